This design comes from an exercise in tuning for small area and a short achievable clock period on the open sky130 flow, not from production work. RTL that was checked went through simulation tests only; none was proved equivalent to the original. The runs stand in the order in which they began. Some may have run side by side, so a run need not build on the results above it, and the first need not be the original design. Some runs may be left out. An edit can pass the tests and still lose a function that they never use. The RTL of run 5 was laid out without a check of its function.

$ cat flow/design.v
module rmdo_pitch_rom (
    input  wire [9:0]  addr,
    output reg  [15:0] data
);
    always @(*) begin
        case (addr)
            10'd0: data = 16'd69;
            10'd1: data = 16'd69;
            10'd2: data = 16'd69;
            10'd3: data = 16'd70;
            10'd4: data = 16'd70;
            10'd5: data = 16'd71;
            10'd6: data = 16'd71;
            10'd7: data = 16'd71;
            10'd8: data = 16'd72;
            10'd9: data = 16'd72;
            10'd10: data = 16'd73;
            10'd11: data = 16'd73;
            10'd12: data = 16'd74;
            10'd13: data = 16'd74;
            10'd14: data = 16'd74;
            10'd15: data = 16'd75;
            10'd16: data = 16'd75;
            10'd17: data = 16'd76;
            10'd18: data = 16'd76;
            10'd19: data = 16'd77;
            10'd20: data = 16'd77;
            10'd21: data = 16'd77;
            10'd22: data = 16'd78;
            10'd23: data = 16'd78;
            10'd24: data = 16'd79;
            10'd25: data = 16'd79;
            10'd26: data = 16'd80;
            10'd27: data = 16'd80;
            10'd28: data = 16'd81;
            10'd29: data = 16'd81;
            10'd30: data = 16'd82;
            10'd31: data = 16'd82;
            10'd32: data = 16'd83;
            10'd33: data = 16'd83;
            10'd34: data = 16'd83;
            10'd35: data = 16'd84;
            10'd36: data = 16'd84;
            10'd37: data = 16'd85;
            10'd38: data = 16'd85;
            10'd39: data = 16'd86;
            10'd40: data = 16'd86;
            10'd41: data = 16'd87;
            10'd42: data = 16'd87;
            10'd43: data = 16'd88;
            10'd44: data = 16'd88;
            10'd45: data = 16'd89;
            10'd46: data = 16'd89;
            10'd47: data = 16'd90;
            10'd48: data = 16'd90;
            10'd49: data = 16'd91;
            10'd50: data = 16'd92;
            10'd51: data = 16'd92;
            10'd52: data = 16'd93;
            10'd53: data = 16'd93;
            10'd54: data = 16'd94;
            10'd55: data = 16'd94;
            10'd56: data = 16'd95;
            10'd57: data = 16'd95;
            10'd58: data = 16'd96;
            10'd59: data = 16'd96;
            10'd60: data = 16'd97;
            10'd61: data = 16'd98;
            10'd62: data = 16'd98;
            10'd63: data = 16'd99;
            10'd64: data = 16'd99;
            10'd65: data = 16'd100;
            10'd66: data = 16'd100;
            10'd67: data = 16'd101;
            10'd68: data = 16'd102;
            10'd69: data = 16'd102;
            10'd70: data = 16'd103;
            10'd71: data = 16'd103;
            10'd72: data = 16'd104;
            10'd73: data = 16'd105;
            10'd74: data = 16'd105;
            10'd75: data = 16'd106;
            10'd76: data = 16'd106;
            10'd77: data = 16'd107;
            10'd78: data = 16'd108;
            10'd79: data = 16'd108;
            10'd80: data = 16'd109;
            10'd81: data = 16'd110;
            10'd82: data = 16'd110;
            10'd83: data = 16'd111;
            10'd84: data = 16'd111;
            10'd85: data = 16'd112;
            10'd86: data = 16'd113;
            10'd87: data = 16'd113;
            10'd88: data = 16'd114;
            10'd89: data = 16'd115;
            10'd90: data = 16'd115;
            10'd91: data = 16'd116;
            10'd92: data = 16'd117;
            10'd93: data = 16'd117;
            10'd94: data = 16'd118;
            10'd95: data = 16'd119;
            10'd96: data = 16'd119;
            10'd97: data = 16'd120;
            10'd98: data = 16'd121;
            10'd99: data = 16'd121;
            10'd100: data = 16'd122;
            10'd101: data = 16'd123;
            10'd102: data = 16'd124;
            10'd103: data = 16'd124;
            10'd104: data = 16'd125;
            10'd105: data = 16'd126;
            10'd106: data = 16'd127;
            10'd107: data = 16'd127;
            10'd108: data = 16'd128;
            10'd109: data = 16'd129;
            10'd110: data = 16'd129;
            10'd111: data = 16'd130;
            10'd112: data = 16'd131;
            10'd113: data = 16'd132;
            10'd114: data = 16'd132;
            10'd115: data = 16'd133;
            10'd116: data = 16'd134;
            10'd117: data = 16'd135;
            10'd118: data = 16'd136;
            10'd119: data = 16'd136;
            10'd120: data = 16'd137;
            10'd121: data = 16'd138;
            10'd122: data = 16'd139;
            10'd123: data = 16'd140;
            10'd124: data = 16'd140;
            10'd125: data = 16'd141;
            10'd126: data = 16'd142;
            10'd127: data = 16'd143;
            10'd128: data = 16'd144;
            10'd129: data = 16'd144;
            10'd130: data = 16'd145;
            10'd131: data = 16'd146;
            10'd132: data = 16'd147;
            10'd133: data = 16'd148;
            10'd134: data = 16'd149;
            10'd135: data = 16'd150;
            10'd136: data = 16'd150;
            10'd137: data = 16'd151;
            10'd138: data = 16'd152;
            10'd139: data = 16'd153;
            10'd140: data = 16'd154;
            10'd141: data = 16'd155;
            10'd142: data = 16'd156;
            10'd143: data = 16'd157;
            10'd144: data = 16'd158;
            10'd145: data = 16'd158;
            10'd146: data = 16'd159;
            10'd147: data = 16'd160;
            10'd148: data = 16'd161;
            10'd149: data = 16'd162;
            10'd150: data = 16'd163;
            10'd151: data = 16'd164;
            10'd152: data = 16'd165;
            10'd153: data = 16'd166;
            10'd154: data = 16'd167;
            10'd155: data = 16'd168;
            10'd156: data = 16'd169;
            10'd157: data = 16'd170;
            10'd158: data = 16'd171;
            10'd159: data = 16'd172;
            10'd160: data = 16'd173;
            10'd161: data = 16'd174;
            10'd162: data = 16'd175;
            10'd163: data = 16'd176;
            10'd164: data = 16'd177;
            10'd165: data = 16'd178;
            10'd166: data = 16'd179;
            10'd167: data = 16'd180;
            10'd168: data = 16'd181;
            10'd169: data = 16'd182;
            10'd170: data = 16'd183;
            10'd171: data = 16'd184;
            10'd172: data = 16'd185;
            10'd173: data = 16'd186;
            10'd174: data = 16'd187;
            10'd175: data = 16'd188;
            10'd176: data = 16'd190;
            10'd177: data = 16'd191;
            10'd178: data = 16'd192;
            10'd179: data = 16'd193;
            10'd180: data = 16'd194;
            10'd181: data = 16'd195;
            10'd182: data = 16'd196;
            10'd183: data = 16'd197;
            10'd184: data = 16'd199;
            10'd185: data = 16'd200;
            10'd186: data = 16'd201;
            10'd187: data = 16'd202;
            10'd188: data = 16'd203;
            10'd189: data = 16'd204;
            10'd190: data = 16'd206;
            10'd191: data = 16'd207;
            10'd192: data = 16'd208;
            10'd193: data = 16'd209;
            10'd194: data = 16'd210;
            10'd195: data = 16'd212;
            10'd196: data = 16'd213;
            10'd197: data = 16'd214;
            10'd198: data = 16'd215;
            10'd199: data = 16'd216;
            10'd200: data = 16'd218;
            10'd201: data = 16'd219;
            10'd202: data = 16'd220;
            10'd203: data = 16'd222;
            10'd204: data = 16'd223;
            10'd205: data = 16'd224;
            10'd206: data = 16'd225;
            10'd207: data = 16'd227;
            10'd208: data = 16'd228;
            10'd209: data = 16'd229;
            10'd210: data = 16'd231;
            10'd211: data = 16'd232;
            10'd212: data = 16'd233;
            10'd213: data = 16'd235;
            10'd214: data = 16'd236;
            10'd215: data = 16'd237;
            10'd216: data = 16'd239;
            10'd217: data = 16'd240;
            10'd218: data = 16'd242;
            10'd219: data = 16'd243;
            10'd220: data = 16'd244;
            10'd221: data = 16'd246;
            10'd222: data = 16'd247;
            10'd223: data = 16'd249;
            10'd224: data = 16'd250;
            10'd225: data = 16'd252;
            10'd226: data = 16'd253;
            10'd227: data = 16'd254;
            10'd228: data = 16'd256;
            10'd229: data = 16'd257;
            10'd230: data = 16'd259;
            10'd231: data = 16'd260;
            10'd232: data = 16'd262;
            10'd233: data = 16'd263;
            10'd234: data = 16'd265;
            10'd235: data = 16'd267;
            10'd236: data = 16'd268;
            10'd237: data = 16'd270;
            10'd238: data = 16'd271;
            10'd239: data = 16'd273;
            10'd240: data = 16'd274;
            10'd241: data = 16'd276;
            10'd242: data = 16'd278;
            10'd243: data = 16'd279;
            10'd244: data = 16'd281;
            10'd245: data = 16'd282;
            10'd246: data = 16'd284;
            10'd247: data = 16'd286;
            10'd248: data = 16'd287;
            10'd249: data = 16'd289;
            10'd250: data = 16'd291;
            10'd251: data = 16'd292;
            10'd252: data = 16'd294;
            10'd253: data = 16'd296;
            10'd254: data = 16'd297;
            10'd255: data = 16'd299;
            10'd256: data = 16'd301;
            10'd257: data = 16'd303;
            10'd258: data = 16'd304;
            10'd259: data = 16'd306;
            10'd260: data = 16'd308;
            10'd261: data = 16'd310;
            10'd262: data = 16'd312;
            10'd263: data = 16'd313;
            10'd264: data = 16'd315;
            10'd265: data = 16'd317;
            10'd266: data = 16'd319;
            10'd267: data = 16'd321;
            10'd268: data = 16'd322;
            10'd269: data = 16'd324;
            10'd270: data = 16'd326;
            10'd271: data = 16'd328;
            10'd272: data = 16'd330;
            10'd273: data = 16'd332;
            10'd274: data = 16'd334;
            10'd275: data = 16'd336;
            10'd276: data = 16'd338;
            10'd277: data = 16'd340;
            10'd278: data = 16'd342;
            10'd279: data = 16'd344;
            10'd280: data = 16'd346;
            10'd281: data = 16'd348;
            10'd282: data = 16'd350;
            10'd283: data = 16'd352;
            10'd284: data = 16'd354;
            10'd285: data = 16'd356;
            10'd286: data = 16'd358;
            10'd287: data = 16'd360;
            10'd288: data = 16'd362;
            10'd289: data = 16'd364;
            10'd290: data = 16'd366;
            10'd291: data = 16'd368;
            10'd292: data = 16'd370;
            10'd293: data = 16'd373;
            10'd294: data = 16'd375;
            10'd295: data = 16'd377;
            10'd296: data = 16'd379;
            10'd297: data = 16'd381;
            10'd298: data = 16'd384;
            10'd299: data = 16'd386;
            10'd300: data = 16'd388;
            10'd301: data = 16'd390;
            10'd302: data = 16'd392;
            10'd303: data = 16'd395;
            10'd304: data = 16'd397;
            10'd305: data = 16'd399;
            10'd306: data = 16'd402;
            10'd307: data = 16'd404;
            10'd308: data = 16'd406;
            10'd309: data = 16'd409;
            10'd310: data = 16'd411;
            10'd311: data = 16'd413;
            10'd312: data = 16'd416;
            10'd313: data = 16'd418;
            10'd314: data = 16'd421;
            10'd315: data = 16'd423;
            10'd316: data = 16'd426;
            10'd317: data = 16'd428;
            10'd318: data = 16'd430;
            10'd319: data = 16'd433;
            10'd320: data = 16'd435;
            10'd321: data = 16'd438;
            10'd322: data = 16'd441;
            10'd323: data = 16'd443;
            10'd324: data = 16'd446;
            10'd325: data = 16'd448;
            10'd326: data = 16'd451;
            10'd327: data = 16'd453;
            10'd328: data = 16'd456;
            10'd329: data = 16'd459;
            10'd330: data = 16'd461;
            10'd331: data = 16'd464;
            10'd332: data = 16'd467;
            10'd333: data = 16'd469;
            10'd334: data = 16'd472;
            10'd335: data = 16'd475;
            10'd336: data = 16'd478;
            10'd337: data = 16'd480;
            10'd338: data = 16'd483;
            10'd339: data = 16'd486;
            10'd340: data = 16'd489;
            10'd341: data = 16'd492;
            10'd342: data = 16'd494;
            10'd343: data = 16'd497;
            10'd344: data = 16'd500;
            10'd345: data = 16'd503;
            10'd346: data = 16'd506;
            10'd347: data = 16'd509;
            10'd348: data = 16'd512;
            10'd349: data = 16'd515;
            10'd350: data = 16'd518;
            10'd351: data = 16'd521;
            10'd352: data = 16'd524;
            10'd353: data = 16'd527;
            10'd354: data = 16'd530;
            10'd355: data = 16'd533;
            10'd356: data = 16'd536;
            10'd357: data = 16'd539;
            10'd358: data = 16'd542;
            10'd359: data = 16'd546;
            10'd360: data = 16'd549;
            10'd361: data = 16'd552;
            10'd362: data = 16'd555;
            10'd363: data = 16'd558;
            10'd364: data = 16'd561;
            10'd365: data = 16'd565;
            10'd366: data = 16'd568;
            10'd367: data = 16'd571;
            10'd368: data = 16'd575;
            10'd369: data = 16'd578;
            10'd370: data = 16'd581;
            10'd371: data = 16'd585;
            10'd372: data = 16'd588;
            10'd373: data = 16'd591;
            10'd374: data = 16'd595;
            10'd375: data = 16'd598;
            10'd376: data = 16'd602;
            10'd377: data = 16'd605;
            10'd378: data = 16'd609;
            10'd379: data = 16'd612;
            10'd380: data = 16'd616;
            10'd381: data = 16'd619;
            10'd382: data = 16'd623;
            10'd383: data = 16'd627;
            10'd384: data = 16'd630;
            10'd385: data = 16'd634;
            10'd386: data = 16'd638;
            10'd387: data = 16'd641;
            10'd388: data = 16'd645;
            10'd389: data = 16'd649;
            10'd390: data = 16'd652;
            10'd391: data = 16'd656;
            10'd392: data = 16'd660;
            10'd393: data = 16'd664;
            10'd394: data = 16'd668;
            10'd395: data = 16'd672;
            10'd396: data = 16'd675;
            10'd397: data = 16'd679;
            10'd398: data = 16'd683;
            10'd399: data = 16'd687;
            10'd400: data = 16'd691;
            10'd401: data = 16'd695;
            10'd402: data = 16'd699;
            10'd403: data = 16'd703;
            10'd404: data = 16'd707;
            10'd405: data = 16'd712;
            10'd406: data = 16'd716;
            10'd407: data = 16'd720;
            10'd408: data = 16'd724;
            10'd409: data = 16'd728;
            10'd410: data = 16'd732;
            10'd411: data = 16'd737;
            10'd412: data = 16'd741;
            10'd413: data = 16'd745;
            10'd414: data = 16'd750;
            10'd415: data = 16'd754;
            10'd416: data = 16'd758;
            10'd417: data = 16'd763;
            10'd418: data = 16'd767;
            10'd419: data = 16'd771;
            10'd420: data = 16'd776;
            10'd421: data = 16'd780;
            10'd422: data = 16'd785;
            10'd423: data = 16'd789;
            10'd424: data = 16'd794;
            10'd425: data = 16'd799;
            10'd426: data = 16'd803;
            10'd427: data = 16'd808;
            10'd428: data = 16'd813;
            10'd429: data = 16'd817;
            10'd430: data = 16'd822;
            10'd431: data = 16'd827;
            10'd432: data = 16'd832;
            10'd433: data = 16'd836;
            10'd434: data = 16'd841;
            10'd435: data = 16'd846;
            10'd436: data = 16'd851;
            10'd437: data = 16'd856;
            10'd438: data = 16'd861;
            10'd439: data = 16'd866;
            10'd440: data = 16'd871;
            10'd441: data = 16'd876;
            10'd442: data = 16'd881;
            10'd443: data = 16'd886;
            10'd444: data = 16'd891;
            10'd445: data = 16'd896;
            10'd446: data = 16'd902;
            10'd447: data = 16'd907;
            10'd448: data = 16'd912;
            10'd449: data = 16'd917;
            10'd450: data = 16'd923;
            10'd451: data = 16'd928;
            10'd452: data = 16'd933;
            10'd453: data = 16'd939;
            10'd454: data = 16'd944;
            10'd455: data = 16'd950;
            10'd456: data = 16'd955;
            10'd457: data = 16'd961;
            10'd458: data = 16'd966;
            10'd459: data = 16'd972;
            10'd460: data = 16'd978;
            10'd461: data = 16'd983;
            10'd462: data = 16'd989;
            10'd463: data = 16'd995;
            10'd464: data = 16'd1000;
            10'd465: data = 16'd1006;
            10'd466: data = 16'd1012;
            10'd467: data = 16'd1018;
            10'd468: data = 16'd1024;
            10'd469: data = 16'd1030;
            10'd470: data = 16'd1036;
            10'd471: data = 16'd1042;
            10'd472: data = 16'd1048;
            10'd473: data = 16'd1054;
            10'd474: data = 16'd1060;
            10'd475: data = 16'd1066;
            10'd476: data = 16'd1072;
            10'd477: data = 16'd1078;
            10'd478: data = 16'd1085;
            10'd479: data = 16'd1091;
            10'd480: data = 16'd1097;
            10'd481: data = 16'd1104;
            10'd482: data = 16'd1110;
            10'd483: data = 16'd1117;
            10'd484: data = 16'd1123;
            10'd485: data = 16'd1129;
            10'd486: data = 16'd1136;
            10'd487: data = 16'd1143;
            10'd488: data = 16'd1149;
            10'd489: data = 16'd1156;
            10'd490: data = 16'd1163;
            10'd491: data = 16'd1169;
            10'd492: data = 16'd1176;
            10'd493: data = 16'd1183;
            10'd494: data = 16'd1190;
            10'd495: data = 16'd1197;
            10'd496: data = 16'd1204;
            10'd497: data = 16'd1211;
            10'd498: data = 16'd1218;
            10'd499: data = 16'd1225;
            10'd500: data = 16'd1232;
            10'd501: data = 16'd1239;
            10'd502: data = 16'd1246;
            10'd503: data = 16'd1253;
            10'd504: data = 16'd1261;
            10'd505: data = 16'd1268;
            10'd506: data = 16'd1275;
            10'd507: data = 16'd1283;
            10'd508: data = 16'd1290;
            10'd509: data = 16'd1297;
            10'd510: data = 16'd1305;
            10'd511: data = 16'd1313;
            10'd512: data = 16'd1320;
            10'd513: data = 16'd1328;
            10'd514: data = 16'd1335;
            10'd515: data = 16'd1343;
            10'd516: data = 16'd1351;
            10'd517: data = 16'd1359;
            10'd518: data = 16'd1367;
            10'd519: data = 16'd1375;
            10'd520: data = 16'd1383;
            10'd521: data = 16'd1391;
            10'd522: data = 16'd1399;
            10'd523: data = 16'd1407;
            10'd524: data = 16'd1415;
            10'd525: data = 16'd1423;
            10'd526: data = 16'd1431;
            10'd527: data = 16'd1440;
            10'd528: data = 16'd1448;
            10'd529: data = 16'd1456;
            10'd530: data = 16'd1465;
            10'd531: data = 16'd1473;
            10'd532: data = 16'd1482;
            10'd533: data = 16'd1490;
            10'd534: data = 16'd1499;
            10'd535: data = 16'd1508;
            10'd536: data = 16'd1516;
            10'd537: data = 16'd1525;
            10'd538: data = 16'd1534;
            10'd539: data = 16'd1543;
            10'd540: data = 16'd1552;
            10'd541: data = 16'd1561;
            10'd542: data = 16'd1570;
            10'd543: data = 16'd1579;
            10'd544: data = 16'd1588;
            10'd545: data = 16'd1597;
            10'd546: data = 16'd1607;
            10'd547: data = 16'd1616;
            10'd548: data = 16'd1625;
            10'd549: data = 16'd1635;
            10'd550: data = 16'd1644;
            10'd551: data = 16'd1654;
            10'd552: data = 16'd1663;
            10'd553: data = 16'd1673;
            10'd554: data = 16'd1683;
            10'd555: data = 16'd1692;
            10'd556: data = 16'd1702;
            10'd557: data = 16'd1712;
            10'd558: data = 16'd1722;
            10'd559: data = 16'd1732;
            10'd560: data = 16'd1742;
            10'd561: data = 16'd1752;
            10'd562: data = 16'd1762;
            10'd563: data = 16'd1772;
            10'd564: data = 16'd1783;
            10'd565: data = 16'd1793;
            10'd566: data = 16'd1803;
            10'd567: data = 16'd1814;
            10'd568: data = 16'd1824;
            10'd569: data = 16'd1835;
            10'd570: data = 16'd1845;
            10'd571: data = 16'd1856;
            10'd572: data = 16'd1867;
            10'd573: data = 16'd1878;
            10'd574: data = 16'd1889;
            10'd575: data = 16'd1900;
            10'd576: data = 16'd1911;
            10'd577: data = 16'd1922;
            10'd578: data = 16'd1933;
            10'd579: data = 16'd1944;
            10'd580: data = 16'd1955;
            10'd581: data = 16'd1967;
            10'd582: data = 16'd1978;
            10'd583: data = 16'd1989;
            10'd584: data = 16'd2001;
            10'd585: data = 16'd2013;
            10'd586: data = 16'd2024;
            10'd587: data = 16'd2036;
            10'd588: data = 16'd2048;
            10'd589: data = 16'd2060;
            10'd590: data = 16'd2071;
            10'd591: data = 16'd2083;
            10'd592: data = 16'd2096;
            10'd593: data = 16'd2108;
            10'd594: data = 16'd2120;
            10'd595: data = 16'd2132;
            10'd596: data = 16'd2145;
            10'd597: data = 16'd2157;
            10'd598: data = 16'd2169;
            10'd599: data = 16'd2182;
            10'd600: data = 16'd2195;
            10'd601: data = 16'd2207;
            10'd602: data = 16'd2220;
            10'd603: data = 16'd2233;
            10'd604: data = 16'd2246;
            10'd605: data = 16'd2259;
            10'd606: data = 16'd2272;
            10'd607: data = 16'd2285;
            10'd608: data = 16'd2298;
            10'd609: data = 16'd2312;
            10'd610: data = 16'd2325;
            10'd611: data = 16'd2339;
            10'd612: data = 16'd2352;
            10'd613: data = 16'd2366;
            10'd614: data = 16'd2380;
            10'd615: data = 16'd2393;
            10'd616: data = 16'd2407;
            10'd617: data = 16'd2421;
            10'd618: data = 16'd2435;
            10'd619: data = 16'd2449;
            10'd620: data = 16'd2463;
            10'd621: data = 16'd2478;
            10'd622: data = 16'd2492;
            10'd623: data = 16'd2506;
            10'd624: data = 16'd2521;
            10'd625: data = 16'd2536;
            10'd626: data = 16'd2550;
            10'd627: data = 16'd2565;
            10'd628: data = 16'd2580;
            10'd629: data = 16'd2595;
            10'd630: data = 16'd2610;
            10'd631: data = 16'd2625;
            10'd632: data = 16'd2640;
            10'd633: data = 16'd2656;
            10'd634: data = 16'd2671;
            10'd635: data = 16'd2686;
            10'd636: data = 16'd2702;
            10'd637: data = 16'd2718;
            10'd638: data = 16'd2733;
            10'd639: data = 16'd2749;
            10'd640: data = 16'd2765;
            10'd641: data = 16'd2781;
            10'd642: data = 16'd2797;
            10'd643: data = 16'd2813;
            10'd644: data = 16'd2830;
            10'd645: data = 16'd2846;
            10'd646: data = 16'd2863;
            10'd647: data = 16'd2879;
            10'd648: data = 16'd2896;
            10'd649: data = 16'd2913;
            10'd650: data = 16'd2930;
            10'd651: data = 16'd2947;
            10'd652: data = 16'd2964;
            10'd653: data = 16'd2981;
            10'd654: data = 16'd2998;
            10'd655: data = 16'd3015;
            10'd656: data = 16'd3033;
            10'd657: data = 16'd3050;
            10'd658: data = 16'd3068;
            10'd659: data = 16'd3086;
            10'd660: data = 16'd3104;
            10'd661: data = 16'd3122;
            10'd662: data = 16'd3140;
            10'd663: data = 16'd3158;
            10'd664: data = 16'd3176;
            10'd665: data = 16'd3195;
            10'd666: data = 16'd3213;
            10'd667: data = 16'd3232;
            10'd668: data = 16'd3251;
            10'd669: data = 16'd3269;
            10'd670: data = 16'd3288;
            10'd671: data = 16'd3307;
            10'd672: data = 16'd3327;
            10'd673: data = 16'd3346;
            10'd674: data = 16'd3365;
            10'd675: data = 16'd3385;
            10'd676: data = 16'd3404;
            10'd677: data = 16'd3424;
            10'd678: data = 16'd3444;
            10'd679: data = 16'd3464;
            10'd680: data = 16'd3484;
            10'd681: data = 16'd3504;
            10'd682: data = 16'd3524;
            10'd683: data = 16'd3545;
            10'd684: data = 16'd3565;
            10'd685: data = 16'd3586;
            10'd686: data = 16'd3607;
            10'd687: data = 16'd3628;
            10'd688: data = 16'd3649;
            10'd689: data = 16'd3670;
            10'd690: data = 16'd3691;
            10'd691: data = 16'd3712;
            10'd692: data = 16'd3734;
            10'd693: data = 16'd3756;
            10'd694: data = 16'd3777;
            10'd695: data = 16'd3799;
            10'd696: data = 16'd3821;
            10'd697: data = 16'd3843;
            10'd698: data = 16'd3866;
            10'd699: data = 16'd3888;
            10'd700: data = 16'd3910;
            10'd701: data = 16'd3933;
            10'd702: data = 16'd3956;
            10'd703: data = 16'd3979;
            10'd704: data = 16'd4002;
            10'd705: data = 16'd4025;
            10'd706: data = 16'd4048;
            10'd707: data = 16'd4072;
            10'd708: data = 16'd4095;
            10'd709: data = 16'd4119;
            10'd710: data = 16'd4143;
            10'd711: data = 16'd4167;
            10'd712: data = 16'd4191;
            10'd713: data = 16'd4215;
            10'd714: data = 16'd4240;
            10'd715: data = 16'd4264;
            10'd716: data = 16'd4289;
            10'd717: data = 16'd4314;
            10'd718: data = 16'd4339;
            10'd719: data = 16'd4364;
            10'd720: data = 16'd4389;
            10'd721: data = 16'd4415;
            10'd722: data = 16'd4440;
            10'd723: data = 16'd4466;
            10'd724: data = 16'd4492;
            10'd725: data = 16'd4518;
            10'd726: data = 16'd4544;
            10'd727: data = 16'd4570;
            10'd728: data = 16'd4597;
            10'd729: data = 16'd4624;
            10'd730: data = 16'd4650;
            10'd731: data = 16'd4677;
            10'd732: data = 16'd4704;
            10'd733: data = 16'd4732;
            10'd734: data = 16'd4759;
            10'd735: data = 16'd4787;
            10'd736: data = 16'd4814;
            10'd737: data = 16'd4842;
            10'd738: data = 16'd4870;
            10'd739: data = 16'd4899;
            10'd740: data = 16'd4927;
            10'd741: data = 16'd4955;
            10'd742: data = 16'd4984;
            10'd743: data = 16'd5013;
            10'd744: data = 16'd5042;
            10'd745: data = 16'd5071;
            10'd746: data = 16'd5101;
            10'd747: data = 16'd5130;
            10'd748: data = 16'd5160;
            10'd749: data = 16'd5190;
            10'd750: data = 16'd5220;
            10'd751: data = 16'd5250;
            10'd752: data = 16'd5280;
            10'd753: data = 16'd5311;
            10'd754: data = 16'd5342;
            10'd755: data = 16'd5373;
            10'd756: data = 16'd5404;
            10'd757: data = 16'd5435;
            10'd758: data = 16'd5467;
            10'd759: data = 16'd5498;
            10'd760: data = 16'd5530;
            10'd761: data = 16'd5562;
            10'd762: data = 16'd5594;
            10'd763: data = 16'd5627;
            10'd764: data = 16'd5659;
            10'd765: data = 16'd5692;
            10'd766: data = 16'd5725;
            10'd767: data = 16'd5758;
            10'd768: data = 16'd5792;
            10'd769: data = 16'd5825;
            10'd770: data = 16'd5859;
            10'd771: data = 16'd5893;
            10'd772: data = 16'd5927;
            10'd773: data = 16'd5961;
            10'd774: data = 16'd5996;
            10'd775: data = 16'd6031;
            10'd776: data = 16'd6066;
            10'd777: data = 16'd6101;
            10'd778: data = 16'd6136;
            10'd779: data = 16'd6172;
            10'd780: data = 16'd6207;
            10'd781: data = 16'd6243;
            10'd782: data = 16'd6280;
            10'd783: data = 16'd6316;
            10'd784: data = 16'd6353;
            10'd785: data = 16'd6389;
            10'd786: data = 16'd6426;
            10'd787: data = 16'd6464;
            10'd788: data = 16'd6501;
            10'd789: data = 16'd6539;
            10'd790: data = 16'd6577;
            10'd791: data = 16'd6615;
            10'd792: data = 16'd6653;
            10'd793: data = 16'd6692;
            10'd794: data = 16'd6730;
            10'd795: data = 16'd6769;
            10'd796: data = 16'd6809;
            10'd797: data = 16'd6848;
            10'd798: data = 16'd6888;
            10'd799: data = 16'd6928;
            10'd800: data = 16'd6968;
            10'd801: data = 16'd7008;
            10'd802: data = 16'd7049;
            10'd803: data = 16'd7089;
            10'd804: data = 16'd7131;
            10'd805: data = 16'd7172;
            10'd806: data = 16'd7213;
            10'd807: data = 16'd7255;
            10'd808: data = 16'd7297;
            10'd809: data = 16'd7339;
            10'd810: data = 16'd7382;
            10'd811: data = 16'd7425;
            10'd812: data = 16'd7468;
            10'd813: data = 16'd7511;
            10'd814: data = 16'd7555;
            10'd815: data = 16'd7598;
            10'd816: data = 16'd7642;
            10'd817: data = 16'd7687;
            10'd818: data = 16'd7731;
            10'd819: data = 16'd7776;
            10'd820: data = 16'd7821;
            10'd821: data = 16'd7866;
            10'd822: data = 16'd7912;
            10'd823: data = 16'd7958;
            10'd824: data = 16'd8004;
            10'd825: data = 16'd8050;
            10'd826: data = 16'd8097;
            10'd827: data = 16'd8144;
            10'd828: data = 16'd8191;
            10'd829: data = 16'd8238;
            10'd830: data = 16'd8286;
            10'd831: data = 16'd8334;
            10'd832: data = 16'd8382;
            10'd833: data = 16'd8431;
            10'd834: data = 16'd8480;
            10'd835: data = 16'd8529;
            10'd836: data = 16'd8578;
            10'd837: data = 16'd8628;
            10'd838: data = 16'd8678;
            10'd839: data = 16'd8728;
            10'd840: data = 16'd8779;
            10'd841: data = 16'd8830;
            10'd842: data = 16'd8881;
            10'd843: data = 16'd8932;
            10'd844: data = 16'd8984;
            10'd845: data = 16'd9036;
            10'd846: data = 16'd9088;
            10'd847: data = 16'd9141;
            10'd848: data = 16'd9194;
            10'd849: data = 16'd9247;
            10'd850: data = 16'd9301;
            10'd851: data = 16'd9355;
            10'd852: data = 16'd9409;
            10'd853: data = 16'd9463;
            10'd854: data = 16'd9518;
            10'd855: data = 16'd9573;
            10'd856: data = 16'd9629;
            10'd857: data = 16'd9684;
            10'd858: data = 16'd9741;
            10'd859: data = 16'd9797;
            10'd860: data = 16'd9854;
            10'd861: data = 16'd9911;
            10'd862: data = 16'd9968;
            10'd863: data = 16'd10026;
            10'd864: data = 16'd10084;
            10'd865: data = 16'd10142;
            10'd866: data = 16'd10201;
            10'd867: data = 16'd10260;
            10'd868: data = 16'd10320;
            10'd869: data = 16'd10380;
            10'd870: data = 16'd10440;
            10'd871: data = 16'd10500;
            10'd872: data = 16'd10561;
            10'd873: data = 16'd10622;
            10'd874: data = 16'd10684;
            10'd875: data = 16'd10746;
            10'd876: data = 16'd10808;
            10'd877: data = 16'd10870;
            10'd878: data = 16'd10933;
            10'd879: data = 16'd10997;
            10'd880: data = 16'd11060;
            10'd881: data = 16'd11125;
            10'd882: data = 16'd11189;
            10'd883: data = 16'd11254;
            10'd884: data = 16'd11319;
            10'd885: data = 16'd11385;
            10'd886: data = 16'd11451;
            10'd887: data = 16'd11517;
            10'd888: data = 16'd11584;
            10'd889: data = 16'd11651;
            10'd890: data = 16'd11718;
            10'd891: data = 16'd11786;
            10'd892: data = 16'd11854;
            10'd893: data = 16'd11923;
            10'd894: data = 16'd11992;
            10'd895: data = 16'd12062;
            10'd896: data = 16'd12131;
            10'd897: data = 16'd12202;
            10'd898: data = 16'd12272;
            10'd899: data = 16'd12343;
            10'd900: data = 16'd12415;
            10'd901: data = 16'd12487;
            10'd902: data = 16'd12559;
            10'd903: data = 16'd12632;
            10'd904: data = 16'd12705;
            10'd905: data = 16'd12779;
            10'd906: data = 16'd12853;
            10'd907: data = 16'd12927;
            10'd908: data = 16'd13002;
            10'd909: data = 16'd13077;
            10'd910: data = 16'd13153;
            10'd911: data = 16'd13229;
            10'd912: data = 16'd13306;
            10'd913: data = 16'd13383;
            10'd914: data = 16'd13461;
            10'd915: data = 16'd13539;
            10'd916: data = 16'd13617;
            10'd917: data = 16'd13696;
            10'd918: data = 16'd13775;
            10'd919: data = 16'd13855;
            10'd920: data = 16'd13935;
            10'd921: data = 16'd14016;
            10'd922: data = 16'd14097;
            10'd923: data = 16'd14179;
            10'd924: data = 16'd14261;
            10'd925: data = 16'd14344;
            10'd926: data = 16'd14427;
            10'd927: data = 16'd14510;
            10'd928: data = 16'd14594;
            10'd929: data = 16'd14679;
            10'd930: data = 16'd14764;
            10'd931: data = 16'd14849;
            10'd932: data = 16'd14935;
            10'd933: data = 16'd15022;
            10'd934: data = 16'd15109;
            10'd935: data = 16'd15197;
            10'd936: data = 16'd15285;
            10'd937: data = 16'd15373;
            10'd938: data = 16'd15462;
            10'd939: data = 16'd15552;
            10'd940: data = 16'd15642;
            10'd941: data = 16'd15732;
            10'd942: data = 16'd15824;
            10'd943: data = 16'd15915;
            10'd944: data = 16'd16007;
            10'd945: data = 16'd16100;
            10'd946: data = 16'd16193;
            10'd947: data = 16'd16287;
            10'd948: data = 16'd16382;
            10'd949: data = 16'd16477;
            10'd950: data = 16'd16572;
            10'd951: data = 16'd16668;
            10'd952: data = 16'd16765;
            10'd953: data = 16'd16862;
            10'd954: data = 16'd16959;
            10'd955: data = 16'd17058;
            10'd956: data = 16'd17156;
            10'd957: data = 16'd17256;
            10'd958: data = 16'd17356;
            10'd959: data = 16'd17456;
            10'd960: data = 16'd17557;
            10'd961: data = 16'd17659;
            10'd962: data = 16'd17761;
            10'd963: data = 16'd17864;
            10'd964: data = 16'd17968;
            10'd965: data = 16'd18072;
            10'd966: data = 16'd18177;
            10'd967: data = 16'd18282;
            10'd968: data = 16'd18388;
            10'd969: data = 16'd18494;
            10'd970: data = 16'd18601;
            10'd971: data = 16'd18709;
            10'd972: data = 16'd18818;
            10'd973: data = 16'd18927;
            10'd974: data = 16'd19036;
            10'd975: data = 16'd19146;
            10'd976: data = 16'd19257;
            10'd977: data = 16'd19369;
            10'd978: data = 16'd19481;
            10'd979: data = 16'd19594;
            10'd980: data = 16'd19708;
            10'd981: data = 16'd19822;
            10'd982: data = 16'd19936;
            10'd983: data = 16'd20052;
            10'd984: data = 16'd20168;
            10'd985: data = 16'd20285;
            10'd986: data = 16'd20402;
            10'd987: data = 16'd20521;
            10'd988: data = 16'd20640;
            10'd989: data = 16'd20759;
            10'd990: data = 16'd20879;
            10'd991: data = 16'd21000;
            10'd992: data = 16'd21122;
            10'd993: data = 16'd21244;
            10'd994: data = 16'd21367;
            10'd995: data = 16'd21491;
            10'd996: data = 16'd21616;
            10'd997: data = 16'd21741;
            10'd998: data = 16'd21867;
            10'd999: data = 16'd21994;
            10'd1000: data = 16'd22121;
            10'd1001: data = 16'd22249;
            10'd1002: data = 16'd22378;
            10'd1003: data = 16'd22508;
            10'd1004: data = 16'd22638;
            10'd1005: data = 16'd22769;
            10'd1006: data = 16'd22901;
            10'd1007: data = 16'd23034;
            10'd1008: data = 16'd23167;
            10'd1009: data = 16'd23301;
            10'd1010: data = 16'd23436;
            10'd1011: data = 16'd23572;
            10'd1012: data = 16'd23709;
            10'd1013: data = 16'd23846;
            10'd1014: data = 16'd23984;
            10'd1015: data = 16'd24123;
            10'd1016: data = 16'd24263;
            10'd1017: data = 16'd24403;
            10'd1018: data = 16'd24545;
            10'd1019: data = 16'd24687;
            10'd1020: data = 16'd24830;
            10'd1021: data = 16'd24974;
            10'd1022: data = 16'd25118;
            10'd1023: data = 16'd25264;
            default: data = 16'd0;
        endcase
    end
endmodule
module rmdo_core (
    input  wire        clk,
    input  wire        rst,
    input  wire        tick,
    input  wire        cmd_valid,
    input  wire [31:0] cmd_word,
    output wire [7:0]  out_sample,
    output wire [31:0] result
);
    localparam [15:0] PT_RESET = 16'd69;    
    reg [15:0] lphase, fphase, offcur, offmeas;
    reg [15:0] wrap, negwrap;
    reg [15:0] rtarget, rcurrent, rstart;
    reg [31:0] rremain, rtotal;
    reg        rmode;
    reg [7:0]  out_r;
    reg [31:0] result_r;
    assign out_sample = out_r;
    assign result     = result_r;
    wire [3:0]  op    = cmd_word[31:28];
    wire [11:0] dur   = cmd_word[27:16];
    wire [15:0] v16   = cmd_word[15:0];
    wire [6:0]  note  = cmd_word[6:0];
    wire [10:0] v11   = cmd_word[10:0];
    wire [9:0]  code  = cmd_word[9:0];
    wire [3:0]  regno = cmd_word[3:0];
    wire is_sett_imm   = (op == 4'h1) && (cmd_word[27:16] == 12'd0);
    wire is_sett_glide = (op == 4'h2);
    wire is_setn_imm   = (op == 4'h3) && (cmd_word[27:7]  == 21'd0);
    wire is_setn_glide = (op == 4'h4) && (cmd_word[15:7]  == 9'd0);
    wire is_wroff      = (op == 4'h5) && (cmd_word[27:16] == 12'd0);
    wire is_wrfold     = (op == 4'h6) && (cmd_word[27:11] == 17'd0);
    wire is_lkcode     = (op == 4'h7) && (cmd_word[27:10] == 18'd0);
    wire is_lknote     = (op == 4'h8) && (cmd_word[27:7]  == 21'd0);
    wire is_rdreg      = (op == 4'h9) && (cmd_word[27:4]  == 24'd0);
    wire [6:0] note_cl  = (note < 7'd24) ? 7'd24 : (note > 7'd84) ? 7'd84 : note;
    wire [5:0] midi_idx = note_cl - 7'd24;
    wire [9:0] midi_code;
    wire [9:0] rom_addr = is_lkcode ? code : midi_code;
    wire [15:0] rom_data;
    rmdo_midi_rom  u_midi  (.idx(midi_idx), .code(midi_code));
    rmdo_pitch_rom u_pitch (.addr(rom_addr), .data(rom_data));
    wire [18:0] glide_num   = dur * 19'd125 + 19'd3;
    wire [16:0] glide_ticks = glide_num[18:2];
    reg [15:0] n_lphase, n_fphase, n_offcur, n_offmeas;
    reg [15:0] n_wrap, n_negwrap;
    reg [15:0] n_rtarget, n_rcurrent, n_rstart;
    reg [31:0] n_rremain, n_rtotal;
    reg        n_rmode;
    reg [7:0]  n_out;
    reg [31:0] n_result;
    reg        st_en, st_glide;
    reg [15:0] st_target;
    reg [9:0]  fold_c;
    reg [15:0] fold_w;
    reg [16:0] k;
    reg [16:0] d;           
    reg [15:0] d_mag;
    reg [32:0] dk;
    reg [32:0] q;
    reg [31:0] fprod;
    reg        pl, pf, rpol, pol2;
    reg [7:0]  xl, xf;
    reg [15:0] sqr_l, sqr_f;
    reg [6:0]  ml, mf;
    reg [13:0] rprod;
    reg [6:0]  rm;
    reg [15:0] thr;
    reg [22:0] sprod;
    reg [16:0] s;
    reg [7:0]  r;
    reg [6:0]  f;
    always @(*) begin
        n_lphase   = lphase;
        n_fphase   = fphase;
        n_offcur   = offcur;
        n_offmeas  = offmeas;
        n_wrap     = wrap;
        n_negwrap  = negwrap;
        n_rtarget  = rtarget;
        n_rcurrent = rcurrent;
        n_rstart   = rstart;
        n_rremain  = rremain;
        n_rtotal   = rtotal;
        n_rmode    = rmode;
        n_out      = out_r;
        n_result   = result_r;
        st_en     = 1'b0;
        st_glide  = 1'b0;
        st_target = 16'd0;
        fold_c    = 10'd0;
        fold_w    = 16'd0;
        if (cmd_valid) begin
            if (is_sett_imm)   begin st_en = 1'b1; st_glide = 1'b0; st_target = v16;      end
            if (is_sett_glide) begin st_en = 1'b1; st_glide = 1'b1; st_target = v16;      end
            if (is_setn_imm)   begin st_en = 1'b1; st_glide = 1'b0; st_target = rom_data; end
            if (is_setn_glide) begin st_en = 1'b1; st_glide = 1'b1; st_target = rom_data; end
            if (is_wroff)
                n_offmeas = v16;
            if (is_wrfold) begin
                fold_c    = (v11 > 11'd1023) ? 10'd1023 : v11[9:0];
                fold_w    = 16'd64 + {7'd0, fold_c[9:1]};
                if (fold_w > 16'd511)
                    fold_w = 16'd511;
                n_wrap    = fold_w;
                n_negwrap = ((fold_w >> 1) > 16'd64) ? (fold_w >> 1) : 16'd64;
            end
            if (is_lkcode || is_lknote)
                n_result = {16'd0, rom_data};
            if (is_rdreg) begin
                case (regno)
                    4'd0:    n_result = {16'd0, lphase};
                    4'd1:    n_result = {16'd0, fphase};
                    4'd2:    n_result = {16'd0, offcur};
                    4'd3:    n_result = {16'd0, offmeas};
                    4'd4:    n_result = {16'd0, wrap};
                    4'd5:    n_result = {16'd0, negwrap};
                    4'd6:    n_result = {16'd0, rtarget};
                    4'd7:    n_result = {16'd0, rcurrent};
                    4'd8:    n_result = rremain;
                    4'd9:    n_result = {31'd0, rmode};
                    4'd10:   n_result = {24'd0, out_r};
                    4'd11:   n_result = {16'd0, rstart};
                    4'd12:   n_result = rtotal;
                    default: n_result = 32'd0;
                endcase
            end
            if (st_en) begin
                n_rtarget = st_target;
                if (!st_glide || dur == 12'd0) begin
                    n_rcurrent = st_target;
                    n_rstart   = st_target;
                    n_rtotal   = 32'd0;
                    n_rremain  = 32'd0;
                    n_rmode    = 1'b0;
                end else begin
                    n_rstart   = rcurrent;
                    n_rtotal   = {15'd0, glide_ticks};
                    n_rremain  = {15'd0, glide_ticks};
                    n_rmode    = 1'b1;
                end
            end
        end
        k     = 17'd0;
        d     = 17'd0;
        d_mag = 16'd0;
        dk    = 33'd0;
        q     = 33'd0;
        if (tick) begin
            if (n_rremain == 32'd0 || n_rcurrent == n_rtarget) begin
                n_rremain = 32'd0;
            end else begin
                n_rremain  = n_rremain - 32'd1;
                k          = n_rtotal[16:0] - n_rremain[16:0];
                d          = {1'b0, n_rtarget} - {1'b0, n_rstart};
                d_mag      = d[16] ? (~d[15:0] + 16'd1) : d[15:0];
                dk         = d_mag * k;
                q          = dk / n_rtotal[16:0];
                n_rcurrent = d[16] ? (n_rstart - q[15:0]) : (n_rstart + q[15:0]);
            end
            n_lphase = n_lphase + n_rcurrent;
            if (n_offcur < n_offmeas)
                n_offcur = n_offcur + 16'd1;
            else if (n_offcur > n_offmeas)
                n_offcur = n_offcur - 16'd1;
            fprod    = n_lphase * n_offcur;
            n_fphase = n_lphase + fprod[23:8];
            pl    = n_lphase[15];
            xl    = n_lphase[14:7];
            sqr_l = xl * (8'd255 - xl);
            ml    = sqr_l[13:7];
            pf    = n_fphase[15];
            xf    = n_fphase[14:7];
            sqr_f = xf * (8'd255 - xf);
            mf    = sqr_f[13:7];
            rprod = ml * mf;
            rm    = rprod[13:7];
            rpol  = pl ^ pf;
            thr   = rpol ? n_negwrap : n_wrap;
            sprod = rm * thr[8:0];
            s     = sprod[22:6];
            r     = s[7:0];
            pol2  = rpol ^ s[8];
            f     = r[7] ? ~r[6:0] : r[6:0];
            n_out = pol2 ? (8'd128 - {1'b0, f}) : (8'd128 + {1'b0, f});
        end
    end
    always @(posedge clk) begin
        if (rst) begin
            lphase   <= 16'd0;
            fphase   <= 16'd0;
            offcur   <= 16'd0;
            offmeas  <= 16'd0;
            wrap     <= 16'd64;
            negwrap  <= 16'd64;
            rtarget  <= PT_RESET;
            rcurrent <= PT_RESET;
            rstart   <= PT_RESET;
            rremain  <= 32'd0;
            rtotal   <= 32'd0;
            rmode    <= 1'b0;
            out_r    <= 8'd128;
            result_r <= 32'd0;
        end else begin
            lphase   <= n_lphase;
            fphase   <= n_fphase;
            offcur   <= n_offcur;
            offmeas  <= n_offmeas;
            wrap     <= n_wrap;
            negwrap  <= n_negwrap;
            rtarget  <= n_rtarget;
            rcurrent <= n_rcurrent;
            rstart   <= n_rstart;
            rremain  <= n_rremain;
            rtotal   <= n_rtotal;
            rmode    <= n_rmode;
            out_r    <= n_out;
            result_r <= n_result;
        end
    end
endmodule
module rmdo_midi_rom (
    input  wire [5:0] idx,
    output wire [9:0] code
);
    assign code = idx * 10'd10;
endmodule
$ cat flow/run.sh
#!/bin/bash
# synth_recipe.tcl (not shown) runs the flow's synth.tcl, then flattens the netlist and writes it again
# the make line also repeats each setting of config.mk as NAME=value (left out here)
make -C /OpenROAD-flow-scripts/flow DESIGN_CONFIG=/design/flow/config.mk WORK_HOME=/design/flow/orfs CLKGATE_MAP_FILE= SYNTH_SCRIPT=/design/flow/synth_recipe.tcl finish
$ cat flow/config.mk
export PLATFORM = sky130hd
export DESIGN_NAME = rmdo_core
export DESIGN_NICKNAME = rmdo_core
export VERILOG_FILES = /design/flow/design.v
export SDC_FILE = /design/flow/constraint.sdc
export NUM_CORES = 4
export LEC_CHECK = 0
export CAP_MARGIN = 20
export CORE_MARGIN = 2
export CORE_UTILIZATION = 40
export SLEW_MARGIN = 20
export SYNTH_MEMORY_MAX_BITS = 32768
$ cat flow/constraint.sdc
create_clock -name core_clock -period 180.0 [get_ports {clk}]
set_input_delay 36.0000 -clock core_clock [delete_from_list [all_inputs] [get_ports {clk}]]
set_output_delay 36.0000 -clock core_clock [all_outputs]
set_load 0.01 [all_outputs]
==> results of run 1 <==
## through the flow
step	hold slack, ps	cells	setup WS, ps	area (um2)	util [%]
final	470	12700	8300	82100	45.4
after CTS	469	12500	752	79600	44.0
after global placement	445	12500	3340	78600	43.5
after detailed placement	460	12500	671	78700	43.5
after global routing	482	12700	-436	82100	45.4
after floorplan	446	10100	2540	73000	-
## layout by cell type (no fill, tap or decap), types with 125 or more instances in the layout
cell,n
buf_4,527
a21oi_1,672
a21o_1,139
nor2_1,1111
and2_1,125
xor2_1,171
o211ai_1,127
nor3_1,368
nand2_1,1059
nand3_1,207
o21ai_0,434
ha_1,907
o21a_1,239
inv_1,832
xnor2_1,268
fa_1,527
dfxtp_1,221
## flip-flops by register name (all words and copies together), names as in the netlist
register  count
fphase       16
lphase       16
negwrap       9
offcur       16
offmeas      16
out_r         8
rcurrent     16
result_r     32
rmode         1
rremain      32
rstart       16
rtarget      16
rtotal       17
wrap         10
## cell usage after synthesis (40+ instances only)
cell / n / area [um2]
nand3_1: 211 / 1060
xnor2_1: 284 / 2490
a211oi_1: 127 / 953
fa_1: 528 / 10600
o211ai_1: 127 / 953
a21o_1: 143 / 1070
o31ai_1: 128 / 961
o21ai_0: 477 / 2390
inv_1: 841 / 3160
a311oi_1: 40 / 350
or3_1: 60 / 375
nor2b_1: 101 / 632
a31oi_1: 113 / 707
and3_1: 72 / 450
o21a_1: 239 / 1790
mux2i_1: 74 / 741
dfxtp_1: 221 / 4420
a221oi_1: 72 / 631
or2_2: 99 / 619
and2_1: 127 / 795
a22o_1: 41 / 359
xor2_1: 179 / 1570
o22ai_1: 46 / 288
buf_1: 64 / 240
nand2b_1: 114 / 713
nor4_1: 51 / 319
a22oi_1: 52 / 390
a21oi_1: 736 / 3680
mux2_2: 104 / 1170
nand2_1: 1073 / 4030
nor2_1: 1145 / 4300
ha_1: 915 / 11400
o21bai_1: 59 / 443
nand4_1: 67 / 419
nor3_1: 382 / 1910
clkbuf_1: 440 / 1650
## cell families after synthesis
family                   Yosys count  share of synthesized area [%]
AO/OA/AOI/OAI                   2800                           25.6
XOR/XNOR                         466                           5.63
adder cells (fa/ha/maj)         1444                           30.2
buffers and inverters           1383                           7.17
flip-flops                       221                           6.06
multiplexers                     180                           2.66
AND/OR/NAND/NOR                 3610                           22.7
## routing by layer
layer,part of all wire (%),wire [um],vias up,global-route usage (%)
met1,41,137000,38700,44.7
met4,6.0,20100,2,16.7
met3,9.1,30200,903,5.25
li1,-,-,36100,-
met2,44,145000,4061,53.1
met5,0.0024,8,-,0
## cell type report
cell class              instances  area, um2  share of cell area [%]
repair inverters                1       5.00                 0.00610
inverters                     852       3230                    3.94
clock inverters                12        119                   0.145
multi-input cells            8506      65000                    79.1
clock buffers                  36        779                   0.950
repair buffers                656       5600                    6.82
diodes                          5       12.5                  0.0152
well taps                    2370       2970                    3.61
flip-flops and latches        221       4420                    5.39
## repair_timing
item	4_1_cts	5_1_grt
gates resized for setup	0	401
endpoints found under the setup margin	0	8
setup buffers	0	97
==> metrics.csv, run 1 <==
metric,value,unit
global-route wire length before repair,485000,um
WL final,332000,um
worst-skew pair later-pin latency,580,ps
Syn Inst Count,10100,
register area share after synthesis,6.06,%
final hold viol count,0,
R2R cell count,665,
R2R Path End,out_r[4],
die height,431,um
H-tree levels,1,
Final #Nets,11700,
CP endpoint,out_r[4],
post-route ant nets,0,
CTS root buf,clkbuf_16,
worst hold path class,flop to flop,
DRC viols,0,
hold path endpoint,result_r[20],
# setup viols final,0,
critical path launch point type,primary input,
top achievable clock speed,5.82,MHz
CTS max path bufs,3,
Port-buffer cells,75,
R2R Setup Slk,48680,ps
buffers plus inverters on the worst setup path,61,
CP Data Required Time,180460,ps
final period utilization,95.4,%
first drt pass iteration count,9,
gr ovfl total,0,
crit path max fanout,102,
initial antenna violation count,6,
Worst-Margin Slew,1250,ps
vias per cell,6.30,
CTS tree,done,
Crit-path slowest cell,o311ai_0,
row cnt,156,
Area Growth Syn to Fin,12.5,%
setup TNS,0,ps
I/O pins,76,
critical path class,primary input to flop,
CORE AREA,181000,um2
cts hold-fix bufs,0,
DPL Wire Length,253000,um
most frequent CP cell,o21a_1,
Worst path depth,677,
GRT Total Usage,33.7,%
fill cell count,18400,
DIE WIDTH,431,um
hold depth,2,
CTS Sinks,221,
Synth async-reset ratio,0,%
Yosys cell types,123,
total CTS buffers,27,
DR WL/cell,26.2,um
Post-Syn Area,73000,um2
vias,79700,
outcome,"complete, no violations",
layout cell share with drive strength beyond 1,11.7,%
Slowest Stage Delay on Critical Path,940,ps
"Largest delay share family, worst path",compound AO/OA/AOI/OAI gates,
Final Skew,20.1,ps
crit path from,cmd_word[3],
Yosys warning count,2,
WP data arrival,172160,ps
Worst Setup End Kind,flop,
DIE AREA,186000,um2
number of synthesized flops with an enable pin,0,
Routability Congestion,1.04,
clock slew at reported path FFs,60,ps
Synth Area per Inst,7.22,um2
"Top FF cell, synth",dfxtp_1,
Worst slew margin,16.8,%
DRT iter0 DRCs,8343,
Slew Limit Fails,0,
Hold Startpoint,result_r[20],
initial core utilization,40.3,%
Final min period,171700,ps
max cap viols,0,
Reg2Reg Launch Point,rremain[2],
largest net degree at the start of global routing,120,
synthesized flop and latch total,221,
number of global-route vias before repair,76800,
Power of run 1 is not shown: the default activity estimate is doubtful for this run.
==> inputs of run 2 (changes only) <==
==> flow/design.v (replaced) <==
module rmdo_pitch_base (
    input  wire [6:0]  r,
    output reg  [16:0] b
);
    always @(*) begin
        case (r)
            7'd0: b = 17'd35114;
            7'd1: b = 17'd35318;
            7'd2: b = 17'd35522;
            7'd3: b = 17'd35728;
            7'd4: b = 17'd35935;
            7'd5: b = 17'd36143;
            7'd6: b = 17'd36353;
            7'd7: b = 17'd36563;
            7'd8: b = 17'd36775;
            7'd9: b = 17'd36988;
            7'd10: b = 17'd37202;
            7'd11: b = 17'd37418;
            7'd12: b = 17'd37635;
            7'd13: b = 17'd37853;
            7'd14: b = 17'd38072;
            7'd15: b = 17'd38292;
            7'd16: b = 17'd38514;
            7'd17: b = 17'd38737;
            7'd18: b = 17'd38962;
            7'd19: b = 17'd39188;
            7'd20: b = 17'd39415;
            7'd21: b = 17'd39643;
            7'd22: b = 17'd39872;
            7'd23: b = 17'd40103;
            7'd24: b = 17'd40336;
            7'd25: b = 17'd40569;
            7'd26: b = 17'd40804;
            7'd27: b = 17'd41041;
            7'd28: b = 17'd41279;
            7'd29: b = 17'd41518;
            7'd30: b = 17'd41758;
            7'd31: b = 17'd42000;
            7'd32: b = 17'd42243;
            7'd33: b = 17'd42488;
            7'd34: b = 17'd42734;
            7'd35: b = 17'd42982;
            7'd36: b = 17'd43231;
            7'd37: b = 17'd43481;
            7'd38: b = 17'd43733;
            7'd39: b = 17'd43987;
            7'd40: b = 17'd44241;
            7'd41: b = 17'd44498;
            7'd42: b = 17'd44755;
            7'd43: b = 17'd45015;
            7'd44: b = 17'd45275;
            7'd45: b = 17'd45538;
            7'd46: b = 17'd45802;
            7'd47: b = 17'd46067;
            7'd48: b = 17'd46334;
            7'd49: b = 17'd46602;
            7'd50: b = 17'd46872;
            7'd51: b = 17'd47144;
            7'd52: b = 17'd47417;
            7'd53: b = 17'd47691;
            7'd54: b = 17'd47968;
            7'd55: b = 17'd48246;
            7'd56: b = 17'd48525;
            7'd57: b = 17'd48806;
            7'd58: b = 17'd49089;
            7'd59: b = 17'd49373;
            7'd60: b = 17'd49659;
            7'd61: b = 17'd49947;
            7'd62: b = 17'd50236;
            7'd63: b = 17'd50527;
            7'd64: b = 17'd50821;
            7'd65: b = 17'd51115;
            7'd66: b = 17'd51411;
            7'd67: b = 17'd51709;
            7'd68: b = 17'd52008;
            7'd69: b = 17'd52309;
            7'd70: b = 17'd52613;
            7'd71: b = 17'd52917;
            7'd72: b = 17'd53224;
            7'd73: b = 17'd53532;
            7'd74: b = 17'd53843;
            7'd75: b = 17'd54154;
            7'd76: b = 17'd54468;
            7'd77: b = 17'd54784;
            7'd78: b = 17'd55101;
            7'd79: b = 17'd55420;
            7'd80: b = 17'd55741;
            7'd81: b = 17'd56064;
            7'd82: b = 17'd56389;
            7'd83: b = 17'd56715;
            7'd84: b = 17'd57044;
            7'd85: b = 17'd57375;
            7'd86: b = 17'd57707;
            7'd87: b = 17'd58041;
            7'd88: b = 17'd58377;
            7'd89: b = 17'd58715;
            7'd90: b = 17'd59055;
            7'd91: b = 17'd59397;
            7'd92: b = 17'd59741;
            7'd93: b = 17'd60088;
            7'd94: b = 17'd60436;
            7'd95: b = 17'd60786;
            7'd96: b = 17'd61138;
            7'd97: b = 17'd61493;
            7'd98: b = 17'd61849;
            7'd99: b = 17'd62207;
            7'd100: b = 17'd62567;
            7'd101: b = 17'd62929;
            7'd102: b = 17'd63294;
            7'd103: b = 17'd63661;
            7'd104: b = 17'd64029;
            7'd105: b = 17'd64401;
            7'd106: b = 17'd64773;
            7'd107: b = 17'd65149;
            7'd108: b = 17'd65527;
            7'd109: b = 17'd65906;
            7'd110: b = 17'd66287;
            7'd111: b = 17'd66671;
            7'd112: b = 17'd67058;
            7'd113: b = 17'd67447;
            7'd114: b = 17'd67837;
            7'd115: b = 17'd68230;
            7'd116: b = 17'd68625;
            7'd117: b = 17'd69023;
            7'd118: b = 17'd69423;
            7'd119: b = 17'd69825;
            default: b = 17'd0;
        endcase
    end
endmodule
module rmdo_pitch_scale (
    input  wire [16:0] b,
    input  wire [3:0]  oct,
    output wire [15:0] data
);
    wire [25:0] sh  = {9'd0, b} << oct;           
    wire [16:0] rnd = sh[25:9] + {16'd0, sh[8]};
    assign data = rnd[15:0];
endmodule
module rmdo_pitch_split (
    input  wire [9:0] addr,
    output wire [3:0] oct,
    output wire [6:0] r
);
    wire [7:0] ge;
    genvar i;
    generate
        for (i = 1; i <= 8; i = i + 1) begin : g_cmp
            assign ge[i-1] = (addr >= 10'd120 * i);
        end
    endgenerate
    assign oct = {3'd0, ge[0]} + {3'd0, ge[1]} + {3'd0, ge[2]} + {3'd0, ge[3]}
               + {3'd0, ge[4]} + {3'd0, ge[5]} + {3'd0, ge[6]} + {3'd0, ge[7]};
    wire [9:0] base = ge[7] ? 10'd960 : ge[6] ? 10'd840 : ge[5] ? 10'd720 :
                      ge[4] ? 10'd600 : ge[3] ? 10'd480 : ge[2] ? 10'd360 :
                      ge[1] ? 10'd240 : ge[0] ? 10'd120 : 10'd0;
    wire [9:0] rr = addr - base;
    assign r = rr[6:0];
endmodule
module rmdo_pitch_rom (
    input  wire [3:0]  oct,
    input  wire [6:0]  r,
    output wire [15:0] data
);
    wire [16:0] b;
    rmdo_pitch_base  u_base  (.r(r), .b(b));
    rmdo_pitch_scale u_scale (.b(b), .oct(oct), .data(data));
endmodule
module rmdo_note_rom (
    input  wire [6:0]  n,
    output reg  [15:0] data
);
    always @(*) begin
        case (n)
            7'd0: data = 16'd69;
            7'd1: data = 16'd69;
            7'd2: data = 16'd69;
            7'd3: data = 16'd69;
            7'd4: data = 16'd69;
            7'd5: data = 16'd69;
            7'd6: data = 16'd69;
            7'd7: data = 16'd69;
            7'd8: data = 16'd69;
            7'd9: data = 16'd69;
            7'd10: data = 16'd69;
            7'd11: data = 16'd69;
            7'd12: data = 16'd69;
            7'd13: data = 16'd69;
            7'd14: data = 16'd69;
            7'd15: data = 16'd69;
            7'd16: data = 16'd69;
            7'd17: data = 16'd69;
            7'd18: data = 16'd69;
            7'd19: data = 16'd69;
            7'd20: data = 16'd69;
            7'd21: data = 16'd69;
            7'd22: data = 16'd69;
            7'd23: data = 16'd69;
            7'd24: data = 16'd69;
            7'd25: data = 16'd73;
            7'd26: data = 16'd77;
            7'd27: data = 16'd82;
            7'd28: data = 16'd86;
            7'd29: data = 16'd92;
            7'd30: data = 16'd97;
            7'd31: data = 16'd103;
            7'd32: data = 16'd109;
            7'd33: data = 16'd115;
            7'd34: data = 16'd122;
            7'd35: data = 16'd129;
            7'd36: data = 16'd137;
            7'd37: data = 16'd145;
            7'd38: data = 16'd154;
            7'd39: data = 16'd163;
            7'd40: data = 16'd173;
            7'd41: data = 16'd183;
            7'd42: data = 16'd194;
            7'd43: data = 16'd206;
            7'd44: data = 16'd218;
            7'd45: data = 16'd231;
            7'd46: data = 16'd244;
            7'd47: data = 16'd259;
            7'd48: data = 16'd274;
            7'd49: data = 16'd291;
            7'd50: data = 16'd308;
            7'd51: data = 16'd326;
            7'd52: data = 16'd346;
            7'd53: data = 16'd366;
            7'd54: data = 16'd388;
            7'd55: data = 16'd411;
            7'd56: data = 16'd435;
            7'd57: data = 16'd461;
            7'd58: data = 16'd489;
            7'd59: data = 16'd518;
            7'd60: data = 16'd549;
            7'd61: data = 16'd581;
            7'd62: data = 16'd616;
            7'd63: data = 16'd652;
            7'd64: data = 16'd691;
            7'd65: data = 16'd732;
            7'd66: data = 16'd776;
            7'd67: data = 16'd822;
            7'd68: data = 16'd871;
            7'd69: data = 16'd923;
            7'd70: data = 16'd978;
            7'd71: data = 16'd1036;
            7'd72: data = 16'd1097;
            7'd73: data = 16'd1163;
            7'd74: data = 16'd1232;
            7'd75: data = 16'd1305;
            7'd76: data = 16'd1383;
            7'd77: data = 16'd1465;
            7'd78: data = 16'd1552;
            7'd79: data = 16'd1644;
            7'd80: data = 16'd1742;
            7'd81: data = 16'd1845;
            7'd82: data = 16'd1955;
            7'd83: data = 16'd2071;
            7'd84: data = 16'd2195;
            7'd85: data = 16'd2195;
            7'd86: data = 16'd2195;
            7'd87: data = 16'd2195;
            7'd88: data = 16'd2195;
            7'd89: data = 16'd2195;
            7'd90: data = 16'd2195;
            7'd91: data = 16'd2195;
            7'd92: data = 16'd2195;
            7'd93: data = 16'd2195;
            7'd94: data = 16'd2195;
            7'd95: data = 16'd2195;
            7'd96: data = 16'd2195;
            7'd97: data = 16'd2195;
            7'd98: data = 16'd2195;
            7'd99: data = 16'd2195;
            7'd100: data = 16'd2195;
            7'd101: data = 16'd2195;
            7'd102: data = 16'd2195;
            7'd103: data = 16'd2195;
            7'd104: data = 16'd2195;
            7'd105: data = 16'd2195;
            7'd106: data = 16'd2195;
            7'd107: data = 16'd2195;
            7'd108: data = 16'd2195;
            7'd109: data = 16'd2195;
            7'd110: data = 16'd2195;
            7'd111: data = 16'd2195;
            7'd112: data = 16'd2195;
            7'd113: data = 16'd2195;
            7'd114: data = 16'd2195;
            7'd115: data = 16'd2195;
            7'd116: data = 16'd2195;
            7'd117: data = 16'd2195;
            7'd118: data = 16'd2195;
            7'd119: data = 16'd2195;
            7'd120: data = 16'd2195;
            7'd121: data = 16'd2195;
            7'd122: data = 16'd2195;
            7'd123: data = 16'd2195;
            7'd124: data = 16'd2195;
            7'd125: data = 16'd2195;
            7'd126: data = 16'd2195;
            7'd127: data = 16'd2195;
            default: data = 16'd0;
        endcase
    end
endmodule
module rmdo_psin (
    input  wire [7:0] x,
    output reg  [6:0] m
);
    wire [6:0] y = x[7] ? ~x[6:0] : x[6:0];
    always @(*) begin
        case (y)
            7'd0: m = 7'd0;
            7'd1: m = 7'd1;
            7'd2: m = 7'd3;
            7'd3: m = 7'd5;
            7'd4: m = 7'd7;
            7'd5: m = 7'd9;
            7'd6: m = 7'd11;
            7'd7: m = 7'd13;
            7'd8: m = 7'd15;
            7'd9: m = 7'd17;
            7'd10: m = 7'd19;
            7'd11: m = 7'd20;
            7'd12: m = 7'd22;
            7'd13: m = 7'd24;
            7'd14: m = 7'd26;
            7'd15: m = 7'd28;
            7'd16: m = 7'd29;
            7'd17: m = 7'd31;
            7'd18: m = 7'd33;
            7'd19: m = 7'd35;
            7'd20: m = 7'd36;
            7'd21: m = 7'd38;
            7'd22: m = 7'd40;
            7'd23: m = 7'd41;
            7'd24: m = 7'd43;
            7'd25: m = 7'd44;
            7'd26: m = 7'd46;
            7'd27: m = 7'd48;
            7'd28: m = 7'd49;
            7'd29: m = 7'd51;
            7'd30: m = 7'd52;
            7'd31: m = 7'd54;
            7'd32: m = 7'd55;
            7'd33: m = 7'd57;
            7'd34: m = 7'd58;
            7'd35: m = 7'd60;
            7'd36: m = 7'd61;
            7'd37: m = 7'd63;
            7'd38: m = 7'd64;
            7'd39: m = 7'd65;
            7'd40: m = 7'd67;
            7'd41: m = 7'd68;
            7'd42: m = 7'd69;
            7'd43: m = 7'd71;
            7'd44: m = 7'd72;
            7'd45: m = 7'd73;
            7'd46: m = 7'd75;
            7'd47: m = 7'd76;
            7'd48: m = 7'd77;
            7'd49: m = 7'd78;
            7'd50: m = 7'd80;
            7'd51: m = 7'd81;
            7'd52: m = 7'd82;
            7'd53: m = 7'd83;
            7'd54: m = 7'd84;
            7'd55: m = 7'd85;
            7'd56: m = 7'd87;
            7'd57: m = 7'd88;
            7'd58: m = 7'd89;
            7'd59: m = 7'd90;
            7'd60: m = 7'd91;
            7'd61: m = 7'd92;
            7'd62: m = 7'd93;
            7'd63: m = 7'd94;
            7'd64: m = 7'd95;
            7'd65: m = 7'd96;
            7'd66: m = 7'd97;
            7'd67: m = 7'd98;
            7'd68: m = 7'd99;
            7'd69: m = 7'd100;
            7'd70: m = 7'd101;
            7'd71: m = 7'd102;
            7'd72: m = 7'd102;
            7'd73: m = 7'd103;
            7'd74: m = 7'd104;
            7'd75: m = 7'd105;
            7'd76: m = 7'd106;
            7'd77: m = 7'd107;
            7'd78: m = 7'd107;
            7'd79: m = 7'd108;
            7'd80: m = 7'd109;
            7'd81: m = 7'd110;
            7'd82: m = 7'd110;
            7'd83: m = 7'd111;
            7'd84: m = 7'd112;
            7'd85: m = 7'd112;
            7'd86: m = 7'd113;
            7'd87: m = 7'd114;
            7'd88: m = 7'd114;
            7'd89: m = 7'd115;
            7'd90: m = 7'd116;
            7'd91: m = 7'd116;
            7'd92: m = 7'd117;
            7'd93: m = 7'd117;
            7'd94: m = 7'd118;
            7'd95: m = 7'd118;
            7'd96: m = 7'd119;
            7'd97: m = 7'd119;
            7'd98: m = 7'd120;
            7'd99: m = 7'd120;
            7'd100: m = 7'd121;
            7'd101: m = 7'd121;
            7'd102: m = 7'd121;
            7'd103: m = 7'd122;
            7'd104: m = 7'd122;
            7'd105: m = 7'd123;
            7'd106: m = 7'd123;
            7'd107: m = 7'd123;
            7'd108: m = 7'd124;
            7'd109: m = 7'd124;
            7'd110: m = 7'd124;
            7'd111: m = 7'd124;
            7'd112: m = 7'd125;
            7'd113: m = 7'd125;
            7'd114: m = 7'd125;
            7'd115: m = 7'd125;
            7'd116: m = 7'd125;
            7'd117: m = 7'd126;
            7'd118: m = 7'd126;
            7'd119: m = 7'd126;
            7'd120: m = 7'd126;
            7'd121: m = 7'd126;
            7'd122: m = 7'd126;
            7'd123: m = 7'd126;
            7'd124: m = 7'd126;
            7'd125: m = 7'd126;
            7'd126: m = 7'd126;
            7'd127: m = 7'd127;
            default: m = 7'd0;
        endcase
    end
endmodule
module rmdo_core (
    input  wire        clk,
    input  wire        rst,
    input  wire        tick,
    input  wire        cmd_valid,
    input  wire [31:0] cmd_word,
    output wire [7:0]  out_sample,
    output wire [31:0] result
);
    localparam [15:0] PT_RESET = 16'd69;    
    localparam integer NQ = 7;               
    reg [15:0] lb, rb;
    reg        act, cy, sgn, pend;
    reg [15:0] pr;
    reg [10:0] pq;               
    reg [16:0] racc;
    reg [15:0] offcur, offmeas, rtarget, rstart;
    reg [8:0]  wrap, wsnap;
    reg [16:0] rremain, rtotal;
    reg        rmode;
    reg [16:0] result_r;
    assign result = {15'd0, result_r};
    wire [15:0] fin_rem [0:11-NQ];
    wire [10:0] qs;
    assign fin_rem[0] = pr;
    genvar gi;
    generate
        for (gi = 0; gi < 11 - NQ; gi = gi + 1) begin : g_fin
            rmdo_div_stage #(.I(10 - NQ - gi)) u_st (
                .rem_i(fin_rem[gi]), .t(rtotal), .rem_o(fin_rem[gi+1]), .qbit(qs[10 - NQ - gi])
            );
        end
    endgenerate
    assign qs[10:11-NQ] = pq[10:11-NQ];
    wire [15:0] rs = fin_rem[11-NQ];
    wire [15:0] qe    = {5'd0, qs};
    wire [15:0] e_opd = act ? (sgn ? ~qe : qe) : 16'd0;
    wire        e_cin = act & (sgn ^ cy);
    wire [15:0] rcur  = rb + e_opd + {15'd0, e_cin};
    wire [15:0] lph   = lb + e_opd + {15'd0, e_cin};
    wire [23:0] fprod = lph * offcur + {lph, 8'd0};
    wire [15:0] fph   = fprod[23:8];
    wire [7:0] out_v;
    rmdo_out u_out (.lph(lph), .fph(fph), .wrap(wsnap), .out(out_v));
    assign out_sample = out_v;
    wire [7:0] negwrap = (wrap[8:1] > 8'd64) ? wrap[8:1] : 8'd64;
    wire [3:0]  op    = cmd_word[31:28];
    wire [11:0] dur   = cmd_word[27:16];
    wire [15:0] v16   = cmd_word[15:0];
    wire [10:0] v11   = cmd_word[10:0];
    wire [3:0]  regno = cmd_word[3:0];
    wire z27_16 = (cmd_word[27:16] == 12'd0);
    wire z15_11 = (cmd_word[15:11] == 5'd0);
    wire z10_7  = (cmd_word[10:7]  == 4'd0);
    wire z6_4   = (cmd_word[6:4]   == 3'd0);
    wire is_sett_imm   = (op == 4'h1) && z27_16;
    wire is_sett_glide = (op == 4'h2);
    wire is_setn_imm   = (op == 4'h3) && z27_16 && z15_11 && z10_7;
    wire is_setn_glide = (op == 4'h4) && z15_11 && z10_7;
    wire is_wroff      = (op == 4'h5) && z27_16;
    wire is_wrfold     = (op == 4'h6) && z27_16 && z15_11;
    wire is_lkcode     = (op == 4'h7) && z27_16 && z15_11 && (cmd_word[10] == 1'b0);
    wire is_lknote     = (op == 4'h8) && z27_16 && z15_11 && z10_7;
    wire is_rdreg      = (op == 4'h9) && z27_16 && z15_11 && z10_7 && z6_4;
    wire is_setn  = is_setn_imm | is_setn_glide;
    wire st_en    = cmd_valid & (is_sett_imm | is_sett_glide | is_setn_imm | is_setn_glide);
    wire glide_set = cmd_valid & (is_sett_glide | is_setn_glide) & ~z27_16;
    wire imm_set   = st_en & ~glide_set;
    wire [15:0] note_val;
    rmdo_note_rom u_note (.n(cmd_word[6:0]), .data(note_val));
    wire [3:0]  c_oct;
    wire [6:0]  c_r;
    wire [15:0] code_val;
    rmdo_pitch_split u_split (.addr(cmd_word[9:0]), .oct(c_oct), .r(c_r));
    rmdo_pitch_rom   u_pitch (.oct(c_oct), .r(c_r), .data(code_val));
    wire [15:0] target = is_setn ? note_val : v16;
    wire [18:0] glide_num   = {dur, 7'd0} - {6'd0, dur, 1'b0} - {7'd0, dur} + 19'd3;
    wire [16:0] glide_ticks = glide_num[18:2];
    wire [16:0] dd   = {1'b0, target} - {1'b0, rcur};
    wire [16:0] ddn  = {1'b0, rcur} - {1'b0, target};
    wire        dneg = dd[16];
    wire [15:0] dmag = dneg ? ddn[15:0] : dd[15:0];
    wire        dzero = (target == rcur);
    wire [15:0] cmd_rem [0:NQ];
    wire [10:0] cmd_q;
    assign cmd_rem[0] = dmag;
    generate
        for (gi = 0; gi < NQ; gi = gi + 1) begin : g_cmd
            rmdo_div_stage #(.I(10 - gi)) u_st (
                .rem_i(cmd_rem[gi]), .t(glide_ticks), .rem_o(cmd_rem[gi+1]), .qbit(cmd_q[10 - gi])
            );
        end
    endgenerate
    assign cmd_q[10-NQ:0] = {(11-NQ){1'b0}};
    wire [16:0] racc_t = pend ? {1'b0, rs} : racc;
    wire [17:0] accs   = {1'b0, racc_t} + {2'b0, rs};
    wire [17:0] accd   = accs - {1'b0, rtotal};
    wire        cyn    = ~accd[17];
    wire [16:0] raccn  = cyn ? accd[16:0] : accs[16:0];
    wire [16:0] n_rremain = glide_set ? glide_ticks : imm_set ? 17'd0 : rremain;
    wire        n_dzero   = glide_set ? dzero : imm_set ? 1'b1 : (rtarget == rstart);
    wire        stop      = (n_rremain == 17'd0) | n_dzero;
    wire        step      = tick & ~stop;
    wire [15:0] n_rcur    = imm_set ? target : rcur;
    wire [9:0]  fold_c = (v11 > 11'd1023) ? 10'd1023 : v11[9:0];
    wire [9:0]  fold_w = 10'd64 + {1'b0, fold_c[9:1]};
    wire [8:0]  fold_v = (fold_w > 10'd511) ? 9'd511 : fold_w[8:0];
    wire [8:0]  n_wrap = (cmd_valid & is_wrfold) ? fold_v : wrap;
    wire [15:0] n_offmeas = (cmd_valid & is_wroff) ? v16 : offmeas;
    reg [16:0] rd_val;
    always @(*) begin
        case (regno)
            4'd0:    rd_val = {1'b0, lph};
            4'd1:    rd_val = {1'b0, fph};
            4'd2:    rd_val = {1'b0, offcur};
            4'd3:    rd_val = {1'b0, offmeas};
            4'd4:    rd_val = {8'd0, wrap};
            4'd5:    rd_val = {9'd0, negwrap};
            4'd6:    rd_val = {1'b0, rtarget};
            4'd7:    rd_val = {1'b0, rcur};
            4'd8:    rd_val = rremain;
            4'd9:    rd_val = {16'd0, rmode};
            4'd10:   rd_val = {9'd0, out_v};
            4'd11:   rd_val = {1'b0, rstart};
            4'd12:   rd_val = rtotal;
            default: rd_val = 17'd0;
        endcase
    end
    always @(posedge clk) begin
        if (rst) begin
            lb       <= 16'd0;
            rb       <= PT_RESET;
            act      <= 1'b0;
            cy       <= 1'b0;
            sgn      <= 1'b0;
            pend     <= 1'b0;
            pr       <= 16'd0;
            pq       <= 11'd0;
            racc     <= 17'd0;
            offcur   <= 16'd0;
            offmeas  <= 16'd0;
            rtarget  <= PT_RESET;
            rstart   <= PT_RESET;
            wrap     <= 9'd64;
            wsnap    <= 9'd64;
            rremain  <= 17'd0;
            rtotal   <= 17'd0;
            rmode    <= 1'b0;
            result_r <= 17'd0;
        end else begin
            offmeas <= n_offmeas;
            wrap    <= n_wrap;
            if (cmd_valid & (is_lkcode | is_lknote))
                result_r <= {1'b0, is_lkcode ? code_val : note_val};
            else if (cmd_valid & is_rdreg)
                result_r <= rd_val;
            if (st_en) begin
                rtarget <= target;
                rmode   <= glide_set;
                rstart  <= n_rcur;
                rtotal  <= glide_set ? glide_ticks : 17'd0;
            end
            if (glide_set) begin
                pr  <= cmd_rem[NQ];
                pq  <= cmd_q;
                sgn <= dneg;
            end
            rremain <= tick ? (stop ? 17'd0 : n_rremain - 17'd1) : n_rremain;
            lb      <= lph + (tick ? n_rcur : 16'd0);
            rb      <= n_rcur;
            act     <= step;
            if (tick) begin
                wsnap <= n_wrap;
                if (offcur < n_offmeas)
                    offcur <= offcur + 16'd1;
                else if (offcur > n_offmeas)
                    offcur <= offcur - 16'd1;
            end
            if (glide_set) begin
                cy   <= 1'b0;
                pend <= step;
                racc <= 17'd0;
            end else if (step) begin
                cy   <= cyn;
                pend <= 1'b0;
                racc <= raccn;
            end else begin
                cy   <= 1'b0;
                pend <= 1'b0;
                racc <= racc_t;
            end
        end
    end
endmodule
module rmdo_div_stage #(
    parameter integer I = 0
) (
    input  wire [15:0] rem_i,
    input  wire [16:0] t,
    output wire [15:0] rem_o,
    output wire        qbit
);
    wire        t_small = (t[16:16-I] == 0);             
    wire [16-I:0] diff  = {1'b0, rem_i[15:I]} - {1'b0, t[15-I:0]};
    assign qbit  = t_small & ~diff[16-I];
    generate
        if (I > 0) begin : g_lo
            assign rem_o = qbit ? {diff[15-I:0], rem_i[I-1:0]} : rem_i;
        end else begin : g_nolo
            assign rem_o = qbit ? diff[15:0] : rem_i;
        end
    endgenerate
endmodule
module rmdo_out (
    input  wire [15:0] lph,
    input  wire [15:0] fph,
    input  wire [8:0]  wrap,
    output wire [7:0]  out
);
    wire [6:0] ml, mf;
    rmdo_psin u_pl (.x(lph[14:7]), .m(ml));
    rmdo_psin u_pf (.x(fph[14:7]), .m(mf));
    wire        rpol  = lph[15] ^ fph[15];
    wire [13:0] rprod = ml * mf;
    wire [6:0]  rm    = rprod[13:7];
    wire [7:0]  negwrap = (wrap[8:1] > 8'd64) ? wrap[8:1] : 8'd64;
    wire [8:0]  thr   = rpol ? {1'b0, negwrap} : wrap;
    wire [15:0] sprod = rm * thr;
    wire [7:0]  r     = sprod[13:6];
    wire        pol2  = rpol ^ sprod[14];
    wire [6:0]  f     = r[7] ? ~r[6:0] : r[6:0];
    assign out = pol2 ? (8'd128 - {1'b0, f}) : (8'd128 + {1'b0, f});
endmodule
==> run 2 against run 1 <==
Worst setup slack gained 99000 ps. Register-to-register slack better by 92000 ps. Still clean on timing, DRC and antenna. First-iteration DRC count fell by 45%.
==> metrics.csv, run 2 <==
metric,value,unit,change
outcome,"complete, no violations",,
diode count,0,,-5
layout cell share with drive strength beyond 1,6.23,%,-5.5 points
critical path class,flop to output pin,,
setup bufs post-CTS,0,,unchanged
Post-Syn Area,42400,um2,-42%
DR WL/cell,21.6,um,-18%
CTS Sinks,210,,-5.0%
Synth Area per Inst,7.49,um2,+3.7%
largest family of logic cells by synthesized area,adder cells,,
final hold viol count,0,,unchanged
"commonest non-fill, non-tap cells in the layout","nor2_1 (577), inv_1 (558), nand2_1 (514)",,
fill cell count,10800,,-42%
CORE AREA,105000,um2,-42%
"most common cell after layout, fill and taps aside",nor2_1,,
synthesized flop and latch total,210,,-5.0%
Yosys cell types,108,,-12%
R2R cell count,191,,-71%
DRT iter0 DRCs,4552,,-45%
WP data arrival,36770,ps,-135390 ps
Final #Nets,6341,,-46%
Worst path depth,144,,-79%
setup TNS,0,ps,unchanged
Synth top area share,14.0,%,-1.7 points
CP Data Required Time,144000,ps,-36460 ps
simple logic cell fraction of the synthesized area,19.3,%,-3.5 points
final period utilization,40.4,%,-55 points
hold depth,2,,unchanged
Final min period,72770,ps,-98930 ps
vias per cell,5.96,,-5.4%
crit path max fanout,31,,-70%
vias,41500,,-48%
post-route ant nets,0,,unchanged
initial core utilization,40.3,%,about the same
# setup viols final,0,,unchanged
top achievable clock speed,13.7,MHz,+140%
RSZ-0062 raised after global routing,false,,
die height,330,um,-24%
"Top FF cell, synth",dfxtp_1,,
multi-input logic area,35000,um2,-46%
WL final,151000,um,-55%
"top cells by area, synth","ha_1 (14%), fa_1 (13%), dfxtp_1 (9.9%)",,
worst hold path class,flop to flop,,
CTS root buf,clkbuf_16,,
worst-skew pair later-pin latency,590,ps,about the same
initial antenna violation count,0,,-6
most frequent CP cell,o21ai_0,,
Worst slew margin,23.0,%,+6.2 points
"Largest delay share family, worst path",compound AO/OA/AOI/OAI gates,,
largest net degree at the start of global routing,86,,-28%
Port-buffer cells,60,,-20%
Syn Inst Count,5668,,-44%
CTS tree,done,,
Synth async-reset ratio,0,%,unchanged
buffers plus inverters on the worst setup path,19,,-69%
cts hold-fix bufs,0,,unchanged
adder-cell area share of the yosys netlist,26.7,%,-3.5 points
Synth top cells by count,"nor2_1 (577), inv_1 (558), nand2_1 (514), ha_1 (475), a21oi_1 (410)",,
total area of sequential cells,4200,um2,-5.0%
global-route wire length before repair,234000,um,-52%
Final Skew,17.8,ps,-2.30 ps
CTS max path bufs,3,,unchanged
Resized cells post-CTS,0,,unchanged
Slew Limit Fails,0,,unchanged
DIE WIDTH,330,um,-24%
xor and xnor area share after synthesis,6.39,%,+0.75 points
total CTS buffers,27,,unchanged
Area Growth Syn to Fin,6.84,%,
I/O pins,76,,unchanged
DRC viols,0,,unchanged
Worst Setup End Kind,output pin,,
Yosys warning count,4,,+2
first drt pass iteration count,10,,+1
register area share after synthesis,9.91,%,+3.8 points
gr ovfl total,0,,unchanged
clock slew at reported path FFs,60,ps,about the same
DIE AREA,109000,um2,-41%
Worst-Margin Slew,1150,ps,-94.5 ps
critical path launch point type,flop,,
H-tree levels,1,,unchanged
number of global-route vias before repair,39800,,-48%
mux cell area share after synthesis,5.69,%,+3.0 points
"area leader, netlist",ha_1,,
GRT Total Usage,27.3,%,-6.4 points
Compound-Gate Fraction of Synth Area,23.9,%,-1.6 points
Slowest Stage Delay on Critical Path,840,ps,-100 ps
row cnt,119,,-24%
DPL Wire Length,117000,um,-54%
number of synthesized flops with an enable pin,0,,unchanged
Crit-path slowest cell,a311oi_2,,
max cap viols,0,,unchanged
Routability Congestion,0.971,,-7.0%
most frequent cell after synthesis,nor2_1,,
-- run 2: per-stage QoR --
stage	hold WS (ps)	std cells	util [%]	cell area, um2	worst slack [ps]
3_3_place_gp	445	6924	42.2	44500	109140
3_5_place_dp	453	6924	42.3	44500	108350
6_report	458	6973	43.1	45300	107230
2_1_floorplan	432	5682	-	42500	111310
5_1_grt	493	6973	43.1	45300	103500
4_1_cts	461	6973	43.1	45300	107530
-- run 2: kinds of logic (layout without fill, tap and decap cells) --
kind of cell,after synthesis,after routing
and+or+nand+nor,1759,1759
AOI/OAI and AO/OA,1553,1553
buffers and inverters,885,785
adders and majority gates,745,745
xor gates and xnor gates,299,299
muxes,216,216
DFF,210,210
other,1,15
-- run 2: final timing paths --
kind              startpoint       endpoint  slack (ps)
hold reg to reg        pr[1]          pr[1]         460
hold / removal         pr[1]          pr[1]         460
setup / recovery   rtotal[1]  out_sample[4]      107230
setup reg to reg   rtotal[1]         pr[11]      140820
-- run 2: metal layers --
layer	wire, um	part of all wire (%)	track usage, %
met1	64700	43	36.9
met2	66200	44	42.9
met3	11500	7.6	3.47
met4	8550	5.7	13.4
met5	0	0	0
-- run 2: layout make-up --
cell class	count	share of cell area, %
Clock buffer	34	1.64
Timing Repair Buffer	168	3.09
Sequential cell	210	9.27
Inverter	568	4.70
Clock inverter	15	0.235
Multi-Input combinational cell	4587	77.2
Tap cell	1391	3.84
-- run 2: worst register-to-register path, delay by kind of cell (launching register included) --
family | cells | cell delay (ps)
muxes | 5 | 2010
AOI/OAI and AO/OA | 117 | 22040
xor gates and xnor gates | 3 | 1030
and+or+nand+nor | 40 | 6630
buffers and inverters | 11 | 1760
DFF | 1 | 550
adders and majority gates | 15 | 5100
Power of run 2 is not shown: the default activity estimate is doubtful for this run.
==> inputs of run 3 (changes only) <==
--- a/flow/design.v
+++ b/flow/design.v
@@ -142,20 +142,142 @@
     output wire [3:0] oct,
     output wire [6:0] r
 );
-    wire [7:0] ge;
-    genvar i;
-    generate
-        for (i = 1; i <= 8; i = i + 1) begin : g_cmp
-            assign ge[i-1] = (addr >= 10'd120 * i);
-        end
-    endgenerate
-    assign oct = {3'd0, ge[0]} + {3'd0, ge[1]} + {3'd0, ge[2]} + {3'd0, ge[3]}
-               + {3'd0, ge[4]} + {3'd0, ge[5]} + {3'd0, ge[6]} + {3'd0, ge[7]};
-    wire [9:0] base = ge[7] ? 10'd960 : ge[6] ? 10'd840 : ge[5] ? 10'd720 :
-                      ge[4] ? 10'd600 : ge[3] ? 10'd480 : ge[2] ? 10'd360 :
-                      ge[1] ? 10'd240 : ge[0] ? 10'd120 : 10'd0;
-    wire [9:0] rr = addr - base;
-    assign r = rr[6:0];
+    reg [7:0] t;
+    always @(*) begin
+        case (addr[9:3])
+            7'd0: t = {4'd0, 4'd0};
+            7'd1: t = {4'd0, 4'd1};
+            7'd2: t = {4'd0, 4'd2};
+            7'd3: t = {4'd0, 4'd3};
+            7'd4: t = {4'd0, 4'd4};
+            7'd5: t = {4'd0, 4'd5};
+            7'd6: t = {4'd0, 4'd6};
+            7'd7: t = {4'd0, 4'd7};
+            7'd8: t = {4'd0, 4'd8};
+            7'd9: t = {4'd0, 4'd9};
+            7'd10: t = {4'd0, 4'd10};
+            7'd11: t = {4'd0, 4'd11};
+            7'd12: t = {4'd0, 4'd12};
+            7'd13: t = {4'd0, 4'd13};
+            7'd14: t = {4'd0, 4'd14};
+            7'd15: t = {4'd1, 4'd0};
+            7'd16: t = {4'd1, 4'd1};
+            7'd17: t = {4'd1, 4'd2};
+            7'd18: t = {4'd1, 4'd3};
+            7'd19: t = {4'd1, 4'd4};
+            7'd20: t = {4'd1, 4'd5};
+            7'd21: t = {4'd1, 4'd6};
+            7'd22: t = {4'd1, 4'd7};
+            7'd23: t = {4'd1, 4'd8};
+            7'd24: t = {4'd1, 4'd9};
+            7'd25: t = {4'd1, 4'd10};
+            7'd26: t = {4'd1, 4'd11};
+            7'd27: t = {4'd1, 4'd12};
+            7'd28: t = {4'd1, 4'd13};
+            7'd29: t = {4'd1, 4'd14};
+            7'd30: t = {4'd2, 4'd0};
+            7'd31: t = {4'd2, 4'd1};
+            7'd32: t = {4'd2, 4'd2};
+            7'd33: t = {4'd2, 4'd3};
+            7'd34: t = {4'd2, 4'd4};
+            7'd35: t = {4'd2, 4'd5};
+            7'd36: t = {4'd2, 4'd6};
+            7'd37: t = {4'd2, 4'd7};
+            7'd38: t = {4'd2, 4'd8};
+            7'd39: t = {4'd2, 4'd9};
+            7'd40: t = {4'd2, 4'd10};
+            7'd41: t = {4'd2, 4'd11};
+            7'd42: t = {4'd2, 4'd12};
+            7'd43: t = {4'd2, 4'd13};
+            7'd44: t = {4'd2, 4'd14};
+            7'd45: t = {4'd3, 4'd0};
+            7'd46: t = {4'd3, 4'd1};
+            7'd47: t = {4'd3, 4'd2};
+            7'd48: t = {4'd3, 4'd3};
+            7'd49: t = {4'd3, 4'd4};
+            7'd50: t = {4'd3, 4'd5};
+            7'd51: t = {4'd3, 4'd6};
+            7'd52: t = {4'd3, 4'd7};
+            7'd53: t = {4'd3, 4'd8};
+            7'd54: t = {4'd3, 4'd9};
+            7'd55: t = {4'd3, 4'd10};
+            7'd56: t = {4'd3, 4'd11};
+            7'd57: t = {4'd3, 4'd12};
+            7'd58: t = {4'd3, 4'd13};
+            7'd59: t = {4'd3, 4'd14};
+            7'd60: t = {4'd4, 4'd0};
+            7'd61: t = {4'd4, 4'd1};
+            7'd62: t = {4'd4, 4'd2};
+            7'd63: t = {4'd4, 4'd3};
+            7'd64: t = {4'd4, 4'd4};
+            7'd65: t = {4'd4, 4'd5};
+            7'd66: t = {4'd4, 4'd6};
+            7'd67: t = {4'd4, 4'd7};
+            7'd68: t = {4'd4, 4'd8};
+            7'd69: t = {4'd4, 4'd9};
+            7'd70: t = {4'd4, 4'd10};
+            7'd71: t = {4'd4, 4'd11};
+            7'd72: t = {4'd4, 4'd12};
+            7'd73: t = {4'd4, 4'd13};
+            7'd74: t = {4'd4, 4'd14};
+            7'd75: t = {4'd5, 4'd0};
+            7'd76: t = {4'd5, 4'd1};
+            7'd77: t = {4'd5, 4'd2};
+            7'd78: t = {4'd5, 4'd3};
+            7'd79: t = {4'd5, 4'd4};
+            7'd80: t = {4'd5, 4'd5};
+            7'd81: t = {4'd5, 4'd6};
+            7'd82: t = {4'd5, 4'd7};
+            7'd83: t = {4'd5, 4'd8};
+            7'd84: t = {4'd5, 4'd9};
+            7'd85: t = {4'd5, 4'd10};
+            7'd86: t = {4'd5, 4'd11};
+            7'd87: t = {4'd5, 4'd12};
+            7'd88: t = {4'd5, 4'd13};
+            7'd89: t = {4'd5, 4'd14};
+            7'd90: t = {4'd6, 4'd0};
+            7'd91: t = {4'd6, 4'd1};
+            7'd92: t = {4'd6, 4'd2};
+            7'd93: t = {4'd6, 4'd3};
+            7'd94: t = {4'd6, 4'd4};
+            7'd95: t = {4'd6, 4'd5};
+            7'd96: t = {4'd6, 4'd6};
+            7'd97: t = {4'd6, 4'd7};
+            7'd98: t = {4'd6, 4'd8};
+            7'd99: t = {4'd6, 4'd9};
+            7'd100: t = {4'd6, 4'd10};
+            7'd101: t = {4'd6, 4'd11};
+            7'd102: t = {4'd6, 4'd12};
+            7'd103: t = {4'd6, 4'd13};
+            7'd104: t = {4'd6, 4'd14};
+            7'd105: t = {4'd7, 4'd0};
+            7'd106: t = {4'd7, 4'd1};
+            7'd107: t = {4'd7, 4'd2};
+            7'd108: t = {4'd7, 4'd3};
+            7'd109: t = {4'd7, 4'd4};
+            7'd110: t = {4'd7, 4'd5};
+            7'd111: t = {4'd7, 4'd6};
+            7'd112: t = {4'd7, 4'd7};
+            7'd113: t = {4'd7, 4'd8};
+            7'd114: t = {4'd7, 4'd9};
+            7'd115: t = {4'd7, 4'd10};
+            7'd116: t = {4'd7, 4'd11};
+            7'd117: t = {4'd7, 4'd12};
+            7'd118: t = {4'd7, 4'd13};
+            7'd119: t = {4'd7, 4'd14};
+            7'd120: t = {4'd8, 4'd0};
+            7'd121: t = {4'd8, 4'd1};
+            7'd122: t = {4'd8, 4'd2};
+            7'd123: t = {4'd8, 4'd3};
+            7'd124: t = {4'd8, 4'd4};
+            7'd125: t = {4'd8, 4'd5};
+            7'd126: t = {4'd8, 4'd6};
+            7'd127: t = {4'd8, 4'd7};
+            default: t = 8'd0;
+        endcase
+    end
+    assign oct = t[7:4];
+    assign r   = {t[3:0], addr[2:0]};
 endmodule
 module rmdo_pitch_rom (
     input  wire [3:0]  oct,
@@ -453,7 +575,7 @@
     output wire [31:0] result
 );
     localparam [15:0] PT_RESET = 16'd69;    
-    localparam integer NQ = 7;               
+    localparam integer NQ = 9;               
     reg [15:0] lb, rb;
     reg        act, cy, sgn, pend;
     reg [15:0] pr;
@@ -576,12 +698,7 @@
             lb       <= 16'd0;
             rb       <= PT_RESET;
             act      <= 1'b0;
-            cy       <= 1'b0;
-            sgn      <= 1'b0;
             pend     <= 1'b0;
-            pr       <= 16'd0;
-            pq       <= 11'd0;
-            racc     <= 17'd0;
             offcur   <= 16'd0;
             offmeas  <= 16'd0;
             rtarget  <= PT_RESET;
@@ -605,11 +722,6 @@
                 rstart  <= n_rcur;
                 rtotal  <= glide_set ? glide_ticks : 17'd0;
             end
-            if (glide_set) begin
-                pr  <= cmd_rem[NQ];
-                pq  <= cmd_q;
-                sgn <= dneg;
-            end
             rremain <= tick ? (stop ? 17'd0 : n_rremain - 17'd1) : n_rremain;
             lb      <= lph + (tick ? n_rcur : 16'd0);
             rb      <= n_rcur;
@@ -621,19 +733,24 @@
                 else if (offcur > n_offmeas)
                     offcur <= offcur - 16'd1;
             end
-            if (glide_set) begin
-                cy   <= 1'b0;
-                pend <= step;
-                racc <= 17'd0;
-            end else if (step) begin
-                cy   <= cyn;
-                pend <= 1'b0;
-                racc <= raccn;
-            end else begin
-                cy   <= 1'b0;
-                pend <= 1'b0;
-                racc <= racc_t;
-            end
+            pend    <= glide_set & step;
+        end
+    end
+    always @(posedge clk) begin
+        if (glide_set) begin
+            pr  <= cmd_rem[NQ];
+            pq  <= cmd_q;
+            sgn <= dneg;
+        end
+        if (glide_set) begin
+            cy   <= 1'b0;
+            racc <= 17'd0;
+        end else if (step) begin
+            cy   <= cyn;
+            racc <= raccn;
+        end else begin
+            cy   <= 1'b0;
+            racc <= racc_t;
         end
     end
 endmodule
--- a/flow/config.mk
+++ b/flow/config.mk
@@ -5,6 +5,7 @@
 export SDC_FILE = /design/flow/constraint.sdc
 export NUM_CORES = 4
 export LEC_CHECK = 0
+export ABC_AREA = 1
 export CAP_MARGIN = 20
 export CORE_MARGIN = 2
 export CORE_UTILIZATION = 40
==> run 3 against run 2 <==
Worst setup slack better by 9300 ps. Core utilization up 0.14 points. Final cell count up 8.5%. Critical endpoint is now pr[2]. Largest cell class unchanged.
==> metrics.csv, run 3 <==
metric,value,unit,change
total area of sequential cells,4500,um2,+7.1%
first drt pass iteration count,9,,-1
Worst-Margin Slew,1200,ps,+50.9 ps
most frequent cell after synthesis,nand2_1,,
Post-Syn Area,40600,um2,-4.5%
global-route wire length before repair,227000,um,-2.8%
DPL Wire Length,118000,um,+1.3%
clock slew at reported path FFs,60,ps,about the same
Slowest Stage Delay on Critical Path,940,ps,+100 ps
GRT busiest layer,met2,,
Worst Setup End Kind,flop,,
crit path max fanout,24,,-23%
outcome,"complete, no violations",,
met2 Usage GRT,45.5,%,+2.6 points
GR Layer Usage met3,3.69,%,+0.21 points
gr ovfl total,0,,unchanged
critical path launch point type,primary input,,
die height,322,um,-2.2%
Port-buffer cells,60,,unchanged
layout cell share with drive strength beyond 1,3.50,%,-2.7 points
Synth top cells by count,"nand2_1 (1410), inv_1 (996), nor2_1 (551), a21oi_1 (497), ha_1 (479)",,
total CTS buffers,30,,+11%
Worst slew margin,19.2,%,-3.8 points
fill cell count,10700,,-0.80%
"commonest non-fill, non-tap cells in the layout","nand2_1 (1410), inv_1 (995), nor2_1 (551)",,
top achievable clock speed,15.8,MHz,+15%
"top cells by area, synth","ha_1 (15%), nand2_1 (13%), fa_1 (13%)",,
DR WL/cell,19.3,um,-11%
number of synthesized flops with an enable pin,26,,+26
CP Data Required Time,180330,ps,+36330 ps
global-route met1 utilization,37.1,%,+0.24 points
DRC viols,0,,unchanged
I/O pins,76,,unchanged
cts hold-fix bufs,0,,unchanged
post-layout util,43.2,%,+0.14 points
final hold viol count,0,,unchanged
setup TNS,0,ps,unchanged
"most common cell after layout, fill and taps aside",nand2_1,,
Routability Congestion,1.01,,+4.1%
DRT iter0 DRCs,3819,,-16%
largest net degree at the start of global routing,78,,-9.3%
vias per cell,5.49,,-7.8%
most frequent CP cell,nand2_1,,
Yosys cell types,66,,-39%
GRT Total Usage,27.7,%,+0.41 points
worst-skew pair later-pin latency,610,ps,+20 ps
register area share after synthesis,11.1,%,+1.2 points
Area Growth Syn to Fin,6.88,%,about the same
setup bufs post-CTS,0,,unchanged
Yosys warning count,5,,+1
Final Skew,20.8,ps,+3.01 ps
CTS max path bufs,3,,unchanged
max cap viols,0,,unchanged
Synth async-reset ratio,0,%,unchanged
initial core utilization,40.4,%,+0.12 points
DIE AREA,104000,um2,-4.4%
CORE AREA,100000,um2,-4.7%
initial antenna violation count,8,,+8
post-route ant nets,0,,unchanged
critical path class,primary input to flop,,
CTS tree,done,,
Syn Inst Count,6232,,+10%
CTS root buf,clkbuf_16,,
Synth Area per Inst,6.51,um2,-13%
final period utilization,35.3,%,-5.2 points
WL final,146000,um,-3.0%
row cnt,116,,-2.5%
RSZ-0062 raised after global routing,false,,
synthesized flop and latch total,212,,+0.95%
Slew Limit Fails,0,,unchanged
CTS Sinks,212,,+0.95%
H-tree levels,1,,unchanged
number of global-route vias before repair,39700,,-0.34%
"Top FF cell, synth",dfxtp_1,,
# setup viols final,0,,unchanged
WP data arrival,63820,ps,+27050 ps
multi-input logic area,31300,um2,-11%
Final min period,63490,ps,-9280 ps
worst hold path class,flop to flop,,
Final #Nets,6961,,+9.8%
Resized cells post-CTS,0,,unchanged
vias,41600,,+0.067%
Crit-path slowest cell,clkdlybuf4s50_1,,
Synth top area share,14.8,%,+0.78 points
DIE WIDTH,322,um,-2.2%
"area leader, netlist",ha_1,,
run 3: changes by cell type in the layout (fill, tap and decap cells not counted), moves of 62 or more:
cell | before | now
mux2_2 | 77 | 0
nand2b_1 | 62 | 0
a211oi_1 | 89 | 13
o21ai_0 | 312 | 418
a21o_1 | 135 | 18
nand3_1 | 104 | 324
nand2_1 | 514 | 1410
nor2b_1 | 73 | 0
a21oi_1 | 409 | 496
xnor2_1 | 177 | 78
and2_1 | 126 | 23
mux2i_1 | 126 | 8
inv_1 | 558 | 995
run 3: logic make-up (layout without fill, tap and decap cells):
kind of cell | after synthesis | after routing | share of synthesized area (%)
fa+ha+maj | 742 | 742 | 27.8
xor+xnor | 219 | 219 | 4.79
mux | 8 | 8 | 0.197
other cells | 1 | 19 | 0.00925
compound gates | 1312 | 1312 | 18.7
buf+inv | 1230 | 1190 | 11.8
flops | 212 | 212 | 11.1
simple gates | 2508 | 2508 | 25.6
run 3: through the flow:
stage	hold WS, ps	setup WS, ps	cell area, um2	std cells
5_1_grt	504	113410	43300	7564
2_1_floorplan	444	122520	40600	6246
6_report	465	116510	43300	7567
4_1_cts	470	117030	43300	7562
3_3_place_gp	454	117300	42300	7507
3_5_place_dp	460	116500	42300	7507
run 3: path summary, 6_finish.rpt:
path | from | to | slack, ps | cells after the start
worst max-delay path | cmd_word[0] | pr[2] | 116510 | 156
worst min-delay path | rtotal[15] | rtotal[15] | 470 | 2
worst max register to register | rtotal[1] | pr[2] | 145640 | 205
worst min register to register | rtotal[15] | rtotal[15] | 470 | 2
run 3: worst max-delay path: cells and delay by family:
kind            cells  cell delay (ps)
mux                 3              770
xor+xnor            1              210
fa+ha+maj          12             4210
simple gates       51             7630
compound gates     65             9550
buf+inv            24             5360
run 3: final cells by class:
cell class,count,area share (%)
Antenna cell,4,0.0231
Clock buffer,44,2.00
Clock inverter,11,0.248
Inverter,1024,8.87
Multi-Input combinational cell,4804,72.3
Sequential cell,212,10.4
Tap cell,1357,3.92
Timing Repair Buffer,111,2.27
run 3: metal layers:
layer / vias up / share of wire (%) / wire length, um
li1: 20200 / - / -
met1: 19500 / 44 / 63900
met2: 1534 / 45 / 66000
met3: 292 / 7.1 / 10300
met4: 6 / 4.2 / 6110
met5: - / 0.027 / 39
Power of run 3 is not shown: default switching activity piles up to over one toggle a cycle in this logic, so the estimate is an artifact.
==> inputs of run 4 (changes only) <==
--- a/flow/config.mk
+++ b/flow/config.mk
@@ -8,6 +8,6 @@
 export ABC_AREA = 1
 export CAP_MARGIN = 20
 export CORE_MARGIN = 2
-export CORE_UTILIZATION = 40
+export CORE_UTILIZATION = 60
 export SLEW_MARGIN = 20
 export SYNTH_MEMORY_MAX_BITS = 32768
==> run 4 against run 3 <==
Highest routed layer unchanged. Critical path depth is 4 lower. Critical endpoint unchanged. Worst setup slack improved by 170 ps. Maximum frequency grew 0.27%. Area after synthesis unchanged. Worst hold slack improved by 36 ps. Non-clock buffer count down 6. Final area shrank 1.9%. Via count rose by 1.5%. Clock skew increased by 3.9 ps. Sequential share of layout area is 0.20 points higher. Still clean on timing, DRC and antenna. Routed wire length shrank 2.5%. First-iteration DRC count is 27% higher.
==> metrics.csv, run 4 <==
metric,value,unit,change
DRC viols,0,,unchanged
CTS tree,done,,
Port-buffer cells,60,,unchanged
DPL Wire Length,114000,um,-3.2%
critical path launch point type,primary input,,
"commonest non-fill, non-tap cells in the layout","nand2_1 (1410), inv_1 (995), nor2_1 (550)",,
number of synthesized flops with an enable pin,26,,unchanged
"top cells by area, synth","ha_1 (15%), nand2_1 (13%), fa_1 (13%)",,
DIE AREA,69700,um2,-33%
Area Growth Syn to Fin,4.85,%,
Final Skew,24.7,ps,+3.87 ps
row cnt,95,,-18%
H-tree levels,1,,unchanged
die height,264,um,-18%
max cap viols,0,,unchanged
Routability Congestion,1.08,,+6.8%
initial antenna violation count,6,,-2
final hold viol count,0,,unchanged
register area share after synthesis,11.1,%,unchanged
synthesized flop and latch total,212,,unchanged
top achievable clock speed,15.8,MHz,+0.27%
number of global-route vias before repair,40300,,+1.5%
Crit-path slowest cell,nor2_1,,
"Top FF cell, synth",dfxtp_1,,
"area leader, netlist",ha_1,,
Slowest Stage Delay on Critical Path,910,ps,-30 ps
Yosys cell types,66,,unchanged
CTS root buf,clkbuf_16,,
Worst slew margin,18.7,%,-0.48 points
largest net degree at the start of global routing,54,,-31%
Post-Syn Area,40600,um2,unchanged
Synth Area per Inst,6.51,um2,unchanged
R2R cell count,204,,-0.49%
most frequent CP cell,nand2_1,,
outcome,"complete, no violations",,
vias per cell,5.97,,+8.7%
Synth top area share,14.8,%,unchanged
CTS max path bufs,3,,unchanged
Resized cells post-CTS,0,,unchanged
I/O pins,76,,unchanged
global-route wire length before repair,223000,um,-1.7%
CORE AREA,67000,um2,-33%
Final #Nets,6949,,-0.17%
Worst Setup End Kind,flop,,
worst hold path class,flop to flop,,
Syn Inst Count,6232,,unchanged
total CTS buffers,24,,-20%
WL final,143000,um,-2.5%
vias,42200,,+1.5%
cts hold-fix bufs,0,,unchanged
post-route ant nets,0,,unchanged
DR WL/cell,20.2,um,+4.5%
clock slew at reported path FFs,70,ps,about the same
hold depth,2,,unchanged
final period utilization,35.2,%,-0.093 points
Slew Limit Fails,0,,unchanged
CP Data Required Time,180290,ps,-40 ps
Worst-Margin Slew,1210,ps,+13.0 ps
# setup viols final,0,,unchanged
GRT Total Usage,40.4,%,+13 points
WP data arrival,63610,ps,-210 ps
initial core utilization,60.5,%,+20 points
setup bufs post-CTS,0,,unchanged
most frequent cell after synthesis,nand2_1,,
Synth async-reset ratio,0,%,unchanged
"most common cell after layout, fill and taps aside",nand2_1,,
crit path max fanout,24,,unchanged
worst-skew pair later-pin latency,570,ps,-40 ps
gr ovfl total,0,,unchanged
Final min period,63320,ps,-168 ps
layout cell share with drive strength beyond 1,3.35,%,-0.15 points
Synth top cells by count,"nand2_1 (1410), inv_1 (996), nor2_1 (551), a21oi_1 (497), ha_1 (479)",,
Yosys warning count,5,,unchanged
setup TNS,0,ps,unchanged
RSZ-0062 raised after global routing,false,,
critical path class,primary input to flop,,
first drt pass iteration count,6,,-3
DRT iter0 DRCs,4845,,+27%
CTS Sinks,212,,unchanged
DIE WIDTH,264,um,-18%
==> run 4: layer usage <==
layer | vias to the layer above | GRT usage, % | routed length (um)
met5 | - | 0 | 69
met1 | 19400 | 52.2 | 58300
met3 | 510 | 8.76 | 14600
met4 | 10 | 21.0 | 8680
li1 | 20100 | - | -
met2 | 2165 | 63.3 | 61100
==> run 4: final timing paths <==
path	start	to	slack [ps]
max	cmd_word[0]	pr[2]	116680
min	rtotal[15]	rtotal[15]	500
max reg2reg	rtotal[1]	pr[2]	145780
min reg2reg	rtotal[15]	rtotal[15]	500
==> run 4: final cells by class <==
class / instances / area, um2
well taps: 873 / 1090
multi-input cells: 4804 / 31300
fillers: 6446 / 24500
clock buffers: 28 / 636
repair buffers: 105 / 933
diodes: 1 / 2.50
flip-flops and latches: 212 / 4500
clock inverters: 15 / 185
inverters: 1024 / 3850
==> run 4: critical path: cells and delay by family <==
| kind | cells | cell delay, ps |
|---|---|---|
| AO/OA/AOI/OAI | 63 | 9200 |
| XOR/XNOR | 1 | 160 |
| adder cells (fa/ha/maj) | 12 | 3830 |
| buffers and inverters | 22 | 5150 |
| multiplexers | 3 | 790 |
| AND/OR/NAND/NOR | 51 | 8420 |
==> run 4: logic make-up after synthesis <==
kind of cell	Yosys count	synth area share [%]
compound gates	1312	18.7
xor+xnor	219	4.79
fa+ha+maj	742	27.8
buf+inv	1230	11.8
flops	212	11.1
mux	8	0.197
other cells	1	0.00925
simple gates	2508	25.6
==> run 4: stage by stage <==
step	hold WS (ps)	cell area, um2	setup WS (ps)	instances	utilization, %
detailed placement	481	41700	116670	7018	62.2
CTS	492	42500	117120	7061	63.4
finish	501	42500	116680	7062	63.4
global placement	456	41700	117670	7018	62.2
floorplan	444	40600	122520	6246	-
global route	509	42500	113570	7061	63.4
Power of run 4 is left out for the same reason.
==> inputs of run 5 (changes only) <==
--- a/flow/design.v
+++ b/flow/design.v
@@ -565,6 +565,582 @@
         endcase
     end
 endmodule
+module rmdo_fmul (input wire [15:0] a, input wire [15:0] b, output wire [15:0] y);
+    wire n1 = (a[0] & b[12]) ^ (a[1] & b[11]);
+    wire n2 = (a[0] & b[12]) & (a[1] & b[11]);
+    wire n3 = (a[0] & b[13]) ^ (a[1] & b[12]) ^ (a[2] & b[11]);
+    wire n4 = ((a[0] & b[13]) & (a[1] & b[12])) | ((a[0] & b[13]) & (a[2] & b[11])) | ((a[1] & b[12]) & (a[2] & b[11]));
+    wire n5 = (a[3] & b[10]) ^ (a[4] & b[9]);
+    wire n6 = (a[3] & b[10]) & (a[4] & b[9]);
+    wire n7 = (a[0] & b[14]) ^ (a[1] & b[13]) ^ (a[2] & b[12]);
+    wire n8 = ((a[0] & b[14]) & (a[1] & b[13])) | ((a[0] & b[14]) & (a[2] & b[12])) | ((a[1] & b[13]) & (a[2] & b[12]));
+    wire n9 = (a[3] & b[11]) ^ (a[4] & b[10]) ^ (a[5] & b[9]);
+    wire n10 = ((a[3] & b[11]) & (a[4] & b[10])) | ((a[3] & b[11]) & (a[5] & b[9])) | ((a[4] & b[10]) & (a[5] & b[9]));
+    wire n11 = (a[6] & b[8]) ^ (a[7] & b[7]);
+    wire n12 = (a[6] & b[8]) & (a[7] & b[7]);
+    wire n13 = (a[0] & b[15]) ^ (a[1] & b[14]) ^ (a[2] & b[13]);
+    wire n14 = ((a[0] & b[15]) & (a[1] & b[14])) | ((a[0] & b[15]) & (a[2] & b[13])) | ((a[1] & b[14]) & (a[2] & b[13]));
+    wire n15 = (a[3] & b[12]) ^ (a[4] & b[11]) ^ (a[5] & b[10]);
+    wire n16 = ((a[3] & b[12]) & (a[4] & b[11])) | ((a[3] & b[12]) & (a[5] & b[10])) | ((a[4] & b[11]) & (a[5] & b[10]));
+    wire n17 = (a[6] & b[9]) ^ (a[7] & b[8]) ^ (a[8] & b[7]);
+    wire n18 = ((a[6] & b[9]) & (a[7] & b[8])) | ((a[6] & b[9]) & (a[8] & b[7])) | ((a[7] & b[8]) & (a[8] & b[7]));
+    wire n19 = (a[9] & b[6]) ^ (a[10] & b[5]);
+    wire n20 = (a[9] & b[6]) & (a[10] & b[5]);
+    wire n21 = (a[1] & b[15]) ^ (a[2] & b[14]) ^ (a[3] & b[13]);
+    wire n22 = ((a[1] & b[15]) & (a[2] & b[14])) | ((a[1] & b[15]) & (a[3] & b[13])) | ((a[2] & b[14]) & (a[3] & b[13]));
+    wire n23 = (a[4] & b[12]) ^ (a[5] & b[11]) ^ (a[6] & b[10]);
+    wire n24 = ((a[4] & b[12]) & (a[5] & b[11])) | ((a[4] & b[12]) & (a[6] & b[10])) | ((a[5] & b[11]) & (a[6] & b[10]));
+    wire n25 = (a[7] & b[9]) ^ (a[8] & b[8]) ^ (a[9] & b[7]);
+    wire n26 = ((a[7] & b[9]) & (a[8] & b[8])) | ((a[7] & b[9]) & (a[9] & b[7])) | ((a[8] & b[8]) & (a[9] & b[7]));
+    wire n27 = (a[10] & b[6]) ^ (a[11] & b[5]);
+    wire n28 = (a[10] & b[6]) & (a[11] & b[5]);
+    wire n29 = (a[2] & b[15]) ^ (a[3] & b[14]) ^ (a[4] & b[13]);
+    wire n30 = ((a[2] & b[15]) & (a[3] & b[14])) | ((a[2] & b[15]) & (a[4] & b[13])) | ((a[3] & b[14]) & (a[4] & b[13]));
+    wire n31 = (a[5] & b[12]) ^ (a[6] & b[11]) ^ (a[7] & b[10]);
+    wire n32 = ((a[5] & b[12]) & (a[6] & b[11])) | ((a[5] & b[12]) & (a[7] & b[10])) | ((a[6] & b[11]) & (a[7] & b[10]));
+    wire n33 = (a[8] & b[9]) ^ (a[9] & b[8]) ^ (a[10] & b[7]);
+    wire n34 = ((a[8] & b[9]) & (a[9] & b[8])) | ((a[8] & b[9]) & (a[10] & b[7])) | ((a[9] & b[8]) & (a[10] & b[7]));
+    wire n35 = (a[3] & b[15]) ^ (a[4] & b[14]) ^ (a[5] & b[13]);
+    wire n36 = ((a[3] & b[15]) & (a[4] & b[14])) | ((a[3] & b[15]) & (a[5] & b[13])) | ((a[4] & b[14]) & (a[5] & b[13]));
+    wire n37 = (a[6] & b[12]) ^ (a[7] & b[11]) ^ (a[8] & b[10]);
+    wire n38 = ((a[6] & b[12]) & (a[7] & b[11])) | ((a[6] & b[12]) & (a[8] & b[10])) | ((a[7] & b[11]) & (a[8] & b[10]));
+    wire n39 = (a[4] & b[15]) ^ (a[5] & b[14]) ^ (a[6] & b[13]);
+    wire n40 = ((a[4] & b[15]) & (a[5] & b[14])) | ((a[4] & b[15]) & (a[6] & b[13])) | ((a[5] & b[14]) & (a[6] & b[13]));
+    wire n41 = (a[0] & b[8]) ^ (a[1] & b[7]);
+    wire n42 = (a[0] & b[8]) & (a[1] & b[7]);
+    wire n43 = (a[0] & b[9]) ^ (a[1] & b[8]) ^ (a[2] & b[7]);
+    wire n44 = ((a[0] & b[9]) & (a[1] & b[8])) | ((a[0] & b[9]) & (a[2] & b[7])) | ((a[1] & b[8]) & (a[2] & b[7]));
+    wire n45 = (a[3] & b[6]) ^ (a[4] & b[5]);
+    wire n46 = (a[3] & b[6]) & (a[4] & b[5]);
+    wire n47 = (a[0] & b[10]) ^ (a[1] & b[9]) ^ (a[2] & b[8]);
+    wire n48 = ((a[0] & b[10]) & (a[1] & b[9])) | ((a[0] & b[10]) & (a[2] & b[8])) | ((a[1] & b[9]) & (a[2] & b[8]));
+    wire n49 = (a[3] & b[7]) ^ (a[4] & b[6]) ^ (a[5] & b[5]);
+    wire n50 = ((a[3] & b[7]) & (a[4] & b[6])) | ((a[3] & b[7]) & (a[5] & b[5])) | ((a[4] & b[6]) & (a[5] & b[5]));
+    wire n51 = (a[6] & b[4]) ^ (a[7] & b[3]);
+    wire n52 = (a[6] & b[4]) & (a[7] & b[3]);
+    wire n53 = (a[0] & b[11]) ^ (a[1] & b[10]) ^ (a[2] & b[9]);
+    wire n54 = ((a[0] & b[11]) & (a[1] & b[10])) | ((a[0] & b[11]) & (a[2] & b[9])) | ((a[1] & b[10]) & (a[2] & b[9]));
+    wire n55 = (a[3] & b[8]) ^ (a[4] & b[7]) ^ (a[5] & b[6]);
+    wire n56 = ((a[3] & b[8]) & (a[4] & b[7])) | ((a[3] & b[8]) & (a[5] & b[6])) | ((a[4] & b[7]) & (a[5] & b[6]));
+    wire n57 = (a[6] & b[5]) ^ (a[7] & b[4]) ^ (a[8] & b[3]);
+    wire n58 = ((a[6] & b[5]) & (a[7] & b[4])) | ((a[6] & b[5]) & (a[8] & b[3])) | ((a[7] & b[4]) & (a[8] & b[3]));
+    wire n59 = (a[9] & b[2]) ^ (a[10] & b[1]);
+    wire n60 = (a[9] & b[2]) & (a[10] & b[1]);
+    wire n61 = (a[2] & b[10]) ^ (a[3] & b[9]) ^ (a[4] & b[8]);
+    wire n62 = ((a[2] & b[10]) & (a[3] & b[9])) | ((a[2] & b[10]) & (a[4] & b[8])) | ((a[3] & b[9]) & (a[4] & b[8]));
+    wire n63 = (a[5] & b[7]) ^ (a[6] & b[6]) ^ (a[7] & b[5]);
+    wire n64 = ((a[5] & b[7]) & (a[6] & b[6])) | ((a[5] & b[7]) & (a[7] & b[5])) | ((a[6] & b[6]) & (a[7] & b[5]));
+    wire n65 = (a[8] & b[4]) ^ (a[9] & b[3]) ^ (a[10] & b[2]);
+    wire n66 = ((a[8] & b[4]) & (a[9] & b[3])) | ((a[8] & b[4]) & (a[10] & b[2])) | ((a[9] & b[3]) & (a[10] & b[2]));
+    wire n67 = (a[11] & b[1]) ^ (a[12] & b[0]) ^ a[4];
+    wire n68 = ((a[11] & b[1]) & (a[12] & b[0])) | ((a[11] & b[1]) & a[4]) | ((a[12] & b[0]) & a[4]);
+    wire n69 = (a[5] & b[8]) ^ (a[6] & b[7]) ^ (a[7] & b[6]);
+    wire n70 = ((a[5] & b[8]) & (a[6] & b[7])) | ((a[5] & b[8]) & (a[7] & b[6])) | ((a[6] & b[7]) & (a[7] & b[6]));
+    wire n71 = (a[8] & b[5]) ^ (a[9] & b[4]) ^ (a[10] & b[3]);
+    wire n72 = ((a[8] & b[5]) & (a[9] & b[4])) | ((a[8] & b[5]) & (a[10] & b[3])) | ((a[9] & b[4]) & (a[10] & b[3]));
+    wire n73 = (a[11] & b[2]) ^ (a[12] & b[1]) ^ (a[13] & b[0]);
+    wire n74 = ((a[11] & b[2]) & (a[12] & b[1])) | ((a[11] & b[2]) & (a[13] & b[0])) | ((a[12] & b[1]) & (a[13] & b[0]));
+    wire n75 = a[5] ^ n3 ^ n5;
+    wire n76 = (a[5] & n3) | (a[5] & n5) | (n3 & n5);
+    wire n77 = (a[8] & b[6]) ^ (a[9] & b[5]) ^ (a[10] & b[4]);
+    wire n78 = ((a[8] & b[6]) & (a[9] & b[5])) | ((a[8] & b[6]) & (a[10] & b[4])) | ((a[9] & b[5]) & (a[10] & b[4]));
+    wire n79 = (a[11] & b[3]) ^ (a[12] & b[2]) ^ (a[13] & b[1]);
+    wire n80 = ((a[11] & b[3]) & (a[12] & b[2])) | ((a[11] & b[3]) & (a[13] & b[1])) | ((a[12] & b[2]) & (a[13] & b[1]));
+    wire n81 = (a[14] & b[0]) ^ a[6] ^ n7;
+    wire n82 = ((a[14] & b[0]) & a[6]) | ((a[14] & b[0]) & n7) | (a[6] & n7);
+    wire n83 = n9 ^ n11 ^ n4;
+    wire n84 = (n9 & n11) | (n9 & n4) | (n11 & n4);
+    wire n85 = (a[11] & b[4]) ^ (a[12] & b[3]) ^ (a[13] & b[2]);
+    wire n86 = ((a[11] & b[4]) & (a[12] & b[3])) | ((a[11] & b[4]) & (a[13] & b[2])) | ((a[12] & b[3]) & (a[13] & b[2]));
+    wire n87 = (a[14] & b[1]) ^ (a[15] & b[0]) ^ a[7];
+    wire n88 = ((a[14] & b[1]) & (a[15] & b[0])) | ((a[14] & b[1]) & a[7]) | ((a[15] & b[0]) & a[7]);
+    wire n89 = n13 ^ n15 ^ n17;
+    wire n90 = (n13 & n15) | (n13 & n17) | (n15 & n17);
+    wire n91 = n19 ^ n8 ^ n10;
+    wire n92 = (n19 & n8) | (n19 & n10) | (n8 & n10);
+    wire n93 = (a[12] & b[4]) ^ (a[13] & b[3]) ^ (a[14] & b[2]);
+    wire n94 = ((a[12] & b[4]) & (a[13] & b[3])) | ((a[12] & b[4]) & (a[14] & b[2])) | ((a[13] & b[3]) & (a[14] & b[2]));
+    wire n95 = (a[15] & b[1]) ^ a[8] ^ n21;
+    wire n96 = ((a[15] & b[1]) & a[8]) | ((a[15] & b[1]) & n21) | (a[8] & n21);
+    wire n97 = n23 ^ n25 ^ n27;
+    wire n98 = (n23 & n25) | (n23 & n27) | (n25 & n27);
+    wire n99 = n14 ^ n16 ^ n18;
+    wire n100 = (n14 & n16) | (n14 & n18) | (n16 & n18);
+    wire n101 = (a[11] & b[6]) ^ (a[12] & b[5]) ^ (a[13] & b[4]);
+    wire n102 = ((a[11] & b[6]) & (a[12] & b[5])) | ((a[11] & b[6]) & (a[13] & b[4])) | ((a[12] & b[5]) & (a[13] & b[4]));
+    wire n103 = (a[14] & b[3]) ^ (a[15] & b[2]) ^ a[9];
+    wire n104 = ((a[14] & b[3]) & (a[15] & b[2])) | ((a[14] & b[3]) & a[9]) | ((a[15] & b[2]) & a[9]);
+    wire n105 = n29 ^ n31 ^ n33;
+    wire n106 = (n29 & n31) | (n29 & n33) | (n31 & n33);
+    wire n107 = n22 ^ n24 ^ n26;
+    wire n108 = (n22 & n24) | (n22 & n26) | (n24 & n26);
+    wire n109 = (a[9] & b[9]) ^ (a[10] & b[8]) ^ (a[11] & b[7]);
+    wire n110 = ((a[9] & b[9]) & (a[10] & b[8])) | ((a[9] & b[9]) & (a[11] & b[7])) | ((a[10] & b[8]) & (a[11] & b[7]));
+    wire n111 = (a[12] & b[6]) ^ (a[13] & b[5]) ^ (a[14] & b[4]);
+    wire n112 = ((a[12] & b[6]) & (a[13] & b[5])) | ((a[12] & b[6]) & (a[14] & b[4])) | ((a[13] & b[5]) & (a[14] & b[4]));
+    wire n113 = (a[15] & b[3]) ^ a[10] ^ n35;
+    wire n114 = ((a[15] & b[3]) & a[10]) | ((a[15] & b[3]) & n35) | (a[10] & n35);
+    wire n115 = n37 ^ n30 ^ n32;
+    wire n116 = (n37 & n30) | (n37 & n32) | (n30 & n32);
+    wire n117 = (a[7] & b[12]) ^ (a[8] & b[11]) ^ (a[9] & b[10]);
+    wire n118 = ((a[7] & b[12]) & (a[8] & b[11])) | ((a[7] & b[12]) & (a[9] & b[10])) | ((a[8] & b[11]) & (a[9] & b[10]));
+    wire n119 = (a[10] & b[9]) ^ (a[11] & b[8]) ^ (a[12] & b[7]);
+    wire n120 = ((a[10] & b[9]) & (a[11] & b[8])) | ((a[10] & b[9]) & (a[12] & b[7])) | ((a[11] & b[8]) & (a[12] & b[7]));
+    wire n121 = (a[13] & b[6]) ^ (a[14] & b[5]) ^ (a[15] & b[4]);
+    wire n122 = ((a[13] & b[6]) & (a[14] & b[5])) | ((a[13] & b[6]) & (a[15] & b[4])) | ((a[14] & b[5]) & (a[15] & b[4]));
+    wire n123 = a[11] ^ n39 ^ n36;
+    wire n124 = (a[11] & n39) | (a[11] & n36) | (n39 & n36);
+    wire n125 = (a[5] & b[15]) ^ (a[6] & b[14]) ^ (a[7] & b[13]);
+    wire n126 = ((a[5] & b[15]) & (a[6] & b[14])) | ((a[5] & b[15]) & (a[7] & b[13])) | ((a[6] & b[14]) & (a[7] & b[13]));
+    wire n127 = (a[8] & b[12]) ^ (a[9] & b[11]) ^ (a[10] & b[10]);
+    wire n128 = ((a[8] & b[12]) & (a[9] & b[11])) | ((a[8] & b[12]) & (a[10] & b[10])) | ((a[9] & b[11]) & (a[10] & b[10]));
+    wire n129 = (a[11] & b[9]) ^ (a[12] & b[8]) ^ (a[13] & b[7]);
+    wire n130 = ((a[11] & b[9]) & (a[12] & b[8])) | ((a[11] & b[9]) & (a[13] & b[7])) | ((a[12] & b[8]) & (a[13] & b[7]));
+    wire n131 = (a[14] & b[6]) ^ (a[15] & b[5]) ^ a[12];
+    wire n132 = ((a[14] & b[6]) & (a[15] & b[5])) | ((a[14] & b[6]) & a[12]) | ((a[15] & b[5]) & a[12]);
+    wire n133 = (a[6] & b[15]) ^ (a[7] & b[14]) ^ (a[8] & b[13]);
+    wire n134 = ((a[6] & b[15]) & (a[7] & b[14])) | ((a[6] & b[15]) & (a[8] & b[13])) | ((a[7] & b[14]) & (a[8] & b[13]));
+    wire n135 = (a[9] & b[12]) ^ (a[10] & b[11]) ^ (a[11] & b[10]);
+    wire n136 = ((a[9] & b[12]) & (a[10] & b[11])) | ((a[9] & b[12]) & (a[11] & b[10])) | ((a[10] & b[11]) & (a[11] & b[10]));
+    wire n137 = (a[12] & b[9]) ^ (a[13] & b[8]) ^ (a[14] & b[7]);
+    wire n138 = ((a[12] & b[9]) & (a[13] & b[8])) | ((a[12] & b[9]) & (a[14] & b[7])) | ((a[13] & b[8]) & (a[14] & b[7]));
+    wire n139 = (a[7] & b[15]) ^ (a[8] & b[14]) ^ (a[9] & b[13]);
+    wire n140 = ((a[7] & b[15]) & (a[8] & b[14])) | ((a[7] & b[15]) & (a[9] & b[13])) | ((a[8] & b[14]) & (a[9] & b[13]));
+    wire n141 = (a[10] & b[12]) ^ (a[11] & b[11]) ^ (a[12] & b[10]);
+    wire n142 = ((a[10] & b[12]) & (a[11] & b[11])) | ((a[10] & b[12]) & (a[12] & b[10])) | ((a[11] & b[11]) & (a[12] & b[10]));
+    wire n143 = (a[8] & b[15]) ^ (a[9] & b[14]) ^ (a[10] & b[13]);
+    wire n144 = ((a[8] & b[15]) & (a[9] & b[14])) | ((a[8] & b[15]) & (a[10] & b[13])) | ((a[9] & b[14]) & (a[10] & b[13]));
+    wire n145 = (a[0] & b[6]) ^ (a[1] & b[5]);
+    wire n146 = (a[0] & b[6]) & (a[1] & b[5]);
+    wire n147 = (a[0] & b[7]) ^ (a[1] & b[6]) ^ (a[2] & b[5]);
+    wire n148 = ((a[0] & b[7]) & (a[1] & b[6])) | ((a[0] & b[7]) & (a[2] & b[5])) | ((a[1] & b[6]) & (a[2] & b[5]));
+    wire n149 = (a[3] & b[4]) ^ (a[4] & b[3]);
+    wire n150 = (a[3] & b[4]) & (a[4] & b[3]);
+    wire n151 = (a[2] & b[6]) ^ (a[3] & b[5]) ^ (a[4] & b[4]);
+    wire n152 = ((a[2] & b[6]) & (a[3] & b[5])) | ((a[2] & b[6]) & (a[4] & b[4])) | ((a[3] & b[5]) & (a[4] & b[4]));
+    wire n153 = (a[5] & b[3]) ^ (a[6] & b[2]) ^ (a[7] & b[1]);
+    wire n154 = ((a[5] & b[3]) & (a[6] & b[2])) | ((a[5] & b[3]) & (a[7] & b[1])) | ((a[6] & b[2]) & (a[7] & b[1]));
+    wire n155 = (a[8] & b[0]) ^ a[0];
+    wire n156 = (a[8] & b[0]) & a[0];
+    wire n157 = (a[5] & b[4]) ^ (a[6] & b[3]) ^ (a[7] & b[2]);
+    wire n158 = ((a[5] & b[4]) & (a[6] & b[3])) | ((a[5] & b[4]) & (a[7] & b[2])) | ((a[6] & b[3]) & (a[7] & b[2]));
+    wire n159 = (a[8] & b[1]) ^ (a[9] & b[0]) ^ a[1];
+    wire n160 = ((a[8] & b[1]) & (a[9] & b[0])) | ((a[8] & b[1]) & a[1]) | ((a[9] & b[0]) & a[1]);
+    wire n161 = n43 ^ n45 ^ n42;
+    wire n162 = (n43 & n45) | (n43 & n42) | (n45 & n42);
+    wire n163 = (a[8] & b[2]) ^ (a[9] & b[1]) ^ (a[10] & b[0]);
+    wire n164 = ((a[8] & b[2]) & (a[9] & b[1])) | ((a[8] & b[2]) & (a[10] & b[0])) | ((a[9] & b[1]) & (a[10] & b[0]));
+    wire n165 = a[2] ^ n47 ^ n49;
+    wire n166 = (a[2] & n47) | (a[2] & n49) | (n47 & n49);
+    wire n167 = n51 ^ n44 ^ n46;
+    wire n168 = (n51 & n44) | (n51 & n46) | (n44 & n46);
+    wire n169 = (a[11] & b[0]) ^ a[3] ^ n53;
+    wire n170 = ((a[11] & b[0]) & a[3]) | ((a[11] & b[0]) & n53) | (a[3] & n53);
+    wire n171 = n55 ^ n57 ^ n59;
+    wire n172 = (n55 & n57) | (n55 & n59) | (n57 & n59);
+    wire n173 = n48 ^ n50 ^ n52;
+    wire n174 = (n48 & n50) | (n48 & n52) | (n50 & n52);
+    wire n175 = n1 ^ n61 ^ n63;
+    wire n176 = (n1 & n61) | (n1 & n63) | (n61 & n63);
+    wire n177 = n65 ^ n67 ^ n54;
+    wire n178 = (n65 & n67) | (n65 & n54) | (n67 & n54);
+    wire n179 = n56 ^ n58 ^ n60;
+    wire n180 = (n56 & n58) | (n56 & n60) | (n58 & n60);
+    wire n181 = n2 ^ n69 ^ n71;
+    wire n182 = (n2 & n69) | (n2 & n71) | (n69 & n71);
+    wire n183 = n73 ^ n75 ^ n62;
+    wire n184 = (n73 & n75) | (n73 & n62) | (n75 & n62);
+    wire n185 = n64 ^ n66 ^ n68;
+    wire n186 = (n64 & n66) | (n64 & n68) | (n66 & n68);
+    wire n187 = n6 ^ n77 ^ n79;
+    wire n188 = (n6 & n77) | (n6 & n79) | (n77 & n79);
+    wire n189 = n81 ^ n83 ^ n70;
+    wire n190 = (n81 & n83) | (n81 & n70) | (n83 & n70);
+    wire n191 = n72 ^ n74 ^ n76;
+    wire n192 = (n72 & n74) | (n72 & n76) | (n74 & n76);
+    wire n193 = n12 ^ n85 ^ n87;
+    wire n194 = (n12 & n85) | (n12 & n87) | (n85 & n87);
+    wire n195 = n89 ^ n91 ^ n78;
+    wire n196 = (n89 & n91) | (n89 & n78) | (n91 & n78);
+    wire n197 = n80 ^ n82 ^ n84;
+    wire n198 = (n80 & n82) | (n80 & n84) | (n82 & n84);
+    wire n199 = n20 ^ n93 ^ n95;
+    wire n200 = (n20 & n93) | (n20 & n95) | (n93 & n95);
+    wire n201 = n97 ^ n99 ^ n86;
+    wire n202 = (n97 & n99) | (n97 & n86) | (n99 & n86);
+    wire n203 = n88 ^ n90 ^ n92;
+    wire n204 = (n88 & n90) | (n88 & n92) | (n90 & n92);
+    wire n205 = n28 ^ n101 ^ n103;
+    wire n206 = (n28 & n101) | (n28 & n103) | (n101 & n103);
+    wire n207 = n105 ^ n107 ^ n94;
+    wire n208 = (n105 & n107) | (n105 & n94) | (n107 & n94);
+    wire n209 = n96 ^ n98 ^ n100;
+    wire n210 = (n96 & n98) | (n96 & n100) | (n98 & n100);
+    wire n211 = n34 ^ n109 ^ n111;
+    wire n212 = (n34 & n109) | (n34 & n111) | (n109 & n111);
+    wire n213 = n113 ^ n115 ^ n102;
+    wire n214 = (n113 & n115) | (n113 & n102) | (n115 & n102);
+    wire n215 = n104 ^ n106 ^ n108;
+    wire n216 = (n104 & n106) | (n104 & n108) | (n106 & n108);
+    wire n217 = n38 ^ n117 ^ n119;
+    wire n218 = (n38 & n117) | (n38 & n119) | (n117 & n119);
+    wire n219 = n121 ^ n123 ^ n110;
+    wire n220 = (n121 & n123) | (n121 & n110) | (n123 & n110);
+    wire n221 = n112 ^ n114 ^ n116;
+    wire n222 = (n112 & n114) | (n112 & n116) | (n114 & n116);
+    wire n223 = n40 ^ n125 ^ n127;
+    wire n224 = (n40 & n125) | (n40 & n127) | (n125 & n127);
+    wire n225 = n129 ^ n131 ^ n118;
+    wire n226 = (n129 & n131) | (n129 & n118) | (n131 & n118);
+    wire n227 = n120 ^ n122 ^ n124;
+    wire n228 = (n120 & n122) | (n120 & n124) | (n122 & n124);
+    wire n229 = (a[15] & b[6]) ^ a[13] ^ n133;
+    wire n230 = ((a[15] & b[6]) & a[13]) | ((a[15] & b[6]) & n133) | (a[13] & n133);
+    wire n231 = n135 ^ n137 ^ n126;
+    wire n232 = (n135 & n137) | (n135 & n126) | (n137 & n126);
+    wire n233 = n128 ^ n130 ^ n132;
+    wire n234 = (n128 & n130) | (n128 & n132) | (n130 & n132);
+    wire n235 = (a[13] & b[9]) ^ (a[14] & b[8]) ^ (a[15] & b[7]);
+    wire n236 = ((a[13] & b[9]) & (a[14] & b[8])) | ((a[13] & b[9]) & (a[15] & b[7])) | ((a[14] & b[8]) & (a[15] & b[7]));
+    wire n237 = a[14] ^ n139 ^ n141;
+    wire n238 = (a[14] & n139) | (a[14] & n141) | (n139 & n141);
+    wire n239 = n134 ^ n136 ^ n138;
+    wire n240 = (n134 & n136) | (n134 & n138) | (n136 & n138);
+    wire n241 = (a[11] & b[12]) ^ (a[12] & b[11]) ^ (a[13] & b[10]);
+    wire n242 = ((a[11] & b[12]) & (a[12] & b[11])) | ((a[11] & b[12]) & (a[13] & b[10])) | ((a[12] & b[11]) & (a[13] & b[10]));
+    wire n243 = (a[14] & b[9]) ^ (a[15] & b[8]) ^ a[15];
+    wire n244 = ((a[14] & b[9]) & (a[15] & b[8])) | ((a[14] & b[9]) & a[15]) | ((a[15] & b[8]) & a[15]);
+    wire n245 = n143 ^ n140 ^ n142;
+    wire n246 = (n143 & n140) | (n143 & n142) | (n140 & n142);
+    wire n247 = (a[0] & b[4]) ^ (a[1] & b[3]);
+    wire n248 = (a[0] & b[4]) & (a[1] & b[3]);
+    wire n249 = (a[0] & b[5]) ^ (a[1] & b[4]) ^ (a[2] & b[3]);
+    wire n250 = ((a[0] & b[5]) & (a[1] & b[4])) | ((a[0] & b[5]) & (a[2] & b[3])) | ((a[1] & b[4]) & (a[2] & b[3]));
+    wire n251 = (a[3] & b[2]) ^ (a[4] & b[1]);
+    wire n252 = (a[3] & b[2]) & (a[4] & b[1]);
+    wire n253 = (a[2] & b[4]) ^ (a[3] & b[3]) ^ (a[4] & b[2]);
+    wire n254 = ((a[2] & b[4]) & (a[3] & b[3])) | ((a[2] & b[4]) & (a[4] & b[2])) | ((a[3] & b[3]) & (a[4] & b[2]));
+    wire n255 = (a[5] & b[1]) ^ (a[6] & b[0]) ^ n145;
+    wire n256 = ((a[5] & b[1]) & (a[6] & b[0])) | ((a[5] & b[1]) & n145) | ((a[6] & b[0]) & n145);
+    wire n257 = (a[5] & b[2]) ^ (a[6] & b[1]) ^ (a[7] & b[0]);
+    wire n258 = ((a[5] & b[2]) & (a[6] & b[1])) | ((a[5] & b[2]) & (a[7] & b[0])) | ((a[6] & b[1]) & (a[7] & b[0]));
+    wire n259 = n147 ^ n149 ^ n146;
+    wire n260 = (n147 & n149) | (n147 & n146) | (n149 & n146);
+    wire n261 = n41 ^ n151 ^ n153;
+    wire n262 = (n41 & n151) | (n41 & n153) | (n151 & n153);
+    wire n263 = n155 ^ n148 ^ n150;
+    wire n264 = (n155 & n148) | (n155 & n150) | (n148 & n150);
+    wire n265 = n157 ^ n159 ^ n161;
+    wire n266 = (n157 & n159) | (n157 & n161) | (n159 & n161);
+    wire n267 = n152 ^ n154 ^ n156;
+    wire n268 = (n152 & n154) | (n152 & n156) | (n154 & n156);
+    wire n269 = n163 ^ n165 ^ n167;
+    wire n270 = (n163 & n165) | (n163 & n167) | (n165 & n167);
+    wire n271 = n158 ^ n160 ^ n162;
+    wire n272 = (n158 & n160) | (n158 & n162) | (n160 & n162);
+    wire n273 = n169 ^ n171 ^ n173;
+    wire n274 = (n169 & n171) | (n169 & n173) | (n171 & n173);
+    wire n275 = n164 ^ n166 ^ n168;
+    wire n276 = (n164 & n166) | (n164 & n168) | (n166 & n168);
+    wire n277 = n175 ^ n177 ^ n179;
+    wire n278 = (n175 & n177) | (n175 & n179) | (n177 & n179);
+    wire n279 = n170 ^ n172 ^ n174;
+    wire n280 = (n170 & n172) | (n170 & n174) | (n172 & n174);
+    wire n281 = n181 ^ n183 ^ n185;
+    wire n282 = (n181 & n183) | (n181 & n185) | (n183 & n185);
+    wire n283 = n176 ^ n178 ^ n180;
+    wire n284 = (n176 & n178) | (n176 & n180) | (n178 & n180);
+    wire n285 = n187 ^ n189 ^ n191;
+    wire n286 = (n187 & n189) | (n187 & n191) | (n189 & n191);
+    wire n287 = n182 ^ n184 ^ n186;
+    wire n288 = (n182 & n184) | (n182 & n186) | (n184 & n186);
+    wire n289 = n193 ^ n195 ^ n197;
+    wire n290 = (n193 & n195) | (n193 & n197) | (n195 & n197);
+    wire n291 = n188 ^ n190 ^ n192;
+    wire n292 = (n188 & n190) | (n188 & n192) | (n190 & n192);
+    wire n293 = n199 ^ n201 ^ n203;
+    wire n294 = (n199 & n201) | (n199 & n203) | (n201 & n203);
+    wire n295 = n194 ^ n196 ^ n198;
+    wire n296 = (n194 & n196) | (n194 & n198) | (n196 & n198);
+    wire n297 = n205 ^ n207 ^ n209;
+    wire n298 = (n205 & n207) | (n205 & n209) | (n207 & n209);
+    wire n299 = n200 ^ n202 ^ n204;
+    wire n300 = (n200 & n202) | (n200 & n204) | (n202 & n204);
+    wire n301 = n211 ^ n213 ^ n215;
+    wire n302 = (n211 & n213) | (n211 & n215) | (n213 & n215);
+    wire n303 = n206 ^ n208 ^ n210;
+    wire n304 = (n206 & n208) | (n206 & n210) | (n208 & n210);
+    wire n305 = n217 ^ n219 ^ n221;
+    wire n306 = (n217 & n219) | (n217 & n221) | (n219 & n221);
+    wire n307 = n212 ^ n214 ^ n216;
+    wire n308 = (n212 & n214) | (n212 & n216) | (n214 & n216);
+    wire n309 = n223 ^ n225 ^ n227;
+    wire n310 = (n223 & n225) | (n223 & n227) | (n225 & n227);
+    wire n311 = n218 ^ n220 ^ n222;
+    wire n312 = (n218 & n220) | (n218 & n222) | (n220 & n222);
+    wire n313 = n229 ^ n231 ^ n233;
+    wire n314 = (n229 & n231) | (n229 & n233) | (n231 & n233);
+    wire n315 = n224 ^ n226 ^ n228;
+    wire n316 = (n224 & n226) | (n224 & n228) | (n226 & n228);
+    wire n317 = n235 ^ n237 ^ n239;
+    wire n318 = (n235 & n237) | (n235 & n239) | (n237 & n239);
+    wire n319 = n230 ^ n232 ^ n234;
+    wire n320 = (n230 & n232) | (n230 & n234) | (n232 & n234);
+    wire n321 = n241 ^ n243 ^ n245;
+    wire n322 = (n241 & n243) | (n241 & n245) | (n243 & n245);
+    wire n323 = n236 ^ n238 ^ n240;
+    wire n324 = (n236 & n238) | (n236 & n240) | (n238 & n240);
+    wire n325 = n144 ^ n242 ^ n244;
+    wire n326 = (n144 & n242) | (n144 & n244) | (n242 & n244);
+    wire n327 = (a[0] & b[3]) ^ (a[1] & b[2]);
+    wire n328 = (a[0] & b[3]) & (a[1] & b[2]);
+    wire n329 = (a[2] & b[2]) ^ (a[3] & b[1]) ^ (a[4] & b[0]);
+    wire n330 = ((a[2] & b[2]) & (a[3] & b[1])) | ((a[2] & b[2]) & (a[4] & b[0])) | ((a[3] & b[1]) & (a[4] & b[0]));
+    wire n331 = (a[5] & b[0]) ^ n249 ^ n251;
+    wire n332 = ((a[5] & b[0]) & n249) | ((a[5] & b[0]) & n251) | (n249 & n251);
+    wire n333 = n253 ^ n255 ^ n250;
+    wire n334 = (n253 & n255) | (n253 & n250) | (n255 & n250);
+    wire n335 = n257 ^ n259 ^ n254;
+    wire n336 = (n257 & n259) | (n257 & n254) | (n259 & n254);
+    wire n337 = n261 ^ n263 ^ n258;
+    wire n338 = (n261 & n263) | (n261 & n258) | (n263 & n258);
+    wire n339 = n265 ^ n267 ^ n262;
+    wire n340 = (n265 & n267) | (n265 & n262) | (n267 & n262);
+    wire n341 = n269 ^ n271 ^ n266;
+    wire n342 = (n269 & n271) | (n269 & n266) | (n271 & n266);
+    wire n343 = n273 ^ n275 ^ n270;
+    wire n344 = (n273 & n275) | (n273 & n270) | (n275 & n270);
+    wire n345 = n277 ^ n279 ^ n274;
+    wire n346 = (n277 & n279) | (n277 & n274) | (n279 & n274);
+    wire n347 = n281 ^ n283 ^ n278;
+    wire n348 = (n281 & n283) | (n281 & n278) | (n283 & n278);
+    wire n349 = n285 ^ n287 ^ n282;
+    wire n350 = (n285 & n287) | (n285 & n282) | (n287 & n282);
+    wire n351 = n289 ^ n291 ^ n286;
+    wire n352 = (n289 & n291) | (n289 & n286) | (n291 & n286);
+    wire n353 = n293 ^ n295 ^ n290;
+    wire n354 = (n293 & n295) | (n293 & n290) | (n295 & n290);
+    wire n355 = n297 ^ n299 ^ n294;
+    wire n356 = (n297 & n299) | (n297 & n294) | (n299 & n294);
+    wire n357 = n301 ^ n303 ^ n298;
+    wire n358 = (n301 & n303) | (n301 & n298) | (n303 & n298);
+    wire n359 = n305 ^ n307 ^ n302;
+    wire n360 = (n305 & n307) | (n305 & n302) | (n307 & n302);
+    wire n361 = n309 ^ n311 ^ n306;
+    wire n362 = (n309 & n311) | (n309 & n306) | (n311 & n306);
+    wire n363 = n313 ^ n315 ^ n310;
+    wire n364 = (n313 & n315) | (n313 & n310) | (n315 & n310);
+    wire n365 = n317 ^ n319 ^ n314;
+    wire n366 = (n317 & n319) | (n317 & n314) | (n319 & n314);
+    wire n367 = n321 ^ n323 ^ n318;
+    wire n368 = (n321 & n323) | (n321 & n318) | (n323 & n318);
+    wire n369 = n246 ^ n325 ^ n322;
+    wire n370 = (n246 & n325) | (n246 & n322) | (n325 & n322);
+    wire n371 = (a[0] & b[2]) ^ (a[1] & b[1]);
+    wire n372 = (a[0] & b[2]) & (a[1] & b[1]);
+    wire n373 = (a[2] & b[1]) ^ (a[3] & b[0]) ^ n327;
+    wire n374 = ((a[2] & b[1]) & (a[3] & b[0])) | ((a[2] & b[1]) & n327) | ((a[3] & b[0]) & n327);
+    wire n375 = n247 ^ n329 ^ n328;
+    wire n376 = (n247 & n329) | (n247 & n328) | (n329 & n328);
+    wire n377 = n248 ^ n331 ^ n330;
+    wire n378 = (n248 & n331) | (n248 & n330) | (n331 & n330);
+    wire n379 = n252 ^ n333 ^ n332;
+    wire n380 = (n252 & n333) | (n252 & n332) | (n333 & n332);
+    wire n381 = n256 ^ n335 ^ n334;
+    wire n382 = (n256 & n335) | (n256 & n334) | (n335 & n334);
+    wire n383 = n260 ^ n337 ^ n336;
+    wire n384 = (n260 & n337) | (n260 & n336) | (n337 & n336);
+    wire n385 = n264 ^ n339 ^ n338;
+    wire n386 = (n264 & n339) | (n264 & n338) | (n339 & n338);
+    wire n387 = n268 ^ n341 ^ n340;
+    wire n388 = (n268 & n341) | (n268 & n340) | (n341 & n340);
+    wire n389 = n272 ^ n343 ^ n342;
+    wire n390 = (n272 & n343) | (n272 & n342) | (n343 & n342);
+    wire n391 = n276 ^ n345 ^ n344;
+    wire n392 = (n276 & n345) | (n276 & n344) | (n345 & n344);
+    wire n393 = n280 ^ n347 ^ n346;
+    wire n394 = (n280 & n347) | (n280 & n346) | (n347 & n346);
+    wire n395 = n284 ^ n349 ^ n348;
+    wire n396 = (n284 & n349) | (n284 & n348) | (n349 & n348);
+    wire n397 = n288 ^ n351 ^ n350;
+    wire n398 = (n288 & n351) | (n288 & n350) | (n351 & n350);
+    wire n399 = n292 ^ n353 ^ n352;
+    wire n400 = (n292 & n353) | (n292 & n352) | (n353 & n352);
+    wire n401 = n296 ^ n355 ^ n354;
+    wire n402 = (n296 & n355) | (n296 & n354) | (n355 & n354);
+    wire n403 = n300 ^ n357 ^ n356;
+    wire n404 = (n300 & n357) | (n300 & n356) | (n357 & n356);
+    wire n405 = n304 ^ n359 ^ n358;
+    wire n406 = (n304 & n359) | (n304 & n358) | (n359 & n358);
+    wire n407 = n308 ^ n361 ^ n360;
+    wire n408 = (n308 & n361) | (n308 & n360) | (n361 & n360);
+    wire n409 = n312 ^ n363 ^ n362;
+    wire n410 = (n312 & n363) | (n312 & n362) | (n363 & n362);
+    wire n411 = n316 ^ n365 ^ n364;
+    wire n412 = (n316 & n365) | (n316 & n364) | (n365 & n364);
+    wire n413 = n320 ^ n367 ^ n366;
+    wire n414 = (n320 & n367) | (n320 & n366) | (n367 & n366);
+    wire n415 = n324 ^ n369 ^ n368;
+    wire n416 = (n324 & n369) | (n324 & n368) | (n369 & n368);
+    wire n417 = n326 ^ n370;
+    wire n418 = n326 & n370;
+    wire [23:0] r0 = {n413, n411, n409, n407, n405, n403, n401, n399, n397, n395, n393, n391, n389, n387, n385, n383, n381, n379, n377, n375, n373, (a[2] & b[0]), (a[0] & b[1]), (a[0] & b[0])};
+    wire [23:0] r1 = {n412, n410, n408, n406, n404, n402, n400, n398, n396, n394, n392, n390, n388, n386, n384, n382, n380, n378, n376, n374, n372, n371, (a[1] & b[0]), 1'b0};
+    wire [23:0] sum = r0 + r1;
+    assign y = sum[23:8];
+endmodule
+module rmdo_rmul (input wire [6:0] a, input wire [6:0] b, output wire [6:0] y);
+    wire n1 = (a[0] & b[6]) ^ (a[1] & b[5]);
+    wire n2 = (a[0] & b[6]) & (a[1] & b[5]);
+    wire n3 = (a[1] & b[6]) ^ (a[2] & b[5]);
+    wire n4 = (a[1] & b[6]) & (a[2] & b[5]);
+    wire n5 = (a[0] & b[4]) ^ (a[1] & b[3]);
+    wire n6 = (a[0] & b[4]) & (a[1] & b[3]);
+    wire n7 = (a[0] & b[5]) ^ (a[1] & b[4]) ^ (a[2] & b[3]);
+    wire n8 = ((a[0] & b[5]) & (a[1] & b[4])) | ((a[0] & b[5]) & (a[2] & b[3])) | ((a[1] & b[4]) & (a[2] & b[3]));
+    wire n9 = (a[3] & b[2]) ^ (a[4] & b[1]);
+    wire n10 = (a[3] & b[2]) & (a[4] & b[1]);
+    wire n11 = (a[2] & b[4]) ^ (a[3] & b[3]) ^ (a[4] & b[2]);
+    wire n12 = ((a[2] & b[4]) & (a[3] & b[3])) | ((a[2] & b[4]) & (a[4] & b[2])) | ((a[3] & b[3]) & (a[4] & b[2]));
+    wire n13 = (a[5] & b[1]) ^ (a[6] & b[0]) ^ n1;
+    wire n14 = ((a[5] & b[1]) & (a[6] & b[0])) | ((a[5] & b[1]) & n1) | ((a[6] & b[0]) & n1);
+    wire n15 = (a[3] & b[4]) ^ (a[4] & b[3]) ^ (a[5] & b[2]);
+    wire n16 = ((a[3] & b[4]) & (a[4] & b[3])) | ((a[3] & b[4]) & (a[5] & b[2])) | ((a[4] & b[3]) & (a[5] & b[2]));
+    wire n17 = (a[6] & b[1]) ^ n3 ^ n2;
+    wire n18 = ((a[6] & b[1]) & n3) | ((a[6] & b[1]) & n2) | (n3 & n2);
+    wire n19 = (a[2] & b[6]) ^ (a[3] & b[5]) ^ (a[4] & b[4]);
+    wire n20 = ((a[2] & b[6]) & (a[3] & b[5])) | ((a[2] & b[6]) & (a[4] & b[4])) | ((a[3] & b[5]) & (a[4] & b[4]));
+    wire n21 = (a[5] & b[3]) ^ (a[6] & b[2]) ^ n4;
+    wire n22 = ((a[5] & b[3]) & (a[6] & b[2])) | ((a[5] & b[3]) & n4) | ((a[6] & b[2]) & n4);
+    wire n23 = (a[3] & b[6]) ^ (a[4] & b[5]) ^ (a[5] & b[4]);
+    wire n24 = ((a[3] & b[6]) & (a[4] & b[5])) | ((a[3] & b[6]) & (a[5] & b[4])) | ((a[4] & b[5]) & (a[5] & b[4]));
+    wire n25 = (a[0] & b[3]) ^ (a[1] & b[2]);
+    wire n26 = (a[0] & b[3]) & (a[1] & b[2]);
+    wire n27 = (a[2] & b[2]) ^ (a[3] & b[1]) ^ (a[4] & b[0]);
+    wire n28 = ((a[2] & b[2]) & (a[3] & b[1])) | ((a[2] & b[2]) & (a[4] & b[0])) | ((a[3] & b[1]) & (a[4] & b[0]));
+    wire n29 = (a[5] & b[0]) ^ n7 ^ n9;
+    wire n30 = ((a[5] & b[0]) & n7) | ((a[5] & b[0]) & n9) | (n7 & n9);
+    wire n31 = n11 ^ n13 ^ n8;
+    wire n32 = (n11 & n13) | (n11 & n8) | (n13 & n8);
+    wire n33 = n15 ^ n17 ^ n12;
+    wire n34 = (n15 & n17) | (n15 & n12) | (n17 & n12);
+    wire n35 = n19 ^ n21 ^ n16;
+    wire n36 = (n19 & n21) | (n19 & n16) | (n21 & n16);
+    wire n37 = (a[6] & b[3]) ^ n23 ^ n20;
+    wire n38 = ((a[6] & b[3]) & n23) | ((a[6] & b[3]) & n20) | (n23 & n20);
+    wire n39 = (a[4] & b[6]) ^ (a[5] & b[5]) ^ (a[6] & b[4]);
+    wire n40 = ((a[4] & b[6]) & (a[5] & b[5])) | ((a[4] & b[6]) & (a[6] & b[4])) | ((a[5] & b[5]) & (a[6] & b[4]));
+    wire n41 = (a[0] & b[2]) ^ (a[1] & b[1]);
+    wire n42 = (a[0] & b[2]) & (a[1] & b[1]);
+    wire n43 = (a[2] & b[1]) ^ (a[3] & b[0]) ^ n25;
+    wire n44 = ((a[2] & b[1]) & (a[3] & b[0])) | ((a[2] & b[1]) & n25) | ((a[3] & b[0]) & n25);
+    wire n45 = n5 ^ n27 ^ n26;
+    wire n46 = (n5 & n27) | (n5 & n26) | (n27 & n26);
+    wire n47 = n6 ^ n29 ^ n28;
+    wire n48 = (n6 & n29) | (n6 & n28) | (n29 & n28);
+    wire n49 = n10 ^ n31 ^ n30;
+    wire n50 = (n10 & n31) | (n10 & n30) | (n31 & n30);
+    wire n51 = n14 ^ n33 ^ n32;
+    wire n52 = (n14 & n33) | (n14 & n32) | (n33 & n32);
+    wire n53 = n18 ^ n35 ^ n34;
+    wire n54 = (n18 & n35) | (n18 & n34) | (n35 & n34);
+    wire n55 = n22 ^ n37 ^ n36;
+    wire n56 = (n22 & n37) | (n22 & n36) | (n37 & n36);
+    wire n57 = n24 ^ n39 ^ n38;
+    wire n58 = (n24 & n39) | (n24 & n38) | (n39 & n38);
+    wire n59 = (a[5] & b[6]) ^ (a[6] & b[5]) ^ n40;
+    wire n60 = ((a[5] & b[6]) & (a[6] & b[5])) | ((a[5] & b[6]) & n40) | ((a[6] & b[5]) & n40);
+    wire [13:0] r0 = {1'b0, (a[6] & b[6]), n59, n57, n55, n53, n51, n49, n47, n45, n43, (a[2] & b[0]), (a[0] & b[1]), (a[0] & b[0])};
+    wire [13:0] r1 = {1'b0, n60, n58, n56, n54, n52, n50, n48, n46, n44, n42, n41, (a[1] & b[0]), 1'b0};
+    wire [13:0] sum = r0 + r1;
+    assign y = sum[13:7];
+endmodule
+module rmdo_smul (input wire [6:0] a, input wire [8:0] b, output wire [8:0] y);
+    wire n1 = (a[0] & b[6]) ^ (a[1] & b[5]);
+    wire n2 = (a[0] & b[6]) & (a[1] & b[5]);
+    wire n3 = (a[0] & b[7]) ^ (a[1] & b[6]) ^ (a[2] & b[5]);
+    wire n4 = ((a[0] & b[7]) & (a[1] & b[6])) | ((a[0] & b[7]) & (a[2] & b[5])) | ((a[1] & b[6]) & (a[2] & b[5]));
+    wire n5 = (a[0] & b[8]) ^ (a[1] & b[7]) ^ (a[2] & b[6]);
+    wire n6 = ((a[0] & b[8]) & (a[1] & b[7])) | ((a[0] & b[8]) & (a[2] & b[6])) | ((a[1] & b[7]) & (a[2] & b[6]));
+    wire n7 = (a[1] & b[8]) ^ (a[2] & b[7]);
+    wire n8 = (a[1] & b[8]) & (a[2] & b[7]);
+    wire n9 = (a[0] & b[4]) ^ (a[1] & b[3]);
+    wire n10 = (a[0] & b[4]) & (a[1] & b[3]);
+    wire n11 = (a[0] & b[5]) ^ (a[1] & b[4]) ^ (a[2] & b[3]);
+    wire n12 = ((a[0] & b[5]) & (a[1] & b[4])) | ((a[0] & b[5]) & (a[2] & b[3])) | ((a[1] & b[4]) & (a[2] & b[3]));
+    wire n13 = (a[3] & b[2]) ^ (a[4] & b[1]);
+    wire n14 = (a[3] & b[2]) & (a[4] & b[1]);
+    wire n15 = (a[2] & b[4]) ^ (a[3] & b[3]) ^ (a[4] & b[2]);
+    wire n16 = ((a[2] & b[4]) & (a[3] & b[3])) | ((a[2] & b[4]) & (a[4] & b[2])) | ((a[3] & b[3]) & (a[4] & b[2]));
+    wire n17 = (a[5] & b[1]) ^ (a[6] & b[0]) ^ n1;
+    wire n18 = ((a[5] & b[1]) & (a[6] & b[0])) | ((a[5] & b[1]) & n1) | ((a[6] & b[0]) & n1);
+    wire n19 = (a[3] & b[4]) ^ (a[4] & b[3]) ^ (a[5] & b[2]);
+    wire n20 = ((a[3] & b[4]) & (a[4] & b[3])) | ((a[3] & b[4]) & (a[5] & b[2])) | ((a[4] & b[3]) & (a[5] & b[2]));
+    wire n21 = (a[6] & b[1]) ^ n3 ^ n2;
+    wire n22 = ((a[6] & b[1]) & n3) | ((a[6] & b[1]) & n2) | (n3 & n2);
+    wire n23 = (a[3] & b[5]) ^ (a[4] & b[4]) ^ (a[5] & b[3]);
+    wire n24 = ((a[3] & b[5]) & (a[4] & b[4])) | ((a[3] & b[5]) & (a[5] & b[3])) | ((a[4] & b[4]) & (a[5] & b[3]));
+    wire n25 = (a[6] & b[2]) ^ n5 ^ n4;
+    wire n26 = ((a[6] & b[2]) & n5) | ((a[6] & b[2]) & n4) | (n5 & n4);
+    wire n27 = (a[3] & b[6]) ^ (a[4] & b[5]) ^ (a[5] & b[4]);
+    wire n28 = ((a[3] & b[6]) & (a[4] & b[5])) | ((a[3] & b[6]) & (a[5] & b[4])) | ((a[4] & b[5]) & (a[5] & b[4]));
+    wire n29 = (a[6] & b[3]) ^ n7 ^ n6;
+    wire n30 = ((a[6] & b[3]) & n7) | ((a[6] & b[3]) & n6) | (n7 & n6);
+    wire n31 = (a[2] & b[8]) ^ (a[3] & b[7]) ^ (a[4] & b[6]);
+    wire n32 = ((a[2] & b[8]) & (a[3] & b[7])) | ((a[2] & b[8]) & (a[4] & b[6])) | ((a[3] & b[7]) & (a[4] & b[6]));
+    wire n33 = (a[5] & b[5]) ^ (a[6] & b[4]) ^ n8;
+    wire n34 = ((a[5] & b[5]) & (a[6] & b[4])) | ((a[5] & b[5]) & n8) | ((a[6] & b[4]) & n8);
+    wire n35 = (a[3] & b[8]) ^ (a[4] & b[7]) ^ (a[5] & b[6]);
+    wire n36 = ((a[3] & b[8]) & (a[4] & b[7])) | ((a[3] & b[8]) & (a[5] & b[6])) | ((a[4] & b[7]) & (a[5] & b[6]));
+    wire n37 = (a[0] & b[3]) ^ (a[1] & b[2]);
+    wire n38 = (a[0] & b[3]) & (a[1] & b[2]);
+    wire n39 = (a[2] & b[2]) ^ (a[3] & b[1]) ^ (a[4] & b[0]);
+    wire n40 = ((a[2] & b[2]) & (a[3] & b[1])) | ((a[2] & b[2]) & (a[4] & b[0])) | ((a[3] & b[1]) & (a[4] & b[0]));
+    wire n41 = (a[5] & b[0]) ^ n11 ^ n13;
+    wire n42 = ((a[5] & b[0]) & n11) | ((a[5] & b[0]) & n13) | (n11 & n13);
+    wire n43 = n15 ^ n17 ^ n12;
+    wire n44 = (n15 & n17) | (n15 & n12) | (n17 & n12);
+    wire n45 = n19 ^ n21 ^ n16;
+    wire n46 = (n19 & n21) | (n19 & n16) | (n21 & n16);
+    wire n47 = n23 ^ n25 ^ n20;
+    wire n48 = (n23 & n25) | (n23 & n20) | (n25 & n20);
+    wire n49 = n27 ^ n29 ^ n24;
+    wire n50 = (n27 & n29) | (n27 & n24) | (n29 & n24);
+    wire n51 = n31 ^ n33 ^ n28;
+    wire n52 = (n31 & n33) | (n31 & n28) | (n33 & n28);
+    wire n53 = (a[6] & b[5]) ^ n35 ^ n32;
+    wire n54 = ((a[6] & b[5]) & n35) | ((a[6] & b[5]) & n32) | (n35 & n32);
+    wire n55 = (a[4] & b[8]) ^ (a[5] & b[7]) ^ (a[6] & b[6]);
+    wire n56 = ((a[4] & b[8]) & (a[5] & b[7])) | ((a[4] & b[8]) & (a[6] & b[6])) | ((a[5] & b[7]) & (a[6] & b[6]));
+    wire n57 = (a[0] & b[2]) ^ (a[1] & b[1]);
+    wire n58 = (a[0] & b[2]) & (a[1] & b[1]);
+    wire n59 = (a[2] & b[1]) ^ (a[3] & b[0]) ^ n37;
+    wire n60 = ((a[2] & b[1]) & (a[3] & b[0])) | ((a[2] & b[1]) & n37) | ((a[3] & b[0]) & n37);
+    wire n61 = n9 ^ n39 ^ n38;
+    wire n62 = (n9 & n39) | (n9 & n38) | (n39 & n38);
+    wire n63 = n10 ^ n41 ^ n40;
+    wire n64 = (n10 & n41) | (n10 & n40) | (n41 & n40);
+    wire n65 = n14 ^ n43 ^ n42;
+    wire n66 = (n14 & n43) | (n14 & n42) | (n43 & n42);
+    wire n67 = n18 ^ n45 ^ n44;
+    wire n68 = (n18 & n45) | (n18 & n44) | (n45 & n44);
+    wire n69 = n22 ^ n47 ^ n46;
+    wire n70 = (n22 & n47) | (n22 & n46) | (n47 & n46);
+    wire n71 = n26 ^ n49 ^ n48;
+    wire n72 = (n26 & n49) | (n26 & n48) | (n49 & n48);
+    wire n73 = n30 ^ n51 ^ n50;
+    wire n74 = (n30 & n51) | (n30 & n50) | (n51 & n50);
+    wire n75 = n34 ^ n53 ^ n52;
+    wire n76 = (n34 & n53) | (n34 & n52) | (n53 & n52);
+    wire n77 = n36 ^ n55 ^ n54;
+    wire n78 = (n36 & n55) | (n36 & n54) | (n55 & n54);
+    wire n79 = (a[5] & b[8]) ^ (a[6] & b[7]) ^ n56;
+    wire n80 = ((a[5] & b[8]) & (a[6] & b[7])) | ((a[5] & b[8]) & n56) | ((a[6] & b[7]) & n56);
+    wire [14:0] r0 = {(a[6] & b[8]), n79, n77, n75, n73, n71, n69, n67, n65, n63, n61, n59, (a[2] & b[0]), (a[0] & b[1]), (a[0] & b[0])};
+    wire [14:0] r1 = {n80, n78, n76, n74, n72, n70, n68, n66, n64, n62, n60, n58, n57, (a[1] & b[0]), 1'b0};
+    wire [14:0] sum = r0 + r1;
+    assign y = sum[14:6];
+endmodule
 module rmdo_core (
     input  wire        clk,
     input  wire        rst,
@@ -605,8 +1181,8 @@
     wire        e_cin = act & (sgn ^ cy);
     wire [15:0] rcur  = rb + e_opd + {15'd0, e_cin};
     wire [15:0] lph   = lb + e_opd + {15'd0, e_cin};
-    wire [23:0] fprod = lph * offcur + {lph, 8'd0};
-    wire [15:0] fph   = fprod[23:8];
+    wire [15:0] fph;
+    rmdo_fmul u_fmul (.a(lph), .b(offcur), .y(fph));
     wire [7:0] out_v;
     rmdo_out u_out (.lph(lph), .fph(fph), .wrap(wsnap), .out(out_v));
     assign out_sample = out_v;
@@ -783,13 +1359,14 @@
     rmdo_psin u_pl (.x(lph[14:7]), .m(ml));
     rmdo_psin u_pf (.x(fph[14:7]), .m(mf));
     wire        rpol  = lph[15] ^ fph[15];
-    wire [13:0] rprod = ml * mf;
-    wire [6:0]  rm    = rprod[13:7];
+    wire [6:0]  rm;
+    rmdo_rmul u_rmul (.a(ml), .b(mf), .y(rm));
     wire [7:0]  negwrap = (wrap[8:1] > 8'd64) ? wrap[8:1] : 8'd64;
     wire [8:0]  thr   = rpol ? {1'b0, negwrap} : wrap;
-    wire [15:0] sprod = rm * thr;
-    wire [7:0]  r     = sprod[13:6];
-    wire        pol2  = rpol ^ sprod[14];
+    wire [8:0]  s;
+    rmdo_smul u_smul (.a(rm), .b(thr), .y(s));
+    wire [7:0]  r     = s[7:0];
+    wire        pol2  = rpol ^ s[8];
     wire [6:0]  f     = r[7] ? ~r[6:0] : r[6:0];
     assign out = pol2 ? (8'd128 - {1'b0, f}) : (8'd128 + {1'b0, f});
 endmodule
--- a/flow/config.mk
+++ b/flow/config.mk
@@ -8,6 +8,6 @@
 export ABC_AREA = 1
 export CAP_MARGIN = 20
 export CORE_MARGIN = 2
-export CORE_UTILIZATION = 60
+export CORE_UTILIZATION = 70
 export SLEW_MARGIN = 20
 export SYNTH_MEMORY_MAX_BITS = 32768
==> run 5 against run 4 <==
Largest cell class unchanged. Final cell count shrank 4.1%. Synthesized cell count fell by 2.8%. Critical endpoint is now pr[12]. Global-route usage increased by 8.3 points. Highest routed layer unchanged. Still clean. Sequential share of layout area increased by 0.28 points.
==> metrics.csv, run 5 <==
metric,value,unit,change
# setup viols final,0,,unchanged
final period utilization,35.5,%,+0.29 points
global-route wire length before repair,226000,um,+1.2%
CTS root buf,clkbuf_16,,
total CTS buffers,24,,unchanged
setup bufs post-CTS,0,,unchanged
Final #Nets,6717,,-3.3%
top achievable clock speed,15.7,MHz,-0.82%
Routability Congestion,1.08,,+0.49%
Slew Limit Fails,0,,unchanged
vias per cell,6.38,,+6.9%
worst hold path class,flop to flop,,
worst-skew pair later-pin latency,570,ps,about the same
row cnt,87,,-8.4%
Worst slew margin,26.5,%,+7.7 points
CTS tree,done,,
Port-buffer cells,60,,unchanged
critical path launch point type,primary input,,
Synth top cells by count,"nand2_1 (1185), inv_1 (938), nor2_1 (674), a21oi_1 (511), ha_1 (420)",,
Worst Setup End Kind,flop,,
gr ovfl total,0,,unchanged
Slowest Stage Delay on Critical Path,780,ps,-130 ps
CP Data Required Time,180310,ps,+20 ps
most frequent CP cell,nand2_1,,
vias,43200,,+2.5%
Area Growth Syn to Fin,4.73,%,
number of global-route vias before repair,41900,,+4.0%
DIE AREA,58400,um2,-16%
Yosys cell types,79,,+20%
outcome,"complete, no violations",,
clock slew at reported path FFs,70,ps,about the same
Yosys warning count,5,,unchanged
Synth async-reset ratio,0,%,unchanged
post-route ant nets,0,,unchanged
most frequent cell after synthesis,nand2_1,,
"commonest non-fill, non-tap cells in the layout","nand2_1 (1185), inv_1 (937), nor2_1 (673)",,
"area leader, netlist",fa_1,,
Synth top area share,13.5,%,-1.3 points
register area share after synthesis,11.4,%,+0.28 points
post-layout util,73.8,%,+10 points
I/O pins,76,,unchanged
CORE AREA,56200,um2,-16%
"most common cell after layout, fill and taps aside",nand2_1,,
RSZ-0062 raised after global routing,false,,
Crit-path slowest cell,nor2_1,,
DRT iter0 DRCs,6179,,+28%
final setup margin,116150,ps,-526 ps
final hold viol count,0,,unchanged
"top cells by area, synth","fa_1 (13%), ha_1 (13%), nand2_1 (11%)",,
GRT Total Usage,48.6,%,+8.3 points
largest net degree at the start of global routing,81,,+50%
initial antenna violation count,4,,-2
H-tree levels,1,,unchanged
DPL Wire Length,114000,um,-0.45%
critical path class,primary input to flop,,
Worst-Margin Slew,1100,ps,-116 ps
fill cell count,4502,,-30%
Final Skew,22.1,ps,-2.54 ps
Synth Area per Inst,6.53,um2,+0.38%
Syn Inst Count,6057,,-2.8%
max cap viols,0,,unchanged
Post-Place Setup Slack,116310,ps,-355 ps
first drt pass iteration count,9,,+3
Final min period,63850,ps,+526 ps
DRC viols,0,,unchanged
"Top FF cell, synth",dfxtp_1,,
diode count,0,,-1
setup TNS,0,ps,unchanged
WL final,146000,um,+2.5%
CTS Sinks,212,,unchanged
cts hold-fix bufs,0,,unchanged
layout cell share with drive strength beyond 1,3.92,%,+0.58 points
Post-Syn Area,39600,um2,-2.4%
DR WL/cell,21.6,um,+7.0%
die height,242,um,-8.4%
WP data arrival,64150,ps,+540 ps
synthesized flop and latch total,212,,unchanged
Min Hold Slack,472,ps,-29.0 ps
initial core utilization,70.4,%,+9.9 points
CTS max path bufs,3,,unchanged
crit path max fanout,21,,-13%
Resized cells post-CTS,0,,unchanged
DIE WIDTH,242,um,-8.4%
number of synthesized flops with an enable pin,26,,unchanged
-- run 5: area by class of cell --
cell class,count,area (um2),area share (%)
Clock inverter,13,171,0.414
Multi-Input combinational cell,4673,30500,73.7
Inverter,983,3690,8.90
Tap cell,756,946,2.28
Timing Repair Buffer,101,903,2.18
Sequential cell,212,4500,10.9
Clock buffer,31,699,1.69
-- run 5: metrics by stage --
stage / cells / area, um2
floorplan: 6071 / 39600
global placement: 6725 / 40600
detailed placement: 6725 / 40600
CTS: 6769 / 41400
global route: 6769 / 41400
finish: 6769 / 41400
-- run 5: routing by layer --
metal | up-vias | track usage, % | share of wire [%]
li1 | 19600 | - | -
met4 | 10 | 34.6 | 8.7
met5 | - | 0 | 0.043
met1 | 19500 | 58.9 | 36
met2 | 3218 | 74.8 | 42
met3 | 896 | 13.3 | 14
-- run 5: cells by family (layout without fill, tap and decap cells) --
group | count (synthesis) | count (layout) | synth area share, %
simple gates | 2389 | 2389 | 25.3
compound gates | 1331 | 1331 | 19.2
buf+inv | 1186 | 1128 | 11.6
fa+ha+maj | 686 | 686 | 26.7
xor+xnor | 244 | 244 | 5.50
flops | 212 | 212 | 11.4
mux | 8 | 8 | 0.202
other cells | 1 | 15 | 0.00948
-- run 5: critical path, delay by kind of cell --
kind            cells  cell delay, ps
simple gates       64            9730
compound gates     58            8750
buf+inv            21            4750
fa+ha+maj          12            4350
mux                 2             500
-- run 5: worst paths after layout --
path	depth (start not counted)	slack (ps)	start	end
setup / recovery	157	116150	cmd_word[0]	pr[12]
hold / removal	2	470	rtotal[15]	rtotal[15]
setup reg to reg	206	145530	pr[3]	pr[12]
hold reg to reg	2	470	rtotal[15]	rtotal[15]
Power of run 5 is left out for the same reason.
==> inputs of run 6 (changes only) <==
--- a/flow/design.v
+++ b/flow/design.v
@@ -565,6 +565,84 @@
         endcase
     end
 endmodule
+module rmdo_psin_small (
+    input  wire [7:0] x,
+    output wire [6:0] m
+);
+    wire [6:0] y = x[7] ? ~x[6:0] : x[6:0];
+    wire [5:0] w = y[6] ? ~y[5:0] : y[5:0];
+    reg  [4:0] z;
+    always @(*) begin
+        case (w)
+            6'd0: z = 5'd0;
+            6'd1: z = 5'd0;
+            6'd2: z = 5'd1;
+            6'd3: z = 5'd2;
+            6'd4: z = 5'd3;
+            6'd5: z = 5'd4;
+            6'd6: z = 5'd5;
+            6'd7: z = 5'd6;
+            6'd8: z = 5'd7;
+            6'd9: z = 5'd8;
+            6'd10: z = 5'd9;
+            6'd11: z = 5'd9;
+            6'd12: z = 5'd10;
+            6'd13: z = 5'd11;
+            6'd14: z = 5'd12;
+            6'd15: z = 5'd13;
+            6'd16: z = 5'd13;
+            6'd17: z = 5'd14;
+            6'd18: z = 5'd15;
+            6'd19: z = 5'd16;
+            6'd20: z = 5'd16;
+            6'd21: z = 5'd17;
+            6'd22: z = 5'd18;
+            6'd23: z = 5'd18;
+            6'd24: z = 5'd19;
+            6'd25: z = 5'd19;
+            6'd26: z = 5'd20;
+            6'd27: z = 5'd21;
+            6'd28: z = 5'd21;
+            6'd29: z = 5'd22;
+            6'd30: z = 5'd22;
+            6'd31: z = 5'd23;
+            6'd32: z = 5'd23;
+            6'd33: z = 5'd24;
+            6'd34: z = 5'd24;
+            6'd35: z = 5'd25;
+            6'd36: z = 5'd25;
+            6'd37: z = 5'd26;
+            6'd38: z = 5'd26;
+            6'd39: z = 5'd26;
+            6'd40: z = 5'd27;
+            6'd41: z = 5'd27;
+            6'd42: z = 5'd27;
+            6'd43: z = 5'd28;
+            6'd44: z = 5'd28;
+            6'd45: z = 5'd28;
+            6'd46: z = 5'd29;
+            6'd47: z = 5'd29;
+            6'd48: z = 5'd29;
+            6'd49: z = 5'd29;
+            6'd50: z = 5'd30;
+            6'd51: z = 5'd30;
+            6'd52: z = 5'd30;
+            6'd53: z = 5'd30;
+            6'd54: z = 5'd30;
+            6'd55: z = 5'd30;
+            6'd56: z = 5'd31;
+            6'd57: z = 5'd31;
+            6'd58: z = 5'd31;
+            6'd59: z = 5'd31;
+            6'd60: z = 5'd31;
+            6'd61: z = 5'd31;
+            6'd62: z = 5'd31;
+            6'd63: z = 5'd31;
+            default: z = 5'd0;
+        endcase
+    end
+    assign m = y + {2'd0, z};
+endmodule
 module rmdo_fmul (input wire [15:0] a, input wire [15:0] b, output wire [15:0] y);
     wire n1 = (a[0] & b[12]) ^ (a[1] & b[11]);
     wire n2 = (a[0] & b[12]) & (a[1] & b[11]);
@@ -1160,7 +1238,6 @@
     reg [15:0] offcur, offmeas, rtarget, rstart;
     reg [8:0]  wrap, wsnap;
     reg [16:0] rremain, rtotal;
-    reg        rmode;
     reg [16:0] result_r;
     assign result = {15'd0, result_r};
     wire [15:0] fin_rem [0:11-NQ];
@@ -1262,7 +1339,7 @@
             4'd6:    rd_val = {1'b0, rtarget};
             4'd7:    rd_val = {1'b0, rcur};
             4'd8:    rd_val = rremain;
-            4'd9:    rd_val = {16'd0, rmode};
+            4'd9:    rd_val = {16'd0, rtotal != 17'd0};    
             4'd10:   rd_val = {9'd0, out_v};
             4'd11:   rd_val = {1'b0, rstart};
             4'd12:   rd_val = rtotal;
@@ -1283,7 +1360,6 @@
             wsnap    <= 9'd64;
             rremain  <= 17'd0;
             rtotal   <= 17'd0;
-            rmode    <= 1'b0;
             result_r <= 17'd0;
         end else begin
             offmeas <= n_offmeas;
@@ -1294,7 +1370,6 @@
                 result_r <= rd_val;
             if (st_en) begin
                 rtarget <= target;
-                rmode   <= glide_set;
                 rstart  <= n_rcur;
                 rtotal  <= glide_set ? glide_ticks : 17'd0;
             end
@@ -1356,7 +1431,7 @@
     output wire [7:0]  out
 );
     wire [6:0] ml, mf;
-    rmdo_psin u_pl (.x(lph[14:7]), .m(ml));
+    rmdo_psin_small u_pl (.x(lph[14:7]), .m(ml));
     rmdo_psin u_pf (.x(fph[14:7]), .m(mf));
     wire        rpol  = lph[15] ^ fph[15];
     wire [6:0]  rm;
--- a/flow/config.mk
+++ b/flow/config.mk
@@ -8,6 +8,6 @@
 export ABC_AREA = 1
 export CAP_MARGIN = 20
 export CORE_MARGIN = 2
-export CORE_UTILIZATION = 70
+export CORE_UTILIZATION = 60
 export SLEW_MARGIN = 20
 export SYNTH_MEMORY_MAX_BITS = 32768
==> run 6 against run 5 <==
Routed wire length is 3.5% lower. Core utilization fell by 9.8 points. Clock-buffer cell count is 4 higher. Die area is 15% higher. Worst setup slack improved by 1000 ps. Area after synthesis is 1.1% lower. Final cell count fell by 0.16%. Non-clock buffer count grew 19. Highest routed layer is now met4.
==> metrics.csv, run 6 <==
metric,value,unit,change
outcome,"complete, no violations",,
CP Data Required Time,180320,ps,about the same
CTS tree,done,,
Port-buffer cells,60,,unchanged
Crit-path slowest cell,clkinv_1,,
synthesized flop and latch total,211,,-0.47%
vias,41000,,-5.1%
CTS root buf,clkbuf_16,,
WL final,141000,um,-3.5%
worst-skew pair later-pin latency,580,ps,about the same
Routability Congestion,1.05,,-3.0%
post-route ant nets,0,,unchanged
DR WL/cell,20.9,um,-3.3%
Synth top area share,13.7,%,+0.20 points
WP data arrival,63170,ps,-980 ps
"Top FF cell, synth",dfxtp_1,,
DPL Wire Length,114000,um,-0.36%
Final #Nets,6608,,-1.6%
Worst slew margin,30.5,%,+4.1 points
critical path class,primary input to flop,,
GR Layer Usage met3,7.10,%,-6.2 points
DRT iter0 DRCs,4467,,-28%
# setup viols final,0,,unchanged
Slowest Stage Delay on Critical Path,870,ps,+90 ps
initial core utilization,60.7,%,-9.7 points
Worst-Margin Slew,1040,ps,-61.0 ps
DIE WIDTH,259,um,+7.3%
Synth async-reset ratio,0,%,unchanged
Syn Inst Count,5916,,-2.3%
worst hold path class,flop to flop,,
vias per cell,6.07,,-4.9%
top achievable clock speed,15.9,MHz,+1.6%
Post-Syn Area,39100,um2,-1.1%
Final Skew,21.6,ps,-0.567 ps
most frequent CP cell,nand2_1,,
largest net degree at the start of global routing,60,,-26%
crit path max fanout,36,,+71%
Resized cells post-CTS,0,,unchanged
number of synthesized flops with an enable pin,26,,unchanged
I/O pins,76,,unchanged
number of global-route vias before repair,38800,,-7.5%
H-tree levels,1,,unchanged
Synth top cells by count,"nand2_1 (1116), inv_1 (895), nor2_1 (676), a21oi_1 (495), o21ai_0 (430)",,
GRT busiest layer,met2,,
fin area,41300,um2,-0.43%
DRC viols,0,,unchanged
Final min period,62850,ps,-999 ps
final hold viol count,0,,unchanged
setup TNS,0,ps,unchanged
met2 Usage GRT,63.7,%,-11 points
Placed Area,40400,um2,-0.44%
Yosys cell types,76,,-3.8%
initial antenna violation count,0,,-4
Worst Setup End Kind,flop,,
row cnt,93,,+6.9%
global-route wire length before repair,217000,um,-3.9%
setup bufs post-CTS,0,,unchanged
diode count,0,,unchanged
CORE AREA,64500,um2,+15%
clock slew at reported path FFs,70,ps,about the same
Yosys warning count,6,,+1
GRT Total Usage,41.2,%,-7.4 points
global-route met1 utilization,54.1,%,-4.7 points
max cap viols,0,,unchanged
"top cells by area, synth","fa_1 (14%), ha_1 (13%), nand2_1 (11%)",,
Slew Limit Fails,0,,unchanged
"commonest non-fill, non-tap cells in the layout","nand2_1 (1116), inv_1 (894), nor2_1 (676)",,
final period utilization,34.9,%,-0.56 points
buffers plus inverters on the worst setup path,18,,-14%
Area Growth Syn to Fin,5.42,%,
RSZ-0062 raised after global routing,false,,
DIE AREA,67300,um2,+15%
first drt pass iteration count,7,,-2
Synth Area per Inst,6.61,um2,+1.3%
CTS max path bufs,3,,unchanged
total CTS buffers,26,,+8.3%
cts hold-fix bufs,0,,unchanged
"Largest delay share family, worst path",compound AO/OA/AOI/OAI gates,,
Min Hold Slack,471,ps,-1.08 ps
critical path launch point type,primary input,,
"most common cell after layout, fill and taps aside",nand2_1,,
"area leader, netlist",fa_1,,
layout cell share with drive strength beyond 1,4.62,%,+0.70 points
die height,259,um,+7.3%
most frequent cell after synthesis,nand2_1,,
CTS Sinks,211,,-0.47%
register area share after synthesis,11.5,%,+0.074 points
gr ovfl total,0,,unchanged
run 6: final cells by class:
class	count	area, um2
clock inverters	12	114
multi-input cells	4591	30300
flip-flops and latches	211	4480
fillers	6096	23200
inverters	934	3510
clock buffers	35	756
well taps	855	1070
repair buffers	120	1050
run 6: worst reg2reg max path, delay by kind of cell, from the launching register on:
family / cells / cell delay (ps)
AO/OA/AOI/OAI: 86 / 13580
buffers and inverters: 21 / 3220
adder cells (fa/ha/maj): 14 / 5230
flip-flops: 1 / 580
XOR/XNOR: 2 / 530
multiplexers: 1 / 420
AND/OR/NAND/NOR: 71 / 10000
run 6: per-layer routing:
metal | vias to the layer above | share of wire [%] | routed length [um]
li1 | 19200 | - | -
met1 | 19000 | 40 | 57100
met2 | 2270 | 42 | 60000
met3 | 518 | 10 | 14300
met4 | 0 | 7.0 | 9860
met5 | - | 0 | 0
run 6: cell families (layout without fill, tap and decap cells):
logic type,after synthesis,in the layout,synth area share (%)
AOI/OAI and AO/OA,1320,1320,19.4
adders and majority gates,688,688,27.1
DFF,211,211,11.5
and+or+nand+nor,2317,2317,24.9
xor gates and xnor gates,240,240,5.48
muxes,11,11,0.281
buffers and inverters,1128,1101,11.3
other,1,15,0.00958
run 6: final timing paths:
check          endpoint        start  cells past startpoint  slack, ps
min          rtotal[12]   rtotal[12]                      2        470
min reg2reg  rtotal[12]   rtotal[12]                      2        470
max              pr[15]  cmd_word[2]                    153     117150
max reg2reg      pr[15]    rtotal[1]                    195     146260
run 6: per-stage QoR:
stage	util, %	instances	worst slack (ps)
2_1_floorplan	-	5930	122990
3_3_place_gp	62.6	6711	118110
3_5_place_dp	62.6	6711	117080
4_1_cts	64.0	6758	117610
5_1_grt	64.0	6758	114270
6_report	64.0	6758	117150
Power of run 6 is left out for the same reason.
==> inputs of run 7 (changes only) <==
--- a/flow/design.v
+++ b/flow/design.v
@@ -142,142 +142,18 @@
     output wire [3:0] oct,
     output wire [6:0] r
 );
-    reg [7:0] t;
-    always @(*) begin
-        case (addr[9:3])
-            7'd0: t = {4'd0, 4'd0};
-            7'd1: t = {4'd0, 4'd1};
-            7'd2: t = {4'd0, 4'd2};
-            7'd3: t = {4'd0, 4'd3};
-            7'd4: t = {4'd0, 4'd4};
-            7'd5: t = {4'd0, 4'd5};
-            7'd6: t = {4'd0, 4'd6};
-            7'd7: t = {4'd0, 4'd7};
-            7'd8: t = {4'd0, 4'd8};
-            7'd9: t = {4'd0, 4'd9};
-            7'd10: t = {4'd0, 4'd10};
-            7'd11: t = {4'd0, 4'd11};
-            7'd12: t = {4'd0, 4'd12};
-            7'd13: t = {4'd0, 4'd13};
-            7'd14: t = {4'd0, 4'd14};
-            7'd15: t = {4'd1, 4'd0};
-            7'd16: t = {4'd1, 4'd1};
-            7'd17: t = {4'd1, 4'd2};
-            7'd18: t = {4'd1, 4'd3};
-            7'd19: t = {4'd1, 4'd4};
-            7'd20: t = {4'd1, 4'd5};
-            7'd21: t = {4'd1, 4'd6};
-            7'd22: t = {4'd1, 4'd7};
-            7'd23: t = {4'd1, 4'd8};
-            7'd24: t = {4'd1, 4'd9};
-            7'd25: t = {4'd1, 4'd10};
-            7'd26: t = {4'd1, 4'd11};
-            7'd27: t = {4'd1, 4'd12};
-            7'd28: t = {4'd1, 4'd13};
-            7'd29: t = {4'd1, 4'd14};
-            7'd30: t = {4'd2, 4'd0};
-            7'd31: t = {4'd2, 4'd1};
-            7'd32: t = {4'd2, 4'd2};
-            7'd33: t = {4'd2, 4'd3};
-            7'd34: t = {4'd2, 4'd4};
-            7'd35: t = {4'd2, 4'd5};
-            7'd36: t = {4'd2, 4'd6};
-            7'd37: t = {4'd2, 4'd7};
-            7'd38: t = {4'd2, 4'd8};
-            7'd39: t = {4'd2, 4'd9};
-            7'd40: t = {4'd2, 4'd10};
-            7'd41: t = {4'd2, 4'd11};
-            7'd42: t = {4'd2, 4'd12};
-            7'd43: t = {4'd2, 4'd13};
-            7'd44: t = {4'd2, 4'd14};
-            7'd45: t = {4'd3, 4'd0};
-            7'd46: t = {4'd3, 4'd1};
-            7'd47: t = {4'd3, 4'd2};
-            7'd48: t = {4'd3, 4'd3};
-            7'd49: t = {4'd3, 4'd4};
-            7'd50: t = {4'd3, 4'd5};
-            7'd51: t = {4'd3, 4'd6};
-            7'd52: t = {4'd3, 4'd7};
-            7'd53: t = {4'd3, 4'd8};
-            7'd54: t = {4'd3, 4'd9};
-            7'd55: t = {4'd3, 4'd10};
-            7'd56: t = {4'd3, 4'd11};
-            7'd57: t = {4'd3, 4'd12};
-            7'd58: t = {4'd3, 4'd13};
-            7'd59: t = {4'd3, 4'd14};
-            7'd60: t = {4'd4, 4'd0};
-            7'd61: t = {4'd4, 4'd1};
-            7'd62: t = {4'd4, 4'd2};
-            7'd63: t = {4'd4, 4'd3};
-            7'd64: t = {4'd4, 4'd4};
-            7'd65: t = {4'd4, 4'd5};
-            7'd66: t = {4'd4, 4'd6};
-            7'd67: t = {4'd4, 4'd7};
-            7'd68: t = {4'd4, 4'd8};
-            7'd69: t = {4'd4, 4'd9};
-            7'd70: t = {4'd4, 4'd10};
-            7'd71: t = {4'd4, 4'd11};
-            7'd72: t = {4'd4, 4'd12};
-            7'd73: t = {4'd4, 4'd13};
-            7'd74: t = {4'd4, 4'd14};
-            7'd75: t = {4'd5, 4'd0};
-            7'd76: t = {4'd5, 4'd1};
-            7'd77: t = {4'd5, 4'd2};
-            7'd78: t = {4'd5, 4'd3};
-            7'd79: t = {4'd5, 4'd4};
-            7'd80: t = {4'd5, 4'd5};
-            7'd81: t = {4'd5, 4'd6};
-            7'd82: t = {4'd5, 4'd7};
-            7'd83: t = {4'd5, 4'd8};
-            7'd84: t = {4'd5, 4'd9};
-            7'd85: t = {4'd5, 4'd10};
-            7'd86: t = {4'd5, 4'd11};
-            7'd87: t = {4'd5, 4'd12};
-            7'd88: t = {4'd5, 4'd13};
-            7'd89: t = {4'd5, 4'd14};
-            7'd90: t = {4'd6, 4'd0};
-            7'd91: t = {4'd6, 4'd1};
-            7'd92: t = {4'd6, 4'd2};
-            7'd93: t = {4'd6, 4'd3};
-            7'd94: t = {4'd6, 4'd4};
-            7'd95: t = {4'd6, 4'd5};
-            7'd96: t = {4'd6, 4'd6};
-            7'd97: t = {4'd6, 4'd7};
-            7'd98: t = {4'd6, 4'd8};
-            7'd99: t = {4'd6, 4'd9};
-            7'd100: t = {4'd6, 4'd10};
-            7'd101: t = {4'd6, 4'd11};
-            7'd102: t = {4'd6, 4'd12};
-            7'd103: t = {4'd6, 4'd13};
-            7'd104: t = {4'd6, 4'd14};
-            7'd105: t = {4'd7, 4'd0};
-            7'd106: t = {4'd7, 4'd1};
-            7'd107: t = {4'd7, 4'd2};
-            7'd108: t = {4'd7, 4'd3};
-            7'd109: t = {4'd7, 4'd4};
-            7'd110: t = {4'd7, 4'd5};
-            7'd111: t = {4'd7, 4'd6};
-            7'd112: t = {4'd7, 4'd7};
-            7'd113: t = {4'd7, 4'd8};
-            7'd114: t = {4'd7, 4'd9};
-            7'd115: t = {4'd7, 4'd10};
-            7'd116: t = {4'd7, 4'd11};
-            7'd117: t = {4'd7, 4'd12};
-            7'd118: t = {4'd7, 4'd13};
-            7'd119: t = {4'd7, 4'd14};
-            7'd120: t = {4'd8, 4'd0};
-            7'd121: t = {4'd8, 4'd1};
-            7'd122: t = {4'd8, 4'd2};
-            7'd123: t = {4'd8, 4'd3};
-            7'd124: t = {4'd8, 4'd4};
-            7'd125: t = {4'd8, 4'd5};
-            7'd126: t = {4'd8, 4'd6};
-            7'd127: t = {4'd8, 4'd7};
-            default: t = 8'd0;
-        endcase
-    end
-    assign oct = t[7:4];
-    assign r   = {t[3:0], addr[2:0]};
+    wire [6:0] a = addr[9:3];
+    wire [7:0] ge;
+    genvar i;
+    generate
+        for (i = 1; i <= 8; i = i + 1) begin : g_cmp
+            assign ge[i-1] = (a >= 7'd15 * i);
+        end
+    endgenerate
+    assign oct = {ge[7], ge[3] & ~ge[7], (ge[1] & ~ge[3]) | (ge[5] & ~ge[7]),
+                  (ge[0] & ~ge[1]) | (ge[2] & ~ge[3]) | (ge[4] & ~ge[5]) | (ge[6] & ~ge[7])};
+    wire [3:0] rp = a[3:0] + oct;
+    assign r = {rp, addr[2:0]};
 endmodule
 module rmdo_pitch_rom (
     input  wire [3:0]  oct,
==> run 7 against run 6 <==
Clock-buffer cell count unchanged. Core utilization grew 0.28 points. Worst hold slack got worse by 4.3 ps. Non-clock buffer count decreased by 16. Critical endpoint is now out_sample[2]. Sequential share of layout area increased by 0.17 points. Highest routed layer is now met5. Clock skew is 1.5 ps higher. Via count shrank 3.0%. Sequential cell count unchanged. Global-route usage decreased by 1.6 points. First-iteration DRC count decreased by 5.9%.
==> metrics.csv, run 7 <==
metric,value,unit,change
outcome,"complete, no violations",,
critical path launch point type,flop,,
worst-skew pair later-pin latency,580,ps,about the same
Final Skew,23.1,ps,+1.50 ps
hold path endpoint,rtotal[8],,
CTS Sinks,211,,unchanged
"most common cell after layout, fill and taps aside",nand2_1,,
largest net degree at the start of global routing,61,,+1.7%
Final min period,63000,ps,+149 ps
Worst Setup End Kind,output pin,,
setup bufs post-CTS,0,,unchanged
final period utilization,35.0,%,+0.083 points
Min Hold Slack,467,ps,-4.27 ps
register area share after synthesis,11.7,%,+0.21 points
post-layout util,64.3,%,+0.28 points
setup TNS,0,ps,unchanged
Slew Limit Fails,0,,unchanged
Worst slew margin,18.2,%,-12 points
Crit-path slowest cell,clkinv_1,,
clock slew at reported path FFs,60,ps,about the same
CORE AREA,63200,um2,-2.0%
die height,257,um,-0.87%
"area leader, netlist",fa_1,,
Reg2Reg Launch Point,rtotal[1],,
post-route ant nets,0,,unchanged
global-route wire length before repair,208000,um,-4.1%
Syn Inst Count,5818,,-1.7%
Finished Layout Cells,6651,,-1.6%
most frequent cell after synthesis,nand2_1,,
Final #Nets,6503,,-1.6%
buffers plus inverters on the worst setup path,16,,-2
RSZ-0062 raised after global routing,false,,
Synth top area share,14.0,%,+0.30 points
Post-Syn Area,38400,um2,-1.8%
number of synthesized flops with an enable pin,26,,unchanged
DPL Wire Length,106000,um,-6.6%
CTS tree,done,,
CTS root buf,clkbuf_16,,
vias,39800,,-3.0%
DRC viols,0,,unchanged
Resized cells post-CTS,0,,unchanged
synthesized flop and latch total,211,,unchanged
most frequent CP cell,nand2_1,,
"Largest delay share family, worst path",adder cells,,
first drt pass iteration count,8,,+1
global-route met1 utilization,51.4,%,-2.7 points
gr ovfl total,0,,unchanged
diode count,0,,unchanged
GR Layer Usage met3,6.87,%,-0.23 points
Synth top cells by count,"nand2_1 (1094), inv_1 (931), nor2_1 (650), a21oi_1 (481), ha_1 (411)",,
Hold Startpoint,rtotal[8],,
final hold viol count,0,,unchanged
"commonest non-fill, non-tap cells in the layout","nand2_1 (1094), inv_1 (930), nor2_1 (650)",,
CTS max path bufs,3,,unchanged
H-tree levels,1,,unchanged
total CTS buffers,26,,unchanged
Synth async-reset ratio,0,%,unchanged
layout cell share with drive strength beyond 1,3.86,%,-0.77 points
max cap viols,0,,unchanged
R2R Setup Slk,145770,ps,-490 ps
met2 Usage GRT,63.0,%,-0.74 points
Placed Cells,6606,,-1.6%
R2R cell count,199,,+2.1%
Routability Congestion,1.09,,+3.4%
DR WL/cell,20.0,um,-4.3%
"top cells by area, synth","fa_1 (14%), ha_1 (13%), nand2_1 (11%)",,
critical path class,flop to output pin,,
row cnt,92,,-1.1%
Synth Area per Inst,6.61,um2,-0.11%
GRT Total Usage,39.6,%,-1.6 points
Slowest Stage Delay on Critical Path,970,ps,+100 ps
vias per cell,5.98,,-1.4%
top achievable clock speed,15.9,MHz,-0.24%
Yosys warning count,5,,-1
I/O pins,76,,unchanged
worst hold path class,flop to flop,,
CP Data Required Time,144000,ps,-36320 ps
hold depth,2,,unchanged
number of global-route vias before repair,37600,,-3.1%
initial core utilization,60.8,%,+0.12 points
"Top FF cell, synth",dfxtp_1,,
Yosys cell types,72,,-5.3%
initial antenna violation count,2,,+2
Worst-Margin Slew,1210,ps,+176 ps
Area Growth Syn to Fin,5.67,%,
GRT busiest layer,met2,,
DRT iter0 DRCs,4202,,-5.9%
Port-buffer cells,60,,unchanged
WP data arrival,27000,ps,-36170 ps
R2R Path End,pr[2],,
WL final,133000,um,-5.8%
crit path max fanout,31,,-14%
DIE AREA,66100,um2,-1.7%
DIE WIDTH,257,um,-0.87%
# setup viols final,0,,unchanged
cts hold-fix bufs,0,,unchanged
## run 7: worst reg2reg max path: cells and delay by family, from the launching register on
family | cells | cell delay [ps]
flops | 1 | 400
fa+ha+maj | 13 | 4840
compound gates | 89 | 14040
xor+xnor | 2 | 630
mux | 3 | 710
buf+inv | 23 | 3770
simple gates | 69 | 9560
## run 7: routing by layer
layer / wire length, um / share of wire, %
met5: 28 / 0.021
met4: 8370 / 6.3
met2: 58100 / 44
met3: 13000 / 9.8
met1: 53500 / 40
## run 7: through the flow
step	cell area (um2)	setup WS (ps)
4_1_cts	40600	117420
3_3_place_gp	39700	118320
3_5_place_dp	39700	117490
5_1_grt	40600	114650
2_1_floorplan	38500	122930
6_report	40600	117000
## run 7: worst max-delay path by stage
stage | slack (ps) | cells past startpoint | from | endpoint
after global routing | 114650 | 151 | cmd_word[1] | pr[7]
after global placement | 118320 | 149 | cmd_word[2] | pr[2]
after CTS | 117420 | 111 | rtotal[1] | out_sample[2]
after detailed placement | 117490 | 149 | cmd_word[2] | pr[2]
after floorplan | 122930 | 150 | cmd_word[25] | pr[12]
final | 117000 | 111 | rtotal[1] | out_sample[2]
## run 7: kinds of logic (layout without fill, tap and decap cells)
kind of cell,Yosys count,in the layout,share of synthesized area (%)
mux,8,8,0.208
compound gates,1277,1277,19.2
buf+inv,1149,1122,11.5
fa+ha+maj,679,679,27.3
other cells,1,15,0.00975
simple gates,2241,2241,24.3
flops,211,211,11.7
xor+xnor,252,252,5.78
## run 7: layout make-up
class,count,area [um2]
clock buffers,35,726
clock inverters,10,171
fillers,6009,22600
inverters,973,3650
multi-input cells,4472,29600
flip-flops and latches,211,4480
well taps,846,1060
repair buffers,104,926
Power of run 7 is left out for the same reason.
==> inputs of run 8 (changes only) <==
--- a/flow/config.mk
+++ b/flow/config.mk
@@ -6,8 +6,8 @@
 export NUM_CORES = 4
 export LEC_CHECK = 0
 export ABC_AREA = 1
-export CAP_MARGIN = 20
+export CAP_MARGIN = 90
 export CORE_MARGIN = 2
 export CORE_UTILIZATION = 60
-export SLEW_MARGIN = 20
+export SLEW_MARGIN = 90
 export SYNTH_MEMORY_MAX_BITS = 32768
==> run 8 against run 7 <==
The flow now stops in detailed placement. Area after synthesis stayed put. Synthesized cell count unchanged.
==> metrics.csv, run 8 <==
metric,value,unit,change
Port-buffer cells,60,,unchanged
"top cells by area, synth","fa_1 (14%), ha_1 (13%), nand2_1 (11%)",,
Synth Area per Inst,6.61,um2,unchanged
Synth async-reset ratio,0,%,unchanged
number of synthesized flops with an enable pin,26,,unchanged
Compound-Gate Fraction of Synth Area,19.2,%,unchanged
die height,257,um,unchanged
adder-cell area share of the yosys netlist,27.3,%,unchanged
largest family of logic cells by synthesized area,adder cells,,
simple logic cell fraction of the synthesized area,24.3,%,unchanged
I/O pins,76,,unchanged
Synth top cells by count,"nand2_1 (1094), inv_1 (931), nor2_1 (650), a21oi_1 (481), ha_1 (411)",,
Post-Syn Area,38400,um2,unchanged
mux cell area share after synthesis,0.208,%,unchanged
tool error,"[ERROR DPL-0038] Utilization greater than 100%, impossible to legalize",,
outcome,stopped before the end,,
last stage reached,detailed placement,,
xor and xnor area share after synthesis,5.78,%,unchanged
row cnt,92,,unchanged
Synth top area share,14.0,%,unchanged
synthesized flop and latch total,211,,unchanged
Syn Inst Count,5818,,unchanged
DIE WIDTH,257,um,unchanged
most frequent cell after synthesis,nand2_1,,
"Top FF cell, synth",dfxtp_1,,
register area share after synthesis,11.7,%,unchanged
"area leader, netlist",fa_1,,
initial core utilization,60.8,%,unchanged
Yosys warning count,5,,unchanged
Routability Congestion,1.09,,unchanged
Yosys cell types,72,,unchanged
[run 8: cell counts after synthesis]
No cell type changed its count.
[run 8: cells by family after synthesis]
logic type	Yosys count
AND/OR/NAND/NOR	2241
AO/OA/AOI/OAI	1277
buffers and inverters	1149
adder cells (fa/ha/maj)	679
XOR/XNOR	252
flip-flops	211
multiplexers	8
other	1
[run 8: how the worst min path moves through the flow]
stage | startpoint | end | slack, ps
floorplan | rstart[2] | rstart[2] | 440
global placement | rtotal[9] | rtotal[9] | 450
[run 8: stage by stage]
step	std cells	hold slack (ps)	setup slack (ps)	cell area, um2
2_1_floorplan	5832	443	122930	38500
3_3_place_gp	6606	453	118320	39700
==> inputs of run 9 (changes only) <==
--- a/flow/config.mk
+++ b/flow/config.mk
@@ -6,8 +6,9 @@
 export NUM_CORES = 4
 export LEC_CHECK = 0
 export ABC_AREA = 1
-export CAP_MARGIN = 90
+export CAP_MARGIN = 60
 export CORE_MARGIN = 2
-export CORE_UTILIZATION = 60
-export SLEW_MARGIN = 90
+export CORE_UTILIZATION = 50
+export PLACE_DENSITY = 0.75
+export SLEW_MARGIN = 60
 export SYNTH_MEMORY_MAX_BITS = 32768
==> run 9 against run 8 <==
Now clean on timing, DRC and antenna. Synthesized cell count unchanged. Area after synthesis unchanged.
==> metrics.csv, run 9 <==
metric,value,unit,change
number of synthesized flops with an enable pin,26,,unchanged
DIE AREA,79100,um2,
DRT iter0 DRCs,3681,,
initial antenna violation count,3,,
critical path launch point type,primary input,,
row cnt,101,,+9.8%
critical path class,primary input to flop,,
max cap viols,0,,
Synth top cells by count,"nand2_1 (1094), inv_1 (931), nor2_1 (650), a21oi_1 (481), ha_1 (411)",,
DIE WIDTH,281,um,+9.4%
hold path endpoint,rtotal[9],,
Slowest Stage Delay on Critical Path,830,ps,
fill cell count,7610,,
"Top FF cell, synth",dfxtp_1,,
# setup viols final,0,,
final period utilization,34.4,%,
global-route wire length before repair,209000,um,
"commonest non-fill, non-tap cells in the layout","nand2_1 (1084), inv_1 (911), nor2_1 (643)",,
setup bufs post-CTS,0,,
Synth top area share,14.0,%,unchanged
Final min period,61950,ps,
WP data arrival,62280,ps,
buffers plus inverters on the worst setup path,19,,
"most common cell after layout, fill and taps aside",nand2_1,,
die height,281,um,+9.4%
Hold Startpoint,rtotal[9],,
Crit-path slowest cell,clkdlybuf4s50_1,,
Final #Nets,6509,,
layout cell share with drive strength beyond 1,5.07,%,
GRT Total Usage,33.4,%,
Worst Setup End Kind,flop,,
post-route ant nets,0,,
Synth Area per Inst,6.61,um2,unchanged
CTS tree,done,,
vias per cell,5.83,,
number of global-route vias before repair,38100,,
Final Skew,23.9,ps,
RSZ-0062 raised after global routing,false,,
Syn Inst Count,5818,,unchanged
worst hold path class,flop to flop,,
clock slew at reported path FFs,70,ps,
gr ovfl total,0,,
initial core utilization,50.5,%,-10 points
top achievable clock speed,16.1,MHz,
R2R Path End,pr[2],,
register area share after synthesis,11.7,%,unchanged
WL final,134000,um,
I/O pins,76,,unchanged
most frequent CP cell,nand2_1,,
Slew Limit Fails,0,,
Area Growth Syn to Fin,6.85,%,
cts hold-fix bufs,0,,
total CTS buffers,28,,
DRC viols,0,,
Yosys warning count,5,,unchanged
Synth async-reset ratio,0,%,unchanged
Worst-Margin Slew,625,ps,
hold depth,2,,
CORE AREA,76100,um2,
Worst slew margin,58.4,%,
"Largest delay share family, worst path",compound AO/OA/AOI/OAI gates,,
CTS max path bufs,3,,
DPL Wire Length,107000,um,
Yosys cell types,72,,unchanged
synthesized flop and latch total,211,,unchanged
Port-buffer cells,60,,unchanged
"area leader, netlist",fa_1,,
outcome,"complete, no violations",,
CP Data Required Time,180320,ps,
vias,39900,,
most frequent cell after synthesis,nand2_1,,
Resized cells post-CTS,0,,
Routability Congestion,1.04,,-4.3%
H-tree levels,1,,
crit path from,cmd_word[0],,
DR WL/cell,19.6,um,
R2R Setup Slk,147080,ps,
Reg2Reg Launch Point,rtotal[1],,
worst-skew pair later-pin latency,590,ps,
R2R cell count,192,,
largest net degree at the start of global routing,56,,
first drt pass iteration count,7,,
crit path max fanout,22,,
CTS root buf,clkbuf_16,,
"top cells by area, synth","fa_1 (14%), ha_1 (13%), nand2_1 (11%)",,
setup TNS,0,ps,
Post-Syn Area,38400,um2,unchanged
final hold viol count,0,,
CTS Sinks,211,,
## run 9: cell counts after synthesis
No cell type changed its count.
## run 9: cell type report
class | count | area (um2) | area share [%]
Tap cell | 1030 | 1290 | 3.14
Antenna cell | 1 | 2.50 | 0.00609
Sequential cell | 211 | 4480 | 10.9
Clock inverter | 17 | 126 | 0.308
Inverter | 973 | 3660 | 8.90
Clock buffer | 35 | 737 | 1.79
Timing Repair Buffer | 108 | 962 | 2.34
Multi-Input combinational cell | 4472 | 29800 | 72.6
## run 9: logic make-up after synthesis
group / after synthesis / synth area share, %
AO/OA/AOI/OAI: 1277 / 19.2
XOR/XNOR: 252 / 5.78
adder cells (fa/ha/maj): 679 / 27.3
buffers and inverters: 1149 / 11.5
flip-flops: 211 / 11.7
multiplexers: 8 / 0.208
other: 1 / 0.00975
AND/OR/NAND/NOR: 2241 / 24.3
## run 9: worst max path at each step
stage / end / slack [ps] / cells past startpoint
6_report: pr[2] / 118050 / 151
5_1_grt: pr[14] / 115310 / 150
4_1_cts: pr[14] / 117370 / 152
3_5_place_dp: pr[2] / 116840 / 151
3_3_place_gp: pr[2] / 117100 / 149
2_1_floorplan: pr[12] / 122930 / 150
## run 9: routing by layer
metal	GRT usage (%)	vias to the layer above	wire length [um]
li1	-	18900	-
met1	41.9	18700	53300
met2	55.1	1925	60500
met3	6.28	428	12500
met4	16.3	4	7620
met5	0	-	30
## run 9: tightest hold or removal path: cells and delay by family, from the launching register on
kind,cells,cell delay [ps]
AO/OA/AOI/OAI,1,50
flip-flops,1,310
AND/OR/NAND/NOR,1,60
## run 9: through the flow
step	cells	instance area, um2	worst slack (ps)	hold WS (ps)	utilization [%]
final	6847	41100	118050	464	54.0
after CTS	6842	41000	117370	465	53.8
after global routing	6847	41100	115310	492	54.0
after detailed placement	6790	40100	116840	456	52.7
after floorplan	5832	38500	122930	443	-
after global placement	6789	39900	117100	453	52.5
Power of run 9 is left out for the same reason.
==> inputs of run 10 (changes only) <==
--- a/flow/config.mk
+++ b/flow/config.mk
@@ -8,7 +8,6 @@
 export ABC_AREA = 1
 export CAP_MARGIN = 60
 export CORE_MARGIN = 2
-export CORE_UTILIZATION = 50
-export PLACE_DENSITY = 0.75
+export CORE_UTILIZATION = 60
 export SLEW_MARGIN = 60
 export SYNTH_MEMORY_MAX_BITS = 32768
==> run 10 against run 9 <==
Still clean on timing, DRC and antenna. Clock skew is 0.74 ps higher. Global-route usage up 6.2 points. Sequential cell count unchanged. Critical path type unchanged. Largest cell class unchanged. Highest routed layer unchanged.
==> metrics.csv, run 10 <==
metric,value,unit,change
outcome,"complete, no violations",,
Crit-path slowest cell,clkdlybuf4s50_1,,
CTS tree,done,,
post-layout util,64.6,%,+11 points
vias per cell,5.97,,+2.4%
clock slew at reported path FFs,60,ps,about the same
critical path launch point type,primary input,,
CP Data Required Time,180300,ps,-20 ps
Worst Setup End Kind,flop,,
DIE AREA,66100,um2,-16%
total CTS buffers,25,,-11%
I/O pins,76,,unchanged
R2R Setup Slk,147050,ps,-30 ps
critical path class,primary input to flop,,
Final min period,61720,ps,-231 ps
setup bufs post-CTS,0,,unchanged
fin area,40800,um2,-0.67%
post-route ant nets,0,,unchanged
Placed Area,39900,um2,-0.56%
largest net degree at the start of global routing,61,,+8.9%
number of synthesized flops with an enable pin,26,,unchanged
"area leader, netlist",fa_1,,
first drt pass iteration count,9,,+2
Final Skew,24.6,ps,+0.736 ps
Final #Nets,6508,,-0.015%
Synth Area per Inst,6.61,um2,unchanged
final period utilization,34.3,%,-0.13 points
crit path max fanout,21,,-4.5%
Synth top cells by count,"nand2_1 (1094), inv_1 (931), nor2_1 (650), a21oi_1 (481), ha_1 (411)",,
Area Growth Syn to Fin,6.14,%,
most frequent CP cell,nand2_1,,
"Top FF cell, synth",dfxtp_1,,
WL final,133000,um,-0.48%
top achievable clock speed,16.2,MHz,+0.37%
# setup viols final,0,,unchanged
Slew Limit Fails,0,,unchanged
setup TNS,0,ps,unchanged
DIE WIDTH,257,um,-8.6%
WP data arrival,62020,ps,-260 ps
"commonest non-fill, non-tap cells in the layout","nand2_1 (1086), inv_1 (911), nor2_1 (644)",,
gr ovfl total,0,,unchanged
Syn Inst Count,5818,,unchanged
Synth async-reset ratio,0,%,unchanged
row cnt,92,,-8.9%
CTS Sinks,211,,unchanged
H-tree levels,1,,unchanged
global-route wire length before repair,208000,um,-0.18%
GRT Total Usage,39.6,%,+6.2 points
register area share after synthesis,11.7,%,unchanged
number of global-route vias before repair,37700,,-0.99%
CTS max path bufs,3,,unchanged
final hold viol count,0,,unchanged
Port-buffer cells,60,,unchanged
synthesized flop and latch total,211,,unchanged
most frequent cell after synthesis,nand2_1,,
CORE AREA,63200,um2,-17%
"Largest delay share family, worst path",compound AO/OA/AOI/OAI gates,,
die height,257,um,-8.6%
RSZ-0062 raised after global routing,false,,
DPL Wire Length,106000,um,-1.1%
buffers plus inverters on the worst setup path,19,,unchanged
"most common cell after layout, fill and taps aside",nand2_1,,
DRT iter0 DRCs,4221,,+15%
initial antenna violation count,1,,-2
Post-Syn Area,38400,um2,unchanged
Yosys warning count,5,,unchanged
Slowest Stage Delay on Critical Path,750,ps,-80 ps
Synth top area share,14.0,%,unchanged
cts hold-fix bufs,0,,unchanged
worst hold path class,flop to flop,,
Worst slew margin,56.1,%,-2.3 points
initial core utilization,60.8,%,+10 points
CTS root buf,clkbuf_16,,
max cap viols,0,,unchanged
DR WL/cell,20.0,um,+2.3%
worst-skew pair later-pin latency,570,ps,-20 ps
"top cells by area, synth","fa_1 (14%), ha_1 (13%), nand2_1 (11%)",,
Worst-Margin Slew,658,ps,+33.5 ps
Resized cells post-CTS,0,,unchanged
Yosys cell types,72,,unchanged
vias,39700,,-0.45%
layout cell share with drive strength beyond 1,5.04,%,-0.031 points
Routability Congestion,1.09,,+4.5%
DRC viols,0,,unchanged
diode count,0,,-1
==> run 10: final cells by class <==
class | instances | area [um2]
Multi-Input combinational cell | 4472 | 29800
Fill cell | 5994 | 22400
Clock buffer | 34 | 721
Clock inverter | 12 | 124
Timing Repair Buffer | 110 | 983
Tap cell | 846 | 1060
Sequential cell | 211 | 4490
Inverter | 973 | 3660
==> run 10: cells by family after synthesis <==
group / count (synthesis) / synth area share [%]
DFF: 211 / 11.7
buffers and inverters: 1149 / 11.5
other: 1 / 0.00975
muxes: 8 / 0.208
xor gates and xnor gates: 252 / 5.78
AOI/OAI and AO/OA: 1277 / 19.2
adders and majority gates: 679 / 27.3
and+or+nand+nor: 2241 / 24.3
==> run 10: stage by stage <==
stage	std cells	hold WS, ps	setup WS [ps]
final	6658	465	118280
after detailed placement	6607	458	117980
after floorplan	5832	443	122930
after global placement	6606	453	118320
after CTS	6653	467	118450
after global routing	6658	475	115520
==> run 10: final timing paths <==
| check | startpoint | to | cells after the start |
|---|---|---|---|
| setup / recovery | cmd_word[1] | pr[2] | 150 |
| hold / removal | rtotal[8] | rtotal[8] | 2 |
| setup reg to reg | rtotal[1] | pr[2] | 191 |
| hold reg to reg | rtotal[8] | rtotal[8] | 2 |
==> run 10: metal layers <==
metal	global-route usage, %	vias up	wire (um)
li1	-	18900	-
met1	51.2	18400	53600
met2	63.4	2030	58300
met3	6.75	449	12900
met4	20.5	2	8490
met5	0	-	14
==> run 10: worst register-to-register path: cells and delay by family, from the launching register on <==
kind	cells	cell delay, ps
AOI/OAI and AO/OA	88	13860
xor gates and xnor gates	2	620
adders and majority gates	14	5460
buffers and inverters	21	3290
DFF	1	400
muxes	3	670
and+or+nand+nor	63	8340
Power of run 10 is left out for the same reason.
==> inputs of run 11 (changes only) <==
--- a/flow/config.mk
+++ b/flow/config.mk
@@ -6,8 +6,8 @@
 export NUM_CORES = 4
 export LEC_CHECK = 0
 export ABC_AREA = 1
-export CAP_MARGIN = 60
+export CAP_MARGIN = 75
 export CORE_MARGIN = 2
-export CORE_UTILIZATION = 60
-export SLEW_MARGIN = 60
+export CORE_UTILIZATION = 55
+export SLEW_MARGIN = 75
 export SYNTH_MEMORY_MAX_BITS = 32768
==> run 11 against run 10 <==
Die area increased by 8.9%. Sequential share of layout area shrank 0.37 points. Final cell count rose by 1.6%. Worst hold slack improved by 11 ps. Critical path depth shrank 33. Still clean. Core utilization fell by 3.1 points. Non-clock buffer count up 23. Critical endpoint is now out_sample[2]. Highest routed layer unchanged. Global-route usage decreased by 1.8 points.
==> metrics.csv, run 11 <==
metric,value,unit,change
critical path launch point type,flop,,
final period utilization,33.9,%,-0.42 points
Synth Area per Inst,6.61,um2,unchanged
Area Growth Syn to Fin,10.2,%,
CTS tree,done,,
DRC viols,0,,unchanged
outcome,"complete, no violations",,
"top cells by area, synth","fa_1 (14%), ha_1 (13%), nand2_1 (11%)",,
Syn Inst Count,5818,,unchanged
clock slew at reported path FFs,60,ps,about the same
setup TNS,0,ps,unchanged
Hold Startpoint,rstart[2],,
DIE WIDTH,268,um,+4.4%
DR WL/cell,20.2,um,+1.1%
vias per cell,5.80,,-2.8%
# setup viols final,0,,unchanged
DPL Wire Length,111000,um,+4.2%
most frequent CP cell,nand2_1,,
Synth top cells by count,"nand2_1 (1094), inv_1 (931), nor2_1 (650), a21oi_1 (481), ha_1 (411)",,
first drt pass iteration count,8,,-1
synthesized flop and latch total,211,,unchanged
WP data arrival,24970,ps,-37050 ps
"most common cell after layout, fill and taps aside",nand2_1,,
Final #Nets,6531,,+0.35%
worst hold path class,flop to flop,,
hold depth,2,,unchanged
Routability Congestion,1.06,,-2.6%
register area share after synthesis,11.7,%,unchanged
initial core utilization,55.8,%,-5.1 points
max cap viols,0,,unchanged
Resized cells post-CTS,0,,unchanged
total CTS buffers,25,,unchanged
I/O pins,76,,unchanged
"commonest non-fill, non-tap cells in the layout","nand2_1 (1079), inv_1 (887), nor2_1 (630)",,
Worst Setup End Kind,output pin,,
Yosys warning count,5,,unchanged
top achievable clock speed,16.4,MHz,+1.2%
Port-buffer cells,60,,unchanged
largest net degree at the start of global routing,53,,-13%
cts hold-fix bufs,0,,unchanged
layout cell share with drive strength beyond 1,8.55,%,+3.5 points
worst-skew pair later-pin latency,550,ps,-20 ps
R2R Path End,pr[2],,
Reg2Reg Launch Point,rtotal[2],,
gr ovfl total,0,,unchanged
number of global-route vias before repair,37500,,-0.51%
initial antenna violation count,3,,+2
number of synthesized flops with an enable pin,26,,unchanged
Slew Limit Fails,0,,unchanged
diode count,0,,unchanged
row cnt,96,,+4.3%
die height,268,um,+4.4%
CTS Sinks,211,,unchanged
R2R Setup Slk,147830,ps,+780 ps
DIE AREA,72000,um2,+8.9%
WL final,137000,um,+2.7%
R2R cell count,201,,+5.2%
Final min period,60970,ps,-756 ps
H-tree levels,1,,unchanged
Synth async-reset ratio,0,%,unchanged
most frequent cell after synthesis,nand2_1,,
CP Data Required Time,144000,ps,-36300 ps
Post-Syn Area,38400,um2,unchanged
GRT Total Usage,37.7,%,-1.8 points
CTS max path bufs,3,,unchanged
CORE AREA,68900,um2,+9.1%
Slowest Stage Delay on Critical Path,610,ps,-140 ps
global-route wire length before repair,212000,um,+1.6%
DRT iter0 DRCs,3534,,-16%
"Top FF cell, synth",dfxtp_1,,
final hold viol count,0,,unchanged
CTS root buf,clkbuf_16,,
vias,39300,,-1.2%
setup bufs post-CTS,0,,unchanged
post-route ant nets,0,,unchanged
hold path endpoint,rstart[2],,
Crit-path slowest cell,clkdlybuf4s50_1,,
"area leader, netlist",fa_1,,
crit path max fanout,31,,+48%
critical path class,flop to output pin,,
RSZ-0062 raised after global routing,false,,
Final Skew,13.5,ps,-11.1 ps
fill cell count,6751,,+13%
Yosys cell types,72,,unchanged
Synth top area share,14.0,%,unchanged
## run 11: cell families (layout without fill, tap and decap cells)
family	Yosys count	in the layout	share of synthesized area, %
and+or+nand+nor	2241	2241	24.3
AOI/OAI and AO/OA	1277	1277	19.2
buffers and inverters	1149	1152	11.5
adders and majority gates	679	679	27.3
xor gates and xnor gates	252	252	5.78
DFF	211	211	11.7
muxes	8	8	0.208
other	1	15	0.00975
## run 11: worst max path at each step
stage                             from             to  depth (start not counted)
after floorplan           cmd_word[25]         pr[12]                        150
after global placement    cmd_word[23]          pr[2]                        150
after detailed placement  cmd_word[24]          pr[2]                        152
after CTS                        pr[3]  out_sample[2]                        113
after global routing      cmd_word[23]         pr[15]                        153
final                        rtotal[2]  out_sample[2]                        117
## run 11: area by class of cell
cell class	instances	area, um2	share of cell area, %
Clock buffer	35	733	1.73
Multi-Input combinational cell	4472	31000	73.1
Timing Repair Buffer	133	1160	2.74
Sequential cell	211	4500	10.6
Inverter	973	3730	8.80
Clock inverter	11	126	0.298
Tap cell	931	1160	2.75
## run 11: critical path: cells and delay by family (launching register included)
kind                       cells  cell delay, ps
AOI/OAI and AO/OA             38            6080
xor gates and xnor gates       1             320
adders and majority gates     23           10180
buffers and inverters         17            2690
DFF                            1             370
and+or+nand+nor               38            4740
## run 11: routing by layer
layer / vias to the layer above / global-route usage (%) / wire (um)
li1: 18900 / - / -
met1: 18200 / 48.9 / 56200
met2: 1714 / 61.0 / 60900
met3: 379 / 5.81 / 11600
met4: 4 / 19.3 / 8180
met5: - / 0 / 21
## run 11: metrics by stage
step	std cells	setup WS, ps	hold WS (ps)	util, %	instance area (um2)
final	6766	119030	475	61.5	42400
after global routing	6766	116540	502	61.5	42400
after CTS	6765	118990	477	61.1	42100
after detailed placement	6719	118580	464	59.8	41200
after global placement	6692	117470	454	57.8	39800
after floorplan	5832	122930	443	-	38500
Power of run 11 is left out for the same reason.
==> inputs of run 12 (changes only) <==
--- a/flow/config.mk
+++ b/flow/config.mk
@@ -6,8 +6,10 @@
 export NUM_CORES = 4
 export LEC_CHECK = 0
 export ABC_AREA = 1
-export CAP_MARGIN = 75
+export CAP_MARGIN = 60
 export CORE_MARGIN = 2
-export CORE_UTILIZATION = 55
-export SLEW_MARGIN = 75
+export CORE_UTILIZATION = 60
+export GPL_ROUTABILITY_DRIVEN = 0
+export GPL_TIMING_DRIVEN = 0
+export SLEW_MARGIN = 60
 export SYNTH_MEMORY_MAX_BITS = 32768
==> run 12 against run 11 <==
Register-to-register slack got worse by 2100 ps. Maximum frequency decreased by 2.9%. Core utilization increased by 4.3 points.
==> metrics.csv, run 12 <==
metric,value,unit,change
"area leader, netlist",fa_1,,
final hold viol count,0,,unchanged
cts hold-fix bufs,0,,unchanged
most frequent cell after synthesis,nand2_1,,
Synth Area per Inst,6.61,um2,unchanged
row cnt,92,,-4.2%
critical path launch point type,primary input,,
worst hold path class,flop to flop,,
DIE WIDTH,257,um,-4.2%
Crit-path slowest cell,clkdlybuf4s50_1,,
Slew Limit Fails,0,,unchanged
Worst-Margin Slew,647,ps,
Compound-Gate Fraction of Synth Area,19.2,%,unchanged
final period utilization,34.9,%,+1.0 points
WP data arrival,63060,ps,+38090 ps
initial core utilization,60.8,%,+5.1 points
DIE AREA,66100,um2,-8.2%
critical path class,primary input to flop,,
Synth async-reset ratio,0,%,unchanged
CTS Sinks,211,,unchanged
xor and xnor area share after synthesis,5.78,%,unchanged
largest net degree at the start of global routing,28,,-47%
Worst Setup End Kind,flop,,
vias per cell,5.96,,+2.6%
Yosys warning count,5,,unchanged
WL final,135000,um,-1.5%
adder-cell area share of the yosys netlist,27.3,%,unchanged
Port-buffer cells,58,,-3.3%
global-route wire length before repair,210000,um,-0.79%
vias,40500,,+3.1%
Synth top cells by count,"nand2_1 (1094), inv_1 (931), nor2_1 (650), a21oi_1 (481), ha_1 (411)",,
Final Skew,36.7,ps,+23.3 ps
# setup viols final,0,,unchanged
Synth top area share,14.0,%,unchanged
DRC viols,0,,unchanged
mux cell area share after synthesis,0.208,%,unchanged
"most common cell after layout, fill and taps aside",nand2_1,,
"Top FF cell, synth",dfxtp_1,,
worst-skew pair later-pin latency,580,ps,+30 ps
layout cell share with drive strength beyond 1,5.58,%,-3.0 points
die height,257,um,-4.2%
DRT iter0 DRCs,4701,,+33%
CORE AREA,63200,um2,-8.3%
clock slew at reported path FFs,60,ps,about the same
first drt pass iteration count,14,,+6
Area Growth Syn to Fin,8.03,%,
Resized cells post-CTS,0,,unchanged
simple logic cell fraction of the synthesized area,24.3,%,unchanged
Yosys cell types,72,,unchanged
CTS tree,done,,
register area share after synthesis,11.7,%,unchanged
setup TNS,0,ps,unchanged
"commonest non-fill, non-tap cells in the layout","nand2_1 (1093), inv_1 (927), nor2_1 (640)",,
Slowest Stage Delay on Critical Path,870,ps,+260 ps
outcome,"complete, no violations",,
DPL Wire Length,109000,um,-1.2%
DR WL/cell,19.8,um,-2.0%
CTS root buf,clkbuf_16,,
max cap viols,0,,unchanged
top achievable clock speed,15.9,MHz,-2.9%
GRT Total Usage,40.1,%,+2.4 points
H-tree levels,1,,unchanged
I/O pins,76,,unchanged
post-route ant nets,0,,unchanged
largest family of logic cells by synthesized area,adder cells,,
total CTS buffers,26,,+4.0%
"top cells by area, synth","fa_1 (14%), ha_1 (13%), nand2_1 (11%)",,
gr ovfl total,0,,unchanged
crit path max fanout,10,,-68%
Final #Nets,6644,,+1.7%
Syn Inst Count,5818,,unchanged
number of global-route vias before repair,38200,,+1.9%
setup bufs post-CTS,0,,unchanged
number of synthesized flops with an enable pin,26,,unchanged
Final min period,62760,ps,+1800 ps
Worst slew margin,56.9,%,
initial antenna violation count,7,,+4
CP Data Required Time,180300,ps,+36300 ps
RSZ-0062 raised after global routing,false,,
synthesized flop and latch total,211,,unchanged
CTS max path bufs,3,,unchanged
fill cell count,5973,,-12%
most frequent CP cell,nand2_1,,
Post-Syn Area,38400,um2,unchanged
-- run 12: critical path, delay by kind of cell --
| family | cells | cell delay (ps) |
|---|---|---|
| AO/OA/AOI/OAI | 62 | 9260 |
| XOR/XNOR | 1 | 170 |
| adder cells (fa/ha/maj) | 11 | 3990 |
| buffers and inverters | 24 | 5230 |
| multiplexers | 1 | 250 |
| AND/OR/NAND/NOR | 58 | 8070 |
-- run 12: final timing paths --
path | slack [ps] | cells after the start | end | startpoint
setup / recovery | 117240 | 157 | pr[5] | cmd_word[0]
hold / removal | 470 | 2 | rtotal[9] | rtotal[9]
setup reg to reg | 145730 | 202 | pr[5] | rtotal[1]
hold reg to reg | 470 | 2 | rtotal[9] | rtotal[9]
-- run 12: metrics by stage --
stage,hold slack [ps],setup slack [ps],util [%],instance area (um2),std cells
after floorplan,443,122930,-,38500,5832
after global placement,452,116530,63.5,40100,6736
after detailed placement,457,117240,64.1,40500,6746
after CTS,467,117680,65.5,41400,6794
after global routing,490,114730,65.7,41500,6795
final,468,117240,65.7,41500,6798
-- run 12: area by class of cell --
type                       count  area, um2  area share, %
tap                          846       1060           2.55
sequential                   211       4480           10.8
multi-input combinational   4472      30000           72.2
inverter                     973       3650           8.80
timing repair buffer          69        648           1.56
antenna                        3       7.51         0.0181
buffer                       176        831           2.00
clock buffer                  32        703           1.69
clock inverter                16        168          0.404
-- run 12: routing by layer --
layer / GRT usage, % / vias to the layer above / wire length (um)
li1: - / 19200 / -
met1: 50.9 / 18500 / 53300
met2: 61.9 / 2207 / 56800
met3: 9.35 / 604 / 14000
met4: 24.8 / 6 / 10600
met5: 0 / - / 44
-- run 12: cell families after synthesis --
logic type	Yosys count
compound gates	1277
xor+xnor	252
fa+ha+maj	679
buf+inv	1149
flops	211
mux	8
other cells	1
simple gates	2241
Power of run 12 is left out for the same reason.
==> inputs of run 13 (changes only) <==
--- a/flow/config.mk
+++ b/flow/config.mk
@@ -6,10 +6,8 @@
 export NUM_CORES = 4
 export LEC_CHECK = 0
 export ABC_AREA = 1
-export CAP_MARGIN = 60
+export CAP_MARGIN = 40
 export CORE_MARGIN = 2
 export CORE_UTILIZATION = 60
-export GPL_ROUTABILITY_DRIVEN = 0
-export GPL_TIMING_DRIVEN = 0
-export SLEW_MARGIN = 60
+export SLEW_MARGIN = 40
 export SYNTH_MEMORY_MAX_BITS = 32768
==> run 13 against run 12 <==
Sequential share of layout area rose by 0.24 points. Worst hold slack got worse by 2.1 ps. Area after synthesis did not move. Core utilization fell by 1.4 points. Sequential cell count did not move. Maximum frequency rose by 0.21%.
==> metrics.csv, run 13 <==
metric,value,unit,change
outcome,"complete, no violations",,
buffers plus inverters on the worst setup path,20,,-17%
crit path from,cmd_word[2],,
initial core utilization,60.8,%,unchanged
total area of sequential cells,4480,um2,unchanged
DPL Wire Length,106000,um,-3.0%
Crit-path slowest cell,nor2_1,,
most frequent CP cell,nand2_1,,
worst-skew pair later-pin latency,550,ps,-30 ps
critical path class,primary input to flop,,
setup TNS,0,ps,unchanged
vias per cell,5.97,,+0.25%
H-tree levels,1,,unchanged
DRT iter0 DRCs,4170,,-11%
register area share after synthesis,11.7,%,unchanged
Resized cells post-CTS,0,,unchanged
"top cells by area, synth","fa_1 (14%), ha_1 (13%), nand2_1 (11%)",,
clock slew at reported path FFs,60,ps,about the same
number of synthesized flops with an enable pin,26,,unchanged
vias,39700,,-1.9%
global-route met1 utilization,50.4,%,-0.52 points
hold path endpoint,rtotal[8],,
CTS root buf,clkbuf_16,,
crit path max fanout,35,,+25
fill cell count,5993,,+0.33%
Area Growth Syn to Fin,5.72,%,
WP data arrival,62920,ps,-140 ps
CORE AREA,63200,um2,unchanged
Yosys cell types,72,,unchanged
post-route ant nets,0,,unchanged
top achievable clock speed,16.0,MHz,+0.21%
GRT Total Usage,39.5,%,-0.68 points
RSZ-0062 raised after global routing,false,,
CTS tree,done,,
met2 Usage GRT,63.0,%,+1.2 points
Slew Limit Fails,0,,unchanged
layout cell share with drive strength beyond 1,4.00,%,-1.6 points
final hold viol count,0,,unchanged
R2R cell count,201,,-0.50%
global-route wire length before repair,207000,um,-1.2%
Worst-Margin Slew,888,ps,+241 ps
R2R Setup Slk,146000,ps,+270 ps
row cnt,92,,unchanged
max cap viols,0,,unchanged
Syn Inst Count,5818,,unchanged
"Largest delay share family, worst path",compound AO/OA/AOI/OAI gates,,
cts hold-fix bufs,0,,unchanged
GR Layer Usage met3,7.52,%,-1.8 points
"Top FF cell, synth",dfxtp_1,,
"area leader, netlist",fa_1,,
Synth async-reset ratio,0,%,unchanged
number of global-route vias before repair,37700,,-1.4%
multi-input logic area,29600,um2,-1.1%
setup bufs post-CTS,0,,unchanged
diode count,0,,-3
Synth top cells by count,"nand2_1 (1094), inv_1 (931), nor2_1 (650), a21oi_1 (481), ha_1 (411)",,
total CTS buffers,24,,-7.7%
R2R Path End,pr[7],,
"commonest non-fill, non-tap cells in the layout","nand2_1 (1093), inv_1 (928), nor2_1 (648)",,
first drt pass iteration count,8,,-6
worst hold path class,flop to flop,,
synthesized flop and latch total,211,,unchanged
Hold Startpoint,rtotal[8],,
Port-buffer cells,60,,+3.4%
Final #Nets,6504,,-2.1%
Final Skew,16.8,ps,-20.0 ps
Post-Syn Area,38400,um2,unchanged
CTS max path bufs,3,,unchanged
# setup viols final,0,,unchanged
GRT busiest layer,met2,,
Slowest Stage Delay on Critical Path,580,ps,-290 ps
Routability Congestion,1.09,,
Synth Area per Inst,6.61,um2,unchanged
hold depth,2,,unchanged
Reg2Reg Launch Point,rtotal[1],,
gr ovfl total,0,,unchanged
"most common cell after layout, fill and taps aside",nand2_1,,
Worst Setup End Kind,flop,,
largest net degree at the start of global routing,61,,+120%
CP Data Required Time,180290,ps,about the same
WL final,133000,um,-1.5%
Yosys warning count,5,,unchanged
Final min period,62630,ps,-135 ps
DRC viols,0,,unchanged
critical path launch point type,primary input,,
DR WL/cell,20.0,um,+0.70%
I/O pins,76,,unchanged
DIE AREA,66100,um2,unchanged
Worst slew margin,40.4,%,-16 points
final period utilization,34.8,%,-0.075 points
CTS Sinks,211,,unchanged
die height,257,um,unchanged
most frequent cell after synthesis,nand2_1,,
DIE WIDTH,257,um,unchanged
initial antenna violation count,3,,-4
Synth top area share,14.0,%,unchanged
run 13: cell counts after synthesis:
Identical to the previous run, type by type.
run 13: cells by family after synthesis:
logic type,synth area share (%)
simple gates,24.3
compound gates,19.2
buf+inv,11.5
fa+ha+maj,27.3
xor+xnor,5.78
flops,11.7
mux,0.208
other cells,0.00975
run 13: how the worst max path moves through the flow:
stage / endpoint / depth (start not counted) / slack (ps)
2_1_floorplan: pr[12] / 150 / 122930
3_3_place_gp: pr[2] / 149 / 118320
3_5_place_dp: pr[2] / 149 / 117470
4_1_cts: out_sample[2] / 113 / 117420
5_1_grt: pr[7] / 153 / 114660
6_report: pr[7] / 150 / 117370
run 13: tightest hold or removal path, delay by kind of cell (launching register included):
family	cells	cell delay, ps
flip-flops	1	310
AO/OA/AOI/OAI	1	60
AND/OR/NAND/NOR	1	60
run 13: stage by stage:
step                instance area, um2  worst slack [ps]  instances  hold WS, ps  util, %
detailed placement               39700            117470       6606          457     62.9
finish                           40600            117370       6652          466     64.3
floorplan                        38500            122930       5832          443        -
global placement                 39700            118320       6606          453     62.9
CTS                              40600            117420       6649          466     64.2
global route                     40600            114660       6652          476     64.3
run 13: cell type report:
| class | count | area share [%] |
|---|---|---|
| inverters | 973 | 8.99 |
| clock buffers | 34 | 1.72 |
| clock inverters | 9 | 0.342 |
| multi-input cells | 4472 | 72.9 |
| flip-flops and latches | 211 | 11.0 |
| repair buffers | 107 | 2.38 |
| well taps | 846 | 2.60 |
run 13: routing by layer:
| metal | vias up | part of all wire, % |
|---|---|---|
| met5 | - | 0.011 |
| met4 | 2 | 6.7 |
| met3 | 489 | 9.9 |
| met2 | 2009 | 43 |
| met1 | 18300 | 40 |
| li1 | 18900 | - |
Power of run 13 is left out for the same reason.

## afterwards: timing with drivers on the ports
The flow's constraints put no driver on any port. The routed layouts listed below were extracted and timed again, unchanged, in two steps.
Step 1 (the two cells are an assumption about what drives the block):
set clk [get_ports {clk}]
set_driving_cell -lib_cell sky130_fd_sc_hd__clkbuf_16 $clk
set_driving_cell -lib_cell sky130_fd_sc_hd__buf_2 [delete_from_list [all_inputs] $clk]
Step 2 times the ports against the registers' clock, not the clock port: input delays grow and output delays shrink by t, the midpoint of the rising clock arrivals with the driver on.
Slacks: ideal ports / drivers / drivers and shift; pairs: ideal ports / drivers.
run	t, ns	slack for setup (ns)	worst slew at a driven data input, ns	cell pins on the clock port's net
run 1	0.637	8.296 / 8.316 / 7.678	0.14	1
run 2	0.646	107.226 / 107.159 / 107.805	0.05	1
run 3	0.667	116.509 / 116.544 / 115.877	0.11	1
run 4	0.616	116.677 / 116.713 / 116.097	0.09	1
run 5	0.629	116.151 / 116.197 / 115.569	0.05	1
run 6	0.631	117.150 / 117.191 / 116.560	0.08	1
run 7	0.625	117.001 / 116.942 / 117.033	0.09	1
run 9	0.637	118.046 / 118.082 / 117.445	0.10	1
run 10	0.611	118.277 / 118.305 / 117.694	0.08	1
run 11	0.601	119.033 / 118.976 / 118.799	0.10	1
run 12	0.623	117.236 / 117.268 / 116.645	0.07	1
run 13	0.603	117.371 / 117.400 / 116.798	0.09	1
After both steps setup and hold are still met in every run listed. For run 3, which loses most, drivers alone change the setup slack by +0.035 ns; drivers and shift together by -0.632 ns.
